Background: an optimization exercise with open tools, aiming at small area. Do not read the settings as production practice. At most, simulation tests tie the RTL to the original design; equivalence was not proved. Runs are listed by start time; runs that overlapped did not see each other's results, and the first one shown may already differ from the original design. Some runs may be left out. An edit can pass the tests and still lose a function that they never use. The RTL of runs 1 and 7 was laid out without a check of its function. Power is estimated from default activity; no workload was simulated.

==> design/flow/design.v <==
module brotocol_master #(
    parameter N_A   = 5,
    parameter N_D   = 1,
    parameter K     = 1000,
    parameter REQ_W = 32
) (
    input  wire             clk,
    input  wire             rst,
    input  wire             m_start,
    input  wire [REQ_W-1:0] m_addr,
    input  wire [REQ_W-1:0] m_data,
    input  wire             m_drv_fault,
    input  wire             bus_in,
    output wire             m_drive_low,
    output reg              m_busy,
    output reg              m_done,
    output reg  [2:0]       m_result
);
    localparam MT_W   = $clog2(20*K);
    localparam MI_W   = $clog2(N_A + N_D + 3);
    localparam IDX_QA = N_A + 1;
    localparam IDX_QD = N_A + N_D + 2;
    localparam SYM_START = 2'd0;
    localparam SYM_BIT1  = 2'd1;
    localparam SYM_BIT0  = 2'd2;
    localparam SYM_ACKQ  = 2'd3;
    localparam RES_OK        = 3'd0;
    localparam RES_ADDR_NACK = 3'd1;
    localparam RES_DATA_NACK = 3'd2;
    localparam RES_HAL_FAIL  = 3'd3;
    localparam RES_USAGE     = 3'd4;
    reg [MI_W-1:0] m_idx;
    reg [MT_W-1:0] m_t;
    reg [N_A-1:0]  m_a;
    reg [N_D-1:0]  m_d;
    reg [1:0] sym;
    always @(*) begin
        if (m_idx == 0)
            sym = SYM_START;
        else if (m_idx <= N_A)
            sym = m_a[m_idx-1] ? SYM_BIT1 : SYM_BIT0;
        else if (m_idx == IDX_QA)
            sym = SYM_ACKQ;
        else if (m_idx <= N_A + N_D + 1)
            sym = m_d[m_idx-N_A-2] ? SYM_BIT1 : SYM_BIT0;
        else
            sym = SYM_ACKQ;
    end
    reg [MT_W-1:0] low_len;
    reg [MT_W-1:0] tot_len;
    always @(*) begin
        case (sym)
            SYM_START: begin low_len = 18*K; tot_len = 20*K; end
            SYM_BIT1:  begin low_len =  8*K; tot_len = 10*K; end
            default:   begin low_len =  2*K; tot_len = 10*K; end
        endcase
    end
    assign m_drive_low = m_busy && (m_t < low_len);
    wire valid = (m_addr < (1 << N_A)) && (m_data < (1 << N_D));
    wire sp    = (m_idx == IDX_QA || m_idx == IDX_QD) && (m_t == 5*K);
    wire eos   = (m_t == tot_len - 1);
    wire last  = (m_idx == IDX_QD);
    always @(posedge clk) begin
        if (rst) begin
            m_busy   <= 1'b0;
            m_idx    <= 0;
            m_t      <= 0;
            m_a      <= 0;
            m_d      <= 0;
            m_result <= RES_OK;
            m_done   <= 1'b0;
        end else begin
            m_done <= 1'b0;
            if (!m_busy) begin
                if (m_start) begin
                    if (valid) begin
                        m_busy <= 1'b1;
                        m_idx  <= 0;
                        m_t    <= 0;
                        m_a    <= m_addr[N_A-1:0];
                        m_d    <= m_data[N_D-1:0];
                    end else begin
                        m_result <= RES_USAGE;
                        m_done   <= 1'b1;
                    end
                end
            end else if (m_drv_fault) begin
                m_busy   <= 1'b0;
                m_result <= RES_HAL_FAIL;
                m_done   <= 1'b1;
            end else if (sp && bus_in) begin
                m_busy   <= 1'b0;
                m_result <= (m_idx == IDX_QA) ? RES_ADDR_NACK : RES_DATA_NACK;
                m_done   <= 1'b1;
            end else if (eos) begin
                if (last) begin
                    m_busy   <= 1'b0;
                    m_result <= RES_OK;
                    m_done   <= 1'b1;
                end else begin
                    m_t   <= 0;
                    m_idx <= m_idx + 1'b1;
                end
            end else begin
                m_t <= m_t + 1'b1;
            end
        end
    end
endmodule
module brotocol_slave #(
    parameter N_A = 5,
    parameter N_D = 1,
    parameter K   = 1000
) (
    input  wire           clk,
    input  wire           rst,
    input  wire           bus_in,
    input  wire           s_drv_fault,
    input  wire [N_A-1:0] cfg_own_address,
    output wire           s_drive_low,
    output reg            s_rx_valid,
    output reg  [N_D-1:0] s_rx_data,
    output reg            s_hal_fail
);
    localparam CB_W  = $clog2((N_A > N_D ? N_A : N_D) + 1);
    localparam TMR_W = $clog2(15*K + 1);
    localparam PH_IDLE = 2'd0;
    localparam PH_ADDR = 2'd1;
    localparam PH_DATA = 2'd2;
    localparam PH_DONE = 2'd3;
    localparam [TMR_W-1:0] T_START_DET  = 15*K;
    localparam [TMR_W-1:0] T_CHECKPOINT = 5*K;
    localparam [TMR_W-1:0] T_ACK_HOLD   = 8*K;
    reg [N_A-1:0]   own_address;
    reg [1:0]       phase;
    reg [N_A-1:0]   aacc;
    reg [N_D-1:0]   dacc;
    reg [CB_W-1:0]  cb;
    reg             aw;
    reg             ak;
    reg             ls;
    reg             ir;
    reg [TMR_W-1:0] tmr;
    reg             line_prev;
    assign s_drive_low = ak;
    reg [1:0]       n_phase;
    reg [N_A-1:0]   n_aacc;
    reg [N_D-1:0]   n_dacc;
    reg [CB_W-1:0]  n_cb;
    reg             n_aw;
    reg             n_ak;
    reg             n_ls;
    reg             n_ir;
    reg [TMR_W-1:0] n_tmr;
    reg             n_rx_valid;
    reg [N_D-1:0]   n_rx_data;
    reg             n_hal_fail;
    reg             fc;
    integer         i;
    wire line = bus_in;
    wire exp  = (tmr == 1);
    wire edge_ev = (line != line_prev);
    task reset_to_idle;
        begin
            n_phase = PH_IDLE;
            n_aacc  = {N_A{1'b0}};
            n_dacc  = {N_D{1'b0}};
            n_cb    = {CB_W{1'b0}};
            n_aw    = 1'b0;
            n_ak    = 1'b0;
            n_ls    = 1'b1;
            n_ir    = 1'b0;
        end
    endtask
    always @(*) begin
        n_phase    = phase;
        n_aacc     = aacc;
        n_dacc     = dacc;
        n_cb       = cb;
        n_aw       = aw;
        n_ak       = ak;
        n_ls       = ls;
        n_ir       = ir;
        n_tmr      = (tmr != 0) ? tmr - 1'b1 : {TMR_W{1'b0}};
        n_rx_valid = 1'b0;
        n_rx_data  = s_rx_data;
        n_hal_fail = 1'b0;
        if (exp) begin
            n_ls = line;
            n_aw = 1'b0;
            if (n_phase == PH_DONE) begin
                if (n_ak && s_drv_fault) begin
                    reset_to_idle;
                    n_hal_fail = 1'b1;
                end else begin
                    n_ak       = 1'b0;
                    n_rx_data  = n_dacc;
                    n_rx_valid = 1'b1;
                    reset_to_idle;
                end
            end else if (n_ak) begin
                if (s_drv_fault) begin
                    reset_to_idle;
                    n_hal_fail = 1'b1;
                end else begin
                    n_ak = 1'b0;
                    if (n_phase == PH_DATA)
                        n_ir = 1'b1;
                end
            end
        end
        if (edge_ev) begin
            fc = (n_phase == PH_ADDR && n_cb == N_A) ||
                 (n_phase == PH_DATA && n_cb == N_D);
            if (line && n_ir) begin
                n_ir = 1'b0;                         
            end else begin
                n_ir = 1'b0;
                if (!line) begin
                    case (n_phase)
                        PH_IDLE: begin
                            if (!n_aw) begin
                                n_tmr = T_START_DET;
                                n_aw  = 1'b1;
                            end else begin
                                reset_to_idle;
                            end
                        end
                        PH_ADDR, PH_DATA: begin
                            if (n_aw) begin
                                reset_to_idle;
                            end else if (!fc) begin
                                n_tmr = T_CHECKPOINT;
                                n_aw  = 1'b1;
                            end else if (n_phase == PH_ADDR && n_aacc != own_address) begin
                                reset_to_idle;
                            end else if (s_drv_fault) begin
                                reset_to_idle;
                                n_hal_fail = 1'b1;
                            end else begin
                                n_ak  = 1'b1;
                                n_tmr = T_ACK_HOLD;
                                n_aw  = 1'b1;
                                if (n_phase == PH_ADDR) begin
                                    n_cb    = 0;
                                    n_phase = PH_DATA;
                                end else begin
                                    n_phase = PH_DONE;
                                end
                            end
                        end
                        default: begin
                            reset_to_idle;
                        end
                    endcase
                end else begin
                    case (n_phase)
                        PH_IDLE: begin
                            if (!n_aw && !n_ls) begin
                                n_phase = PH_ADDR;
                                n_cb    = 0;
                            end else begin
                                reset_to_idle;
                            end
                        end
                        PH_ADDR, PH_DATA: begin
                            if (fc) begin
                                reset_to_idle;
                            end else if (n_aw) begin
                                n_cb = n_cb + 1'b1;           
                            end else if (!n_ls) begin
                                for (i = 0; i < N_A; i = i + 1)
                                    if (n_phase == PH_ADDR && n_cb == i)
                                        n_aacc[i] = 1'b1;
                                for (i = 0; i < N_D; i = i + 1)
                                    if (n_phase == PH_DATA && n_cb == i)
                                        n_dacc[i] = 1'b1;
                                n_cb = n_cb + 1'b1;
                            end else begin
                                reset_to_idle;
                            end
                        end
                        default: begin
                            reset_to_idle;
                        end
                    endcase
                end
            end
        end
    end
    always @(posedge clk) begin
        line_prev <= bus_in;
        if (rst) begin
            own_address <= cfg_own_address;
            phase       <= PH_IDLE;
            aacc        <= 0;
            dacc        <= 0;
            cb          <= 0;
            aw          <= 1'b0;
            ak          <= 1'b0;
            ls          <= 1'b1;
            ir          <= 1'b0;
            tmr         <= 0;
            s_rx_valid  <= 1'b0;
            s_rx_data   <= 0;
            s_hal_fail  <= 1'b0;
        end else begin
            phase      <= n_phase;
            aacc       <= n_aacc;
            dacc       <= n_dacc;
            cb         <= n_cb;
            aw         <= n_aw;
            ak         <= n_ak;
            ls         <= n_ls;
            ir         <= n_ir;
            tmr        <= n_tmr;
            s_rx_valid <= n_rx_valid;
            s_rx_data  <= n_rx_data;
            s_hal_fail <= n_hal_fail;
        end
    end
endmodule
module brotocol_engine (
    input  wire        clk,
    input  wire        rst,
    input  wire        m_start,
    input  wire [31:0] m_addr,
    input  wire [31:0] m_data,
    input  wire        m_drv_fault,
    output wire        m_drive_low,
    output wire        m_busy,
    output wire        m_done,
    output wire [2:0]  m_result,
    input  wire        s_drv_fault,
    input  wire [4:0]  cfg_own_address,
    output wire        s_drive_low,
    output wire        s_rx_valid,
    output wire [0:0]  s_rx_data,
    output wire        s_hal_fail,
    input  wire        bus_in
);
    localparam N_A   = 5;
    localparam N_D   = 1;
    localparam K     = 1000;
    localparam REQ_W = 32;
    brotocol_master #(.N_A(N_A), .N_D(N_D), .K(K), .REQ_W(REQ_W)) u_master (
        .clk         (clk),
        .rst         (rst),
        .m_start     (m_start),
        .m_addr      (m_addr),
        .m_data      (m_data),
        .m_drv_fault (m_drv_fault),
        .bus_in      (bus_in),
        .m_drive_low (m_drive_low),
        .m_busy      (m_busy),
        .m_done      (m_done),
        .m_result    (m_result)
    );
    brotocol_slave #(.N_A(N_A), .N_D(N_D), .K(K)) u_slave (
        .clk             (clk),
        .rst             (rst),
        .bus_in          (bus_in),
        .s_drv_fault     (s_drv_fault),
        .cfg_own_address (cfg_own_address),
        .s_drive_low     (s_drive_low),
        .s_rx_valid      (s_rx_valid),
        .s_rx_data       (s_rx_data),
        .s_hal_fail      (s_hal_fail)
    );
endmodule
==> design/flow/run.sh <==
#!/bin/bash
# synth_recipe.tcl (not shown) runs the flow's synth.tcl, then flattens the netlist and writes it again
# the make line also repeats each setting of config.mk as NAME=value (left out here)
make -C /OpenROAD-flow-scripts/flow DESIGN_CONFIG=/design/flow/config.mk WORK_HOME=/design/flow/orfs CLKGATE_MAP_FILE= SYNTH_SCRIPT=/design/flow/synth_recipe.tcl finish
==> design/flow/config.mk <==
export PLATFORM = sky130hd
export DESIGN_NAME = brotocol_engine
export DESIGN_NICKNAME = brotocol_engine
export VERILOG_FILES = /design/flow/design.v
export SDC_FILE = /design/flow/constraint.sdc
export NUM_CORES = 4
export LEC_CHECK = 0
export CAP_MARGIN = 20
export CORE_MARGIN = 2
export CORE_UTILIZATION = 40
export PLACE_DENSITY = 0.6
export SLEW_MARGIN = 20
==> design/flow/constraint.sdc <==
create_clock -name core_clock -period 10.0 [get_ports {clk}]
set_input_delay 2.0000 -clock core_clock [delete_from_list [all_inputs] [get_ports {clk}]]
set_output_delay 2.0000 -clock core_clock [all_outputs]
set_load 0.01 [all_outputs]
==> results of run 1 <==
## worst max-delay path: cells and delay by family, from the launching register on
kind / cells / cell delay (ns)
flops: 1 / 0.50
buf+inv: 3 / 0.84
simple gates: 2 / 0.21
compound gates: 6 / 1.43
fa+ha+maj: 2 / 0.60
## flip-flops by register name (all words and copies together), names as in the netlist, 2 cells and up
name                 cells
u_master.m_t            15
u_slave.tmr             14
u_master.m_a             5
u_slave.aacc             5
u_slave.own_address      5
u_master.m_idx           4
u_master.m_result        3
u_slave.cb               3
u_slave.phase            2
## path summary, 6_finish.rpt
path / startpoint / end / slack, ns / depth (start not counted)
hold / removal: u_master.m_result[0] / u_master.m_result[0] / 0.45 / 2
hold reg to reg: u_master.m_result[0] / u_master.m_result[0] / 0.45 / 2
setup / recovery: u_master.m_idx[0] / m_drive_low / 4.10 / 13
setup reg to reg: u_slave.tmr[1] / u_slave.aacc[0] / 5.80 / 16
## routing by layer
metal	track usage	up-vias
li1	-	1983
met1	0.255	1864
met2	0.352	100
met3	0.0407	23
met4	0.0788	0
met5	0	-
## metrics by stage
step	cells	power, mW	hold WS, ns	area [um^2]
after floorplan	500	0.475	0.429	4230
after global placement	708	0.546	0.445	5170
after detailed placement	708	0.546	0.449	5170
after CTS	724	0.822	0.457	5410
after global routing	724	0.866	0.494	5410
final	724	0.815	0.452	5410
## cells in the mapped netlist (all sizes together), types with 3 or more instances
cell type | n | area (um^2)
nor2 | 73 | 279
dfxtp | 63 | 1260
nand2 | 46 | 188
o21ai | 28 | 140
a21oi | 26 | 145
inv | 24 | 90.1
ha | 23 | 288
nor4 | 22 | 186
nand3 | 20 | 113
nand4 | 17 | 113
xnor2 | 17 | 149
nor3 | 13 | 80.1
xor2 | 11 | 96.3
mux2i | 9 | 90.1
and3 | 7 | 50.1
clkbuf | 7 | 26.3
a31oi | 6 | 37.5
buf | 6 | 51.3
edfxtp | 5 | 150
nor3b | 5 | 42.5
nor4bb | 5 | 50.1
a211oi | 4 | 42.5
nor2b | 4 | 25.0
o21a | 4 | 30.0
or3 | 4 | 26.3
a221oi | 3 | 26.3
and2 | 3 | 18.8
nand2b | 3 | 18.8
nand3b | 3 | 22.5
o211ai | 3 | 22.5
o22ai | 3 | 18.8
## cell type report
class	instances	area share
repair buffers	85	0.157
clock buffers	9	0.0229
multi-input cells	394	0.490
clock inverters	7	0.0213
flip-flops and latches	68	0.261
well taps	136	0.0314
inverters	25	0.0173
## power by group
group	switching (mW)	internal, mW
Sequential	0.0284	0.300
Clock	0.108	0.165
Combinational	0.112	0.102
Total	0.248	0.566
## logic make-up after synthesis
kind of cell               after synthesis
muxes                                   10
xor gates and xnor gates                28
DFF                                     68
buffers and inverters                   38
and+or+nand+nor                        233
AOI/OAI and AO/OA                      100
adders and majority gates               23
==> summary.txt, run 1 <==
* Initial antenna violation count at 0
* Total negative slack at 0 ns
* Compound-gate portion of the synthesized area at 0.172
* First-pass GRT wire length at roughly 19 mm
* Mapped cell area at 4230 um^2
* Post-synthesis xor/xnor area fraction at 0.0579
* Worst-path fanout max at 9
* RSZ-0062 raised after global routing: false
* CP max stage cell: clkdlybuf4s50_1
* Worst endpoint required time at roughly 8.0 ns
* Run status: finished clean
* Post-synthesis simple-gate area fraction at 0.302
* Max rail drop VDD at 124 uV
* Met1 Wirelength at between 5 and 6 mm
* Post-synthesis mux area share at 0.0266
* Multi-input gate area at 2650 um^2
* Yosys reg bits at 68
* First DRT Iteration DRCs at 154
* Predominant post-synthesis flop cell: dfxtp_1
* H-tree levels at 3
* Total Routing Usage GR at 0.206
* Ratio of cells with drive above 1 in the final layout at 0.0816
* Max transition margin at 0.560
* Dpl hpwl at between 8 and 9 mm
* FF+latch area at 1410 um^2
* Syn. warnings at 2
* # clock sinks at 68
* Critical path type: reg -> out
* Post_cts resized at 0
* Clk_skew at 0.00787 ns
* Setup crit start kind: flip-flop
* LEAKAGE at slightly below 2 nW
* CP endpoint kind: output pin
* IO Port Bufs at between 80 and 90
* CTS tree: done
* RePlAce Congestion at 0.892
* Final min period at 5.90 ns
* Cells along the critical path: inv_1 > ha_1 > o41ai_1 > nand3_1 > a21oi_1 > inv_1 > nand2_1 > ha_1 > o311a_1 > o21ai_0 > a2111oi_0 > a2111oi_0 > clkdlybuf4s50_1
* Crit-path max cell delay at just over 0.6 ns
* Power per cell area at roughly 150 nW/um^2
* Layout area overhead at 27.9%
* Congestion Overflow GR at 0
* Largest net degree at the start of global routing at 39
* Most frequent cells in the layout: clkdlybuf4s50_1 (84), nor2_1 (71), dfxtp_1 (63), nand2_1 (42), o21ai_0 (26)
* Largest family of logic cells by synthesized area: simple AND/OR/NAND/NOR gates
* Nets at between 600 and 700
* Met2 wire length at between 5 and 6 mm
* HP Class: reg -> reg
* Critical path arrival at about 4 ns
* TritonCTS buffer count at 9
* Core area at ~10000 um^2
* Post-layout util at 0.527
* Hold Vio Cnt, Final at 0
* Remaining DRCs at 0
* Peak Freq at approximately 170 MHz
* Worst setup margin at ~4 ns
* Post-CTS Setup Inserts at 0
* Gate Count Post-Synth at 500
* Avg Cell Area, Syn at 8.47 um^2
* Fin crit share at 0.590
* Die area at between 10000 and 15000 um^2
* Root Driver: clkbuf_8
* Setup WS pre-CTS at ~4.5 ns
* Most common cell after layout, fill and taps aside: clkdlybuf4s50_1
* Async set-reset flop share out of synthesis at 0
* Clk Latency, worst-skew pair at roughly 0.35 ns
* Num ports at 85
* Filler instances at ~1000
* WL/cell at approximately 16 um
* Yosys cell types at between 70 and 80
* Detailed Route WL at between 10 and 15 mm
* Initial core utilization at 0.412
* Drt pass-1 iters at 4
* Max-Cap Viols at 0
* Slew Viols, Final at 0
* Die width at roughly 110 um
* Top Layer Used: met4
* Vert. Die Dim at roughly 110 um
* Mapped Nets at 598
* Adder-Cell Fraction of Synth Area at 0.0680
* Antenna cells at 0
* # setup viols final at 0
* Met3 routed WL at roughly 530 um
* Tightest Pin Transition at approximately 0.66 ns
* Vias per Instance at 5.48
* # hold bufs at CTS at 0
* Floorplan row count at 37
* Number of global-route vias before repair at approximately 3900
* Post-synth EDFFs at 5
* Max clock buf depth at 2
* Sequential share of the synthesized area at 0.333
* Clock transition at the registers of the reported paths at roughly 0.07 ns
* Antenna Violating Nets Remaining at 0
* Via Count at just under 4000
==> run 2: changes to the inputs <==
--- a/design/flow/design.v
+++ b/design/flow/design.v
@@ -18,46 +18,32 @@
 );
-    localparam MT_W   = $clog2(20*K);
-    localparam MI_W   = $clog2(N_A + N_D + 3);
-    localparam IDX_QA = N_A + 1;
-    localparam IDX_QD = N_A + N_D + 2;
-    localparam SYM_START = 2'd0;
-    localparam SYM_BIT1  = 2'd1;
-    localparam SYM_BIT0  = 2'd2;
-    localparam SYM_ACKQ  = 2'd3;
-    localparam RES_OK        = 3'd0;
-    localparam RES_ADDR_NACK = 3'd1;
-    localparam RES_DATA_NACK = 3'd2;
-    localparam RES_HAL_FAIL  = 3'd3;
-    localparam RES_USAGE     = 3'd4;
-    reg [MI_W-1:0] m_idx;
-    reg [MT_W-1:0] m_t;
-    reg [N_A-1:0]  m_a;
-    reg [N_D-1:0]  m_d;
-    reg [1:0] sym;
+    reg [3:0]     m_idx;
+    reg [3:0]     m_u;
+    reg [N_A-1:0] m_a;
+    reg [N_D-1:0] m_d;
+    wire pz, pe;
+    brotocol_mpre #(.K(K)) u_pre (
+        .clk (clk),
+        .clr (!m_busy),
+        .z   (pz),
+        .e   (pe)
+    );
+    reg long_sym;
     always @(*) begin
-        if (m_idx == 0)
-            sym = SYM_START;
-        else if (m_idx <= N_A)
-            sym = m_a[m_idx-1] ? SYM_BIT1 : SYM_BIT0;
-        else if (m_idx == IDX_QA)
-            sym = SYM_ACKQ;
-        else if (m_idx <= N_A + N_D + 1)
-            sym = m_d[m_idx-N_A-2] ? SYM_BIT1 : SYM_BIT0;
-        else
-            sym = SYM_ACKQ;
-    end
-    reg [MT_W-1:0] low_len;
-    reg [MT_W-1:0] tot_len;
-    always @(*) begin
-        case (sym)
-            SYM_START: begin low_len = 18*K; tot_len = 20*K; end
-            SYM_BIT1:  begin low_len =  8*K; tot_len = 10*K; end
-            default:   begin low_len =  2*K; tot_len = 10*K; end
+        case (m_idx)
+            4'd1:    long_sym = 1'b1;
+            4'd2:    long_sym = m_a[0];
+            4'd3:    long_sym = m_a[1];
+            4'd4:    long_sym = m_a[2];
+            4'd5:    long_sym = m_a[3];
+            4'd6:    long_sym = m_a[4];
+            4'd8:    long_sym = m_d[0];
+            default: long_sym = 1'b0;
         endcase
     end
-    assign m_drive_low = m_busy && (m_t < low_len);
-    wire valid = (m_addr < (1 << N_A)) && (m_data < (1 << N_D));
-    wire sp    = (m_idx == IDX_QA || m_idx == IDX_QD) && (m_t == 5*K);
-    wire eos   = (m_t == tot_len - 1);
-    wire last  = (m_idx == IDX_QD);
+    assign m_drive_low = m_busy &&
+        (m_idx == 4'd0 || (!m_u[3] && (long_sym || m_u[2:1] == 2'b00)));
+    wire valid = (m_addr[REQ_W-1:N_A] == 0) && (m_data[REQ_W-1:N_D] == 0);
+    wire sp    = (m_idx == 4'd7 || m_idx == 4'd9) && m_u == 4'd5 && pz;
+    wire ue    = (m_u == 4'd9) && pe;
+    wire last  = (m_idx == 4'd9);
     always @(posedge clk) begin
@@ -65,7 +51,3 @@
             m_busy   <= 1'b0;
-            m_idx    <= 0;
-            m_t      <= 0;
-            m_a      <= 0;
-            m_d      <= 0;
-            m_result <= RES_OK;
+            m_result <= 3'd0;
             m_done   <= 1'b0;
@@ -77,8 +59,4 @@
                         m_busy <= 1'b1;
-                        m_idx  <= 0;
-                        m_t    <= 0;
-                        m_a    <= m_addr[N_A-1:0];
-                        m_d    <= m_data[N_D-1:0];
                     end else begin
-                        m_result <= RES_USAGE;
+                        m_result <= 3'd4;
                         m_done   <= 1'b1;
@@ -88,3 +66,3 @@
                 m_busy   <= 1'b0;
-                m_result <= RES_HAL_FAIL;
+                m_result <= 3'd3;
                 m_done   <= 1'b1;
@@ -92,15 +70,23 @@
                 m_busy   <= 1'b0;
-                m_result <= (m_idx == IDX_QA) ? RES_ADDR_NACK : RES_DATA_NACK;
+                m_result <= (m_idx == 4'd7) ? 3'd1 : 3'd2;
                 m_done   <= 1'b1;
-            end else if (eos) begin
-                if (last) begin
-                    m_busy   <= 1'b0;
-                    m_result <= RES_OK;
-                    m_done   <= 1'b1;
-                end else begin
-                    m_t   <= 0;
-                    m_idx <= m_idx + 1'b1;
-                end
+            end else if (ue && last) begin
+                m_busy   <= 1'b0;
+                m_result <= 3'd0;
+                m_done   <= 1'b1;
+            end
+        end
+    end
+    always @(posedge clk) begin
+        if (!m_busy) begin
+            m_idx <= 4'd0;
+            m_u   <= 4'd0;
+            m_a   <= m_addr[N_A-1:0];
+            m_d   <= m_data[N_D-1:0];
+        end else if (pe) begin
+            if (m_u == 4'd9) begin
+                m_u   <= 4'd0;
+                m_idx <= m_idx + 1'b1;
             end else begin
-                m_t <= m_t + 1'b1;
+                m_u <= m_u + 1'b1;
             end
@@ -109,2 +95,24 @@
 endmodule
+module brotocol_mpre #(
+    parameter K = 1000
+) (
+    input  wire clk,
+    input  wire clr,
+    output wire z,
+    output wire e
+);
+    localparam [9:0] TAPS = 10'h240;
+    localparam [9:0] S0   = 10'h70;
+    localparam [9:0] END  = 10'h238;
+    reg [9:0] c;
+    assign z = (c == S0);
+    assign e = (c == END);
+    wire fb = ^(c & TAPS) ^ e;
+    always @(posedge clk) begin
+        if (clr)
+            c <= S0;
+        else
+            c <= {c[8:0], fb};
+    end
+endmodule
 module brotocol_slave #(
@@ -124,4 +132,2 @@
 );
-    localparam CB_W  = $clog2((N_A > N_D ? N_A : N_D) + 1);
-    localparam TMR_W = $clog2(15*K + 1);
     localparam PH_IDLE = 2'd0;
@@ -130,10 +136,6 @@
     localparam PH_DONE = 2'd3;
-    localparam [TMR_W-1:0] T_START_DET  = 15*K;
-    localparam [TMR_W-1:0] T_CHECKPOINT = 5*K;
-    localparam [TMR_W-1:0] T_ACK_HOLD   = 8*K;
     reg [N_A-1:0]   own_address;
     reg [1:0]       phase;
-    reg [N_A-1:0]   aacc;
-    reg [N_D-1:0]   dacc;
-    reg [CB_W-1:0]  cb;
+    reg [2:0]       cb;
+    reg             md;      
     reg             aw;
@@ -142,22 +144,28 @@
     reg             ir;
-    reg [TMR_W-1:0] tmr;
     reg             line_prev;
     assign s_drive_low = ak;
-    reg [1:0]       n_phase;
-    reg [N_A-1:0]   n_aacc;
-    reg [N_D-1:0]   n_dacc;
-    reg [CB_W-1:0]  n_cb;
-    reg             n_aw;
-    reg             n_ak;
-    reg             n_ls;
-    reg             n_ir;
-    reg [TMR_W-1:0] n_tmr;
-    reg             n_rx_valid;
-    reg [N_D-1:0]   n_rx_data;
-    reg             n_hal_fail;
-    reg             fc;
-    integer         i;
-    wire line = bus_in;
-    wire exp  = (tmr == 1);
+    reg [1:0]  n_phase;
+    reg [2:0]  n_cb;
+    reg        n_md;
+    reg        n_aw;
+    reg        n_ak;
+    reg        n_ls;
+    reg        n_ir;
+    reg        n_rx_valid;
+    reg        n_rx_data;
+    reg        n_hal_fail;
+    reg        ld15, ld5, ld8;
+    reg        fc;
+    wire line    = bus_in;
+    wire exp;
     wire edge_ev = (line != line_prev);
+    wire own_bit = own_address[cb];
+    brotocol_stmr #(.K(K)) u_tmr (
+        .clk  (clk),
+        .rst  (rst),
+        .ld15 (ld15),
+        .ld5  (ld5),
+        .ld8  (ld8),
+        .exp  (exp)
+    );
     task reset_to_idle;
@@ -165,5 +173,4 @@
             n_phase = PH_IDLE;
-            n_aacc  = {N_A{1'b0}};
-            n_dacc  = {N_D{1'b0}};
-            n_cb    = {CB_W{1'b0}};
+            n_md    = 1'b0;
+            n_cb    = 3'd0;
             n_aw    = 1'b0;
@@ -176,4 +183,3 @@
         n_phase    = phase;
-        n_aacc     = aacc;
-        n_dacc     = dacc;
+        n_md       = md;
         n_cb       = cb;
@@ -183,3 +189,2 @@
         n_ir       = ir;
-        n_tmr      = (tmr != 0) ? tmr - 1'b1 : {TMR_W{1'b0}};
         n_rx_valid = 1'b0;
@@ -187,2 +192,6 @@
         n_hal_fail = 1'b0;
+        ld15 = 1'b0;
+        ld5  = 1'b0;
+        ld8  = 1'b0;
+        fc   = 1'b0;
         if (exp) begin
@@ -195,4 +204,3 @@
                 end else begin
-                    n_ak       = 1'b0;
-                    n_rx_data  = n_dacc;
+                    n_rx_data  = n_md;
                     n_rx_valid = 1'b1;
@@ -215,3 +223,3 @@
             if (line && n_ir) begin
-                n_ir = 1'b0;                         
+                n_ir = 1'b0;
             end else begin
@@ -222,4 +230,4 @@
                             if (!n_aw) begin
-                                n_tmr = T_START_DET;
-                                n_aw  = 1'b1;
+                                ld15 = 1'b1;
+                                n_aw = 1'b1;
                             end else begin
@@ -232,5 +240,5 @@
                             end else if (!fc) begin
-                                n_tmr = T_CHECKPOINT;
-                                n_aw  = 1'b1;
-                            end else if (n_phase == PH_ADDR && n_aacc != own_address) begin
+                                ld5  = 1'b1;
+                                n_aw = 1'b1;
+                            end else if (n_phase == PH_ADDR && n_md) begin
                                 reset_to_idle;
@@ -240,7 +248,7 @@
                             end else begin
-                                n_ak  = 1'b1;
-                                n_tmr = T_ACK_HOLD;
-                                n_aw  = 1'b1;
+                                n_ak = 1'b1;
+                                ld8  = 1'b1;
+                                n_aw = 1'b1;
                                 if (n_phase == PH_ADDR) begin
-                                    n_cb    = 0;
+                                    n_cb    = 3'd0;
                                     n_phase = PH_DATA;
@@ -260,3 +268,3 @@
                                 n_phase = PH_ADDR;
-                                n_cb    = 0;
+                                n_cb    = 3'd0;
                             end else begin
@@ -269,10 +277,8 @@
                             end else if (n_aw) begin
-                                n_cb = n_cb + 1'b1;           
+                                if (n_phase == PH_ADDR && own_bit)
+                                    n_md = 1'b1;
+                                n_cb = n_cb + 1'b1;
                             end else if (!n_ls) begin
-                                for (i = 0; i < N_A; i = i + 1)
-                                    if (n_phase == PH_ADDR && n_cb == i)
-                                        n_aacc[i] = 1'b1;
-                                for (i = 0; i < N_D; i = i + 1)
-                                    if (n_phase == PH_DATA && n_cb == i)
-                                        n_dacc[i] = 1'b1;
+                                if (n_phase == PH_ADDR ? !own_bit : (n_cb == 3'd0))
+                                    n_md = 1'b1;
                                 n_cb = n_cb + 1'b1;
@@ -295,5 +301,4 @@
             phase       <= PH_IDLE;
-            aacc        <= 0;
-            dacc        <= 0;
-            cb          <= 0;
+            md          <= 1'b0;
+            cb          <= 3'd0;
             aw          <= 1'b0;
@@ -302,5 +307,4 @@
             ir          <= 1'b0;
-            tmr         <= 0;
             s_rx_valid  <= 1'b0;
-            s_rx_data   <= 0;
+            s_rx_data   <= 1'b0;
             s_hal_fail  <= 1'b0;
@@ -308,4 +312,3 @@
             phase      <= n_phase;
-            aacc       <= n_aacc;
-            dacc       <= n_dacc;
+            md         <= n_md;
             cb         <= n_cb;
@@ -315,3 +318,2 @@
             ir         <= n_ir;
-            tmr        <= n_tmr;
             s_rx_valid <= n_rx_valid;
@@ -321,2 +323,33 @@
     end
+endmodule
+module brotocol_stmr #(
+    parameter K = 1000
+) (
+    input  wire clk,
+    input  wire rst,
+    input  wire ld15,
+    input  wire ld5,
+    input  wire ld8,
+    output wire exp
+);
+    localparam [13:0] TAPS = 14'h2106;
+    localparam [13:0] S15  = 14'hd;
+    localparam [13:0] S5   = 14'h3;
+    localparam [13:0] S8   = 14'h340c;
+    localparam [13:0] E    = 14'h2000;
+    reg [13:0] t;
+    assign exp = (t == E);
+    wire fb = ^(t & TAPS) & !exp;
+    always @(posedge clk) begin
+        if (rst)
+            t <= 0;
+        else if (ld15)
+            t <= S15;
+        else if (ld5)
+            t <= S5;
+        else if (ld8)
+            t <= S8;
+        else
+            t <= {t[12:0], fb};
+    end
 endmodule
==> summary.txt, run 2 <==
* Peak Freq at 192 MHz (+13%)
* Total Routing Usage GR at 0.202 (-0.00350)
* Detailed Route WL at 8.53 mm (-25%)
* Top cells by count, synth: dfxtp_1 (51), nor2_1 (37), nand2_1 (29)
* Clock transition at the registers of the reported paths at 0.07 ns (about the same)
* Area leader, netlist: dfxtp_1
* Top cell type's share of synthesized area at 0.315 (+0.0169)
* Setup WS pre-CTS at 4.50 ns (+0.0515 ns)
* Multi-input gate area at 1800 um^2 (-32%)
* IO Port Bufs at 84 (unchanged)
* Most common cell in the netlist: dfxtp_1
* RePlAce Congestion at 0.909 (+1.9%)
* Post_cts resized at 0 (unchanged)
* Via Count at 2985 (-25%)
* Ranking of synthesized cells by area: dfxtp_1 (31%), edfxtp_1 (10%), nor2_1 (4.3%)
* Clk Latency, worst-skew pair at 0.34 ns (about the same)
* Cells along the critical path: clkdlybuf4s50_1 > nand2_1 > nand2_1 > nand2_1 > nand2_1 > inv_1 > ha_1 > inv_1 > nor2_1 > nand2_1 > a211oi_1 > and2_2 > nor3_4 > and2_1
* LEAKAGE at 1.58 nW (-20%)
* Dpl hpwl at 6.51 mm (-25%)
* FF+latch area at 1350 um^2 (-4.3%)
* Adder-Cell Fraction of Synth Area at 0.0424 (-0.0255)
* CTS tree: done
* Max rail drop VDD at 61.4 uV (-50%)
* Avg Cell Area, Syn at 9.06 um^2 (+7.0%)
* # setup viols final at 0 (unchanged)
* # clock sinks at 62 (-8.8%)
* Num ports at 85 (unchanged)
* Gate Count Post-Synth at 358 (-28%)
* Sequential share of the synthesized area at 0.417 (+0.0832)
* Grt met3 use at 0.0417 (+0.00100)
* Worst-path fanout max at 8 (-1)
* First-pass GRT wire length at 13.9 mm (-27%)
* CP max stage cell: a211oi_1
* Die area at 8840 um^2 (-23%)
* Most frequent cells in the layout: clkdlybuf4s50_1 (84), dfxtp_1 (51), nor2_1 (37), nand2_1 (29), a21oi_1 (23)
* CP most frequent cell: nand2_1
* Root Driver: clkbuf_8
* Total negative slack at 0 ns (unchanged)
* Top Usage Layer GRT: met2
* Filler instances at 725 (-27%)
* Critical path type: in -> reg
* Run status: finished clean
* Remaining DRCs at 0 (unchanged)
* Largest delay contributor family on the critical path: simple AND/OR/NAND/NOR gates
* Antenna cells at 0 (unchanged)
* RSZ-0062 raised after global routing: false
* Vias per Instance at 5.40 (-1.6%)
* Async set-reset flop share out of synthesis at 0 (unchanged)
* Vert. Die Dim at 94.0 um (-12%)
* Post-synth EDFFs at 11 (+6)
* Max-Cap Viols at 0 (unchanged)
* CP endpoint kind: flip-flop
* HP Class: reg -> reg
* Compound-gate portion of the synthesized area at 0.160 (-0.0112)
* Largest family of logic cells by synthesized area: simple AND/OR/NAND/NOR gates
* Most common cell after layout, fill and taps aside: clkdlybuf4s50_1
* Drt pass-1 iters at 5 (+1)
* Post-CTS Setup Inserts at 0 (unchanged)
* Number of global-route vias before repair at 2946 (-25%)
* Mapped cell area at 3240 um^2 (-23%)
* Largest net degree at the start of global routing at 33 (-15%)
* Yosys cell types at 59 (-23%)
* Initial antenna violation count at 0 (unchanged)
* Slew Viols, Final at 0 (unchanged)
* Largest register FFs at 14 (-1)
* Fin crit share at 0.521 (-0.0693)
* Worst endpoint required time at 10.24 ns (+2.24 ns)
* Reg with most FFs: u_slave.u_tmr.t
* TritonCTS buffer count at 9 (unchanged)
* Core area at 7810 um^2 (-24%)
* # hold bufs at CTS at 0 (unchanged)
* First DRT Iteration DRCs at 154 (unchanged)
* Hold Vio Cnt, Final at 0 (unchanged)
* Post-synthesis xor/xnor area fraction at 0.0243 (-0.0336)
* Total power at 0.559 mW (-31%)
* Post-synthesis mux area share at 0.0162 (-0.0104)
* Largest registers: u_slave.u_tmr.t: 14 flops, u_master.u_pre.c: 10 flops
* Max transition margin at 0.490 (-0.0697)
* Critical path arrival at 5.45 ns (+1.55 ns)
* Setup crit start kind: primary input
* Mapped Nets at 444 (-26%)
* H-tree levels at 3 (unchanged)
* Post-synthesis simple-gate area fraction at 0.312 (+0.0103)
* Predominant post-synthesis flop cell: dfxtp_1
* Post-layout util at 0.563 (+0.0366)
* Yosys reg bits at 62 (-8.8%)
* Ratio of cells with drive above 1 in the final layout at 0.0687 (-0.0129)
* Fin cells at 553 (-24%)
* Layout area overhead at 35.6%
* Nets at 532 (-22%)
* Crit-path max cell delay at 0.59 ns (-0.03 ns)
* Tightest Pin Transition at 0.765 ns (+0.110 ns)
* Antenna Violating Nets Remaining at 0 (unchanged)
* Syn. warnings at 4 (+2)
* Worst setup margin at 4.79 ns (+0.693 ns)
* Final min period at 5.21 ns (-0.693 ns)
* Placed cell count at 537 (-24%)
* Clk_skew at 0.00925 ns (+0.00138 ns)
* Met1 Use GR at 0.255 (about the same)
* Routing usage on met2 at 0.334 (-0.0178)
* Power per cell area at 127 nW/um^2 (-16%)
* WL/cell at 15.4 um (-1.3%)
* Initial core utilization at 0.415 (+0.00353)
* Congestion Overflow GR at 0 (unchanged)
* Max clock buf depth at 2 (unchanged)
* Bufs and invs on worst path at 3 (unchanged)
* Die width at 94.0 um (-12%)
* Floorplan row count at 32 (-14%)
run 2: metal layers:
metal / share of wire / up-vias
li1: - / 1493
met1: 0.45 / 1379
met2: 0.47 / 98
met3: 0.060 / 15
met4: 0.023 / 0
met5: 0 / -
run 2: worst paths after layout:
check	slack, ns	cells after the start	startpoint	to
hold / removal	0.44	1	u_master.u_pre.c[5]	u_master.u_pre.c[6]
hold reg to reg	0.44	1	u_master.u_pre.c[5]	u_master.u_pre.c[6]
setup / recovery	4.79	14	s_drv_fault	u_slave.u_tmr.t[7]
setup reg to reg	6.05	13	u_slave.u_tmr.t[2]	u_slave.u_tmr.t[7]
run 2: cell families after synthesis:
family | Yosys count
muxes | 4
xor gates and xnor gates | 9
adders and majority gates | 11
buffers and inverters | 24
and+or+nand+nor | 172
DFF | 62
AOI/OAI and AO/OA | 76
run 2: metrics by stage:
step	instance area, um^2	hold WS, ns
after global placement	4190	0.420
after floorplan	3240	0.411
after detailed placement	4190	0.425
after CTS	4400	0.440
final	4400	0.440
after global routing	4400	0.477
run 2: final cells by class:
type                            count  area share
Clock buffer                       11      0.0347
Inverter                           16      0.0137
Tap cell                          102      0.0290
Clock inverter                      5      0.0128
Multi-Input combinational cell    272       0.410
Sequential cell                    62       0.307
Timing Repair Buffer               85       0.193
run 2: where the power goes:
| group | internal, mW | leakage (nW) | switching (mW) |
|---|---|---|---|
| Sequential | 0.260 | 0.526 | 0.00432 |
| Combinational | 0.0384 | 0.946 | 0.0262 |
| Clock | 0.130 | 0.104 | 0.100 |
| Total | 0.428 | 1.58 | 0.131 |
==> run 3: changes to the inputs <==
==> design/flow/flow/run.sh (new file) <==
#!/bin/bash
# Standard layout, with two changes: the port buffers are the smallest buffer
# cell (every input and output port still gets one), and clock tree synthesis
# does not add dummy loads. Each tool's output stays in orfs/logs; make's own
# output goes to flow.log.
set -euo pipefail
export BUFFER_PORTS_ARGS="-buffer_cell sky130_fd_sc_hd__buf_1"
export CTS_ARGS="-sink_clustering_enable -repair_clock_nets -dont_use_dummy_load"
bash standard.sh > flow.log 2>&1
==> design/flow/standard.sh (new file) <==
#!/bin/bash
# synth_recipe.tcl (not shown) runs the flow's synth.tcl, then flattens the netlist and writes it again
# the make line also repeats each setting of config.mk as NAME=value (left out here)
make -C /OpenROAD-flow-scripts/flow DESIGN_CONFIG=/design/flow/config.mk WORK_HOME=/design/flow/orfs CLKGATE_MAP_FILE= SYNTH_SCRIPT=/design/flow/synth_recipe.tcl "${@:-finish}"
removed: design/flow/run.sh
==> summary.txt, run 3 <==
* RSZ-0062 raised after global routing: false
* LEAKAGE at 1.31 nW (-17%)
* Compound-gate portion of the synthesized area at 0.160 (unchanged)
* Post-CTS Setup Inserts at 0 (unchanged)
* Mapped Nets at 444 (unchanged)
* Nets at 532 (unchanged)
* # setup viols final at 0 (unchanged)
* Mapped cell area at 3240 um^2 (unchanged)
* Core area at 7810 um^2 (unchanged)
* First-pass GRT wire length at 13.2 mm (-5.0%)
* CTS tree: done
* Root Driver: clkbuf_8
* Post-synthesis simple-gate area fraction at 0.312 (unchanged)
* Syn. warnings at 4 (unchanged)
* Fin crit share at 0.472 (-0.0486)
* First DRT Iteration DRCs at 103 (-33%)
* Peak Freq at 212 MHz (+10%)
* Floorplan row count at 32 (unchanged)
* Vert. Die Dim at 94.0 um (unchanged)
* Crit-path max cell delay at 0.55 ns (-0.04 ns)
* Top cell type's share of synthesized area at 0.315 (unchanged)
* Post-synthesis mux area share at 0.0162 (unchanged)
* Most frequent cells in the layout: buf_1 (84), dfxtp_1 (51), nor2_1 (37), nand2_1 (29), a21oi_1 (23)
* Number of global-route vias before repair at 2842 (-3.5%)
* Num ports at 85 (unchanged)
* Total negative slack at 0 ns (unchanged)
* Clock transition at the registers of the reported paths at 0.06 ns (about the same)
* Drt pass-1 iters at 6 (+1)
* Critical path type: in -> reg
* Die width at 94.0 um (unchanged)
* Slew Viols, Final at 0 (unchanged)
* Gate Count Post-Synth at 358 (unchanged)
* # hold bufs at CTS at 0 (unchanged)
* Cells along the critical path: buf_1 > nand2_1 > nand2_1 > nand2_1 > nand2_1 > inv_1 > ha_1 > inv_1 > nor2_1 > nand2_1 > a211oi_1 > and2_2 > nor3_4 > and2_1
* Reg with most FFs: u_slave.u_tmr.t
* Total Routing Usage GR at 0.190 (-0.0124)
* Antenna Violating Nets Remaining at 0 (unchanged)
* Clk Latency, worst-skew pair at 0.33 ns (about the same)
* Max-Cap Viols at 0 (unchanged)
* Post-synthesis xor/xnor area fraction at 0.0243 (unchanged)
* Ranking of synthesized cells by area: dfxtp_1 (31%), edfxtp_1 (10%), nor2_1 (4.3%)
* IO Port Bufs at 84 (unchanged)
* Yosys reg bits at 62 (unchanged)
* Bufs and invs on worst path at 3 (unchanged)
* Largest registers: u_slave.u_tmr.t: 14 flops, u_master.u_pre.c: 10 flops
* RePlAce Congestion at 0.874 (-3.8%)
* Predominant post-synthesis flop cell: dfxtp_1
* Max transition margin at 0.495 (+0.00514)
* Largest family of logic cells by synthesized area: simple AND/OR/NAND/NOR gates
* Vias per Instance at 5.44 (+0.81%)
* Initial antenna violation count at 0 (unchanged)
* Routing usage on met2 at 0.317 (-0.0167)
* CP endpoint kind: flip-flop
* Top cells by count, synth: dfxtp_1 (51), nor2_1 (37), nand2_1 (29)
* Worst-path fanout max at 8 (unchanged)
* Most common cell in the netlist: dfxtp_1
* HP Class: reg -> reg
* Antenna cells at 0 (unchanged)
* Most common cell after layout, fill and taps aside: buf_1
* Largest net degree at the start of global routing at 33 (unchanged)
* TritonCTS buffer count at 9 (unchanged)
* Met1 Use GR at 0.240 (-0.0150)
* Post-synth EDFFs at 11 (unchanged)
* Power per cell area at 124 nW/um^2 (-2.6%)
* Avg Cell Area, Syn at 9.06 um^2 (unchanged)
* WL/cell at 14.7 um (-4.9%)
* Hold Vio Cnt, Final at 0 (unchanged)
* Final min period at 4.72 ns (-0.486 ns)
* Clk_skew at 0.0198 ns (+0.0105 ns)
* Die area at 8840 um^2 (unchanged)
* Ratio of cells with drive above 1 in the final layout at 0.0563 (-0.0124)
* # clock sinks at 62 (unchanged)
* Largest delay contributor family on the critical path: simple AND/OR/NAND/NOR gates
* Remaining DRCs at 0 (unchanged)
* CP max stage cell: a211oi_1
* Post-layout util at 0.485 (-0.0782)
* Area leader, netlist: dfxtp_1
* Initial core utilization at 0.415 (unchanged)
* Dpl hpwl at 6.10 mm (-6.4%)
* Congestion Overflow GR at 0 (unchanged)
* Yosys cell types at 59 (unchanged)
* Run status: finished clean
* Top Usage Layer GRT: met2
* Max rail drop VDD at 50.1 uV (-18%)
* H-tree levels at 3 (unchanged)
* Post_cts resized at 0 (unchanged)
* Largest register FFs at 14 (unchanged)
* Adder-Cell Fraction of Synth Area at 0.0424 (unchanged)
* Via Count at 2971 (-0.47%)
* R2R Setup Slk at 6.18 ns (+0.13 ns)
* Filler instances at 766 (+5.7%)
* CP most frequent cell: nand2_1
* Sequential share of the synthesized area at 0.417 (unchanged)
* Async set-reset flop share out of synthesis at 0 (unchanged)
* Tightest Pin Transition at 0.758 ns (-0.00770 ns)
* Worst endpoint required time at 10.23 ns (about the same)
* Max clock buf depth at 2 (unchanged)
* Critical path arrival at 4.95 ns (-0.50 ns)
* Detailed Route WL at 8.00 mm (-6.1%)
* Setup crit start kind: primary input
* Layout area overhead at 16.8%
* Grt met3 use at 0.0449 (+0.00321)
-- run 3: cell counts after synthesis --
No cell type changed its count.
-- run 3: path summary, 6_finish.rpt --
kind,from,to,cells past startpoint
max,s_drv_fault,u_slave.u_tmr.t[11],14
min,u_master.u_pre.c[5],u_master.u_pre.c[6],1
max reg2reg,u_slave.u_tmr.t[6],u_slave.u_tmr.t[11],13
min reg2reg,u_master.u_pre.c[5],u_master.u_pre.c[6],1
-- run 3: kinds of logic (layout without fill, tap and decap cells) --
group / count (synthesis) / count (layout)
and+or+nand+nor: 172 / 172
muxes: 4 / 4
adders and majority gates: 11 / 11
xor gates and xnor gates: 9 / 9
DFF: 62 / 62
buffers and inverters: 24 / 110
AOI/OAI and AO/OA: 76 / 76
-- run 3: cell type report --
cell class / instances / area [um^2] / area share
Inverter: 16 / 60.1 / 0.0159
Tap cell: 102 / 128 / 0.0337
Multi-Input combinational cell: 272 / 1800 / 0.476
Clock buffer: 9 / 124 / 0.0327
Sequential cell: 62 / 1350 / 0.357
Timing Repair Buffer: 85 / 323 / 0.0852
-- run 3: through the flow --
stage               hold WS, ns  std cells  power [mW]  instance area [um^2]  setup slack [ns]
floorplan                 0.411        358       0.295                  3240              5.73
global placement          0.420        537       0.315                  3660              5.02
detailed placement        0.429        537       0.314                  3660              4.99
CTS                       0.441        546       0.474                  3790              5.34
global route              0.452        546       0.493                  3790              4.97
finish                    0.435        546       0.469                  3790              5.28
-- run 3: power breakdown --
part / switching, mW / internal, mW
logic: 0.0262 / 0.0193
clock network: 0.0793 / 0.0798
registers: 0.00407 / 0.260
total: 0.110 / 0.359
-- run 3: layer usage --
metal / wire, um / up-vias
met5: 0 / -
met2: 3850 / 115
met3: 513 / 15
met1: 3530 / 1358
met4: 109 / 0
li1: - / 1483
==> run 4: changes to the inputs <==
--- a/design/flow/design.v
+++ b/design/flow/design.v
@@ -132,32 +132,48 @@
 );
-    localparam PH_IDLE = 2'd0;
-    localparam PH_ADDR = 2'd1;
-    localparam PH_DATA = 2'd2;
-    localparam PH_DONE = 2'd3;
-    reg [N_A-1:0]   own_address;
-    reg [1:0]       phase;
-    reg [2:0]       cb;
-    reg             md;      
-    reg             aw;
-    reg             ak;
-    reg             ls;
-    reg             ir;
-    reg             line_prev;
+    localparam [3:0] P_IDLE = 4'd7;
+    reg [N_A-1:0] own_address;
+    reg [3:0]     pos;
+    reg           md;      
+    reg           aw;      
+    reg           ak;      
+    reg           ls;      
+    reg           ir;      
+    reg           line_prev;
     assign s_drive_low = ak;
-    reg [1:0]  n_phase;
-    reg [2:0]  n_cb;
-    reg        n_md;
-    reg        n_aw;
-    reg        n_ak;
-    reg        n_ls;
-    reg        n_ir;
-    reg        n_rx_valid;
-    reg        n_rx_data;
-    reg        n_hal_fail;
-    reg        ld15, ld5, ld8;
-    reg        fc;
-    wire line    = bus_in;
+    wire line = bus_in;
     wire exp;
-    wire edge_ev = (line != line_prev);
-    wire own_bit = own_address[cb];
+    wire p_idle = !pos[3] && pos[0];
+    wire p_done = !pos[3] && !pos[0];
+    wire p_data = pos[3] && pos[2] && pos[1];
+    wire p_addr = pos[3] && !(pos[2] && pos[1]);
+    wire p_last = pos[3] && pos[2] && pos[0];      
+    wire [7:0] own_ext = {3'b000, own_address};
+    wire own_bit = own_ext[pos[2:0]];
+    wire x_hal  = exp && ak && s_drv_fault;         
+    wire x_idle = exp && (p_done || x_hal);         
+    wire rxv    = exp && p_done && !s_drv_fault;
+    wire aw1 = aw && !exp;
+    wire ls1 = exp ? line : ls;
+    wire ir1 = ir || (exp && ak);
+    wire ev   = line ^ line_prev;
+    wire fall = ev && !line;
+    wire rise = ev && line && !(ir1 && !x_idle);
+    wire in_idle = p_idle || x_idle;
+    wire in_ad   = (p_addr || p_data) && !x_idle;
+    wire f_ad   = fall && in_ad && !aw1;
+    wire f_bit  = f_ad && !p_last;                           
+    wire f_fin  = f_ad && p_last && !(p_addr && md);         
+    wire f_ack  = f_fin && !s_drv_fault;
+    wire f_hal  = f_fin && s_drv_fault;
+    wire r_bit  = rise && in_ad && !p_last && (aw1 || !ls1);
+    wire r_bit1 = !aw1;
+    wire r_start = rise && p_idle && !exp && !aw && !ls;
+    wire ld15 = fall && in_idle;
+    wire ld5  = f_bit;
+    wire ld8  = f_ack;
+    wire step = r_bit || r_start || f_ack;
+    wire keep = !x_idle && (
+        !ev ||
+        (ev && line && ir1) ||
+        ld15 || ld5 || step);
     brotocol_stmr #(.K(K)) u_tmr (
@@ -170,128 +186,2 @@
     );
-    task reset_to_idle;
-        begin
-            n_phase = PH_IDLE;
-            n_md    = 1'b0;
-            n_cb    = 3'd0;
-            n_aw    = 1'b0;
-            n_ak    = 1'b0;
-            n_ls    = 1'b1;
-            n_ir    = 1'b0;
-        end
-    endtask
-    always @(*) begin
-        n_phase    = phase;
-        n_md       = md;
-        n_cb       = cb;
-        n_aw       = aw;
-        n_ak       = ak;
-        n_ls       = ls;
-        n_ir       = ir;
-        n_rx_valid = 1'b0;
-        n_rx_data  = s_rx_data;
-        n_hal_fail = 1'b0;
-        ld15 = 1'b0;
-        ld5  = 1'b0;
-        ld8  = 1'b0;
-        fc   = 1'b0;
-        if (exp) begin
-            n_ls = line;
-            n_aw = 1'b0;
-            if (n_phase == PH_DONE) begin
-                if (n_ak && s_drv_fault) begin
-                    reset_to_idle;
-                    n_hal_fail = 1'b1;
-                end else begin
-                    n_rx_data  = n_md;
-                    n_rx_valid = 1'b1;
-                    reset_to_idle;
-                end
-            end else if (n_ak) begin
-                if (s_drv_fault) begin
-                    reset_to_idle;
-                    n_hal_fail = 1'b1;
-                end else begin
-                    n_ak = 1'b0;
-                    if (n_phase == PH_DATA)
-                        n_ir = 1'b1;
-                end
-            end
-        end
-        if (edge_ev) begin
-            fc = (n_phase == PH_ADDR && n_cb == N_A) ||
-                 (n_phase == PH_DATA && n_cb == N_D);
-            if (line && n_ir) begin
-                n_ir = 1'b0;
-            end else begin
-                n_ir = 1'b0;
-                if (!line) begin
-                    case (n_phase)
-                        PH_IDLE: begin
-                            if (!n_aw) begin
-                                ld15 = 1'b1;
-                                n_aw = 1'b1;
-                            end else begin
-                                reset_to_idle;
-                            end
-                        end
-                        PH_ADDR, PH_DATA: begin
-                            if (n_aw) begin
-                                reset_to_idle;
-                            end else if (!fc) begin
-                                ld5  = 1'b1;
-                                n_aw = 1'b1;
-                            end else if (n_phase == PH_ADDR && n_md) begin
-                                reset_to_idle;
-                            end else if (s_drv_fault) begin
-                                reset_to_idle;
-                                n_hal_fail = 1'b1;
-                            end else begin
-                                n_ak = 1'b1;
-                                ld8  = 1'b1;
-                                n_aw = 1'b1;
-                                if (n_phase == PH_ADDR) begin
-                                    n_cb    = 3'd0;
-                                    n_phase = PH_DATA;
-                                end else begin
-                                    n_phase = PH_DONE;
-                                end
-                            end
-                        end
-                        default: begin
-                            reset_to_idle;
-                        end
-                    endcase
-                end else begin
-                    case (n_phase)
-                        PH_IDLE: begin
-                            if (!n_aw && !n_ls) begin
-                                n_phase = PH_ADDR;
-                                n_cb    = 3'd0;
-                            end else begin
-                                reset_to_idle;
-                            end
-                        end
-                        PH_ADDR, PH_DATA: begin
-                            if (fc) begin
-                                reset_to_idle;
-                            end else if (n_aw) begin
-                                if (n_phase == PH_ADDR && own_bit)
-                                    n_md = 1'b1;
-                                n_cb = n_cb + 1'b1;
-                            end else if (!n_ls) begin
-                                if (n_phase == PH_ADDR ? !own_bit : (n_cb == 3'd0))
-                                    n_md = 1'b1;
-                                n_cb = n_cb + 1'b1;
-                            end else begin
-                                reset_to_idle;
-                            end
-                        end
-                        default: begin
-                            reset_to_idle;
-                        end
-                    endcase
-                end
-            end
-        end
-    end
     always @(posedge clk) begin
@@ -300,5 +190,4 @@
             own_address <= cfg_own_address;
-            phase       <= PH_IDLE;
+            pos         <= P_IDLE;
             md          <= 1'b0;
-            cb          <= 3'd0;
             aw          <= 1'b0;
@@ -311,12 +200,23 @@
         end else begin
-            phase      <= n_phase;
-            md         <= n_md;
-            cb         <= n_cb;
-            aw         <= n_aw;
-            ak         <= n_ak;
-            ls         <= n_ls;
-            ir         <= n_ir;
-            s_rx_valid <= n_rx_valid;
-            s_rx_data  <= n_rx_data;
-            s_hal_fail <= n_hal_fail;
+            s_rx_valid <= rxv;
+            if (rxv)
+                s_rx_data <= md;
+            s_hal_fail <= x_hal || f_hal;
+            if (!keep) begin
+                pos <= P_IDLE;
+                md  <= 1'b0;
+                aw  <= ld15;
+                ak  <= 1'b0;
+                ls  <= 1'b1;
+                ir  <= 1'b0;
+            end else begin
+                if (step)
+                    pos <= pos + 1'b1;
+                if (r_bit && (p_addr ? (own_bit ^ r_bit1) : r_bit1))
+                    md <= 1'b1;
+                aw <= aw1 || ld15 || ld5 || ld8;
+                ak <= (ak && !exp) || ld8;
+                ls <= ls1;
+                ir <= ir1 && !ev;
+            end
         end
==> summary.txt, run 4 <==
* # hold bufs at CTS at 0 (unchanged)
* Worst Hold Depth at 1 (unchanged)
* Layout area overhead at 18.7%
* Total Routing Usage GR at 0.169 (-0.0206)
* Hold wc startpoint: u_master.u_pre.c[4]
* Met3 routed WL at 287 um (-44%)
* Hold path endpoint: u_master.u_pre.c[5]
* Via Count at 2430 (-18%)
* Placed cell count at 474 (-12%)
* H-tree levels at 3 (unchanged)
* NetSw at 0.0988 mW (-9.8%)
* Floorplan row count at 30 (-6.3%)
* Yosys reg bits at 61 (-1.6%)
* Gate Count Post-Synth at 301 (-16%)
* Vias per Instance at 5.03 (-7.5%)
* Clock transition at the registers of the reported paths at 0.07 ns (about the same)
* Post-synth EDFFs at 11 (unchanged)
* FF-to-FF End: u_slave.ls
* Post-place instance area at 3250 um^2 (-11%)
* Antenna Violating Nets Remaining at 0 (unchanged)
* Most common cell in the netlist: dfxtp_1
* Pint at 0.351 mW (-2.3%)
* Sequential share of the synthesized area at 0.468 (+0.0512)
* Hold Vio Cnt, Final at 0 (unchanged)
* Async set-reset flop share out of synthesis at 0 (unchanged)
* Ratio of cells with drive above 1 in the final layout at 0.0698 (+0.0135)
* Num ports at 85 (unchanged)
* Predominant post-synthesis flop cell: dfxtp_1
* Met1 Wirelength at 2.97 mm (-16%)
* Finished Cell Area at 3380 um^2 (-11%)
* Total negative slack at 0 ns (unchanged)
* Top cell type's share of synthesized area at 0.352 (+0.0370)
* First-pass GRT wire length at 10.2 mm (-22%)
* Number of global-route vias before repair at 2230 (-22%)
* Most common cell after layout, fill and taps aside: buf_1
* # clock sinks at 61 (-1.6%)
* Remaining DRCs at 0 (unchanged)
* Congestion Overflow GR at 0 (unchanged)
* Worst endpoint required time at 8.00 ns (-2.23 ns)
* Peak Freq at 248 MHz (+17%)
* Max clock buf depth at 2 (unchanged)
* Mapped Nets at 383 (-14%)
* Nets at 471 (-11%)
* CTS tree: done
* Filler instances at 671 (-12%)
* Antenna cells at 0 (unchanged)
* Dpl hpwl at 4.65 mm (-24%)
* Sw Ratio at 0.220 (-0.0140)
* Syn. warnings at 4 (unchanged)
* Drt pass-1 iters at 4 (-2)
* Ranking of synthesized cells by area: dfxtp_1 (35%), edfxtp_1 (12%), nor2_1 (4.0%)
* Reg with most FFs: u_slave.u_tmr.t
* RePlAce Congestion at 0.830 (-5.1%)
* Clk_skew at 0.0191 ns (-0.000687 ns)
* Vert. Die Dim at 88.3 um (-6.1%)
* Die width at 88.3 um (-6.1%)
* Max transition margin at 0.501 (+0.00622)
* Clk pwr share at 0.350 (+0.011)
* WL/cell at 12.8 um (-12%)
* Post-CTS Setup Inserts at 0 (unchanged)
* First DRT Iteration DRCs at 112 (+8.7%)
* Detailed Route WL at 6.20 mm (-23%)
* Worst setup margin at 5.97 ns (+0.692 ns)
* R2R Setup Slk at 7.16 ns (+0.98 ns)
* HP Class: reg -> reg
* Critical path arrival at 2.03 ns (-2.92 ns)
* Power per cell area at 133 nW/um^2 (+7.5%)
* # setup viols final at 0 (unchanged)
* Worst R2R Start: u_slave.u_tmr.t[5]
* Worst R2R Path Depth at 6 (-7)
* LEAKAGE at 1.21 nW (-7.6%)
* Die area at 7800 um^2 (-12%)
* Met2 wire length at 2.87 mm (-25%)
* Power share of the combinational group at 0.073 (-0.024)
* Area leader, netlist: dfxtp_1
* Fin crit share at 0.403 (-0.0692)
* Largest net degree at the start of global routing at 23 (-30%)
* Run status: finished clean
* Max rail drop VDD at 74.3 uV (+48%)
* Setup crit start kind: flip-flop
* IO Port Bufs at 84 (unchanged)
* Clk Latency, worst-skew pair at 0.34 ns (about the same)
* Initial core utilization at 0.416 (+0.00110)
* Fin cells at 483 (-12%)
* Post-layout util at 0.495 (+0.00941)
* TritonCTS buffer count at 9 (unchanged)
* Tightest Pin Transition at 0.729 ns (-0.0282 ns)
* CP endpoint kind: output pin
* Slew Viols, Final at 0 (unchanged)
* Most frequent cells in the layout: buf_1 (84), dfxtp_1 (50), nor2_1 (30), nand2_1 (19), nor4_1 (17)
* Max-Cap Viols at 0 (unchanged)
* Largest registers: u_slave.u_tmr.t: 14 flops, u_master.u_pre.c: 10 flops
* Final min period at 4.03 ns (-0.692 ns)
* RSZ-0062 raised after global routing: false
* Root Driver: clkbuf_8
* Initial antenna violation count at 0 (unchanged)
* Worst-path fanout max at 5 (-3)
* Top Layer Used: met4
* Critical path type: reg -> out
* Setup WS pre-CTS at 5.96 ns (+0.973 ns)
* Yosys cell types at 56 (-5.1%)
* Sequential group share of total power at 0.577 (+0.013)
* Top cells by count, synth: dfxtp_1 (50), nor2_1 (30), nand2_1 (19)
* Core area at 6830 um^2 (-13%)
* Avg Cell Area, Syn at 9.45 um^2 (+4.3%)
* Largest register FFs at 14 (unchanged)
* Mapped cell area at 2850 um^2 (-12%)
* Post_cts resized at 0 (unchanged)
-- run 4: worst max path at each step --
stage | start | to | slack [ns] | cells past startpoint
finish | u_master.m_idx[0] | m_drive_low | 5.97 | 9
global route | u_master.m_idx[0] | m_drive_low | 5.88 | 9
CTS | u_master.m_idx[0] | m_drive_low | 5.99 | 9
detailed placement | bus_in | u_slave.ls | 5.96 | 8
global placement | bus_in | u_slave.ls | 6.03 | 8
floorplan | bus_in | u_slave.ls | 6.33 | 7
-- run 4: worst max-delay path: stages, from the launching register on --
cell and delay (ns):
dfxtp_1 0.42, inv_1 0.09, ha_1 0.23, a221oi_1 0.33, nor2_1 0.07, nor2_1 0.10, o22a_1 0.14, o22a_1 0.12
nor2_1 0.04, buf_1 0.15
-- run 4: logic make-up (layout without fill, tap and decap cells) --
family	Yosys count	count (layout)	share of synthesized area
AND/OR/NAND/NOR	144	144	0.286
AO/OA/AOI/OAI	57	57	0.147
buffers and inverters	21	107	0.0290
multiplexers	3	3	0.0150
adder cells (fa/ha/maj)	7	7	0.0308
XOR/XNOR	8	8	0.0246
flip-flops	61	61	0.468
-- run 4: metal layers --
metal  vias to the layer above  track usage
li1                       1266            -
met1                      1113        0.223
met2                        44        0.262
met3                         7       0.0625
met4                         0       0.0510
met5                         -            0
-- run 4: stage by stage --
step           hold slack, ns  total power, mW
2_1_floorplan           0.411            0.281
3_3_place_gp            0.418            0.297
3_5_place_dp            0.421            0.297
4_1_cts                 0.423            0.457
5_1_grt                 0.445            0.469
6_report                0.420            0.450
-- run 4: power by group through the flow --
stage | sequential [mW] | combinational (mW) | clock, mW
finish | 0.260 | 0.0328 | 0.158
global route | 0.260 | 0.0370 | 0.172
CTS | 0.259 | 0.0330 | 0.165
detailed placement | 0.265 | 0.0328 | 0
global placement | 0.265 | 0.0325 | 0
floorplan | 0.263 | 0.0172 | 0
-- run 4: final cells by class --
cell class	instances	area (um^2)	area share
well taps	96	120	0.0356
inverters	13	48.8	0.0144
clock buffers	9	124	0.0367
repair buffers	85	323	0.0956
multi-input cells	219	1430	0.424
flip-flops and latches	61	1330	0.394
==> run 5: changes to the inputs <==
--- a/design/flow/flow/run.sh
+++ b/design/flow/flow/run.sh
@@ -7,3 +7,3 @@
 export BUFFER_PORTS_ARGS="-buffer_cell sky130_fd_sc_hd__buf_1"
-export CTS_ARGS="-sink_clustering_enable -repair_clock_nets -dont_use_dummy_load"
+export CTS_ARGS="-sink_clustering_enable -repair_clock_nets -dont_use_dummy_load -buf_list sky130_fd_sc_hd__clkbuf_16 -sink_clustering_size 64 -sink_clustering_max_diameter 500"
 bash standard.sh > flow.log 2>&1
==> summary.txt, run 5 <==
* Floorplan row count at 30 (unchanged)
* Worst-path fanout max at 5 (unchanged)
* Reg with most FFs: u_slave.u_tmr.t
* Worst setup margin at 6.07 ns (+0.100 ns)
* First-pass GRT wire length at 10.3 mm (+0.34%)
* Vert. Die Dim at 88.3 um (unchanged)
* Ratio of cells with drive above 1 in the final layout at 0.0698 (unchanged)
* Largest registers: u_slave.u_tmr.t: 14 flops, u_master.u_pre.c: 10 flops
* # clock sinks at 61 (unchanged)
* Fin crit share at 0.393 (-0.0100)
* Die area at 7800 um^2 (unchanged)
* Post_cts resized at 0 (unchanged)
* Most frequent cells in the layout: buf_1 (84), dfxtp_1 (50), nor2_1 (30), nand2_1 (19), nor4_1 (17)
* Most common cell after layout, fill and taps aside: buf_1
* Final Hold Slack at 0.426 ns (+0.00601 ns)
* Largest net degree at the start of global routing at 23 (unchanged)
* Largest register FFs at 14 (unchanged)
* Area leader, netlist: dfxtp_1
* Max transition margin at 0.502 (+0.000527)
* Async set-reset flop share out of synthesis at 0 (unchanged)
* Mapped Nets at 383 (unchanged)
* Drt pass-1 iters at 4 (unchanged)
* Core area at 6830 um^2 (unchanged)
* Gate Count Post-Synth at 301 (unchanged)
* CP endpoint kind: output pin
* First DRT Iteration DRCs at 134 (+20%)
* Critical path type: reg -> out
* Total negative slack at 0 ns (unchanged)
* H-tree levels at 3 (unchanged)
* Vias per Instance at 5.03 (about the same)
* Initial core utilization at 0.416 (unchanged)
* WL/cell at 12.8 um (-0.47%)
* Post-place instance area at 3250 um^2 (unchanged)
* HP Class: reg -> reg
* Avg Cell Area, Syn at 9.45 um^2 (unchanged)
* RePlAce Congestion at 0.830 (unchanged)
* Cells along the critical path: inv_1 > ha_1 > a221oi_1 > nor2_1 > nor2_1 > o22a_1 > o22a_1 > nor2_1 > buf_1
* Ranking of synthesized cells by area: dfxtp_1 (35%), edfxtp_1 (12%), nor2_1 (4.0%)
* Die width at 88.3 um (unchanged)
* Hold Vio Cnt, Final at 0 (unchanged)
* Yosys cell types at 56 (unchanged)
* Sequential share of the synthesized area at 0.468 (unchanged)
* Congestion Overflow GR at 0 (unchanged)
* Syn. warnings at 4 (unchanged)
* Number of global-route vias before repair at 2219 (-0.49%)
* IO Port Bufs at 84 (unchanged)
* Layout area overhead at 22.3%
* Predominant post-synthesis flop cell: dfxtp_1
* Worst setup path start: u_master.m_idx[0]
* TritonCTS buffer count at 9 (unchanged)
* Setup WS pre-CTS at 5.96 ns (unchanged)
* Worst endpoint required time at 8.00 ns (about the same)
* Root Driver: clkbuf_16
* Antenna cells at 0 (unchanged)
* Detailed Route WL at 6.17 mm (-0.47%)
* Dpl hpwl at 4.65 mm (unchanged)
* Initial antenna violation count at 0 (unchanged)
* Via Count at 2428 (-0.082%)
* Slew Viols, Final at 0 (unchanged)
* Antenna Violating Nets Remaining at 0 (unchanged)
* Clk Latency, worst-skew pair at 0.33 ns (about the same)
* Peak Freq at 255 MHz (+2.6%)
* Most common cell in the netlist: dfxtp_1
* Post-synth EDFFs at 11 (unchanged)
* CTS tree: done
* RSZ-0062 raised after global routing: false
* Top cell type's share of synthesized area at 0.352 (unchanged)
* Clock transition at the registers of the reported paths at 0.05 ns (-0.02 ns)
* Clk_skew at 0.0149 ns (-0.00421 ns)
* Num ports at 85 (unchanged)
* CP max stage cell: dfxtp_1
* Finished Cell Area at 3480 um^2 (+3.0%)
* Total Routing Usage GR at 0.174 (+0.00468)
* Post-CTS Setup Inserts at 0 (unchanged)
* Critical path arrival at 1.93 ns (-0.10 ns)
* Power per cell area at 154 nW/um^2 (+16%)
* Nets at 471 (unchanged)
* Mapped cell area at 2850 um^2 (unchanged)
* Filler instances at 663 (-1.2%)
* Yosys reg bits at 61 (unchanged)
* Run status: finished clean
* CP most frequent cell: nor2_1
* Hold wc startpoint: u_master.u_pre.c[4]
* # setup viols final at 0 (unchanged)
* Top cells by count, synth: dfxtp_1 (50), nor2_1 (30), nand2_1 (19)
* Remaining DRCs at 0 (unchanged)
* Final min period at 3.93 ns (-0.100 ns)
* Worst R2R Start: u_slave.u_tmr.t[5]
* Max clock buf depth at 2 (unchanged)
* LEAKAGE at 1.26 nW (+3.8%)
* # hold bufs at CTS at 0 (unchanged)
* Max-Cap Viols at 0 (unchanged)
* Tightest Pin Transition at 0.729 ns (-0.000769 ns)
* Crit-path max cell delay at 0.42 ns (about the same)
* Max rail drop VDD at 125 uV (+68%)
* Setup crit start kind: flip-flop
[run 5: per-layer routing]
layer	share of wire	track usage	vias up
li1	-	-	1268
met1	0.47	0.225	1106
met4	0.017	0.0882	0
met2	0.46	0.259	46
met3	0.047	0.0597	8
met5	0	0	-
[run 5: metrics by stage]
step / power [mW] / util / instances
finish: 0.537 / 0.509 / 483
global route: 0.559 / 0.509 / 483
CTS: 0.546 / 0.509 / 483
detailed placement: 0.297 / 0.476 / 474
global placement: 0.297 / 0.476 / 474
floorplan: 0.281 / - / 301
[run 5: power breakdown]
group	switching, mW	internal [mW]
clock	0.0884	0.156
sequential	0.00336	0.257
combinational	0.0173	0.0155
[run 5: area by class of cell]
| class | instances | area, um^2 | share of cell area |
|---|---|---|---|
| Tap cell | 96 | 120 | 0.0345 |
| Clock buffer | 9 | 225 | 0.0647 |
| Inverter | 13 | 48.8 | 0.0140 |
| Multi-Input combinational cell | 219 | 1430 | 0.411 |
| Sequential cell | 61 | 1330 | 0.383 |
| Timing Repair Buffer | 85 | 323 | 0.0928 |
[run 5: worst max-delay path: cells and delay by family (launching register included)]
| kind | cells | cell delay, ns |
|---|---|---|
| flip-flops | 1 | 0.42 |
| AO/OA/AOI/OAI | 3 | 0.53 |
| AND/OR/NAND/NOR | 3 | 0.18 |
| adder cells (fa/ha/maj) | 1 | 0.23 |
| buffers and inverters | 2 | 0.24 |
[run 5: cell families (layout without fill, tap and decap cells)]
group           Yosys count  after routing  synth area share
buf+inv                  21            107            0.0290
simple gates            144            144             0.286
mux                       3              3            0.0150
xor+xnor                  8              8            0.0246
fa+ha+maj                 7              7            0.0308
flops                    61             61             0.468
compound gates           57             57             0.147
[run 5: path summary, 6_finish.rpt]
check / end / slack [ns] / depth (start not counted)
max: m_drive_low / 6.07 / 9
min: u_master.u_pre.c[5] / 0.43 / 1
max reg2reg: u_slave.ls / 7.17 / 6
min reg2reg: u_master.u_pre.c[5] / 0.43 / 1
==> run 6: changes to the inputs <==
--- a/design/flow/flow/run.sh
+++ b/design/flow/flow/run.sh
@@ -7,3 +7,3 @@
 export BUFFER_PORTS_ARGS="-buffer_cell sky130_fd_sc_hd__buf_1"
-export CTS_ARGS="-sink_clustering_enable -repair_clock_nets -dont_use_dummy_load -buf_list sky130_fd_sc_hd__clkbuf_16 -sink_clustering_size 64 -sink_clustering_max_diameter 500"
+export CTS_ARGS="-sink_clustering_enable -repair_clock_nets -dont_use_dummy_load -buf_list sky130_fd_sc_hd__clkbuf_4"
 bash standard.sh > flow.log 2>&1
==> summary.txt, run 6 <==
* Top cell type's share of synthesized area at 0.352 (unchanged)
* Max rail drop VDD at 82.1 uV (-34%)
* Total Routing Usage GR at 0.171 (-0.00351)
* Detailed Route WL at 6.11 mm (-1.0%)
* Worst-path fanout max at 5 (unchanged)
* Number of global-route vias before repair at 2219 (unchanged)
* Setup crit start kind: flip-flop
* Largest register FFs at 14 (unchanged)
* Total negative slack at 0 ns (unchanged)
* Die area at 7800 um^2 (unchanged)
* RSZ-0062 raised after global routing: false
* Nets at 471 (unchanged)
* # setup viols final at 0 (unchanged)
* Final Hold Slack at 0.402 ns (-0.0239 ns)
* Crit-path max cell delay at 0.43 ns (about the same)
* Filler instances at 681 (+2.7%)
* Sequential share of the synthesized area at 0.468 (unchanged)
* Max transition margin at 0.501 (-0.000655)
* Clock transition at the registers of the reported paths at 0.11 ns (+0.06 ns)
* Drt pass-1 iters at 4 (unchanged)
* Critical path type: reg -> out
* Total power at 0.405 mW (-25%)
* H-tree levels at 3 (unchanged)
* Clk Latency, worst-skew pair at 0.41 ns (+0.08 ns)
* First DRT Iteration DRCs at 125 (-6.7%)
* Congestion Overflow GR at 0 (unchanged)
* Antenna cells at 0 (unchanged)
* Top cells by count, synth: dfxtp_1 (50), nor2_1 (30), nand2_1 (19)
* Most common cell after layout, fill and taps aside: buf_1
* # hold bufs at CTS at 0 (unchanged)
* Reg with most FFs: u_slave.u_tmr.t
* Placed cell count at 474 (unchanged)
* Avg Cell Area, Syn at 9.45 um^2 (unchanged)
* WL/cell at 12.6 um (-1.0%)
* Fin crit share at 0.402 (+0.00859)
* Num ports at 85 (unchanged)
* Fin cells at 483 (unchanged)
* Async set-reset flop share out of synthesis at 0 (unchanged)
* Ranking of synthesized cells by area: dfxtp_1 (35%), edfxtp_1 (12%), nor2_1 (4.0%)
* Mapped Nets at 383 (unchanged)
* Slew Viols, Final at 0 (unchanged)
* LEAKAGE at 1.19 nW (-5.5%)
* Syn. warnings at 4 (unchanged)
* Tightest Pin Transition at 0.730 ns (+0.000957 ns)
* RePlAce Congestion at 0.830 (unchanged)
* Cells along the critical path: inv_1 > ha_1 > a221oi_1 > nor2_1 > nor2_1 > o22a_1 > o22a_1 > nor2_1 > buf_1
* Bufs and invs on worst path at 2 (unchanged)
* Most frequent cells in the layout: buf_1 (84), dfxtp_1 (50), nor2_1 (30), nand2_1 (19), nor4_1 (17)
* FF+latch area at 1330 um^2 (unchanged)
* Largest delay contributor family on the critical path: compound AO/OA/AOI/OAI gates
* Worst endpoint required time at 8.00 ns (about the same)
* Clk_skew at 0.0342 ns (+0.0193 ns)
* Most common cell in the netlist: dfxtp_1
* Largest net degree at the start of global routing at 23 (unchanged)
* Antenna Violating Nets Remaining at 0 (unchanged)
* Hold Vio Cnt, Final at 0 (unchanged)
* Max clock buf depth at 2 (unchanged)
* Yosys reg bits at 61 (unchanged)
* Vert. Die Dim at 88.3 um (unchanged)
* # clock sinks at 61 (unchanged)
* Critical path arrival at 2.02 ns (+0.09 ns)
* Core area at 6830 um^2 (unchanged)
* Yosys cell types at 56 (unchanged)
* CTS tree: done
* Via Count at 2437 (+0.37%)
* Multi-input gate area at 1430 um^2 (unchanged)
* Remaining DRCs at 0 (unchanged)
* Initial core utilization at 0.416 (unchanged)
* Power per cell area at 122 nW/um^2 (-21%)
* Gate Count Post-Synth at 301 (unchanged)
* Floorplan row count at 30 (unchanged)
* Largest registers: u_slave.u_tmr.t: 14 flops, u_master.u_pre.c: 10 flops
* Max-Cap Viols at 0 (unchanged)
* Mapped cell area at 2850 um^2 (unchanged)
* CP max stage cell: dfxtp_1
* Dpl hpwl at 4.65 mm (unchanged)
* Ratio of cells with drive above 1 in the final layout at 0.0698 (unchanged)
* IO Port Bufs at 84 (unchanged)
* TritonCTS buffer count at 9 (unchanged)
* Die width at 88.3 um (unchanged)
* Post-layout util at 0.486 (-0.0231)
* Root Driver: clkbuf_4
* CP most frequent cell: nor2_1
* Post-CTS Setup Inserts at 0 (unchanged)
* Layout area overhead at 16.8%
* Predominant post-synthesis flop cell: dfxtp_1
* HP Class: reg -> reg
* First-pass GRT wire length at 10.2 mm (-0.60%)
* Area leader, netlist: dfxtp_1
* Initial antenna violation count at 0 (unchanged)
* Peak Freq at 249 MHz (-2.1%)
* Final min period at 4.02 ns (+0.0859 ns)
* Vias per Instance at 5.05 (+0.37%)
* Post_cts resized at 0 (unchanged)
* Post-synth EDFFs at 11 (unchanged)
* Run status: finished clean
* CP endpoint kind: output pin
==> run 6: cell counts after synthesis <==
No cell type changed its count.
==> run 6: worst register-to-register path, stage by stage (launching register included) <==
cell	delay [ns]
dfxtp_1	0.31
or4_1	0.62
or4_1	0.73
mux2i_4	0.27
a31o_4	0.21
nor2_2	0.07
or4_4	0.50
==> run 6: cell type report <==
cell class,instances,area share
clock buffer,9,0.0203
inverter,13,0.0147
multi-input combinational,219,0.431
tap,96,0.0362
timing repair buffer,85,0.0972
sequential,61,0.401
==> run 6: power by group <==
group | switching (mW) | total (mW) | leakage, nW | internal [mW]
combinational | 0.0173 | 0.0328 | 0.629 | 0.0155
sequential | 0.00339 | 0.259 | 0.517 | 0.255
clock | 0.0717 | 0.113 | 0.0414 | 0.0417
==> run 6: final timing paths <==
path	slack (ns)	start	depth (start not counted)	to
setup / recovery	5.98	u_master.m_idx[0]	9	m_drive_low
hold / removal	0.40	u_master.u_pre.c[4]	1	u_master.u_pre.c[5]
setup reg to reg	7.15	u_slave.u_tmr.t[5]	6	u_slave.ls
hold reg to reg	0.40	u_master.u_pre.c[4]	1	u_master.u_pre.c[5]
==> run 6: through the flow <==
| stage | setup slack (ns) | cell area, um^2 |
|---|---|---|
| floorplan | 6.33 | 2850 |
| global placement | 6.03 | 3250 |
| detailed placement | 5.96 | 3250 |
| CTS | 5.96 | 3320 |
| global route | 5.83 | 3320 |
| finish | 5.98 | 3320 |
==> run 6: logic make-up after synthesis <==
family                     count (synthesis)  synth area share
AOI/OAI and AO/OA                         57             0.147
xor gates and xnor gates                   8            0.0246
adders and majority gates                  7            0.0308
buffers and inverters                     21            0.0290
DFF                                       61             0.468
muxes                                      3            0.0150
and+or+nand+nor                          144             0.286
==> run 6: layer usage <==
layer | global-route usage | vias to the layer above | wire, um
met1 | 0.222 | 1102 | 2900
met3 | 0.0709 | 7 | 340
met4 | 0.0551 | 0 | 53
li1 | - | 1272 | -
met2 | 0.259 | 56 | 2820
met5 | 0 | - | 0
==> run 7: changes to the inputs <==
--- a/design/flow/design.v
+++ b/design/flow/design.v
@@ -44,6 +44,11 @@
         (m_idx == 4'd0 || (!m_u[3] && (long_sym || m_u[2:1] == 2'b00)));
-    wire valid = (m_addr[REQ_W-1:N_A] == 0) && (m_data[REQ_W-1:N_D] == 0);
-    wire sp    = (m_idx == 4'd7 || m_idx == 4'd9) && m_u == 4'd5 && pz;
-    wire ue    = (m_u == 4'd9) && pe;
-    wire last  = (m_idx == 4'd9);
+    wire valid  = (m_addr[REQ_W-1:N_A] == 0) && (m_data[REQ_W-1:N_D] == 0);
+    wire q_a    = (m_idx == 4'd7);
+    wire q_d    = (m_idx == 4'd9);
+    wire u_last = (m_u == 4'd9);
+    wire sp     = (q_a || q_d) && m_u == 4'd5 && pz;
+    wire nack   = sp && bus_in;
+    wire ok     = u_last && pe && q_d;
+    wire fin    = m_drv_fault || nack || ok;
+    wire usage  = !m_busy && m_start && !valid;
     always @(posedge clk) begin
@@ -54,25 +59,10 @@
         end else begin
-            m_done <= 1'b0;
-            if (!m_busy) begin
-                if (m_start) begin
-                    if (valid) begin
-                        m_busy <= 1'b1;
-                    end else begin
-                        m_result <= 3'd4;
-                        m_done   <= 1'b1;
-                    end
-                end
-            end else if (m_drv_fault) begin
-                m_busy   <= 1'b0;
-                m_result <= 3'd3;
-                m_done   <= 1'b1;
-            end else if (sp && bus_in) begin
-                m_busy   <= 1'b0;
-                m_result <= (m_idx == 4'd7) ? 3'd1 : 3'd2;
-                m_done   <= 1'b1;
-            end else if (ue && last) begin
-                m_busy   <= 1'b0;
-                m_result <= 3'd0;
-                m_done   <= 1'b1;
-            end
+            m_busy <= m_busy ? !fin : (m_start && valid);
+            m_done <= m_busy ? fin : usage;
+            if (usage)
+                m_result <= 3'd4;
+            else if (m_busy && fin)
+                m_result <= {1'b0,
+                             m_drv_fault || (nack && q_d),
+                             m_drv_fault || (nack && q_a)};
         end
@@ -86,8 +76,5 @@
         end else if (pe) begin
-            if (m_u == 4'd9) begin
-                m_u   <= 4'd0;
+            m_u <= u_last ? 4'd0 : m_u + 1'b1;
+            if (u_last)
                 m_idx <= m_idx + 1'b1;
-            end else begin
-                m_u <= m_u + 1'b1;
-            end
         end
==> design/flow/flow/run.sh (replaced) <==
#!/bin/bash
# Standard layout (standard.sh) with these changes:
#  - synthesis maps logic with an area-oriented ABC script (flow/abc_area.script)
#    in place of ORFS's abc_speed.script; everything else in synthesis
#    (synth_recipe.tcl: -nofsm -noshare, flatten, rename) is unchanged, so the
#    registers are the standard synthesis's;
#  - port buffers use the smallest buffer cell (every port still gets one);
#  - clock tree synthesis uses clkbuf_4 and adds no dummy loads.
# make's output goes to synth.log and flow.log; each tool's log is in orfs/logs.
set -euo pipefail
here=$(pwd)
sd=$here/scripts_abc
rm -rf "$sd"; mkdir -p "$sd"
for f in "$FLOW_HOME"/scripts/*; do ln -s "$f" "$sd/$(basename "$f")"; done
rm "$sd/abc_speed.script"
cp "$here/flow/abc_area.script" "$sd/abc_speed.script"
export BUFFER_PORTS_ARGS="-buffer_cell sky130_fd_sc_hd__buf_1"
export CTS_ARGS="-sink_clustering_enable -repair_clock_nets -dont_use_dummy_load -buf_list sky130_fd_sc_hd__clkbuf_4"
bash standard.sh synth SCRIPTS_DIR="$sd" > synth.log 2>&1
bash standard.sh > flow.log 2>&1
==> design/flow/flow/abc_area.script (new file) <==
&get -n
&st
&syn2
&dch
&nf -R 1000
&st
&syn2
&dch
&nf -R 1000
&st
&dch -f
&nf -R 1000
&put
==> summary.txt, run 7 <==
* Max clock buf depth at 2 (unchanged)
* Mapped Nets at 352 (-8.1%)
* Sequential share of the synthesized area at 0.523 (+0.0547)
* Largest delay contributor family on the critical path: compound AO/OA/AOI/OAI gates
* Clk_skew at 0.0235 ns (-0.0107 ns)
* Top cell type's share of synthesized area at 0.393 (+0.0411)
* # setup viols final at 0 (unchanged)
* Total Routing Usage GR at 0.178 (+0.00706)
* Tightest Pin Transition at 0.874 ns (+0.144 ns)
* Num ports at 85 (unchanged)
* Total negative slack at 0 ns (unchanged)
* Multi-input gate area at 1170 um^2 (-18%)
* Area leader, netlist: dfxtp_1
* Setup WS pre-CTS at 5.78 ns (-0.187 ns)
* RSZ-0062 raised after global routing: false
* Die width at 83.8 um (-5.1%)
* Predominant post-synthesis flop cell: dfxtp_1
* Peak Freq at 248 MHz (-0.58%)
* Nets at 448 (-4.9%)
* Root Driver: clkbuf_4
* Ranking of synthesized cells by area: dfxtp_1 (39%), edfxtp_1 (13%), nor2_1 (4.6%)
* Max rail drop VDD at 85.8 uV (+4.6%)
* Met1 Wirelength at 2.78 mm (-4.0%)
* Dpl hpwl at 4.43 mm (-4.8%)
* Clk Latency, worst-skew pair at 0.39 ns (-0.02 ns)
* Max-Cap Viols at 0 (unchanged)
* Initial antenna violation count at 0 (unchanged)
* First-pass GRT wire length at 10.0 mm (-1.8%)
* Hold Vio Cnt, Final at 0 (unchanged)
* Post-CTS Setup Inserts at 0 (unchanged)
* Avg Cell Area, Syn at 9.43 um^2 (-0.19%)
* Crit-path max cell delay at 0.43 ns (about the same)
* Worst-path fanout max at 6 (+1)
* HP Class: reg -> reg
* Largest registers: u_slave.u_tmr.t: 14 flops, u_master.u_pre.c: 10 flops
* Worst R2R Start: u_slave.u_tmr.t[11]
* IO Port Bufs at 84 (unchanged)
* Vert. Die Dim at 83.8 um (-5.1%)
* Antenna Violating Nets Remaining at 0 (unchanged)
* Number of global-route vias before repair at 2177 (-1.9%)
* Worst setup path start: u_master.m_idx[0]
* Mapped cell area at 2550 um^2 (-10%)
* LEAKAGE at 1.06 nW (-11%)
* Final min period at 4.04 ns (+0.0234 ns)
* Congestion Overflow GR at 0 (unchanged)
* Bufs and invs on worst path at 2 (unchanged)
* Die area at 7020 um^2 (-10%)
* Floorplan row count at 29 (-3.3%)
* Initial core utilization at 0.408 (-0.00830)
* Largest register FFs at 14 (unchanged)
* Largest net degree at the start of global routing at 22 (-4.3%)
* Layout area overhead at 19.1%
* RePlAce Congestion at 0.882 (+6.3%)
* Slew Viols, Final at 0 (unchanged)
* H-tree levels at 3 (unchanged)
* Antenna cells at 0 (unchanged)
* Clock transition at the registers of the reported paths at 0.10 ns (about the same)
* Post-synth EDFFs at 11 (unchanged)
* Run status: finished clean
* Filler instances at 606 (-11%)
* Reg with most FFs: u_slave.u_tmr.t
* Met2 wire length at 2.75 mm (-2.5%)
* Detailed Route WL at 5.83 mm (-4.6%)
* Fin crit share at 0.404 (+0.00234)
* CP max stage cell: dfxtp_1
* Core area at 6240 um^2 (-8.6%)
* Async set-reset flop share out of synthesis at 0 (unchanged)
* Most common cell after layout, fill and taps aside: buf_1
* # hold bufs at CTS at 0 (unchanged)
* Gate Count Post-Synth at 270 (-10%)
* First DRT Iteration DRCs at 94 (-25%)
* Critical path arrival at 2.04 ns (+0.02 ns)
* Vias per Instance at 5.25 (+4.0%)
* Met3 routed WL at 277 um (-19%)
* FF+latch area at 1330 um^2 (unchanged)
* Power per cell area at 131 nW/um^2 (+7.2%)
* Top cells by count, synth: dfxtp_1 (50), nor2_1 (31), nand2_1 (20)
* Top Layer Used: met4
* CP endpoint kind: output pin
* Cells along the critical path: clkinv_1 > ha_1 > a221oi_1 > o21ai_0 > nand2_1 > a31oi_1 > a21oi_1 > nor2_1 > buf_1
* Hold wc startpoint: u_master.u_pre.c[5]
* Drt pass-1 iters at 4 (unchanged)
* TritonCTS buffer count at 9 (unchanged)
* Worst setup margin at 5.96 ns (-0.0234 ns)
* # clock sinks at 61 (unchanged)
* Critical path type: reg -> out
* Post_cts resized at 0 (unchanged)
* Ratio of cells with drive above 1 in the final layout at 0.0302 (-0.0395)
* Via Count at 2315 (-5.0%)
* Setup crit start kind: flip-flop
* Worst endpoint required time at 8.00 ns (about the same)
* Yosys cell types at 37 (-34%)
* Most frequent cells in the layout: buf_1 (84), dfxtp_1 (50), nor2_1 (31), nand2_1 (20), nor4_1 (18)
* Max transition margin at 0.411 (-0.0899)
* Syn. warnings at 4 (unchanged)
* WL/cell at 13.2 um (+4.5%)
* Yosys reg bits at 61 (unchanged)
* Most common cell in the netlist: dfxtp_1
* CTS tree: done
* Remaining DRCs at 0 (unchanged)
* Final Hold Slack at 0.450 ns (+0.0481 ns)
run 7: metal layers:
metal	GRT usage	vias to the layer above
li1	-	1182
met1	0.240	1078
met2	0.268	53
met3	0.0643	2
met4	0.0528	0
met5	0	-
run 7: cells by family after synthesis:
kind of cell | synth area share
multiplexers | 0.00884
AND/OR/NAND/NOR | 0.272
buffers and inverters | 0.0192
flip-flops | 0.523
adder cells (fa/ha/maj) | 0.0344
AO/OA/AOI/OAI | 0.115
XOR/XNOR | 0.0275
run 7: report_power, final:
group	total, mW	switching, mW	leakage, nW	internal, mW
sequential	0.258	0.00241	0.517	0.255
combinational	0.0251	0.0130	0.496	0.0121
clock	0.114	0.0720	0.0414	0.0418
run 7: final cells by class:
class                      count  area share
sequential                    61       0.439
clock buffer                   9      0.0223
inverter                      13      0.0161
timing repair buffer          85       0.106
multi-input combinational    196       0.385
tap                           77      0.0318
run 7: metrics by stage:
| step | instance area (um^2) | total power [mW] | util | std cells |
|---|---|---|---|---|
| 2_1_floorplan | 2550 | 0.273 | - | 270 |
| 3_3_place_gp | 2970 | 0.288 | 0.475 | 432 |
| 3_5_place_dp | 2970 | 0.288 | 0.475 | 432 |
| 4_1_cts | 3030 | 0.403 | 0.486 | 441 |
| 5_1_grt | 3030 | 0.417 | 0.486 | 441 |
| 6_report | 3030 | 0.396 | 0.486 | 441 |
run 7: worst reg2reg max path, stage by stage, from the launching register on:
cell	delay (ns)
dfxtp_1	0.32
nor4b_1	0.55
nand4_1	0.40
nor2_1	0.30
nand4b_1	0.19
nor3_1	0.08
a31oi_1	0.19
nand2_1	0.16
o21ai_0	0.73
o21ai_0	0.20
run 7: path summary, 6_finish.rpt:
kind,slack [ns],cells after the start,endpoint
min,0.45,1,u_master.u_pre.c[6]
min reg2reg,0.45,1,u_master.u_pre.c[6]
max,5.96,9,m_drive_low
max reg2reg,6.76,9,u_slave.aw
==> run 8: changes to the inputs <==
--- a/design/flow/design.v
+++ b/design/flow/design.v
@@ -93,3 +93,5 @@
     localparam [9:0] END  = 10'h238;
-    reg [9:0] c;
+    localparam [9:0] POL  = 10'h2aa;
+    reg  [9:0] cr;
+    wire [9:0] c = cr ^ POL;
     assign z = (c == S0);
@@ -99,5 +101,5 @@
         if (clr)
-            c <= S0;
+            cr <= S0 ^ POL;
         else
-            c <= {c[8:0], fb};
+            cr <= {c[8:0], fb} ^ POL;
     end
@@ -226,3 +228,5 @@
     localparam [13:0] E    = 14'h2000;
-    reg [13:0] t;
+    localparam [13:0] POL  = 14'h2aaa;
+    reg  [13:0] tr;
+    wire [13:0] t = tr ^ POL;
     assign exp = (t == E);
@@ -231,11 +235,11 @@
         if (rst)
-            t <= 0;
+            tr <= POL;
         else if (ld15)
-            t <= S15;
+            tr <= S15 ^ POL;
         else if (ld5)
-            t <= S5;
+            tr <= S5 ^ POL;
         else if (ld8)
-            t <= S8;
+            tr <= S8 ^ POL;
         else
-            t <= {t[12:0], fb};
+            tr <= {t[12:0], fb} ^ POL;
     end
==> summary.txt, run 8 <==
* WL/cell at 12.6 um (-4.3%)
* Dpl hpwl at 4.22 mm (-4.8%)
* Total Routing Usage GR at 0.166 (-0.0116)
* Detailed Route WL at 5.52 mm (-5.2%)
* Largest net degree at the start of global routing at 20 (-9.1%)
* Post_cts resized at 0 (unchanged)
* Peak Freq at 252 MHz (+1.9%)
* Antenna cells at 0 (unchanged)
* Vias per Instance at 5.15 (-1.9%)
* Crit-path max cell delay at 0.44 ns (about the same)
* Area leader, netlist: dfxtp_1
* Cells along the critical path: clkinv_1 > ha_1 > a221o_1 > nand3_1 > a31oi_1 > a21oi_1 > nor2_1 > buf_1
* Post-layout util at 0.501 (+0.0151)
* Yosys reg bits at 61 (unchanged)
* Die area at 6950 um^2 (-1.1%)
* Congestion Overflow GR at 0 (unchanged)
* Predominant post-synthesis flop cell: dfxtp_1
* TritonCTS buffer count at 9 (unchanged)
* Most common cell after layout, fill and taps aside: buf_1
* Max-Cap Viols at 0 (unchanged)
* Filler instances at 585 (-3.5%)
* Mapped Nets at 350 (-0.57%)
* Critical path arrival at 1.96 ns (-0.08 ns)
* Reg with most FFs: u_slave.u_tmr.tr
* Post-synthesis xor/xnor area fraction at 0.0209 (-0.00664)
* Clock transition at the registers of the reported paths at 0.08 ns (-0.02 ns)
* Largest registers: u_slave.u_tmr.tr: 14 flops, u_master.u_pre.cr: 10 flops
* Worst R2R Start: u_slave.u_tmr.tr[10]
* Largest delay contributor family on the critical path: compound AO/OA/AOI/OAI gates
* Hold Vio Cnt, Final at 0 (unchanged)
* Placed cell count at 428 (-0.93%)
* Clk Latency, worst-skew pair at 0.39 ns (about the same)
* FF+latch area at 1330 um^2 (unchanged)
* # hold bufs at CTS at 0 (unchanged)
* Power per cell area at 131 nW/um^2 (+0.60%)
* Final min period at 3.96 ns (-0.0754 ns)
* Syn. warnings at 4 (unchanged)
* Tightest Pin Transition at 0.849 ns (-0.0253 ns)
* LEAKAGE at 1.02 nW (-3.7%)
* First-pass GRT wire length at 9.43 mm (-5.9%)
* Clk_skew at 0.0268 ns (+0.00324 ns)
* Total negative slack at 0 ns (unchanged)
* Setup crit start kind: flip-flop
* Max transition margin at 0.428 (+0.0170)
* R2R Setup Slk at 6.50 ns (-0.26 ns)
* Remaining DRCs at 0 (unchanged)
* Finished Cell Area at 3000 um^2 (-1.0%)
* Post-synthesis simple-gate area fraction at 0.268 (-0.00434)
* Post-place instance area at 2940 um^2 (-1.1%)
* Worst endpoint required time at 8.00 ns (about the same)
* Post-synth EDFFs at 11 (unchanged)
* Worst-path fanout max at 6 (unchanged)
* Yosys cell types at 37 (unchanged)
* CP max stage cell: dfxtp_1
* Slew Viols, Final at 0 (unchanged)
* # clock sinks at 61 (unchanged)
* Largest family of logic cells by synthesized area: simple AND/OR/NAND/NOR gates
* Adder-Cell Fraction of Synth Area at 0.0348 (+0.000393)
* Num ports at 85 (unchanged)
* Mapped cell area at 2520 um^2 (-1.1%)
* Ratio of cells with drive above 1 in the final layout at 0.0304 (+0.000167)
* Initial core utilization at 0.420 (+0.0122)
* Top cells by count, synth: dfxtp_1 (50), nor2_1 (35), nand2_1 (27)
* Via Count at 2250 (-2.8%)
* Multi-input gate area at 1140 um^2 (-2.5%)
* Initial antenna violation count at 0 (unchanged)
* Post-synthesis mux area share at 0.00894 (+0.000101)
* # setup viols final at 0 (unchanged)
* Max rail drop VDD at 85.8 uV (about the same)
* Setup crit end: m_drive_low
* Top cell type's share of synthesized area at 0.397 (+0.00449)
* Drt pass-1 iters at 4 (unchanged)
* Async set-reset flop share out of synthesis at 0 (unchanged)
* Nets at 446 (-0.45%)
* Core area at 5990 um^2 (-4.0%)
* Run status: finished clean
* Most common cell in the netlist: dfxtp_1
* Avg Cell Area, Syn at 9.40 um^2 (-0.39%)
* RePlAce Congestion at 0.867 (-1.6%)
* Compound-gate portion of the synthesized area at 0.120 (+0.00430)
* Post-CTS Setup Inserts at 0 (unchanged)
* Floorplan row count at 28 (-3.4%)
* Die width at 83.4 um (-0.54%)
* Worst setup path start: u_master.m_idx[0]
* Fin cells at 437 (-0.91%)
* First DRT Iteration DRCs at 63 (-33%)
* Layout area overhead at 19.2% (about the same)
* CP endpoint kind: output pin
* H-tree levels at 3 (unchanged)
* CTS tree: done
* Most frequent cells in the layout: buf_1 (84), dfxtp_1 (50), nor2_1 (35), nand2_1 (27), a21oi_1 (25)
* HP Class: reg -> reg
* Gate Count Post-Synth at 268 (-0.74%)
* Critical path type: reg -> out
* Worst R2R Path Depth at 9 (unchanged)
* Fin crit share at 0.396 (-0.00754)
* Sequential share of the synthesized area at 0.529 (+0.00597)
* Total power at 0.395 mW (-0.43%)
* Antenna Violating Nets Remaining at 0 (unchanged)
* IO Port Bufs at 84 (unchanged)
* Vert. Die Dim at 83.4 um (-0.54%)
* Bufs and invs on worst path at 2 (unchanged)
* Ranking of synthesized cells by area: dfxtp_1 (40%), edfxtp_1 (13%), nor2_1 (5.2%)
* Largest register FFs at 14 (unchanged)
* Number of global-route vias before repair at 2117 (-2.8%)
* FF-to-FF End: u_slave.aw
* Max clock buf depth at 2 (unchanged)
* Root Driver: clkbuf_4
* RSZ-0062 raised after global routing: false
* Stages on worst setup path at 8 (-1)
run 8: cell count changes after synthesis, moves of 5 or more:
cell	previous run	this run
a21oi_1	17	25
and2_0	7	2
and3_1	10	4
nand2_1	20	27
nand4b_1	1	6
nor3_1	12	7
o21ai_0	14	9
run 8: layer usage:
metal	vias up	GRT usage	share of wire
met5	-	0	0
li1	1172	-	-
met2	44	0.251	0.45
met4	0	0.0507	0.015
met1	1025	0.220	0.48
met3	9	0.0636	0.049
run 8: logic make-up (layout without fill, tap and decap cells):
| group | Yosys count | count (layout) |
|---|---|---|
| AOI/OAI and AO/OA | 51 | 51 |
| xor gates and xnor gates | 6 | 6 |
| adders and majority gates | 7 | 7 |
| buffers and inverters | 13 | 107 |
| DFF | 61 | 61 |
| muxes | 1 | 1 |
| and+or+nand+nor | 129 | 129 |
run 8: area by class of cell:
class,instances,area share
inverter,13,0.0162
clock buffer,9,0.0225
tap,75,0.0313
timing repair buffer,85,0.108
multi-input combinational,194,0.379
sequential,61,0.443
run 8: power breakdown:
part	total (mW)	internal (mW)	switching, mW
registers	0.257	0.255	0.00237
logic	0.0256	0.0127	0.0129
clock network	0.112	0.0417	0.0699
total	0.395	0.310	0.0852
run 8: worst min path at each step:
stage,start,slack [ns],to,depth (start not counted)
floorplan,u_master.u_pre.cr[5],0.35,u_master.u_pre.cr[6],1
global placement,u_slave.u_tmr.tr[6],0.36,u_slave.u_tmr.tr[7],1
detailed placement,u_slave.u_tmr.tr[6],0.36,u_slave.u_tmr.tr[7],1
CTS,u_master.u_pre.cr[8],0.36,u_master.u_pre.cr[9],1
global route,u_master.u_pre.cr[8],0.37,u_master.u_pre.cr[9],1
finish,u_master.u_pre.cr[8],0.36,u_master.u_pre.cr[9],1
run 8: stage by stage:
stage | hold slack [ns] | setup WS (ns)
2_1_floorplan | 0.353 | 6.34
3_3_place_gp | 0.358 | 5.79
3_5_place_dp | 0.365 | 5.78
4_1_cts | 0.364 | 5.99
5_1_grt | 0.371 | 5.77
6_report | 0.358 | 6.04
==> run 9: changes to the inputs <==
--- a/design/flow/flow/run.sh
+++ b/design/flow/flow/run.sh
@@ -17,3 +17,3 @@
 export BUFFER_PORTS_ARGS="-buffer_cell sky130_fd_sc_hd__buf_1"
-export CTS_ARGS="-sink_clustering_enable -repair_clock_nets -dont_use_dummy_load -buf_list sky130_fd_sc_hd__clkbuf_4"
+export CTS_ARGS="-sink_clustering_enable -repair_clock_nets -dont_use_dummy_load -buf_list sky130_fd_sc_hd__clkbuf_4 -sink_clustering_size 30 -sink_clustering_max_diameter 150 -balance_levels"
 bash standard.sh synth SCRIPTS_DIR="$sd" > synth.log 2>&1
==> summary.txt, run 9 <==
* Final min period at 3.96 ns (unchanged)
* Clk pwr share at 0.283 (about the same)
* Crit-path max cell delay at 0.44 ns (about the same)
* Top cells by count, synth: dfxtp_1 (50), nor2_1 (35), nand2_1 (27)
* Critical path type: reg -> out
* Die width at 83.4 um (unchanged)
* Most common cell after layout, fill and taps aside: buf_1
* Max-Cap Viols at 0 (unchanged)
* Clock transition at the registers of the reported paths at 0.08 ns (about the same)
* Syn. warnings at 4 (unchanged)
* FF-to-FF End: u_slave.aw
* Power per cell area at 131 nW/um^2 (unchanged)
* Max rail drop VDD at 85.8 uV (unchanged)
* Sequential share of the synthesized area at 0.529 (unchanged)
* LEAKAGE at 1.02 nW (unchanged)
* Area leader, netlist: dfxtp_1
* Worst-path fanout max at 6 (unchanged)
* Post_cts resized at 0 (unchanged)
* Worst setup path start: u_master.m_idx[0]
* HP Class: reg -> reg
* Cells along the critical path: clkinv_1 > ha_1 > a221o_1 > nand3_1 > a31oi_1 > a21oi_1 > nor2_1 > buf_1
* Met1 Wirelength at 2.66 mm (unchanged)
* Vias per Instance at 5.15 (unchanged)
* Core area at 5990 um^2 (unchanged)
* Largest registers: u_slave.u_tmr.tr: 14 flops, u_master.u_pre.cr: 10 flops
* Reg with most FFs: u_slave.u_tmr.tr
* TritonCTS buffer count at 9 (unchanged)
* Async set-reset flop share out of synthesis at 0 (unchanged)
* Initial core utilization at 0.420 (unchanged)
* Gate Count Post-Synth at 268 (unchanged)
* Max transition margin at 0.428 (unchanged)
* Worst R2R Path Depth at 9 (unchanged)
* IO Port Bufs at 84 (unchanged)
* Critical path arrival at 1.96 ns (about the same)
* Root Driver: clkbuf_4
* Predominant post-synthesis flop cell: dfxtp_1
* Detailed Route WL at 5.52 mm (unchanged)
* Fin crit share at 0.396 (unchanged)
* Sequential group share of total power at 0.652 (about the same)
* Via Count at 2250 (unchanged)
* Dpl hpwl at 4.22 mm (unchanged)
* Drt pass-1 iters at 4 (unchanged)
* Clk Latency, worst-skew pair at 0.39 ns (about the same)
* NetSw at 0.0852 mW (unchanged)
* R2R Setup Slk at 6.50 ns (about the same)
* Post-CTS Setup Inserts at 0 (unchanged)
* Peak Freq at 252 MHz (unchanged)
* Pint at 0.310 mW (unchanged)
* Yosys reg bits at 61 (unchanged)
* Mapped cell area at 2520 um^2 (unchanged)
* Total Routing Usage GR at 0.166 (unchanged)
* Post-synth EDFFs at 11 (unchanged)
* Run status: finished clean
* Ranking of synthesized cells by area: dfxtp_1 (40%), edfxtp_1 (13%), nor2_1 (5.2%)
* Nets at 446 (unchanged)
* Hold path endpoint: u_master.u_pre.cr[9]
* Worst Hold Depth at 1 (unchanged)
* Worst endpoint required time at 8.00 ns (about the same)
* Post-layout util at 0.501 (unchanged)
* Layout area overhead at 19.2% (unchanged)
* Total power at 0.395 mW (unchanged)
* Worst R2R Start: u_slave.u_tmr.tr[10]
* H-tree levels at 3 (unchanged)
* Top Layer Used: met4
* Ratio of cells with drive above 1 in the final layout at 0.0304 (unchanged)
* First DRT Iteration DRCs at 63 (unchanged)
* Hold wc startpoint: u_master.u_pre.cr[8]
* Top cell type's share of synthesized area at 0.397 (unchanged)
* Setup crit start kind: flip-flop
* Slew Viols, Final at 0 (unchanged)
* Num ports at 85 (unchanged)
* Total negative slack at 0 ns (unchanged)
* # clock sinks at 61 (unchanged)
* Tightest Pin Transition at 0.849 ns (unchanged)
* Setup WS pre-CTS at 5.78 ns (unchanged)
* Largest net degree at the start of global routing at 20 (unchanged)
* Max clock buf depth at 2 (unchanged)
* Remaining DRCs at 0 (unchanged)
* Met2 wire length at 2.50 mm (unchanged)
* Clk_skew at 0.0268 ns (unchanged)
* Number of global-route vias before repair at 2117 (unchanged)
* Sw Ratio at 0.216 (unchanged)
* Avg Cell Area, Syn at 9.40 um^2 (unchanged)
* # setup viols final at 0 (unchanged)
* Floorplan row count at 28 (unchanged)
* Hold Vio Cnt, Final at 0 (unchanged)
* Yosys cell types at 37 (unchanged)
* Most frequent cells in the layout: buf_1 (84), dfxtp_1 (50), nor2_1 (35), nand2_1 (27), a21oi_1 (25)
* Power share of the combinational group at 0.065 (about the same)
* Initial antenna violation count at 0 (unchanged)
* Congestion Overflow GR at 0 (unchanged)
* Met3 routed WL at 273 um (unchanged)
* Antenna Violating Nets Remaining at 0 (unchanged)
* First-pass GRT wire length at 9.43 mm (unchanged)
* Most common cell in the netlist: dfxtp_1
* RSZ-0062 raised after global routing: false
* # hold bufs at CTS at 0 (unchanged)
* CTS tree: done
* Vert. Die Dim at 83.4 um (unchanged)
* Largest register FFs at 14 (unchanged)
* Worst setup margin at 6.04 ns (unchanged)
* Antenna cells at 0 (unchanged)
* CP max stage cell: dfxtp_1
* RePlAce Congestion at 0.867 (unchanged)
* Die area at 6950 um^2 (unchanged)
* Mapped Nets at 350 (unchanged)
* CP endpoint kind: output pin
* WL/cell at 12.6 um (unchanged)
==> run 9: cell families (layout without fill, tap and decap cells) <==
logic type      Yosys count  count (layout)  synth area share
simple gates            129             129             0.268
fa+ha+maj                 7               7            0.0348
flops                    61              61             0.529
compound gates           51              51             0.120
buf+inv                  13             107            0.0194
mux                       1               1           0.00894
xor+xnor                  6               6            0.0209
==> run 9: worst max-delay path: cells and delay by family, from the launching register on <==
kind	cells	cell delay (ns)
buf+inv	2	0.27
simple gates	2	0.13
flops	1	0.44
fa+ha+maj	1	0.23
compound gates	3	0.52
==> run 9: metal layers <==
metal,vias up,global-route usage
met2,44,0.251
li1,1172,-
met4,0,0.0507
met1,1025,0.220
met5,-,0
met3,9,0.0636
==> run 9: worst max-delay path by stage <==
stage / to / slack (ns) / depth (start not counted)
final: m_drive_low / 6.04 / 8
after global routing: m_drive_low / 5.77 / 3
after CTS: m_drive_low / 5.99 / 3
after detailed placement: u_slave.aw / 5.78 / 8
after global placement: u_slave.aw / 5.79 / 8
after floorplan: u_slave.pos[1] / 6.34 / 7
==> run 9: power by group through the flow <==
stage / Combinational [mW] / Sequential, mW / Clock [mW]
final: 0.0256 / 0.257 / 0.112
after global routing: 0.0287 / 0.258 / 0.130
after CTS: 0.0256 / 0.258 / 0.118
after detailed placement: 0.0254 / 0.263 / 0
after global placement: 0.0252 / 0.263 / 0
after floorplan: 0.0103 / 0.263 / 0
==> run 9: stage by stage <==
step | hold WS (ns) | instance area (um^2) | cells
4_1_cts | 0.364 | 3000 | 437
3_5_place_dp | 0.365 | 2940 | 428
2_1_floorplan | 0.353 | 2520 | 268
5_1_grt | 0.371 | 3000 | 437
6_report | 0.358 | 3000 | 437
3_3_place_gp | 0.358 | 2940 | 428
==> run 9: final cells by class <==
cell class / instances / area [um^2]
timing repair buffer: 85 / 323
inverter: 13 / 48.8
sequential: 61 / 1330
clock buffer: 9 / 67.6
multi-input combinational: 194 / 1140
tap: 75 / 93.8
fill: 585 / 2990
==> run 10: changes to the inputs <==
--- a/design/flow/design.v
+++ b/design/flow/design.v
@@ -229,2 +229,3 @@
     localparam [13:0] POL  = 14'h2aaa;
+    localparam [13:0] ZERO = 14'h0;
     reg  [13:0] tr;
@@ -238,8 +239,4 @@
             tr <= S15 ^ POL;
-        else if (ld5)
-            tr <= S5 ^ POL;
-        else if (ld8)
-            tr <= S8 ^ POL;
         else
-            tr <= {t[12:0], fb} ^ POL;
+            tr <= ({t[12:0], fb} | (ld5 ? S5 : ZERO) | (ld8 ? S8 : ZERO)) ^ POL;
     end
--- a/design/flow/flow/run.sh
+++ b/design/flow/flow/run.sh
@@ -17,3 +17,3 @@
 export BUFFER_PORTS_ARGS="-buffer_cell sky130_fd_sc_hd__buf_1"
-export CTS_ARGS="-sink_clustering_enable -repair_clock_nets -dont_use_dummy_load -buf_list sky130_fd_sc_hd__clkbuf_4 -sink_clustering_size 30 -sink_clustering_max_diameter 150 -balance_levels"
+export CTS_ARGS="-sink_clustering_enable -repair_clock_nets -dont_use_dummy_load -buf_list sky130_fd_sc_hd__clkbuf_4"
 bash standard.sh synth SCRIPTS_DIR="$sd" > synth.log 2>&1
==> summary.txt, run 10 <==
* First-pass GRT wire length at 9.08 mm (-3.7%)
* Remaining DRCs at 0 (unchanged)
* Clk pwr share at 0.286 (+0.003)
* Syn. warnings at 4 (unchanged)
* Adder-Cell Fraction of Synth Area at 0.0353 (+0.000491)
* Number of global-route vias before repair at 2118 (+0.047%)
* Yosys reg bits at 61 (unchanged)
* Largest registers: u_slave.u_tmr.tr: 14 flops, u_master.u_pre.cr: 10 flops
* Area leader, netlist: dfxtp_1
* Setup crit start kind: primary input
* Congestion Overflow GR at 0 (unchanged)
* # clock sinks at 61 (unchanged)
* Avg Cell Area, Syn at 9.16 um^2 (-2.5%)
* Max clock buf depth at 2 (unchanged)
* H-tree levels at 3 (unchanged)
* HP Class: reg -> reg
* CP endpoint kind: flip-flop
* Power share of the combinational group at 0.063 (-0.002)
* Finished Cell Area at 2960 um^2 (-1.4%)
* Clock transition at the registers of the reported paths at 0.09 ns (about the same)
* IO Port Bufs at 84 (unchanged)
* Final min period at 4.35 ns (+0.385 ns)
* Post_cts resized at 0 (unchanged)
* Root Driver: clkbuf_4
* CTS tree: done
* Sequential share of the synthesized area at 0.536 (+0.00746)
* Max rail drop VDD at 79.3 uV (-7.5%)
* Dpl hpwl at 4.09 mm (-3.0%)
* Largest register FFs at 14 (unchanged)
* Core area at 5960 um^2 (-0.58%)
* Top cell type's share of synthesized area at 0.403 (+0.00561)
* Floorplan row count at 28 (unchanged)
* Yosys cell types at 34 (-8.1%)
* Mapped Nets at 353 (+0.86%)
* Post-synthesis simple-gate area fraction at 0.259 (-0.00831)
* Post-synthesis mux area share at 0.00856 (-0.000378)
* Die area at 6860 um^2 (-1.3%)
* Die width at 82.8 um (-0.67%)
* WL/cell at 12.3 um (-2.5%)
* Total Routing Usage GR at 0.176 (+0.0104)
* Max-Cap Viols at 0 (unchanged)
* Most common cell after layout, fill and taps aside: buf_1
* Worst-path fanout max at 8 (+2)
* # hold bufs at CTS at 0 (unchanged)
* Sequential group share of total power at 0.651 (about the same)
* Mapped cell area at 2480 um^2 (-1.4%)
* Post-place instance area at 2890 um^2 (-1.4%)
* Largest net degree at the start of global routing at 21 (+5.0%)
* Detailed Route WL at 5.41 mm (-2.0%)
* Hold Vio Cnt, Final at 0 (unchanged)
* LEAKAGE at 1.03 nW (+1.5%)
* Layout area overhead at 19.2% (about the same)
* Largest family of logic cells by synthesized area: simple AND/OR/NAND/NOR gates
* Via Count at 2195 (-2.4%)
* RSZ-0062 raised after global routing: false
* Antenna cells at 0 (unchanged)
* Vias per Instance at 5.00 (-2.9%)
* Critical path arrival at 4.58 ns (+2.62 ns)
* Fin crit share at 0.435 (+0.0385)
* Total negative slack at 0 ns (unchanged)
* Pint at 0.309 mW (-0.22%)
* First DRT Iteration DRCs at 71 (+13%)
* TritonCTS buffer count at 9 (unchanged)
* Async set-reset flop share out of synthesis at 0 (unchanged)
* Gate Count Post-Synth at 271 (+1.1%)
* Clk_skew at 0.0169 ns (-0.00991 ns)
* Clk Latency, worst-skew pair at 0.38 ns (about the same)
* Placed cell count at 430 (+0.47%)
* Post-synthesis xor/xnor area fraction at 0.0317 (+0.0109)
* Most frequent cells in the layout: buf_1 (84), dfxtp_1 (50), nand2_1 (38), nor2_1 (30), a21oi_1 (22)
* Worst Hold Depth at 1 (unchanged)
* Post-synth EDFFs at 11 (unchanged)
* Nets at 448 (+0.45%)
* RePlAce Congestion at 0.863 (-0.46%)
* Most common cell in the netlist: dfxtp_1
* Ranking of synthesized cells by area: dfxtp_1 (40%), edfxtp_1 (13%), nand2_1 (5.7%)
* # setup viols final at 0 (unchanged)
* Vert. Die Dim at 82.8 um (-0.67%)
* Run status: finished clean
* Tightest Pin Transition at 0.878 ns (+0.0298 ns)
* Compound-gate portion of the synthesized area at 0.108 (-0.0119)
* Worst R2R Path Depth at 9 (unchanged)
* Peak Freq at 230 MHz (-8.9%)
* Top cells by count, synth: dfxtp_1 (50), nand2_1 (38), nor2_1 (30)
* Critical path type: in -> reg
* Slew Viols, Final at 0 (unchanged)
* Post-CTS Setup Inserts at 0 (unchanged)
* Power per cell area at 133 nW/um^2 (+1.5%)
* Worst endpoint required time at 10.23 ns (+2.23 ns)
* Initial antenna violation count at 0 (unchanged)
* Num ports at 85 (unchanged)
* Fin cells at 439 (+0.46%)
* Drt pass-1 iters at 4 (unchanged)
* NetSw at 0.0861 mW (+1.1%)
* Max transition margin at 0.414 (-0.0139)
* Ratio of cells with drive above 1 in the final layout at 0.0247 (-0.00566)
* Initial core utilization at 0.417 (-0.00341)
* Sw Ratio at 0.218 (+0.00215)
* Reg with most FFs: u_slave.u_tmr.tr
* Antenna Violating Nets Remaining at 0 (unchanged)
* Predominant post-synthesis flop cell: dfxtp_1
-- run 10: cell count changes after synthesis, moves of 3 or more --
| cell | before | now |
|---|---|---|
| nor4_1 | 19 | 16 |
| nand3_1 | 3 | 11 |
| a31oi_1 | 4 | 1 |
| nor2_1 | 35 | 30 |
| a21oi_1 | 25 | 22 |
| nand2_1 | 27 | 38 |
| nand4b_1 | 6 | 2 |
| o21ai_0 | 9 | 14 |
-- run 10: kinds of logic after synthesis --
logic type,Yosys count
adders and majority gates,7
xor gates and xnor gates,9
AOI/OAI and AO/OA,47
DFF,61
buffers and inverters,14
muxes,2
and+or+nand+nor,131
-- run 10: through the flow --
stage / setup slack (ns) / power [mW] / hold WS [ns] / utilization
CTS: 5.72 / 0.403 / 0.358 / 0.497
global placement: 5.37 / 0.288 / 0.363 / 0.486
global route: 5.42 / 0.417 / 0.360 / 0.497
floorplan: 5.99 / 0.272 / 0.353 / -
detailed placement: 5.28 / 0.288 / 0.364 / 0.486
finish: 5.65 / 0.395 / 0.362 / 0.497
-- run 10: routing by layer --
metal / share of wire / routed length, um / track usage / vias to the layer above
li1: - / - / - / 1161
met1: 0.48 / 2610 / 0.219 / 982
met2: 0.45 / 2460 / 0.273 / 46
met3: 0.050 / 273 / 0.0736 / 6
met4: 0.012 / 63 / 0.0672 / 0
met5: 0 / 0 / 0 / -
-- run 10: cell type report --
class | count | area (um^2)
well taps | 75 | 93.8
flip-flops and latches | 61 | 1330
fillers | 589 | 3000
multi-input cells | 196 | 1100
repair buffers | 84 | 315
inverters | 14 | 52.6
clock buffers | 9 | 67.6
-- run 10: critical path, cell delays in order --
cell       delay (ns)
buf_1            0.20
clkinv_1         0.13
ha_1             0.24
and3_1           0.18
nand4_1          0.09
or2_0            0.39
nand3_1          0.30
a2111oi_0        0.45
nor2_1           0.09
and2_0           0.29
o21ai_0          0.11
o21ai_0          0.10
-- run 10: power by group through the flow --
stage          clock network [mW]  logic, mW  registers [mW]
6_report                    0.113     0.0248           0.257
3_5_place_dp                    0     0.0249           0.263
5_1_grt                     0.131     0.0279           0.258
4_1_cts                     0.121     0.0250           0.257
2_1_floorplan                   0    0.00976           0.262
3_3_place_gp                    0     0.0248           0.263
-- run 10: worst paths after layout --
check	slack [ns]	endpoint	from
setup / recovery	5.65	u_slave.aw	bus_in
hold / removal	0.36	u_master.u_pre.cr[9]	u_master.u_pre.cr[8]
setup reg to reg	6.69	u_master.m_result[1]	u_master.u_pre.cr[4]
hold reg to reg	0.36	u_master.u_pre.cr[9]	u_master.u_pre.cr[8]
==> run 11: changes to the inputs <==
--- a/design/flow/flow/run.sh
+++ b/design/flow/flow/run.sh
@@ -6,2 +6,4 @@
 #    registers are the standard synthesis's;
+#  - synthesis leaves adders as plain gates for ABC (ADDER_MAP_FILE empty)
+#    instead of mapping them to half/full adder cells;
 #  - port buffers use the smallest buffer cell (every port still gets one);
@@ -18,3 +20,3 @@
 export CTS_ARGS="-sink_clustering_enable -repair_clock_nets -dont_use_dummy_load -buf_list sky130_fd_sc_hd__clkbuf_4"
-bash standard.sh synth SCRIPTS_DIR="$sd" > synth.log 2>&1
+bash standard.sh synth SCRIPTS_DIR="$sd" ADDER_MAP_FILE= > synth.log 2>&1
 bash standard.sh > flow.log 2>&1
==> summary.txt, run 11 <==
* Antenna Violating Nets Remaining at 0 (unchanged)
* CP endpoint kind: output pin
* Max rail drop VDD at 91.3 uV (+15%)
* Largest register FFs at 14 (unchanged)
* Largest net degree at the start of global routing at 19 (-9.5%)
* Root Driver: clkbuf_4
* Post-CTS Setup Inserts at 0 (unchanged)
* Finished Cell Area at 2870 um^2 (-3.0%)
* Async set-reset flop share out of synthesis at 0 (unchanged)
* Post_cts resized at 0 (unchanged)
* Avg Cell Area, Syn at 9.11 um^2 (-0.59%)
* Largest registers: u_slave.u_tmr.tr: 14 flops, u_master.u_pre.cr: 10 flops
* Mapped Nets at 338 (-4.2%)
* # hold bufs at CTS at 0 (unchanged)
* Top cell type's share of synthesized area at 0.418 (+0.0147)
* Congestion Overflow GR at 0 (unchanged)
* # clock sinks at 61 (unchanged)
* Worst-path fanout max at 16 (+8)
* Die area at 6630 um^2 (-3.4%)
* Worst R2R Path Depth at 14 (+5)
* Post-synthesis xor/xnor area fraction at 0.0329 (+0.00116)
* Floorplan row count at 28 (unchanged)
* Total Routing Usage GR at 0.180 (+0.00359)
* First-pass GRT wire length at 9.00 mm (-0.91%)
* Max-Cap Viols at 0 (unchanged)
* Most frequent cells in the layout: buf_1 (84), dfxtp_1 (50), nor2_1 (41), nand2_1 (39), nor4_1 (19)
* Via Count at 2180 (-0.68%)
* Peak Freq at 252 MHz (+9.4%)
* Layout area overhead at 19.9%
* H-tree levels at 3 (unchanged)
* Post-layout util at 0.491 (-0.00604)
* Sequential share of the synthesized area at 0.556 (+0.0196)
* Detailed Route WL at 5.30 mm (-2.0%)
* Critical path arrival at 1.97 ns (-2.61 ns)
* Drt pass-1 iters at 4 (unchanged)
* Most common cell after layout, fill and taps aside: buf_1
* Initial antenna violation count at 0 (unchanged)
* Antenna cells at 0 (unchanged)
* Post-place instance area at 2810 um^2 (-3.0%)
* Remaining DRCs at 0 (unchanged)
* Die width at 81.4 um (-1.7%)
* Syn. warnings at 4 (unchanged)
* Top cells by count, synth: dfxtp_1 (50), nor2_1 (41), nand2_1 (39)
* Gate Count Post-Synth at 263 (-3.0%)
* Clk Latency, worst-skew pair at 0.39 ns (about the same)
* Predominant post-synthesis flop cell: dfxtp_1
* Core area at 5850 um^2 (-1.8%)
* Mapped cell area at 2400 um^2 (-3.5%)
* Worst endpoint required time at 8.00 ns (-2.23 ns)
* Area leader, netlist: dfxtp_1
* Clk_skew at 0.0218 ns (+0.00491 ns)
* LEAKAGE at 0.982 nW (-4.8%)
* Post-synth EDFFs at 11 (unchanged)
* Initial core utilization at 0.410 (-0.00748)
* WL/cell at 12.3 um (-0.20%)
* Nets at 433 (-3.3%)
* Yosys reg bits at 61 (unchanged)
* Most common cell in the netlist: dfxtp_1
* Yosys cell types at 33 (-2.9%)
* Num ports at 85 (unchanged)
* Slew Viols, Final at 0 (unchanged)
* HP Class: reg -> reg
* # setup viols final at 0 (unchanged)
* Ranking of synthesized cells by area: dfxtp_1 (42%), edfxtp_1 (14%), nor2_1 (6.4%)
* CTS tree: done
* Tightest Pin Transition at 0.850 ns (-0.0285 ns)
* First DRT Iteration DRCs at 67 (-5.6%)
* Clock transition at the registers of the reported paths at 0.10 ns (about the same)
* Number of global-route vias before repair at 2073 (-2.1%)
* Fin crit share at 0.397 (-0.0374)
* Post-synthesis mux area share at 0.00836 (-0.000209)
* Dpl hpwl at 4.09 mm (+0.17%)
* Setup crit start kind: flip-flop
* Max transition margin at 0.433 (+0.0190)
* Run status: finished clean
* RePlAce Congestion at 0.867 (+0.41%)
* Largest family of logic cells by synthesized area: simple AND/OR/NAND/NOR gates
* Max clock buf depth at 2 (unchanged)
* Critical path type: reg -> out
* Adder-Cell Fraction of Synth Area at 0 (-0.0353)
* Vert. Die Dim at 81.4 um (-1.7%)
* IO Port Bufs at 84 (unchanged)
* Worst Hold Depth at 1 (unchanged)
* Ratio of cells with drive above 1 in the final layout at 0.0253 (+0.000556)
* TritonCTS buffer count at 9 (unchanged)
* Total negative slack at 0 ns (unchanged)
* Hold Vio Cnt, Final at 0 (unchanged)
* RSZ-0062 raised after global routing: false
* Reg with most FFs: u_slave.u_tmr.tr
* Vias per Instance at 5.06 (+1.2%)
* Compound-gate portion of the synthesized area at 0.0940 (-0.0138)
* Power per cell area at 137 nW/um^2 (+2.8%)
* Post-synthesis simple-gate area fraction at 0.297 (+0.0372)
* Final min period at 3.97 ns (-0.374 ns)
[run 11: cell types whose count changed in the layout (fill, tap and decap cells not counted), sizes merged, moves of 2 or more]
cell | previous run | this run
nor4b | 2 | 4
a21o | 0 | 2
and2 | 1 | 3
nor4 | 16 | 19
a21oi | 22 | 18
a2111oi | 2 | 0
nor2b | 3 | 0
nor2 | 30 | 41
ha | 7 | 0
nand4 | 8 | 4
nand3 | 11 | 8
o21ai | 14 | 9
clkinv | 14 | 8
[run 11: path summary, 6_finish.rpt]
check | startpoint | endpoint | slack (ns)
setup / recovery | u_master.m_busy | m_drive_low | 6.03
hold / removal | u_slave.u_tmr.tr[6] | u_slave.u_tmr.tr[7] | 0.38
setup reg to reg | u_slave.u_tmr.tr[7] | u_slave.pos[3] | 7.09
hold reg to reg | u_slave.u_tmr.tr[6] | u_slave.u_tmr.tr[7] | 0.38
[run 11: power breakdown]
group          internal (mW)  switching [mW]  total [mW]
combinational         0.0118          0.0134      0.0252
clock                 0.0417          0.0699       0.112
sequential             0.255         0.00207       0.257
[run 11: critical path, cell delays in order, from the launching register on]
cell,delay (ns)
dfxtp_1,0.67
clkinv_1,0.54
nor2_1,0.21
buf_1,0.18
[run 11: kinds of logic (layout without fill, tap and decap cells)]
group,Yosys count,after routing
compound gates,39,39
simple gates,144,144
mux,2,2
xor+xnor,9,9
flops,61,61
buf+inv,8,101
[run 11: per-stage QoR]
stage / total power, mW / setup WS, ns / std cells / hold slack (ns)
3_5_place_dp: 0.288 / 5.92 / 422 / 0.367
5_1_grt: 0.416 / 5.73 / 431 / 0.394
4_1_cts: 0.402 / 5.91 / 431 / 0.384
6_report: 0.394 / 6.03 / 431 / 0.380
3_3_place_gp: 0.288 / 5.94 / 422 / 0.362
2_1_floorplan: 0.273 / 6.41 / 263 / 0.353
[run 11: layer usage]
layer / GRT usage / vias to the layer above / wire length, um
met5: 0 / - / 0
met4: 0.0576 / 0 / 29
met3: 0.0822 / 4 / 275
met2: 0.275 / 49 / 2420
met1: 0.227 / 997 / 2570
li1: - / 1130 / -
[run 11: layout make-up]
cell class                 count  area (um^2)
clock buffer                   9         67.6
fill                         565         2980
inverter                       8         30.0
multi-input combinational    194         1030
sequential                    61         1330
tap                           75         93.8
timing repair buffer          84          315
==> run 12: changes to the inputs <==
--- a/design/flow/design.v
+++ b/design/flow/design.v
@@ -14,3 +14,3 @@
     output wire             m_drive_low,
-    output reg              m_busy,
+    output wire             m_busy,
     output reg              m_done,
@@ -18,2 +18,3 @@
 );
+    reg           m_idle;    
     reg [3:0]     m_idx;
@@ -25,3 +26,3 @@
         .clk (clk),
-        .clr (!m_busy),
+        .clr (m_idle),
         .z   (pz),
@@ -44,2 +45,3 @@
         (m_idx == 4'd0 || (!m_u[3] && (long_sym || m_u[2:1] == 2'b00)));
+    assign m_busy = !m_idle;
     wire valid  = (m_addr[REQ_W-1:N_A] == 0) && (m_data[REQ_W-1:N_D] == 0);
@@ -55,3 +57,3 @@
         if (rst) begin
-            m_busy   <= 1'b0;
+            m_idle   <= 1'b1;
             m_result <= 3'd0;
@@ -59,3 +61,3 @@
         end else begin
-            m_busy <= m_busy ? !fin : (m_start && valid);
+            m_idle <= m_busy ? fin : !(m_start && valid);
             m_done <= m_busy ? fin : usage;
@@ -70,3 +72,3 @@
     always @(posedge clk) begin
-        if (!m_busy) begin
+        if (m_idle) begin
             m_idx <= 4'd0;
==> summary.txt, run 12 <==
* Total Routing Usage GR at 0.186 (+0.00624)
* Critical path type: reg -> out
* # clock sinks at 61 (unchanged)
* H-tree levels at 3 (unchanged)
* HP Class: reg -> reg
* Setup crit start kind: flip-flop
* Via Count at 2172 (-0.37%)
* Slew Viols, Final at 0 (unchanged)
* WL/cell at 12.5 um (+1.6%)
* Fin crit share at 0.386 (-0.0109)
* Gate Count Post-Synth at 257 (-2.3%)
* Finished Cell Area at 2870 um^2 (-0.26%)
* Ranking of synthesized cells by area: dfxtp_1 (42%), edfxtp_1 (14%), nand2_1 (5.7%)
* First DRT Iteration DRCs at 119 (+78%)
* IO Port Bufs at 84 (unchanged)
* First-pass GRT wire length at 9.27 mm (+3.0%)
* RePlAce Congestion at 0.916 (+5.7%)
* Congestion Overflow GR at 0 (unchanged)
* Peak Freq at 259 MHz (+2.8%)
* Number of global-route vias before repair at 2109 (+1.7%)
* Largest registers: u_slave.u_tmr.tr: 14 flops, u_master.u_pre.cr: 10 flops
* NetSw at 0.0857 mW (+0.31%)
* Post-synthesis xor/xnor area fraction at 0.0368 (+0.00389)
* Mapped cell area at 2380 um^2 (-0.63%)
* Met1 Wirelength at 2.51 mm (-2.7%)
* Worst endpoint required time at 8.00 ns (about the same)
* Run status: finished clean
* Sequential share of the synthesized area at 0.559 (+0.00350)
* RSZ-0062 raised after global routing: false
* Post-CTS Setup Inserts at 0 (unchanged)
* Clk_skew at 0.0247 ns (+0.00298 ns)
* Num ports at 85 (unchanged)
* Avg Cell Area, Syn at 9.26 um^2 (+1.7%)
* Critical path arrival at 1.86 ns (-0.11 ns)
* Fin cells at 426 (-1.2%)
* Root Driver: clkbuf_4
* Die width at 81.2 um (-0.30%)
* Detailed Route WL at 5.32 mm (+0.38%)
* Initial antenna violation count at 0 (unchanged)
* LEAKAGE at 0.992 nW (+1.0%)
* Initial core utilization at 0.407 (-0.00257)
* Adder-Cell Fraction of Synth Area at 0 (unchanged)
* Post-synth EDFFs at 11 (unchanged)
* Core area at 5850 um^2 (unchanged)
* Sequential group share of total power at 0.652 (about the same)
* Yosys cell types at 35 (+6.1%)
* Dpl hpwl at 4.17 mm (+1.9%)
* Total negative slack at 0 ns (unchanged)
* Predominant post-synthesis flop cell: dfxtp_1
* Sw Ratio at 0.217 (+0.000472)
* Reg with most FFs: u_slave.u_tmr.tr
* Power share of the combinational group at 0.063 (about the same)
* Floorplan row count at 28 (unchanged)
* Clk pwr share at 0.284 (about the same)
* Remaining DRCs at 0 (unchanged)
* CTS tree: done
* Tightest Pin Transition at 0.739 ns (-0.110 ns)
* Compound-gate portion of the synthesized area at 0.109 (+0.0148)
* # hold bufs at CTS at 0 (unchanged)
* CP endpoint kind: output pin
* Area leader, netlist: dfxtp_1
* Yosys reg bits at 61 (unchanged)
* Met3 routed WL at 306 um (+11%)
* Die area at 6590 um^2 (-0.60%)
* Clock transition at the registers of the reported paths at 0.09 ns (about the same)
* Layout area overhead at 20.3%
* Most common cell in the netlist: dfxtp_1
* Drt pass-1 iters at 4 (unchanged)
* Largest family of logic cells by synthesized area: simple AND/OR/NAND/NOR gates
* Max transition margin at 0.506 (+0.0729)
* Max-Cap Viols at 0 (unchanged)
* Ratio of cells with drive above 1 in the final layout at 0.0285 (+0.00321)
* Hold Vio Cnt, Final at 0 (unchanged)
* Met2 wire length at 2.47 mm (+2.0%)
* Clk Latency, worst-skew pair at 0.38 ns (about the same)
* Top cells by count, synth: dfxtp_1 (50), nand2_1 (36), nor2_1 (34)
* Most common cell after layout, fill and taps aside: buf_1
* Mapped Nets at 332 (-1.8%)
* Largest register FFs at 14 (unchanged)
* Most frequent cells in the layout: buf_1 (84), dfxtp_1 (50), nand2_1 (36), nor2_1 (34), a21oi_1 (20)
* Pint at 0.309 mW (about the same)
* Largest net degree at the start of global routing at 21 (+2)
* Post-synthesis simple-gate area fraction at 0.271 (-0.0255)
* TritonCTS buffer count at 9 (unchanged)
* Max rail drop VDD at 92.5 uV (+1.3%)
* Placed cell count at 417 (-1.2%)
* Final min period at 3.86 ns (-0.109 ns)
* Post_cts resized at 0 (unchanged)
* Vert. Die Dim at 81.2 um (-0.30%)
* Top cell type's share of synthesized area at 0.420 (+0.00263)
* Worst-path fanout max at 20 (+4)
* Antenna cells at 0 (unchanged)
* Max clock buf depth at 2 (unchanged)
* Nets at 428 (-1.2%)
* Syn. warnings at 4 (unchanged)
* Post-place instance area at 2800 um^2 (-0.27%)
* Async set-reset flop share out of synthesis at 0 (unchanged)
* Top Layer Used: met4
* Antenna Violating Nets Remaining at 0 (unchanged)
* Vias per Instance at 5.10 (+0.80%)
* Power per cell area at 138 nW/um^2 (+0.35%)
* Post-synthesis mux area share at 0.00841 (+0.0000527)
* # setup viols final at 0 (unchanged)
[run 12: cell count changes after synthesis, moves of 2 or more]
cell,change
nor2_1,-7
nand2b_1,-2
clkinv_1,+2
nand2_1,-3
a21oi_1,+2
[run 12: metal layers]
layer | global-route usage | up-vias
met5 | 0 | -
met4 | 0.0508 | 0
met3 | 0.0856 | 6
met2 | 0.293 | 49
met1 | 0.231 | 993
li1 | - | 1124
[run 12: worst max-delay path, cell delays in order (launching register included)]
cell	delay [ns]
dfxtp_1	0.80
clkinv_1	0.45
buf_1	0.22
[run 12: kinds of logic after synthesis]
kind of cell / Yosys count
mux: 2
compound gates: 44
buf+inv: 10
xor+xnor: 10
flops: 61
simple gates: 130
[run 12: through the flow]
step	setup slack (ns)	hold WS, ns	power, mW	utilization
floorplan	6.41	0.353	0.272	-
global placement	5.96	0.359	0.288	0.478
detailed placement	5.95	0.362	0.288	0.478
CTS	6.07	0.385	0.401	0.490
global route	5.90	0.399	0.417	0.490
finish	6.14	0.383	0.394	0.490
[run 12: final cells by class]
type	count	area (um^2)
fillers	574	2990
flip-flops and latches	61	1330
multi-input cells	186	1010
repair buffers	85	323
well taps	75	93.8
clock buffers	9	67.6
inverters	10	37.5
[run 12: final timing paths]
| path | start | end | slack, ns | depth (start not counted) |
|---|---|---|---|---|
| max | u_master.m_idle | m_busy | 6.14 | 2 |
| min | u_master.u_pre.cr[8] | u_master.u_pre.cr[9] | 0.38 | 1 |
| max reg2reg | u_slave.u_tmr.tr[13] | u_slave.ir | 7.06 | 12 |
| min reg2reg | u_master.u_pre.cr[8] | u_master.u_pre.cr[9] | 0.38 | 1 |
[run 12: power by group through the flow]
stage	Sequential (mW)	Clock [mW]	Combinational, mW
2_1_floorplan	0.263	0	0.00985
3_3_place_gp	0.263	0	0.0248
3_5_place_dp	0.263	0	0.0250
4_1_cts	0.257	0.119	0.0251
5_1_grt	0.258	0.131	0.0285
6_report	0.257	0.112	0.0249
==> run 13: changes to the inputs <==
--- a/design/flow/config.mk
+++ b/design/flow/config.mk
@@ -10,2 +10,3 @@
 export CORE_UTILIZATION = 40
+export GPL_TIMING_DRIVEN = 0
 export PLACE_DENSITY = 0.6
==> summary.txt, run 13 <==
* TritonCTS buffer count at 9 (unchanged)
* # hold bufs at CTS at 0 (unchanged)
* Most frequent cells in the layout: buf_1 (84), dfxtp_1 (50), nand2_1 (36), nor2_1 (34), a21oi_1 (20)
* Max clock buf depth at 2 (unchanged)
* Most common cell after layout, fill and taps aside: buf_1
* Post-CTS Setup Inserts at 0 (unchanged)
* H-tree levels at 3 (unchanged)
* Max rail drop VDD at 95.9 uV (+3.6%)
* Area leader, netlist: dfxtp_1
* Bufs and invs on worst path at 2 (unchanged)
* CTS tree: done
* Floorplan row count at 28 (unchanged)
* Yosys reg bits at 61 (unchanged)
* Slew Viols, Final at 0 (unchanged)
* Post-layout util at 0.488 (-0.00128)
* Clk_skew at 0.0173 ns (-0.00744 ns)
* Via Count at 2138 (-1.6%)
* Initial antenna violation count at 0 (unchanged)
* Tightest Pin Transition at 0.844 ns (+0.104 ns)
* Antenna Violating Nets Remaining at 0 (unchanged)
* Peak Freq at 258 MHz (-0.21%)
* Largest registers: u_slave.u_tmr.tr: 14 flops, u_master.u_pre.cr: 10 flops
* Top cells by count, synth: dfxtp_1 (50), nand2_1 (36), nor2_1 (34)
* Predominant post-synthesis flop cell: dfxtp_1
* Ranking of synthesized cells by area: dfxtp_1 (42%), edfxtp_1 (14%), nand2_1 (5.7%)
* Mapped cell area at 2380 um^2 (unchanged)
* Antenna cells at 0 (unchanged)
* Critical path arrival at 1.87 ns (about the same)
* Most common cell in the netlist: dfxtp_1
* Largest net degree at the start of global routing at 21 (unchanged)
* CP endpoint kind: output pin
* Largest delay contributor family on the critical path: flip-flops
* Finished Cell Area at 2860 um^2 (-0.26%)
* Avg Cell Area, Syn at 9.26 um^2 (unchanged)
* CP max stage cell: dfxtp_1
* Fin crit share at 0.387 (+0.000832)
* Clk Latency, worst-skew pair at 0.39 ns (about the same)
* Ratio of cells with drive above 1 in the final layout at 0.0257 (-0.00278)
* Top cell type's share of synthesized area at 0.420 (unchanged)
* Congestion Overflow GR at 0 (unchanged)
* Syn. warnings at 4 (unchanged)
* # clock sinks at 61 (unchanged)
* Layout area overhead at 20.0%
* Cells along the critical path: clkinv_1 > buf_1
* RePlAce Congestion at 0.890 (-2.9%)
* Multi-input gate area at 1010 um^2 (unchanged)
* Mapped Nets at 332 (unchanged)
* First DRT Iteration DRCs at 118 (-0.84%)
* Setup crit start kind: flip-flop
* Gate Count Post-Synth at 257 (unchanged)
* Post-place instance area at 2790 um^2 (-0.27%)
* Filler instances at 557 (-3.0%)
* Worst-path fanout max at 20 (unchanged)
* Initial core utilization at 0.407 (unchanged)
* FF+latch area at 1330 um^2 (unchanged)
* Vias per Instance at 5.03 (-1.3%)
* Root Driver: clkbuf_4
* Hold Vio Cnt, Final at 0 (unchanged)
* HP Class: reg -> reg
* Max transition margin at 0.437 (-0.0689)
* Run status: finished clean
* Remaining DRCs at 0 (unchanged)
* Reg with most FFs: u_slave.u_tmr.tr
* Die area at 6590 um^2 (unchanged)
* First-pass GRT wire length at 8.81 mm (-4.9%)
* Setup WS pre-CTS at 5.92 ns (-0.0346 ns)
* Clock transition at the registers of the reported paths at 0.08 ns (about the same)
* Async set-reset flop share out of synthesis at 0 (unchanged)
* LEAKAGE at 0.987 nW (-0.48%)
* Critical path type: reg -> out
* Total negative slack at 0 ns (unchanged)
* Total Routing Usage GR at 0.177 (-0.00913)
* Post-synth EDFFs at 11 (unchanged)
* Crit-path max cell delay at 0.81 ns (about the same)
* Worst setup margin at 6.13 ns (-0.00832 ns)
* Post_cts resized at 0 (unchanged)
* RSZ-0062 raised after global routing: false
* Dpl hpwl at 3.97 mm (-4.7%)
* Drt pass-1 iters at 4 (unchanged)
* IO Port Bufs at 84 (unchanged)
* Die width at 81.2 um (unchanged)
* Core area at 5850 um^2 (unchanged)
* Power per cell area at 139 nW/um^2 (+0.76%)
* # setup viols final at 0 (unchanged)
* Max-Cap Viols at 0 (unchanged)
* WL/cell at 12.1 um (-3.3%)
* Largest register FFs at 14 (unchanged)
* Vert. Die Dim at 81.2 um (unchanged)
* Worst endpoint required time at 8.00 ns (about the same)
* Detailed Route WL at 5.14 mm (-3.5%)
* Sequential share of the synthesized area at 0.559 (unchanged)
* Yosys cell types at 35 (unchanged)
* Num ports at 85 (unchanged)
* Number of global-route vias before repair at 1900 (-9.9%)
* Nets at 427 (-0.23%)
* Final min period at 3.87 ns (+0.00832 ns)
-- run 13: metal layers --
metal,wire length [um],global-route usage,up-vias,part of all wire
li1,-,-,1115,-
met4,43,0.0424,0,0.0084
met5,0,0,-,0
met2,2310,0.267,56,0.45
met3,255,0.0722,5,0.050
met1,2530,0.238,962,0.49
-- run 13: cell families (layout without fill, tap and decap cells) --
family                    after synthesis  in the layout  share of synthesized area
buffers and inverters                  10            103                     0.0158
xor gates and xnor gates               10             10                     0.0368
AOI/OAI and AO/OA                      44             44                      0.109
muxes                                   2              2                    0.00841
and+or+nand+nor                       130            130                      0.271
DFF                                    61             61                      0.559
-- run 13: cell type report --
type | count | share of cell area
Clock buffer | 9 | 0.0236
Inverter | 10 | 0.0131
Multi-Input combinational cell | 186 | 0.354
Sequential cell | 61 | 0.466
Tap cell | 75 | 0.0328
Timing Repair Buffer | 84 | 0.110
-- run 13: worst paths after layout --
path                                            from              endpoint  depth (start not counted)  slack [ns]
worst max register to register  u_slave.u_tmr.tr[13]        u_slave.pos[3]                         13        7.06
worst min-delay path            u_slave.u_tmr.tr[10]  u_slave.u_tmr.tr[11]                          1        0.39
worst min register to register  u_slave.u_tmr.tr[10]  u_slave.u_tmr.tr[11]                          1        0.39
worst max-delay path                 u_master.m_idle                m_busy                          2        6.13
-- run 13: through the flow --
stage,total power [mW],hold WS [ns],instances
CTS,0.403,0.388,425
floorplan,0.272,0.353,257
global route,0.417,0.402,425
global placement,0.287,0.359,416
finish,0.396,0.385,425
detailed placement,0.288,0.366,416
-- run 13: where the power goes --
part	total (mW)	internal (mW)	switching, mW
Sequential	0.257	0.255	0.00193
Clock	0.114	0.0418	0.0726
Combinational	0.0250	0.0116	0.0134
==> run 14: changes to the inputs <==
--- a/design/flow/config.mk
+++ b/design/flow/config.mk
@@ -7,7 +7,6 @@
 export LEC_CHECK = 0
-export CAP_MARGIN = 20
+export CAP_MARGIN = 0
 export CORE_MARGIN = 2
 export CORE_UTILIZATION = 40
-export GPL_TIMING_DRIVEN = 0
 export PLACE_DENSITY = 0.6
-export SLEW_MARGIN = 20
+export SLEW_MARGIN = 0
==> summary.txt, run 14 <==
* Vias per Instance at 5.10 (+1.4%)
* Dpl hpwl at 4.17 mm (+5.0%)
* CTS tree: done
* Reg with most FFs: u_slave.u_tmr.tr
* Most frequent cells in the layout: buf_1 (84), dfxtp_1 (50), nand2_1 (36), nor2_1 (34), a21oi_1 (20)
* Initial core utilization at 0.407 (unchanged)
* H-tree levels at 3 (unchanged)
* HP Class: reg -> reg
* Max-Cap Viols at 0 (unchanged)
* Antenna Violating Nets Remaining at 0 (unchanged)
* Most common cell in the netlist: dfxtp_1
* Post-synth EDFFs at 11 (unchanged)
* Vert. Die Dim at 81.2 um (unchanged)
* Top cell type's share of synthesized area at 0.420 (unchanged)
* # setup viols final at 0 (unchanged)
* First DRT Iteration DRCs at 119 (+0.85%)
* Worst endpoint required time at 8.00 ns (about the same)
* Largest net degree at the start of global routing at 21 (unchanged)
* Clock transition at the registers of the reported paths at 0.09 ns (about the same)
* TritonCTS buffer count at 9 (unchanged)
* Avg Cell Area, Syn at 9.26 um^2 (unchanged)
* Max clock buf depth at 2 (unchanged)
* Mapped cell area at 2380 um^2 (unchanged)
* Slew Viols, Final at 0 (unchanged)
* Critical path arrival at 1.86 ns (about the same)
* Number of global-route vias before repair at 2109 (+11%)
* Hold Vio Cnt, Final at 0 (unchanged)
* Ranking of synthesized cells by area: dfxtp_1 (42%), edfxtp_1 (14%), nand2_1 (5.7%)
* Clk_skew at 0.0247 ns (+0.00744 ns)
* Setup crit start kind: flip-flop
* Num ports at 85 (unchanged)
* Predominant post-synthesis flop cell: dfxtp_1
* Post_cts resized at 0 (unchanged)
* Max rail drop VDD at 92.5 uV (-3.5%)
* WL/cell at 12.5 um (+3.4%)
* Fin crit share at 0.386 (-0.000832)
* Core area at 5850 um^2 (unchanged)
* Congestion Overflow GR at 0 (unchanged)
* Yosys reg bits at 61 (unchanged)
* # hold bufs at CTS at 0 (unchanged)
* Floorplan row count at 28 (unchanged)
* Nets at 428 (+0.23%)
* Yosys cell types at 35 (unchanged)
* Die width at 81.2 um (unchanged)
* LEAKAGE at 0.992 nW (+0.49%)
* CP endpoint kind: output pin
* Root Driver: clkbuf_4
* Die area at 6590 um^2 (unchanged)
* RSZ-0062 raised after global routing: false
* Layout area overhead at 20.3%
* Fin cells at 426 (+0.24%)
* Worst R2R Path Depth at 12 (-1)
* Largest register FFs at 14 (unchanged)
* Ratio of cells with drive above 1 in the final layout at 0.0285 (+0.00278)
* Run status: finished clean
* Drt pass-1 iters at 4 (unchanged)
* Placed cell count at 417 (+0.24%)
* Area leader, netlist: dfxtp_1
* Final min period at 3.86 ns (-0.00832 ns)
* Clk Latency, worst-skew pair at 0.38 ns (about the same)
* Peak Freq at 259 MHz (+0.22%)
* Async set-reset flop share out of synthesis at 0 (unchanged)
* Worst-path fanout max at 20 (unchanged)
* First-pass GRT wire length at 9.27 mm (+5.2%)
* Worst setup margin at 6.14 ns (+0.00832 ns)
* Mapped Nets at 332 (unchanged)
* Max transition margin at 0.506 (+0.0689)
* Initial antenna violation count at 0 (unchanged)
* RePlAce Congestion at 0.916 (+3.0%)
* Total negative slack at 0 ns (unchanged)
* Gate Count Post-Synth at 257 (unchanged)
* Power per cell area at 138 nW/um^2 (-0.75%)
* IO Port Bufs at 84 (unchanged)
* Sequential share of the synthesized area at 0.559 (unchanged)
* Total Routing Usage GR at 0.186 (+0.00913)
* Post-CTS Setup Inserts at 0 (unchanged)
* Antenna cells at 0 (unchanged)
* Tightest Pin Transition at 0.739 ns (-0.104 ns)
* Setup WS pre-CTS at 5.95 ns (+0.0346 ns)
* Via Count at 2172 (+1.6%)
* Critical path type: reg -> out
* Remaining DRCs at 0 (unchanged)
* Worst Hold Depth at 1 (unchanged)
* Post-place instance area at 2800 um^2 (+0.27%)
* Detailed Route WL at 5.32 mm (+3.6%)
* Syn. warnings at 4 (unchanged)
* Top cells by count, synth: dfxtp_1 (50), nand2_1 (36), nor2_1 (34)
* Finished Cell Area at 2870 um^2 (+0.26%)
* Most common cell after layout, fill and taps aside: buf_1
* # clock sinks at 61 (unchanged)
* Largest registers: u_slave.u_tmr.tr: 14 flops, u_master.u_pre.cr: 10 flops
==> run 14: cell counts after synthesis <==
Identical to the previous run, type by type.
==> run 14: cell families (layout without fill, tap and decap cells) <==
family                    Yosys count  after routing  share of synthesized area
AOI/OAI and AO/OA                  44             44                      0.109
xor gates and xnor gates           10             10                     0.0368
buffers and inverters              10            104                     0.0158
DFF                                61             61                      0.559
muxes                               2              2                    0.00841
and+or+nand+nor                   130            130                      0.271
==> run 14: worst paths after layout <==
| path | start | to | slack (ns) |
|---|---|---|---|
| min reg2reg | u_master.u_pre.cr[8] | u_master.u_pre.cr[9] | 0.38 |
| max | u_master.m_idle | m_busy | 6.14 |
| min | u_master.u_pre.cr[8] | u_master.u_pre.cr[9] | 0.38 |
| max reg2reg | u_slave.u_tmr.tr[13] | u_slave.ir | 7.06 |
==> run 14: worst max-delay path, cell delays in order (launching register included) <==
cell and delay [ns]:
dfxtp_1 0.80, clkinv_1 0.45, buf_1 0.22
==> run 14: area by class of cell <==
| class | instances | area [um^2] |
|---|---|---|
| timing repair buffer | 85 | 323 |
| clock buffer | 9 | 67.6 |
| fill | 574 | 2990 |
| multi-input combinational | 186 | 1010 |
| sequential | 61 | 1330 |
| inverter | 10 | 37.5 |
| tap | 75 | 93.8 |
==> run 14: layer usage <==
layer | track usage | part of all wire | vias to the layer above
met2 | 0.293 | 0.46 | 49
met5 | 0 | 0 | -
met4 | 0.0508 | 0.0071 | 0
li1 | - | - | 1124
met1 | 0.231 | 0.47 | 993
met3 | 0.0856 | 0.057 | 6
==> run 14: power by group <==
part           total [mW]  internal, mW  switching, mW
logic              0.0249        0.0118         0.0130
registers           0.257         0.255        0.00220
clock network       0.112        0.0417         0.0704
==> run 14: metrics by stage <==
stage          total power, mW   util  hold WS [ns]
6_report                 0.394  0.490         0.383
5_1_grt                  0.417  0.490         0.399
3_5_place_dp             0.288  0.478         0.362
4_1_cts                  0.401  0.490         0.385
3_3_place_gp             0.288  0.478         0.359
2_1_floorplan            0.272      -         0.353
==> run 15: changes to the inputs <==
--- a/design/flow/flow/run.sh
+++ b/design/flow/flow/run.sh
@@ -9,4 +9,3 @@
 #  - port buffers use the smallest buffer cell (every port still gets one);
-#  - clock tree synthesis uses clkbuf_4 and adds no dummy loads.
-# make's output goes to synth.log and flow.log; each tool's log is in orfs/logs.
+#  - clock tree synthesis uses clkbuf_4 and adds no dummy loads;
 set -euo pipefail
--- a/design/flow/config.mk
+++ b/design/flow/config.mk
@@ -7,6 +7,7 @@
 export LEC_CHECK = 0
-export CAP_MARGIN = 0
+export CAP_MARGIN = 20
 export CORE_MARGIN = 2
 export CORE_UTILIZATION = 40
+export GPL_TIMING_DRIVEN = 0
 export PLACE_DENSITY = 0.6
-export SLEW_MARGIN = 0
+export SLEW_MARGIN = 20
==> summary.txt, run 15 <==
* Run status: finished clean
* Most frequent cells in the layout: buf_1 (84), dfxtp_1 (50), nand2_1 (36), nor2_1 (34), a21oi_1 (20)
* CTS tree: done
* H-tree levels at 3 (unchanged)
* Post-synthesis simple-gate area fraction at 0.271 (unchanged)
* Finished Cell Area at 2860 um^2 (-0.26%)
* HP Class: reg -> reg
* Antenna Violating Nets Remaining at 0 (unchanged)
* # clock sinks at 61 (unchanged)
* Worst R2R Path Depth at 13 (+1)
* WL/cell at 12.1 um (-3.3%)
* Gate Count Post-Synth at 257 (unchanged)
* Clock transition at the registers of the reported paths at 0.08 ns (about the same)
* Drt pass-1 iters at 4 (unchanged)
* Critical path arrival at 1.87 ns (about the same)
* Post-place instance area at 2790 um^2 (-0.27%)
* Adder-Cell Fraction of Synth Area at 0 (unchanged)
* First-pass GRT wire length at 8.81 mm (-4.9%)
* Final Hold Slack at 0.385 ns (+0.00225 ns)
* Fin crit share at 0.387 (+0.000832)
* Nets at 427 (-0.23%)
* Final min period at 3.87 ns (+0.00832 ns)
* Reg with most FFs: u_slave.u_tmr.tr
* Initial antenna violation count at 0 (unchanged)
* Max clock buf depth at 2 (unchanged)
* Post_cts resized at 0 (unchanged)
* Mapped cell area at 2380 um^2 (unchanged)
* Post-synth EDFFs at 11 (unchanged)
* Crit-path max cell delay at 0.81 ns (about the same)
* Setup WS pre-CTS at 5.92 ns (-0.0346 ns)
* Bufs and invs on worst path at 2 (unchanged)
* Largest registers: u_slave.u_tmr.tr: 14 flops, u_master.u_pre.cr: 10 flops
* Die width at 81.2 um (unchanged)
* Cells along the critical path: clkinv_1 > buf_1
* Post-CTS Setup Inserts at 0 (unchanged)
* RePlAce Congestion at 0.890 (-2.9%)
* Clk_skew at 0.0173 ns (-0.00744 ns)
* Hold Vio Cnt, Final at 0 (unchanged)
* # setup viols final at 0 (unchanged)
* Avg Cell Area, Syn at 9.26 um^2 (unchanged)
* Syn. warnings at 4 (unchanged)
* Floorplan row count at 28 (unchanged)
* # hold bufs at CTS at 0 (unchanged)
* Most common cell in the netlist: dfxtp_1
* Async set-reset flop share out of synthesis at 0 (unchanged)
* Most common cell after layout, fill and taps aside: buf_1
* Detailed Route WL at 5.14 mm (-3.5%)
* Vert. Die Dim at 81.2 um (unchanged)
* Top cell type's share of synthesized area at 0.420 (unchanged)
* Dpl hpwl at 3.97 mm (-4.7%)
* Via Count at 2138 (-1.6%)
* Worst endpoint required time at 8.00 ns (about the same)
* Power per cell area at 139 nW/um^2 (+0.76%)
* First DRT Iteration DRCs at 118 (-0.84%)
* Worst setup margin at 6.13 ns (-0.00832 ns)
* IO Port Bufs at 84 (unchanged)
* Max-Cap Viols at 0 (unchanged)
* Yosys reg bits at 61 (unchanged)
* Post-synthesis mux area share at 0.00841 (unchanged)
* Ratio of cells with drive above 1 in the final layout at 0.0257 (-0.00278)
* Vias per Instance at 5.03 (-1.3%)
* Stages on worst setup path at 2 (unchanged)
* Critical path type: reg -> out
* Sequential share of the synthesized area at 0.559 (unchanged)
* Ranking of synthesized cells by area: dfxtp_1 (42%), edfxtp_1 (14%), nand2_1 (5.7%)
* Peak Freq at 258 MHz (-0.21%)
* Antenna cells at 0 (unchanged)
* Largest family of logic cells by synthesized area: simple AND/OR/NAND/NOR gates
* Post-synthesis xor/xnor area fraction at 0.0368 (unchanged)
* Post-layout util at 0.488 (-0.00128)
* Root Driver: clkbuf_4
* Filler instances at 557 (-3.0%)
* Layout area overhead at 20.0%
* CP endpoint kind: output pin
* Congestion Overflow GR at 0 (unchanged)
* LEAKAGE at 0.987 nW (-0.48%)
* Area leader, netlist: dfxtp_1
* Clk Latency, worst-skew pair at 0.39 ns (about the same)
* Num ports at 85 (unchanged)
* Remaining DRCs at 0 (unchanged)
* Yosys cell types at 35 (unchanged)
* Largest register FFs at 14 (unchanged)
* Compound-gate portion of the synthesized area at 0.109 (unchanged)
* Initial core utilization at 0.407 (unchanged)
* Tightest Pin Transition at 0.844 ns (+0.104 ns)
* Setup crit start kind: flip-flop
* Total negative slack at 0 ns (unchanged)
* RSZ-0062 raised after global routing: false
* TritonCTS buffer count at 9 (unchanged)
* Largest delay contributor family on the critical path: flip-flops
* Predominant post-synthesis flop cell: dfxtp_1
* Top cells by count, synth: dfxtp_1 (50), nand2_1 (36), nor2_1 (34)
* Mapped Nets at 332 (unchanged)
* Largest net degree at the start of global routing at 21 (unchanged)
* CP max stage cell: dfxtp_1
* Total Routing Usage GR at 0.177 (-0.00913)
* Number of global-route vias before repair at 1900 (-9.9%)
* Core area at 5850 um^2 (unchanged)
* Die area at 6590 um^2 (unchanged)
* Max rail drop VDD at 95.9 uV (+3.6%)
* Max transition margin at 0.437 (-0.0689)
* Worst-path fanout max at 20 (unchanged)
* Slew Viols, Final at 0 (unchanged)
* Worst Hold Depth at 1 (unchanged)
## run 15: cell counts after synthesis
No cell type changed its count.
## run 15: metrics by stage
stage          cells  power [mW]
2_1_floorplan    257       0.272
3_3_place_gp     416       0.287
3_5_place_dp     416       0.288
4_1_cts          425       0.403
5_1_grt          425       0.417
6_report         425       0.396
## run 15: final cells by class
type / instances / area, um^2 / area share
multi-input combinational: 186 / 1010 / 0.354
inverter: 10 / 37.5 / 0.0131
clock buffer: 9 / 67.6 / 0.0236
sequential: 61 / 1330 / 0.466
timing repair buffer: 84 / 315 / 0.110
tap: 75 / 93.8 / 0.0328
## run 15: per-layer routing
layer,vias to the layer above,part of all wire,routed length (um),GRT usage
met4,0,0.0084,43,0.0424
met3,5,0.050,255,0.0722
met2,56,0.45,2310,0.267
met5,-,0,0,0
met1,962,0.49,2530,0.238
li1,1115,-,-,-
## run 15: kinds of logic after synthesis
group           count (synthesis)
compound gates                 44
mux                             2
simple gates                  130
buf+inv                        10
xor+xnor                       10
flops                          61
## run 15: final timing paths
path	from	endpoint	slack, ns
worst max-delay path	u_master.m_idle	m_busy	6.13
worst min-delay path	u_slave.u_tmr.tr[10]	u_slave.u_tmr.tr[11]	0.39
worst max register to register	u_slave.u_tmr.tr[13]	u_slave.pos[3]	7.06
worst min register to register	u_slave.u_tmr.tr[10]	u_slave.u_tmr.tr[11]	0.39
## run 15: where the power goes
part	switching, mW	total (mW)	internal [mW]
clock network	0.0726	0.114	0.0418
registers	0.00193	0.257	0.255
logic	0.0134	0.0250	0.0116
total	0.0879	0.396	0.308

[port drivers added, routing unchanged]
The flow's constraints put no driver on any port. The routed layouts listed below were extracted and timed again, unchanged, in two steps.
Step 1 sets driving cells, clkbuf_16 on the clock port and buf_2 on the other inputs (assumed; they add their load-dependent delay and slew).
Step 2 adds t to the input delays and takes it off the output delays; t is the mean of the earliest and latest rising clock arrival at the registers after step 1. Input paths then give back, and output paths get back, about the clock's delay inside the block.
Slacks: no drivers / after step 1 / after step 2; pairs: no drivers / after step 1.
run | t (ns) | slack for setup (ns) | worst setup path after step 2 | slew at the worst register clock pin (ns) | worst slew at a driven data input, ns
run 1 | 0.373 | 4.100 / 4.068 / 4.414 | input to register | 0.08 / 0.08 | 0.05
run 2 | 0.371 | 4.793 / 4.798 / 4.427 | input to register | 0.07 / 0.07 | 0.05
run 3 | 0.349 | 5.279 / 5.283 / 4.935 | input to register | 0.06 / 0.06 | 0.04
run 4 | 0.353 | 5.970 / 5.943 / 5.936 | input to register | 0.07 / 0.07 | 0.04
run 5 | 0.356 | 6.071 / 6.033 / 5.934 | input to register | 0.05 / 0.05 | 0.04
run 6 | 0.413 | 5.985 / 5.960 / 5.921 | input to register | 0.11 / 0.11 | 0.04
run 7 | 0.400 | 5.962 / 5.936 / 5.752 | input to register | 0.10 / 0.10 | 0.04
run 8 | 0.401 | 6.037 / 6.011 / 5.721 | input to register | 0.10 / 0.10 | 0.04
run 9 | 0.401 | 6.037 / 6.011 / 5.721 | input to register | 0.10 / 0.10 | 0.04
run 10 | 0.401 | 5.652 / 5.645 / 5.244 | input to register | 0.10 / 0.10 | 0.04
run 11 | 0.394 | 6.026 / 6.000 / 5.899 | input to register | 0.10 / 0.10 | 0.05
run 12 | 0.395 | 6.135 / 6.111 / 5.902 | input to register | 0.09 / 0.09 | 0.05
run 13 | 0.404 | 6.127 / 6.103 / 5.882 | input to register | 0.10 / 0.10 | 0.05
run 14 | 0.395 | 6.135 / 6.111 / 5.902 | input to register | 0.09 / 0.09 | 0.05
run 15 | 0.404 | 6.127 / 6.103 / 5.882 | input to register | 0.10 / 0.10 | 0.05
After both steps setup and hold are still met in every run listed. For run 10, which loses most, drivers alone change the setup slack by -0.007 ns; drivers and shift together by -0.408 ns.
